Source: an optimization exercise on an open RTL-to-GDS flow (aim: small area and a short achievable clock period). Production flows keep margins and buffers that such runs may drop. Only simulation tests tie the RTL to the original design; equivalence was not proved. Order is by start time. A run may have started before the one above it ended, and the first run may already hold edits. Some runs may be left out. An edit can pass the tests and still lose a function that they never use.

==> design/flow/design.v <==
module tvg_blend_lane (
    input  wire        is_clear,    
    input  wire        is_image,    
    input  wire        direct,      
    input  wire        maskon,      
    input  wire        inv_mask,    
    input  wire [31:0] color_pm,    
    input  wire [7:0]  cov,         
    input  wire [7:0]  img_k,       
    input  wire [31:0] dst,
    input  wire [31:0] src,
    input  wire [31:0] mask,
    output wire [31:0] pix
);
    function [7:0] amul;
        input [7:0] c;
        input [7:0] k;
        reg   [15:0] t;
        begin
            t = c * k + k;
            amul = t[15:8];
        end
    endfunction
    function [31:0] alpha_mul;
        input [31:0] p;
        input [7:0]  k;
        begin
            alpha_mul = {amul(p[31:24], k), amul(p[23:16], k),
                         amul(p[15:8],  k), amul(p[7:0],   k)};
        end
    endfunction
    wire [31:0] s_fill = (cov == 8'hFF) ? color_pm : alpha_mul(color_pm, cov);
    wire [31:0] s_img = alpha_mul(src, img_k);
    wire [31:0] s = is_image ? s_img : s_fill;
    wire [7:0]  mfac     = inv_mask ? (8'hFF - mask[31:24]) : mask[31:24];
    wire [31:0] s_masked = maskon ? alpha_mul(s, mfac) : s;
    wire [31:0] blended = s_masked + alpha_mul(dst, 8'hFF - s_masked[31:24]);
    assign pix = is_clear ? 32'h0000_0000 :
                 direct   ? s :
                            blended;
endmodule
module tvg_blend4 (
    input  wire         clk,
    input  wire         rst,           
    input  wire         in_valid,
    input  wire [1:0]   in_op,         
    input  wire         in_cs,         
    input  wire [1:0]   in_mm,         
    input  wire [31:0]  in_color,      
    input  wire [7:0]   in_opacity,    
    input  wire [7:0]   in_cov,        
    input  wire [127:0] in_dst,        
    input  wire [127:0] in_src,        
    input  wire [127:0] in_mask,       
    output reg          out_valid,
    output reg  [127:0] out_pix,       
    output reg          out_dst_rd,    
    output reg          out_mask_rd    
);
    localparam OP_CLEAR = 2'd0;
    localparam OP_FILL  = 2'd1;
    localparam OP_IRECT = 2'd2;
    localparam OP_IRLE  = 2'd3;
    function [7:0] alpha_mul8;
        input [7:0] a;
        input [7:0] b;
        reg   [15:0] t;
        begin
            t = a * b + 16'd127;
            alpha_mul8 = t / 16'd255;
        end
    endfunction
    reg         r_valid;
    reg [1:0]   r_op;
    reg         r_cs;
    reg [1:0]   r_mm;
    reg [31:0]  r_color;
    reg [7:0]   r_opacity;
    reg [7:0]   r_cov;
    reg [127:0] r_dst;
    reg [127:0] r_src;
    reg [127:0] r_mask;
    always @(posedge clk) begin
        if (rst)
            r_valid <= 1'b0;
        else
            r_valid <= in_valid;
        r_op      <= in_op;
        r_cs      <= in_cs;
        r_mm      <= in_mm;
        r_color   <= in_color;
        r_opacity <= in_opacity;
        r_cov     <= in_cov;
        r_dst     <= in_dst;
        r_src     <= in_src;
        r_mask    <= in_mask;
    end
    wire [7:0] c_a  = r_color[31:24];
    wire [7:0] c_r  = alpha_mul8(r_color[23:16], c_a);
    wire [7:0] c_g  = alpha_mul8(r_color[15:8],  c_a);
    wire [7:0] c_b  = alpha_mul8(r_color[7:0],   c_a);
    wire [31:0] color_pm = r_cs ? {c_a, c_b, c_g, c_r} : {c_a, c_r, c_g, c_b};
    wire translucent  = (c_a != 8'hFF) || (r_mm != 2'd0);
    wire fpath_opaque = !translucent;
    wire [7:0] img_k = (r_op == OP_IRLE) ? alpha_mul8(r_opacity, r_cov) : r_opacity;
    wire is_clear = (r_op == OP_CLEAR);
    wire is_fill  = (r_op == OP_FILL);
    wire is_image = r_op[1];
    wire maskon   = (r_mm == 2'd2) || (r_mm == 2'd3);
    wire direct   = is_fill && fpath_opaque && (r_cov == 8'hFF);
    wire [127:0] lane_pix;
    genvar j;
    generate
        for (j = 0; j < 4; j = j + 1) begin : g_lane
            tvg_blend_lane u_lane (
                .is_clear (is_clear),
                .is_image (is_image),
                .direct   (direct),
                .maskon   (maskon),
                .inv_mask (r_mm[0]),
                .color_pm (color_pm),
                .cov      (r_cov),
                .img_k    (img_k),
                .dst      (r_dst[32*j +: 32]),
                .src      (r_src[32*j +: 32]),
                .mask     (r_mask[32*j +: 32]),
                .pix      (lane_pix[32*j +: 32])
            );
        end
    endgenerate
    always @(posedge clk) begin
        if (rst)
            out_valid <= 1'b0;
        else
            out_valid <= r_valid;
        out_pix     <= lane_pix;
        out_dst_rd  <= !is_clear && !direct;
        out_mask_rd <= !is_clear && maskon;
    end
endmodule
==> design/flow/run.sh <==
#!/bin/bash
# synth_recipe.tcl (not shown) runs the flow's synth.tcl, then flattens the netlist and writes it again
# the make line also repeats each setting of config.mk as NAME=value (left out here)
make -C /OpenROAD-flow-scripts/flow DESIGN_CONFIG=/design/flow/config.mk WORK_HOME=/design/flow/orfs CLKGATE_MAP_FILE= SYNTH_SCRIPT=/design/flow/synth_recipe.tcl finish
==> design/flow/config.mk <==
export PLATFORM = sky130hd
export DESIGN_NAME = tvg_blend4
export DESIGN_NICKNAME = tvg_blend4
export VERILOG_FILES = /design/flow/design.v
export SDC_FILE = /design/flow/constraint.sdc
export NUM_CORES = 4
export LEC_CHECK = 0
export CAP_MARGIN = 20
export CORE_MARGIN = 2
export CORE_UTILIZATION = 40
export SLEW_MARGIN = 20
==> design/flow/constraint.sdc <==
create_clock -name core_clock -period 30.0 [get_ports {clk}]
set_input_delay 6.0000 -clock core_clock [delete_from_list [all_inputs] [get_ports {clk}]]
set_output_delay 6.0000 -clock core_clock [all_outputs]
set_load 0.01 [all_outputs]
==> impl_metrics.yaml, run 1 <==
routing:
  dr_total_vias: 114417
  wl_per_cell_um: 19.92
  drc: 0
  drt-pass1-iter-count: 6
  ant_nets: 0
  drt_wl_total_mm: 432.0
  viasPerCell: 5.274
  drt_iter0_markers: 7946
placement:
  dpl_worst_slack_ns: -0.2257
  placedCellCount: 21491
  place_area_um2: 153400
  hpwl_mm: 346.3
  io_buffers: 474
  routabilityCongestion: 0.9117
yosys:
  synth_edf_count: 0
  synth_simple_gate_area_share_pct: 18.72
  synth_compound_area_share_pct: 10.02
  synth-xor-area-share_pct: 3.201
  ys_ff_latch: 473
  synth_fa_ha_area_share_pct: 50.88
  synth_comb_area_leader: "adder cells"
  async_flop_share_pct: 0
  synth_cell_types: 149
  syn_area_um2: 142300
  netlist_instances: 16564
  ys.flop_type: "dfxtp_1"
  muxShareOfSynthArea_pct: 0.7824
  synth-seq-area-share_pct: 6.653
  syn_avg_cell_area_um2: 8.592
  yosys_warnings: 2
setup_path:
  end_kind: "register"
  slowest_delay_ns: 0.69
  crit_required_ns: 30.79
  rr_worst_depth: 119
  r2r_slack_ns: 1.43
  crit_type: "register to register"
  crit-reg2reg-launch: "r_opacity[2]"
  crit_fanout: 32
  worstPathArrival_ns: 29.36
  critPathLaunchType: "register"
  r2r_end: "out_pix[31]"
  cp_slowest_cell: "or4b_2"
  crit_top_cell: "fa_1"
finish:
  layout_commonest_cell: "inv_1"
  area.growth.synth_to_final_pct: 10.41
  postLayoutCellArea_um2: 157100
  final_nets: 21633
  fill_cells: 35261
  seqCellArea_um2: 9499
  final_cell_mix: "inv_1, fa_1, ha_1, nand2_1, and2_1"
  drive_above_1_share_pct: 5.126
  multi_input_area_um2: 120100
  finish.utilization_pct: 44.25
  final_cells: 21693
worst_hold_path:
  hp-class: "register to register"
  min_to: "out_valid"
  whs_path_depth: 1
  hold_start: "r_valid"
floorplanning:
  fp.dieH_um: 600.5
  core.rowCount: 219
  die_w_um: 600.5
  dieArea_um2: 360600
  core_um2: 355100
  ioPinCount: 571
  initial_core_util_pct: 40.08
timing:
  maxSlewHeadroom_pct: 18.42
  worstMarginPinSlew_ns: 1.220
  finalHoldViolCount: 0
  fin_crit_ns: 28.57
  period_share_pct: 95.23
  setup_slack_ns: 1.431
  fmax_mhz: 35.00
  skew_ns: 0.1002
  report.final.slew_viol_count: 0
  finalSetupViolCount: 0
global_route:
  overflow: 0
  grt_pass1_vias: 116065
  antenna_found_initial: 36
  grt_usage_pct: 24.10
  grt_pass1_wl_mm: 680.1
  grt_max_degree: 86
clock_network:
  clk-insertion-delay-late_ns: 0.87
  clk_pin_slew_ns: 0.05
  h-tree-depth: 3
  cts_tree: "built"
  clockBufferDepth: 4
  clock-sinks: 473
  cts-root-buf: "clkbuf_16"
  numCtsBuffers: 82
flow_run:
  maxCapViolCount: 0
outcome:
  outcome: "timing/DRC/antenna clean"
==> worst max-delay path, delay by kind of cell, from the launching register on <==
| kind | cells | cell delay (ns) |
|---|---|---|
| compound gates | 47 | 9.01 |
| xor+xnor | 6 | 1.17 |
| fa+ha+maj | 22 | 9.61 |
| buf+inv | 18 | 2.22 |
| flops | 1 | 0.38 |
| simple gates | 26 | 6.08 |
==> sequential cells by signal, indices dropped and copies added (netlist names) <==
name	cells
out_pix	128
r_dst	128
r_src	128
r_color	32
r_mask	32
r_cov	8
r_opacity	8
r_mm	2
r_op	2
out_dst_rd	1
out_mask_rd	1
out_valid	1
r_cs	1
r_valid	1
==> per-stage QoR <==
stage / TNS, ns / hold WS (ns)
CTS: 0 / 0.4408
finish: 0 / 0.4354
global placement: -0.04998 / 0.4199
floorplan: 0 / 0.4138
detailed placement: -0.2257 / 0.4313
global route: -0.6244 / 0.4588
==> cell usage after synthesis (96+ instances only) <==
library cell,n,area [um^2]
a21oi_1,491,2457
a211oi_1,98,735.7
clkbuf_1,478,1794
nand2_1,1853,6955
and3_1,118,738.2
xnor2_1,316,2768
fa_1,2408,48210
nand4_1,96,600.6
ha_1,1932,24170
o21a_1,114,855.8
nand2b_1,141,882.1
and2_1,1422,8896
nor2_1,952,3573
a21o_1,185,1389
inv_1,3075,11540
dfxtp_1,473,9469
nand3_1,157,785.8
nor3_1,232,1161
o21ai_0,383,1917
xor2_1,185,1620
==> worst max path at each step <==
stage	from	to	depth (start not counted)	slack [ns]
final	r_opacity[2]	out_pix[31]	119	1.43
after CTS	r_opacity[3]	out_pix[126]	111	0.02
after global placement	r_opacity[3]	out_pix[126]	112	-0.05
after floorplan	r_cov[2]	out_pix[31]	122	2.24
after detailed placement	r_opacity[3]	out_pix[126]	112	-0.23
after global routing	r_opacity[2]	out_pix[31]	123	-0.18
==> final cells by class <==
cell class | instances | area share, %
clock buffers | 94 | 1.393
diodes | 29 | 0.04618
inverters | 3080 | 7.361
repair buffers | 772 | 4.536
multi-input cells | 12444 | 76.43
well taps | 4751 | 3.783
clock inverters | 50 | 0.4053
flip-flops and latches | 473 | 6.045
==> cells by family after synthesis <==
kind of cell,after synthesis
xor gates and xnor gates,509
muxes,106
buffers and inverters,3647
adders and majority gates,4344
DFF,473
and+or+nand+nor,5391
AOI/OAI and AO/OA,2094
==> layer usage <==
layer / up-vias / part of all wire (%) / track usage, %
met3: 500 / 7.0 / 3.896
met2: 3253 / 44 / 37.75
met1: 57427 / 45 / 33.65
met4: 14 / 3.9 / 8.305
li1: 53223 / - / -
met5: - / 0.020 / 0
==> what timing repair did <==
action	CTS	global route
hold buffers	0	0
pin swaps	0	41
setup endpoints to repair	3	48
gates cloned	0	1
gates resized for setup	5	158
setup buffers	0	27
endpoints found under the hold margin	0	0
Power of run 1 is not shown: default switching activity piles up to over one toggle a cycle in this logic, so the estimate is an artifact.
==> run 2, diff against run 1 <==
==> design/flow/design.v (replaced) <==
module tvg_amul (
    input  wire [7:0] c,
    input  wire [7:0] k,
    output wire [7:0] y
);
    wire [15:0] t = c * k + k;
    assign y = t[15:8];
endmodule
module tvg_amul32 (
    input  wire [31:0] p,
    input  wire [7:0]  k,
    output wire [31:0] y
);
    tvg_amul u3 (.c(p[31:24]), .k(k), .y(y[31:24]));
    tvg_amul u2 (.c(p[23:16]), .k(k), .y(y[23:16]));
    tvg_amul u1 (.c(p[15:8]),  .k(k), .y(y[15:8]));
    tvg_amul u0 (.c(p[7:0]),   .k(k), .y(y[7:0]));
endmodule
module tvg_lane_src (
    input  wire [31:0] x,
    input  wire [7:0]  k,
    input  wire [7:0]  m,
    output wire [31:0] s
);
    wire [31:0] s0;
    tvg_amul32 u_k (.p(x),  .k(k), .y(s0));
    tvg_amul32 u_m (.p(s0), .k(m), .y(s));
endmodule
module tvg_lane_over (
    input  wire        clr,
    input  wire [31:0] s,
    input  wire [31:0] d,
    output wire [31:0] pix
);
    wire [7:0]  f = clr ? 8'h00 : ~s[31:24];
    wire [31:0] dm;
    tvg_amul32 u_d (.p(d), .k(f), .y(dm));
    assign pix = s + dm;
endmodule
module tvg_blend4 (
    input  wire         clk,
    input  wire         rst,           
    input  wire         in_valid,
    input  wire [1:0]   in_op,         
    input  wire         in_cs,         
    input  wire [1:0]   in_mm,         
    input  wire [31:0]  in_color,      
    input  wire [7:0]   in_opacity,    
    input  wire [7:0]   in_cov,        
    input  wire [127:0] in_dst,        
    input  wire [127:0] in_src,        
    input  wire [127:0] in_mask,       
    output reg          out_valid,
    output reg  [127:0] out_pix,       
    output reg          out_dst_rd,    
    output reg          out_mask_rd    
);
    function [7:0] alpha_mul8;
        input [7:0] a;
        input [7:0] b;
        reg   [15:0] t;
        reg   [16:0] u;
        begin
            t = a * b + 16'd128;
            u = t + t[15:8];
            alpha_mul8 = u[15:8];
        end
    endfunction
    reg         v0;
    reg [1:0]   op0;
    reg         cs0;
    reg [1:0]   mm0;
    reg [31:0]  col0;
    reg [7:0]   opa0;
    reg [7:0]   cov0;
    reg [127:0] dst0;
    reg [127:0] src0;
    reg [31:0]  ma0;
    always @(posedge clk) begin
        if (rst)
            v0 <= 1'b0;
        else
            v0 <= in_valid;
        op0  <= in_op;
        cs0  <= in_cs;
        mm0  <= in_mm;
        col0 <= in_color;
        opa0 <= in_opacity;
        cov0 <= in_cov;
        dst0 <= in_dst;
        src0 <= in_src;
        ma0  <= {in_mask[127:120], in_mask[95:88], in_mask[63:56], in_mask[31:24]};
    end
    wire       is_clear = (op0 == 2'd0);
    wire       is_image = op0[1];
    wire       maskon   = mm0[1];
    wire [7:0] c_a      = col0[31:24];
    wire [7:0] u_r = is_image ? alpha_mul8(opa0, cov0) : alpha_mul8(col0[23:16], c_a);
    wire [7:0] c_g = alpha_mul8(col0[15:8], c_a);
    wire [7:0] c_b = alpha_mul8(col0[7:0],  c_a);
    wire [31:0] color_pm = cs0 ? {c_a, c_b, c_g, u_r} : {c_a, u_r, c_g, c_b};
    wire [7:0] k1 = is_clear ? 8'h00 :
                    is_image ? (op0[0] ? u_r : opa0) :
                               cov0;
    wire direct = !is_image && !is_clear && (c_a == 8'hFF) && (mm0 == 2'd0) && (cov0 == 8'hFF);
    reg         v1;
    reg         clr1;
    reg         drd1;
    reg         mrd1;
    reg [7:0]   k_1;
    reg [127:0] x1;
    reg [127:0] d1;
    reg [31:0]  m1;
    integer j;
    always @(posedge clk) begin
        if (rst)
            v1 <= 1'b0;
        else
            v1 <= v0;
        clr1 <= is_clear;
        drd1 <= !is_clear && !direct;
        mrd1 <= !is_clear && maskon;
        k_1  <= k1;
        d1   <= dst0;
        for (j = 0; j < 4; j = j + 1) begin
            x1[32*j +: 32] <= is_image ? src0[32*j +: 32] : color_pm;
            m1[8*j +: 8]   <= !maskon ? 8'hFF : mm0[0] ? ~ma0[8*j +: 8] : ma0[8*j +: 8];
        end
    end
    wire [127:0] s2;
    genvar g;
    generate
        for (g = 0; g < 4; g = g + 1) begin : g_src
            tvg_lane_src u_src (
                .x (x1[32*g +: 32]),
                .k (k_1),
                .m (m1[8*g +: 8]),
                .s (s2[32*g +: 32])
            );
        end
    endgenerate
    reg         v2;
    reg         clr2;
    reg         drd2;
    reg         mrd2;
    reg [127:0] s_2;
    reg [127:0] d2;
    always @(posedge clk) begin
        if (rst)
            v2 <= 1'b0;
        else
            v2 <= v1;
        clr2 <= clr1;
        drd2 <= drd1;
        mrd2 <= mrd1;
        s_2  <= s2;
        d2   <= d1;
    end
    wire [127:0] pix;
    generate
        for (g = 0; g < 4; g = g + 1) begin : g_over
            tvg_lane_over u_over (
                .clr (clr2),
                .s   (s_2[32*g +: 32]),
                .d   (d2[32*g +: 32]),
                .pix (pix[32*g +: 32])
            );
        end
    endgenerate
    always @(posedge clk) begin
        if (rst)
            out_valid <= 1'b0;
        else
            out_valid <= v2;
        out_pix     <= pix;
        out_dst_rd  <= drd2;
        out_mask_rd <= mrd2;
    end
endmodule
==> run 2 against run 1 <==
Still clean on timing, DRC and antenna. Die area down 4.1%. Flip-flop and latch count up 560. First-iteration DRC count down 47%. Routed wire length down 21%. Worst setup slack better by 17 ns. Largest cell class unchanged. Highest routed layer unchanged.
==> impl_metrics.yaml, run 2 <==
routing:
  drc: 0
  drt_wl_total_mm: 340.5
  viasPerCell: 4.890
  drt_iter0_markers: 4201
  ant_nets: 0
  wl_per_cell_um: 17.38
  drt-pass1-iter-count: 6
  dr_total_vias: 95778
placement:
  placedCellCount: 19326
  io_buffers: 474
  place_area_um2: 146200
  hpwl_mm: 269.8
  routabilityCongestion: 0.8867
global_route:
  grt_max_degree: 72
  grt_pass1_vias: 101012
  grt_usage_pct: 20.15
  overflow: 0
  antenna_found_initial: 41
  grt_pass1_wl_mm: 554.5
clock_network:
  clock-sinks: 1033
  cts_tree: "built"
  clockBufferDepth: 4
  clk-insertion-delay-late_ns: 0.86
  post-cts-setup-buffers: 0
  numCtsBuffers: 139
  cts-root-buf: "clkbuf_16"
  cts_resized: 0
  clk_pin_slew_ns: 0.06
  h-tree-depth: 4
  hold_buffers: 0
timing:
  report.final.slew_viol_count: 0
  finalSetupViolCount: 0
  worstMarginPinSlew_ns: 1.297
  fmax_mhz: 89.64
  finalHoldViolCount: 0
  period_share_pct: 37.19
  skew_ns: 0.05978
  fin_setup_tns_ns: 0
  fin_crit_ns: 11.16
  rsz0062_at_grt: "no"
  maxSlewHeadroom_pct: 13.53
setup_path:
  worstPathArrival_ns: 11.85
  crit_required_ns: 30.69
  crit_end: "s_2[15]"
  crit_top_cell: "fa_1"
  critPathLaunchType: "register"
  r2r_slack_ns: 18.84
  startpoint: "k_1[0]"
  crit-reg2reg-launch: "k_1[0]"
  end_kind: "register"
  r2r_end: "s_2[15]"
  slowest_delay_ns: 0.62
  crit_fanout: 48
  cp_slowest_cell: "dfxtp_4"
  rr_worst_depth: 35
  crit_type: "register to register"
finish:
  final_cells: 19587
  drive_above_1_share_pct: 3.379
  postLayoutCellArea_um2: 151000
  area.growth.synth_to_final_pct: 10.72
  final_cell_mix: "inv_1, fa_1, ha_1, and2_1, nand2_1"
  finish.utilization_pct: 44.48
  final_nets: 19431
  layout_commonest_cell: "inv_1"
worst_hold_path:
  hp-class: "register to register"
  whs_path_depth: 0
outcome:
  outcome: "timing/DRC/antenna clean"
floorplanning:
  dieArea_um2: 345600
  ioPinCount: 571
  core_um2: 339500
  core.rowCount: 214
  fp.dieH_um: 587.9
  die_w_um: 587.9
  initial_core_util_pct: 40.17
yosys:
  syn_avg_cell_area_um2: 9.329
  ys_ff_latch: 1033
  synth_top_cells_by_count: "inv_1, fa_1, ha_1"
  yosys.area.top_type_share_pct: 32.53
  synth_largest_area_cell: "fa_1"
  synth-seq-area-share_pct: 15.16
  yosysMostFrequentCell: "inv_1"
  async_flop_share_pct: 0
  netlist_instances: 14619
  synth.area.top_cells: "fa_1, ha_1, dfxtp_1"
  synth_cell_types: 106
  yosys_warnings: 1
  syn_area_um2: 136400
  ys.flop_type: "dfxtp_1"
  synth_edf_count: 0
flow_run:
  maxCapViolCount: 0
[run 2: changes by cell type in the layout (fill, tap and decap cells not counted), sizes merged, moves of 183 or more]
cell,delta
a21oi,-189
o21ai,-220
fa,-192
dfxtp,+560
inv,-198
nor2,-545
buf,-183
and2,+326
[run 2: critical path, delay by kind of cell (launching register included)]
kind                       cells  cell delay, ns
xor gates and xnor gates       2            0.59
DFF                            1            0.62
and+or+nand+nor                4            0.91
adders and majority gates     10            4.57
buffers and inverters          8            1.52
AOI/OAI and AO/OA             11            2.70
[run 2: area by class of cell]
type	count	area [um^2]
Antenna cell	15	37.54
Clock buffer	169	3764
Clock inverter	77	954.7
Fill cell	33114	188500
Inverter	2865	10750
Multi-Input combinational cell	10304	103500
Sequential cell	1033	20730
Tap cell	4536	5675
Timing Repair Buffer	588	5600
[run 2: routing by layer]
| metal | routed length (um) | vias up | GRT usage (%) |
|---|---|---|---|
| met5 | 115 | - | 0 |
| met4 | 14020 | 24 | 7.217 |
| met3 | 15100 | 468 | 2.420 |
| met2 | 160500 | 1690 | 34.18 |
| met1 | 150700 | 47938 | 26.39 |
| li1 | - | 45658 | - |
[run 2: how the worst min path moves through the flow]
stage            start  endpoint
2_1_floorplan     clr1      clr2
3_3_place_gp    d1[89]    d2[89]
3_5_place_dp    d1[56]    d2[56]
4_1_cts        dst0[6]     d1[6]
5_1_grt         d1[81]    d2[81]
6_report        d1[18]    d2[18]
[run 2: through the flow]
stage                     hold slack, ns  setup WS, ns
final                             0.2995         18.84
after global routing              0.3173         18.20
after CTS                         0.2954         18.78
after detailed placement          0.3121         18.81
after global placement            0.3107         18.94
after floorplan                   0.3096         20.46
[run 2: cells by family (layout without fill, tap and decap cells)]
kind of cell             count (synthesis)  in the layout  synth area share, %
AO/OA/AOI/OAI                         1158           1158                5.836
buffers and inverters                 3282           3699                9.044
AND/OR/NAND/NOR                       4504           4504                16.70
other                                    0             15                    0
XOR/XNOR                               543            543                3.515
adder cells (fa/ha/maj)               4060           4060                49.45
multiplexers                            39             39               0.2917
flip-flops                            1033           1033                15.16
Power of run 2 is left out for the same reason.
==> run 3, diff against run 2 <==
==> design/flow/design.v (replaced) <==
module tvg_fa (input wire a, input wire b, input wire c, output wire s, output wire co);
    assign s  = a ^ b ^ c;
    assign co = (a & b) | (c & (a ^ b));
endmodule
module tvg_ha (input wire a, input wire b, output wire s, output wire co);
    assign s  = a ^ b;
    assign co = a & b;
endmodule
module tvg_amul_ii (
    input  wire [7:0] nc,
    input  wire [7:0] nk,
    output wire [7:0] y
);
    wire n1 = nc[0] & ~nk[0];
    wire n2 = ~(nc[0] ? nk[1] : nk[0]);
    wire n3 = ~(nc[0] ? nk[2] : nk[1]);
    wire n4 = ~(nc[0] ? nk[3] : nk[2]);
    wire n5 = ~(nc[0] ? nk[4] : nk[3]);
    wire n6 = ~(nc[0] ? nk[5] : nk[4]);
    wire n7 = ~(nc[0] ? nk[6] : nk[5]);
    wire n8 = ~(nc[0] ? nk[7] : nk[6]);
    wire n9 = ~(nc[0] | nk[7]);
    wire n10 = ~(nc[1] | nk[0]);
    wire n11 = ~(nc[1] | nk[1]);
    wire n12 = ~(nc[1] | nk[2]);
    wire n13 = ~(nc[1] | nk[3]);
    wire n14 = ~(nc[1] | nk[4]);
    wire n15 = ~(nc[1] | nk[5]);
    wire n16 = ~(nc[1] | nk[6]);
    wire n17 = ~(nc[1] | nk[7]);
    wire n18 = ~(nc[2] | nk[0]);
    wire n19 = ~(nc[2] | nk[1]);
    wire n20 = ~(nc[2] | nk[2]);
    wire n21 = ~(nc[2] | nk[3]);
    wire n22 = ~(nc[2] | nk[4]);
    wire n23 = ~(nc[2] | nk[5]);
    wire n24 = ~(nc[2] | nk[6]);
    wire n25 = ~(nc[2] | nk[7]);
    wire n26 = ~(nc[3] | nk[0]);
    wire n27 = ~(nc[3] | nk[1]);
    wire n28 = ~(nc[3] | nk[2]);
    wire n29 = ~(nc[3] | nk[3]);
    wire n30 = ~(nc[3] | nk[4]);
    wire n31 = ~(nc[3] | nk[5]);
    wire n32 = ~(nc[3] | nk[6]);
    wire n33 = ~(nc[3] | nk[7]);
    wire n34 = ~(nc[4] | nk[0]);
    wire n35 = ~(nc[4] | nk[1]);
    wire n36 = ~(nc[4] | nk[2]);
    wire n37 = ~(nc[4] | nk[3]);
    wire n38 = ~(nc[4] | nk[4]);
    wire n39 = ~(nc[4] | nk[5]);
    wire n40 = ~(nc[4] | nk[6]);
    wire n41 = ~(nc[4] | nk[7]);
    wire n42 = ~(nc[5] | nk[0]);
    wire n43 = ~(nc[5] | nk[1]);
    wire n44 = ~(nc[5] | nk[2]);
    wire n45 = ~(nc[5] | nk[3]);
    wire n46 = ~(nc[5] | nk[4]);
    wire n47 = ~(nc[5] | nk[5]);
    wire n48 = ~(nc[5] | nk[6]);
    wire n49 = ~(nc[5] | nk[7]);
    wire n50 = ~(nc[6] | nk[0]);
    wire n51 = ~(nc[6] | nk[1]);
    wire n52 = ~(nc[6] | nk[2]);
    wire n53 = ~(nc[6] | nk[3]);
    wire n54 = ~(nc[6] | nk[4]);
    wire n55 = ~(nc[6] | nk[5]);
    wire n56 = ~(nc[6] | nk[6]);
    wire n57 = ~(nc[6] | nk[7]);
    wire n58 = ~(nc[7] | nk[0]);
    wire n59 = ~(nc[7] | nk[1]);
    wire n60 = ~(nc[7] | nk[2]);
    wire n61 = ~(nc[7] | nk[3]);
    wire n62 = ~(nc[7] | nk[4]);
    wire n63 = ~(nc[7] | nk[5]);
    wire n64 = ~(nc[7] | nk[6]);
    wire n65 = ~(nc[7] | nk[7]);
    wire n66, n67;
    tvg_ha u_n66 (.a(n7), .b(n15), .s(n66), .co(n67));
    wire n68, n69;
    tvg_fa u_n68 (.a(n8), .b(n16), .c(n23), .s(n68), .co(n69));
    wire n70, n71;
    tvg_ha u_n70 (.a(n30), .b(n37), .s(n70), .co(n71));
    wire n72, n73;
    tvg_fa u_n72 (.a(n9), .b(n17), .c(n24), .s(n72), .co(n73));
    wire n74, n75;
    tvg_fa u_n74 (.a(n31), .b(n38), .c(n45), .s(n74), .co(n75));
    wire n76, n77;
    tvg_fa u_n76 (.a(n25), .b(n32), .c(n39), .s(n76), .co(n77));
    wire n78, n79;
    tvg_ha u_n78 (.a(n5), .b(n13), .s(n78), .co(n79));
    wire n80, n81;
    tvg_fa u_n80 (.a(n6), .b(n14), .c(n21), .s(n80), .co(n81));
    wire n82, n83;
    tvg_ha u_n82 (.a(n28), .b(n35), .s(n82), .co(n83));
    wire n84, n85;
    tvg_fa u_n84 (.a(n22), .b(n29), .c(n36), .s(n84), .co(n85));
    wire n86, n87;
    tvg_fa u_n86 (.a(n43), .b(n50), .c(n66), .s(n86), .co(n87));
    wire n88, n89;
    tvg_fa u_n88 (.a(n44), .b(n51), .c(n58), .s(n88), .co(n89));
    wire n90, n91;
    tvg_fa u_n90 (.a(n67), .b(n68), .c(n70), .s(n90), .co(n91));
    wire n92, n93;
    tvg_fa u_n92 (.a(n52), .b(n59), .c(n69), .s(n92), .co(n93));
    wire n94, n95;
    tvg_fa u_n94 (.a(n71), .b(n72), .c(n74), .s(n94), .co(n95));
    wire n96, n97;
    tvg_fa u_n96 (.a(n46), .b(n53), .c(n60), .s(n96), .co(n97));
    wire n98, n99;
    tvg_fa u_n98 (.a(n73), .b(n75), .c(n76), .s(n98), .co(n99));
    wire n100, n101;
    tvg_fa u_n100 (.a(n33), .b(n40), .c(n47), .s(n100), .co(n101));
    wire n102, n103;
    tvg_fa u_n102 (.a(n54), .b(n61), .c(n77), .s(n102), .co(n103));
    wire n104, n105;
    tvg_fa u_n104 (.a(n41), .b(n48), .c(n55), .s(n104), .co(n105));
    wire n106, n107;
    tvg_ha u_n106 (.a(n4), .b(n12), .s(n106), .co(n107));
    wire n108, n109;
    tvg_fa u_n108 (.a(n20), .b(n27), .c(n34), .s(n108), .co(n109));
    wire n110, n111;
    tvg_fa u_n110 (.a(n42), .b(n79), .c(n80), .s(n110), .co(n111));
    wire n112, n113;
    tvg_fa u_n112 (.a(n81), .b(n83), .c(n84), .s(n112), .co(n113));
    wire n114, n115;
    tvg_fa u_n114 (.a(n85), .b(n87), .c(n88), .s(n114), .co(n115));
    wire n116, n117;
    tvg_fa u_n116 (.a(n89), .b(n91), .c(n92), .s(n116), .co(n117));
    wire n118, n119;
    tvg_fa u_n118 (.a(n93), .b(n95), .c(n96), .s(n118), .co(n119));
    wire n120, n121;
    tvg_fa u_n120 (.a(n97), .b(n99), .c(n100), .s(n120), .co(n121));
    wire n122, n123;
    tvg_fa u_n122 (.a(n62), .b(n101), .c(n103), .s(n122), .co(n123));
    wire n124, n125;
    tvg_fa u_n124 (.a(n49), .b(n56), .c(n63), .s(n124), .co(n125));
    wire n126, n127;
    tvg_ha u_n126 (.a(n3), .b(n11), .s(n126), .co(n127));
    wire n128, n129;
    tvg_fa u_n128 (.a(n19), .b(n26), .c(n106), .s(n128), .co(n129));
    wire n130, n131;
    tvg_fa u_n130 (.a(n78), .b(n107), .c(n108), .s(n130), .co(n131));
    wire n132, n133;
    tvg_fa u_n132 (.a(n82), .b(n109), .c(n110), .s(n132), .co(n133));
    wire n134, n135;
    tvg_fa u_n134 (.a(n86), .b(n111), .c(n112), .s(n134), .co(n135));
    wire n136, n137;
    tvg_fa u_n136 (.a(n90), .b(n113), .c(n114), .s(n136), .co(n137));
    wire n138, n139;
    tvg_fa u_n138 (.a(n94), .b(n115), .c(n116), .s(n138), .co(n139));
    wire n140, n141;
    tvg_fa u_n140 (.a(n98), .b(n117), .c(n118), .s(n140), .co(n141));
    wire n142, n143;
    tvg_fa u_n142 (.a(n102), .b(n119), .c(n120), .s(n142), .co(n143));
    wire n144, n145;
    tvg_fa u_n144 (.a(n104), .b(n121), .c(n122), .s(n144), .co(n145));
    wire n146, n147;
    tvg_fa u_n146 (.a(n105), .b(n123), .c(n124), .s(n146), .co(n147));
    wire n148, n149;
    tvg_fa u_n148 (.a(n57), .b(n64), .c(n125), .s(n148), .co(n149));
    wire [15:0] ra = {1'b0, n65, n147, n145, n143, n141, n139, n137, n135, n133, n131, n129, n127, n18, n2, n1};
    wire [15:0] rb = {1'b0, n149, n148, n146, n144, n142, n140, n138, n136, n134, n132, n130, n128, n126, n10, 1'b0};
    wire [8:0] lc;
    assign lc[0] = 1'b0;
    assign lc[1] = (ra[0] & rb[0]) | (lc[0] & (ra[0] | rb[0]));
    assign lc[2] = (ra[1] & rb[1]) | (lc[1] & (ra[1] | rb[1]));
    assign lc[3] = (ra[2] & rb[2]) | (lc[2] & (ra[2] | rb[2]));
    assign lc[4] = (ra[3] & rb[3]) | (lc[3] & (ra[3] | rb[3]));
    assign lc[5] = (ra[4] & rb[4]) | (lc[4] & (ra[4] | rb[4]));
    assign lc[6] = (ra[5] & rb[5]) | (lc[5] & (ra[5] | rb[5]));
    assign lc[7] = (ra[6] & rb[6]) | (lc[6] & (ra[6] | rb[6]));
    assign lc[8] = (ra[7] & rb[7]) | (lc[7] & (ra[7] | rb[7]));
    assign y = ra[15:8] + rb[15:8] + lc[8];
endmodule
module tvg_amul_iin (
    input  wire [7:0] nc,
    input  wire [7:0] nk,
    output wire [7:0] ny
);
    wire n1 = nc[0] & ~nk[0];
    wire n2 = ~(nc[0] ? nk[1] : nk[0]);
    wire n3 = ~(nc[0] ? nk[2] : nk[1]);
    wire n4 = ~(nc[0] ? nk[3] : nk[2]);
    wire n5 = ~(nc[0] ? nk[4] : nk[3]);
    wire n6 = ~(nc[0] ? nk[5] : nk[4]);
    wire n7 = ~(nc[0] ? nk[6] : nk[5]);
    wire n8 = ~(nc[0] ? nk[7] : nk[6]);
    wire n9 = ~(nc[0] | nk[7]);
    wire n10 = ~(nc[1] | nk[0]);
    wire n11 = ~(nc[1] | nk[1]);
    wire n12 = ~(nc[1] | nk[2]);
    wire n13 = ~(nc[1] | nk[3]);
    wire n14 = ~(nc[1] | nk[4]);
    wire n15 = ~(nc[1] | nk[5]);
    wire n16 = ~(nc[1] | nk[6]);
    wire n17 = ~(nc[1] | nk[7]);
    wire n18 = ~(nc[2] | nk[0]);
    wire n19 = ~(nc[2] | nk[1]);
    wire n20 = ~(nc[2] | nk[2]);
    wire n21 = ~(nc[2] | nk[3]);
    wire n22 = ~(nc[2] | nk[4]);
    wire n23 = ~(nc[2] | nk[5]);
    wire n24 = ~(nc[2] | nk[6]);
    wire n25 = ~(nc[2] | nk[7]);
    wire n26 = ~(nc[3] | nk[0]);
    wire n27 = ~(nc[3] | nk[1]);
    wire n28 = ~(nc[3] | nk[2]);
    wire n29 = ~(nc[3] | nk[3]);
    wire n30 = ~(nc[3] | nk[4]);
    wire n31 = ~(nc[3] | nk[5]);
    wire n32 = ~(nc[3] | nk[6]);
    wire n33 = ~(nc[3] | nk[7]);
    wire n34 = ~(nc[4] | nk[0]);
    wire n35 = ~(nc[4] | nk[1]);
    wire n36 = ~(nc[4] | nk[2]);
    wire n37 = ~(nc[4] | nk[3]);
    wire n38 = ~(nc[4] | nk[4]);
    wire n39 = ~(nc[4] | nk[5]);
    wire n40 = ~(nc[4] | nk[6]);
    wire n41 = ~(nc[4] | nk[7]);
    wire n42 = ~(nc[5] | nk[0]);
    wire n43 = ~(nc[5] | nk[1]);
    wire n44 = ~(nc[5] | nk[2]);
    wire n45 = ~(nc[5] | nk[3]);
    wire n46 = ~(nc[5] | nk[4]);
    wire n47 = ~(nc[5] | nk[5]);
    wire n48 = ~(nc[5] | nk[6]);
    wire n49 = ~(nc[5] | nk[7]);
    wire n50 = ~(nc[6] | nk[0]);
    wire n51 = ~(nc[6] | nk[1]);
    wire n52 = ~(nc[6] | nk[2]);
    wire n53 = ~(nc[6] | nk[3]);
    wire n54 = ~(nc[6] | nk[4]);
    wire n55 = ~(nc[6] | nk[5]);
    wire n56 = ~(nc[6] | nk[6]);
    wire n57 = ~(nc[6] | nk[7]);
    wire n58 = ~(nc[7] | nk[0]);
    wire n59 = ~(nc[7] | nk[1]);
    wire n60 = ~(nc[7] | nk[2]);
    wire n61 = ~(nc[7] | nk[3]);
    wire n62 = ~(nc[7] | nk[4]);
    wire n63 = ~(nc[7] | nk[5]);
    wire n64 = ~(nc[7] | nk[6]);
    wire n65 = ~(nc[7] | nk[7]);
    wire n66, n67;
    tvg_ha u_n66 (.a(n7), .b(n15), .s(n66), .co(n67));
    wire n68, n69;
    tvg_fa u_n68 (.a(n8), .b(n16), .c(n23), .s(n68), .co(n69));
    wire n70, n71;
    tvg_ha u_n70 (.a(n30), .b(n37), .s(n70), .co(n71));
    wire n72, n73;
    tvg_fa u_n72 (.a(n9), .b(n17), .c(n24), .s(n72), .co(n73));
    wire n74, n75;
    tvg_fa u_n74 (.a(n31), .b(n38), .c(n45), .s(n74), .co(n75));
    wire n76, n77;
    tvg_fa u_n76 (.a(n25), .b(n32), .c(n39), .s(n76), .co(n77));
    wire n78, n79;
    tvg_ha u_n78 (.a(n5), .b(n13), .s(n78), .co(n79));
    wire n80, n81;
    tvg_fa u_n80 (.a(n6), .b(n14), .c(n21), .s(n80), .co(n81));
    wire n82, n83;
    tvg_ha u_n82 (.a(n28), .b(n35), .s(n82), .co(n83));
    wire n84, n85;
    tvg_fa u_n84 (.a(n22), .b(n29), .c(n36), .s(n84), .co(n85));
    wire n86, n87;
    tvg_fa u_n86 (.a(n43), .b(n50), .c(n66), .s(n86), .co(n87));
    wire n88, n89;
    tvg_fa u_n88 (.a(n44), .b(n51), .c(n58), .s(n88), .co(n89));
    wire n90, n91;
    tvg_fa u_n90 (.a(n67), .b(n68), .c(n70), .s(n90), .co(n91));
    wire n92, n93;
    tvg_fa u_n92 (.a(n52), .b(n59), .c(n69), .s(n92), .co(n93));
    wire n94, n95;
    tvg_fa u_n94 (.a(n71), .b(n72), .c(n74), .s(n94), .co(n95));
    wire n96, n97;
    tvg_fa u_n96 (.a(n46), .b(n53), .c(n60), .s(n96), .co(n97));
    wire n98, n99;
    tvg_fa u_n98 (.a(n73), .b(n75), .c(n76), .s(n98), .co(n99));
    wire n100, n101;
    tvg_fa u_n100 (.a(n33), .b(n40), .c(n47), .s(n100), .co(n101));
    wire n102, n103;
    tvg_fa u_n102 (.a(n54), .b(n61), .c(n77), .s(n102), .co(n103));
    wire n104, n105;
    tvg_fa u_n104 (.a(n41), .b(n48), .c(n55), .s(n104), .co(n105));
    wire n106, n107;
    tvg_ha u_n106 (.a(n4), .b(n12), .s(n106), .co(n107));
    wire n108, n109;
    tvg_fa u_n108 (.a(n20), .b(n27), .c(n34), .s(n108), .co(n109));
    wire n110, n111;
    tvg_fa u_n110 (.a(n42), .b(n79), .c(n80), .s(n110), .co(n111));
    wire n112, n113;
    tvg_fa u_n112 (.a(n81), .b(n83), .c(n84), .s(n112), .co(n113));
    wire n114, n115;
    tvg_fa u_n114 (.a(n85), .b(n87), .c(n88), .s(n114), .co(n115));
    wire n116, n117;
    tvg_fa u_n116 (.a(n89), .b(n91), .c(n92), .s(n116), .co(n117));
    wire n118, n119;
    tvg_fa u_n118 (.a(n93), .b(n95), .c(n96), .s(n118), .co(n119));
    wire n120, n121;
    tvg_fa u_n120 (.a(n97), .b(n99), .c(n100), .s(n120), .co(n121));
    wire n122, n123;
    tvg_fa u_n122 (.a(n62), .b(n101), .c(n103), .s(n122), .co(n123));
    wire n124, n125;
    tvg_fa u_n124 (.a(n49), .b(n56), .c(n63), .s(n124), .co(n125));
    wire n126, n127;
    tvg_ha u_n126 (.a(n3), .b(n11), .s(n126), .co(n127));
    wire n128, n129;
    tvg_fa u_n128 (.a(n19), .b(n26), .c(n106), .s(n128), .co(n129));
    wire n130, n131;
    tvg_fa u_n130 (.a(n78), .b(n107), .c(n108), .s(n130), .co(n131));
    wire n132, n133;
    tvg_fa u_n132 (.a(n82), .b(n109), .c(n110), .s(n132), .co(n133));
    wire n134, n135;
    tvg_fa u_n134 (.a(n86), .b(n111), .c(n112), .s(n134), .co(n135));
    wire n136, n137;
    tvg_fa u_n136 (.a(n90), .b(n113), .c(n114), .s(n136), .co(n137));
    wire n138, n139;
    tvg_fa u_n138 (.a(n94), .b(n115), .c(n116), .s(n138), .co(n139));
    wire n140, n141;
    tvg_fa u_n140 (.a(n98), .b(n117), .c(n118), .s(n140), .co(n141));
    wire n142, n143;
    tvg_fa u_n142 (.a(n102), .b(n119), .c(n120), .s(n142), .co(n143));
    wire n144, n145;
    tvg_fa u_n144 (.a(n104), .b(n121), .c(n122), .s(n144), .co(n145));
    wire n146, n147;
    tvg_fa u_n146 (.a(n105), .b(n123), .c(n124), .s(n146), .co(n147));
    wire n148, n149;
    tvg_fa u_n148 (.a(n57), .b(n64), .c(n125), .s(n148), .co(n149));
    wire [15:0] ra = {1'b0, n65, n147, n145, n143, n141, n139, n137, n135, n133, n131, n129, n127, n18, n2, n1};
    wire [15:0] rb = {1'b0, n149, n148, n146, n144, n142, n140, n138, n136, n134, n132, n130, n128, n126, n10, 1'b0};
    wire [8:0] lc;
    assign lc[0] = 1'b0;
    assign lc[1] = (ra[0] & rb[0]) | (lc[0] & (ra[0] | rb[0]));
    assign lc[2] = (ra[1] & rb[1]) | (lc[1] & (ra[1] | rb[1]));
    assign lc[3] = (ra[2] & rb[2]) | (lc[2] & (ra[2] | rb[2]));
    assign lc[4] = (ra[3] & rb[3]) | (lc[3] & (ra[3] | rb[3]));
    assign lc[5] = (ra[4] & rb[4]) | (lc[4] & (ra[4] | rb[4]));
    assign lc[6] = (ra[5] & rb[5]) | (lc[5] & (ra[5] | rb[5]));
    assign lc[7] = (ra[6] & rb[6]) | (lc[6] & (ra[6] | rb[6]));
    assign lc[8] = (ra[7] & rb[7]) | (lc[7] & (ra[7] | rb[7]));
    assign ny = ~(ra[15:8] + rb[15:8] + lc[8]);
endmodule
module tvg_am8 (
    input  wire [7:0] a,
    input  wire [7:0] b,
    output wire [7:0] y
);
    wire n1 = a[0] & b[0];
    wire n2 = a[0] & b[1];
    wire n3 = a[0] & b[2];
    wire n4 = a[0] & b[3];
    wire n5 = a[0] & b[4];
    wire n6 = a[0] & b[5];
    wire n7 = a[0] & b[6];
    wire n8 = a[0] & b[7];
    wire n9 = a[1] & b[0];
    wire n10 = a[1] & b[1];
    wire n11 = a[1] & b[2];
    wire n12 = a[1] & b[3];
    wire n13 = a[1] & b[4];
    wire n14 = a[1] & b[5];
    wire n15 = a[1] & b[6];
    wire n16 = a[1] & b[7];
    wire n17 = a[2] & b[0];
    wire n18 = a[2] & b[1];
    wire n19 = a[2] & b[2];
    wire n20 = a[2] & b[3];
    wire n21 = a[2] & b[4];
    wire n22 = a[2] & b[5];
    wire n23 = a[2] & b[6];
    wire n24 = a[2] & b[7];
    wire n25 = a[3] & b[0];
    wire n26 = a[3] & b[1];
    wire n27 = a[3] & b[2];
    wire n28 = a[3] & b[3];
    wire n29 = a[3] & b[4];
    wire n30 = a[3] & b[5];
    wire n31 = a[3] & b[6];
    wire n32 = a[3] & b[7];
    wire n33 = a[4] & b[0];
    wire n34 = a[4] & b[1];
    wire n35 = a[4] & b[2];
    wire n36 = a[4] & b[3];
    wire n37 = a[4] & b[4];
    wire n38 = a[4] & b[5];
    wire n39 = a[4] & b[6];
    wire n40 = a[4] & b[7];
    wire n41 = a[5] & b[0];
    wire n42 = a[5] & b[1];
    wire n43 = a[5] & b[2];
    wire n44 = a[5] & b[3];
    wire n45 = a[5] & b[4];
    wire n46 = a[5] & b[5];
    wire n47 = a[5] & b[6];
    wire n48 = a[5] & b[7];
    wire n49 = a[6] & b[0];
    wire n50 = a[6] & b[1];
    wire n51 = a[6] & b[2];
    wire n52 = a[6] & b[3];
    wire n53 = a[6] & b[4];
    wire n54 = a[6] & b[5];
    wire n55 = a[6] & b[6];
    wire n56 = a[6] & b[7];
    wire n57 = a[7] & b[0];
    wire n58 = a[7] & b[1];
    wire n59 = a[7] & b[2];
    wire n60 = a[7] & b[3];
    wire n61 = a[7] & b[4];
    wire n62 = a[7] & b[5];
    wire n63 = a[7] & b[6];
    wire n64 = a[7] & b[7];
    wire n65, n66;
    tvg_ha u_n65 (.a(n7), .b(n14), .s(n65), .co(n66));
    wire n67, n68;
    tvg_fa u_n67 (.a(n8), .b(n15), .c(n22), .s(n67), .co(n68));
    wire n69, n70;
    tvg_fa u_n69 (.a(n29), .b(n36), .c(n43), .s(n69), .co(n70));
    wire n71, n72;
    tvg_fa u_n71 (.a(n16), .b(n23), .c(n30), .s(n71), .co(n72));
    wire n73, n74;
    tvg_ha u_n73 (.a(n37), .b(n44), .s(n73), .co(n74));
    wire n75, n76;
    tvg_fa u_n75 (.a(n24), .b(n31), .c(n38), .s(n75), .co(n76));
    wire n77, n78;
    tvg_ha u_n77 (.a(n5), .b(n12), .s(n77), .co(n78));
    wire n79, n80;
    tvg_fa u_n79 (.a(n6), .b(n13), .c(n20), .s(n79), .co(n80));
    wire n81, n82;
    tvg_ha u_n81 (.a(n27), .b(n34), .s(n81), .co(n82));
    wire n83, n84;
    tvg_fa u_n83 (.a(n21), .b(n28), .c(n35), .s(n83), .co(n84));
    wire n85, n86;
    tvg_fa u_n85 (.a(n42), .b(n49), .c(n65), .s(n85), .co(n86));
    wire n87, n88;
    tvg_fa u_n87 (.a(n50), .b(n57), .c(1'b1), .s(n87), .co(n88));
    wire n89, n90;
    tvg_fa u_n89 (.a(n66), .b(n67), .c(n69), .s(n89), .co(n90));
    wire n91, n92;
    tvg_fa u_n91 (.a(n51), .b(n58), .c(n68), .s(n91), .co(n92));
    wire n93, n94;
    tvg_fa u_n93 (.a(n70), .b(n71), .c(n73), .s(n93), .co(n94));
    wire n95, n96;
    tvg_fa u_n95 (.a(n45), .b(n52), .c(n59), .s(n95), .co(n96));
    wire n97, n98;
    tvg_fa u_n97 (.a(n72), .b(n74), .c(n75), .s(n97), .co(n98));
    wire n99, n100;
    tvg_fa u_n99 (.a(n32), .b(n39), .c(n46), .s(n99), .co(n100));
    wire n101, n102;
    tvg_fa u_n101 (.a(n53), .b(n60), .c(n76), .s(n101), .co(n102));
    wire n103, n104;
    tvg_fa u_n103 (.a(n40), .b(n47), .c(n54), .s(n103), .co(n104));
    wire n105, n106;
    tvg_ha u_n105 (.a(n4), .b(n11), .s(n105), .co(n106));
    wire n107, n108;
    tvg_fa u_n107 (.a(n19), .b(n26), .c(n33), .s(n107), .co(n108));
    wire n109, n110;
    tvg_fa u_n109 (.a(n41), .b(n78), .c(n79), .s(n109), .co(n110));
    wire n111, n112;
    tvg_fa u_n111 (.a(n80), .b(n82), .c(n83), .s(n111), .co(n112));
    wire n113, n114;
    tvg_fa u_n113 (.a(n84), .b(n86), .c(n87), .s(n113), .co(n114));
    wire n115, n116;
    tvg_fa u_n115 (.a(n88), .b(n90), .c(n91), .s(n115), .co(n116));
    wire n117, n118;
    tvg_fa u_n117 (.a(n92), .b(n94), .c(n95), .s(n117), .co(n118));
    wire n119, n120;
    tvg_fa u_n119 (.a(n96), .b(n98), .c(n99), .s(n119), .co(n120));
    wire n121, n122;
    tvg_fa u_n121 (.a(n61), .b(n100), .c(n102), .s(n121), .co(n122));
    wire n123, n124;
    tvg_fa u_n123 (.a(n48), .b(n55), .c(n62), .s(n123), .co(n124));
    wire n125, n126;
    tvg_ha u_n125 (.a(n3), .b(n10), .s(n125), .co(n126));
    wire n127, n128;
    tvg_fa u_n127 (.a(n18), .b(n25), .c(n105), .s(n127), .co(n128));
    wire n129, n130;
    tvg_fa u_n129 (.a(n77), .b(n106), .c(n107), .s(n129), .co(n130));
    wire n131, n132;
    tvg_fa u_n131 (.a(n81), .b(n108), .c(n109), .s(n131), .co(n132));
    wire n133, n134;
    tvg_fa u_n133 (.a(n85), .b(n110), .c(n111), .s(n133), .co(n134));
    wire n135, n136;
    tvg_fa u_n135 (.a(n89), .b(n112), .c(n113), .s(n135), .co(n136));
    wire n137, n138;
    tvg_fa u_n137 (.a(n93), .b(n114), .c(n115), .s(n137), .co(n138));
    wire n139, n140;
    tvg_fa u_n139 (.a(n97), .b(n116), .c(n117), .s(n139), .co(n140));
    wire n141, n142;
    tvg_fa u_n141 (.a(n101), .b(n118), .c(n119), .s(n141), .co(n142));
    wire n143, n144;
    tvg_fa u_n143 (.a(n103), .b(n120), .c(n121), .s(n143), .co(n144));
    wire n145, n146;
    tvg_fa u_n145 (.a(n104), .b(n122), .c(n123), .s(n145), .co(n146));
    wire n147, n148;
    tvg_fa u_n147 (.a(n56), .b(n63), .c(n124), .s(n147), .co(n148));
    wire [15:0] ra = {1'b0, n64, n146, n144, n142, n140, n138, n136, n134, n132, n130, n128, n126, n17, n2, n1};
    wire [15:0] rb = {1'b0, n148, n147, n145, n143, n141, n139, n137, n135, n133, n131, n129, n127, n125, n9, 1'b0};
    wire [15:0] t = ra + rb;
    wire [8:0]  u = t[7:0] + t[15:8];
    assign y = t[15:8] + u[8];
endmodule
module tvg_amul32_ii (
    input  wire [31:0] np,
    input  wire [7:0]  nk,
    output wire [31:0] y
);
    tvg_amul_ii u3 (.nc(np[31:24]), .nk(nk), .y(y[31:24]));
    tvg_amul_ii u2 (.nc(np[23:16]), .nk(nk), .y(y[23:16]));
    tvg_amul_ii u1 (.nc(np[15:8]),  .nk(nk), .y(y[15:8]));
    tvg_amul_ii u0 (.nc(np[7:0]),   .nk(nk), .y(y[7:0]));
endmodule
module tvg_amul32_iin (
    input  wire [31:0] np,
    input  wire [7:0]  nk,
    output wire [31:0] ny
);
    tvg_amul_iin u3 (.nc(np[31:24]), .nk(nk), .ny(ny[31:24]));
    tvg_amul_iin u2 (.nc(np[23:16]), .nk(nk), .ny(ny[23:16]));
    tvg_amul_iin u1 (.nc(np[15:8]),  .nk(nk), .ny(ny[15:8]));
    tvg_amul_iin u0 (.nc(np[7:0]),   .nk(nk), .ny(ny[7:0]));
endmodule
module tvg_blend4 (
    input  wire         clk,
    input  wire         rst,           
    input  wire         in_valid,
    input  wire [1:0]   in_op,         
    input  wire         in_cs,         
    input  wire [1:0]   in_mm,         
    input  wire [31:0]  in_color,      
    input  wire [7:0]   in_opacity,    
    input  wire [7:0]   in_cov,        
    input  wire [127:0] in_dst,        
    input  wire [127:0] in_src,        
    input  wire [127:0] in_mask,       
    output reg          out_valid,
    output reg  [127:0] out_pix,       
    output reg          out_dst_rd,    
    output reg          out_mask_rd    
);
    integer j;
    genvar  g;
    reg         v0;
    reg [1:0]   op0;
    reg         cs0;
    reg [1:0]   mm0;
    reg [31:0]  col0;
    reg [7:0]   opa0;
    reg [7:0]   cov0;
    reg [127:0] dst0;
    reg [127:0] src0;
    reg [31:0]  ma0;
    always @(posedge clk) begin
        if (rst)
            v0 <= 1'b0;
        else
            v0 <= in_valid;
        op0  <= in_op;
        cs0  <= in_cs;
        mm0  <= in_mm;
        col0 <= in_color;
        opa0 <= in_opacity;
        cov0 <= in_cov;
        dst0 <= in_dst;
        src0 <= in_src;
        ma0  <= {in_mask[127:120], in_mask[95:88], in_mask[63:56], in_mask[31:24]};
    end
    wire       is_clear = (op0 == 2'd0);
    wire       is_image = op0[1];
    wire       maskon   = mm0[1];
    wire [7:0] c_a      = col0[31:24];
    wire [7:0] u_r, c_g, c_b;
    tvg_am8 u_am_r (.a(is_image ? opa0 : col0[23:16]), .b(is_image ? cov0 : c_a), .y(u_r));
    tvg_am8 u_am_g (.a(col0[15:8]), .b(c_a), .y(c_g));
    tvg_am8 u_am_b (.a(col0[7:0]),  .b(c_a), .y(c_b));
    wire [31:0] color_pm = cs0 ? {c_a, c_b, c_g, u_r} : {c_a, u_r, c_g, c_b};
    wire [7:0] k_s1 = is_clear ? 8'h00 :
                      is_image ? (op0[0] ? u_r : opa0) :
                                 cov0;
    wire direct = !is_image && !is_clear && (c_a == 8'hFF) && (mm0 == 2'd0) && (cov0 == 8'hFF);
    reg         v1;
    reg         clr1;
    reg         drd1;
    reg         mrd1;
    reg [7:0]   nk1;
    reg [127:0] nx1;
    reg [127:0] nd1;
    reg [31:0]  nm1;
    always @(posedge clk) begin
        if (rst)
            v1 <= 1'b0;
        else
            v1 <= v0;
        clr1 <= is_clear;
        drd1 <= !is_clear && !direct;
        mrd1 <= !is_clear && maskon;
        nk1  <= ~k_s1;
        nd1  <= ~dst0;
        for (j = 0; j < 4; j = j + 1) begin
            nx1[32*j +: 32] <= ~(is_image ? src0[32*j +: 32] : color_pm);
            nm1[8*j +: 8]   <= !maskon ? 8'h00 : mm0[0] ? ma0[8*j +: 8] : ~ma0[8*j +: 8];
        end
    end
    wire [127:0] ns_s2;
    generate
        for (g = 0; g < 4; g = g + 1) begin : g_s
            tvg_amul32_iin u_s (.np(nx1[32*g +: 32]), .nk(nk1), .ny(ns_s2[32*g +: 32]));
        end
    endgenerate
    reg         v2;
    reg         clr2;
    reg         drd2;
    reg         mrd2;
    reg [127:0] ns2;
    reg [127:0] nd2;
    reg [31:0]  nm2;
    always @(posedge clk) begin
        if (rst)
            v2 <= 1'b0;
        else
            v2 <= v1;
        clr2 <= clr1;
        drd2 <= drd1;
        mrd2 <= mrd1;
        ns2  <= ns_s2;
        nd2  <= nd1;
        nm2  <= nm1;
    end
    wire [127:0] s_s3;
    wire [31:0]  nf_s3;
    generate
        for (g = 0; g < 4; g = g + 1) begin : g_m
            tvg_amul32_ii u_m (.np(ns2[32*g +: 32]), .nk(nm2[8*g +: 8]), .y(s_s3[32*g +: 32]));
            assign nf_s3[8*g +: 8] = s_s3[32*g+24 +: 8] | {8{clr2}};
        end
    endgenerate
    reg         v3;
    reg         clr3;
    reg         drd3;
    reg         mrd3;
    reg [95:0]  sc3;        
    reg [31:0]  nf3;
    reg [127:0] nd3;
    always @(posedge clk) begin
        if (rst)
            v3 <= 1'b0;
        else
            v3 <= v2;
        clr3 <= clr2;
        drd3 <= drd2;
        mrd3 <= mrd2;
        nd3  <= nd2;
        for (j = 0; j < 4; j = j + 1) begin
            sc3[24*j +: 24] <= s_s3[32*j +: 24];
            nf3[8*j +: 8]   <= nf_s3[8*j +: 8];
        end
    end
    wire [127:0] pix;
    generate
        for (g = 0; g < 4; g = g + 1) begin : g_o
            wire [7:0]  sa = clr3 ? 8'h00 : nf3[8*g +: 8];
            wire [31:0] dm;
            tvg_amul32_ii u_d (.np(nd3[32*g +: 32]), .nk(nf3[8*g +: 8]), .y(dm));
            assign pix[32*g +: 32] = {sa, sc3[24*g +: 24]} + dm;
        end
    endgenerate
    always @(posedge clk) begin
        if (rst)
            out_valid <= 1'b0;
        else
            out_valid <= v3;
        out_pix     <= pix;
        out_dst_rd  <= drd3;
        out_mask_rd <= mrd3;
    end
endmodule
--- a/design/flow/config.mk
+++ b/design/flow/config.mk
@@ -9,3 +9,4 @@
 export CORE_MARGIN = 2
 export CORE_UTILIZATION = 40
 export SLEW_MARGIN = 20
+export SYNTH_HIERARCHICAL = 1
==> run 3 against run 2 <==
Non-clock buffer count is 22 lower. Cell area down 15%. Via count fell by 12%. Fmax is 23% higher. Register-to-register slack improved by 2.1 ns. Routed wire length is 9.8% lower. Synthesized cell count down 20%. Clock-buffer cell count grew 36. Worst setup slack improved by 2.1 ns. Highest routed layer unchanged. Critical endpoint is now nx1[7].
==> impl_metrics.yaml, run 3 <==
global_route:
  use_met1_pct: 26.40
  grt_pass1_vias: 90808
  met3_usage_pct: 3.045
  grt_pass1_wl_mm: 492.0
  top_usage_layer: "met2"
  antenna_found_initial: 25
  grtUsageMet2_pct: 34.78
  grt_max_degree: 66
  overflow: 0
  grt_usage_pct: 20.85
yosys:
  yosysMostFrequentCell: "nor2_1"
  ys_ff_latch: 1325
  synth_cell_types: 93
  async_flop_share_pct: 0
  syn_area_um2: 116700
  syn_avg_cell_area_um2: 9.943
  synth_largest_area_cell: "fa_1"
  synth-seq-area-share_pct: 22.72
  ys.flop_type: "dfxtp_1"
  synth.area.top_cells: "fa_1, dfxtp_1, nor2_1"
  synth_top_cells_by_count: "nor2_1, fa_1, dfxtp_1"
  netlist_instances: 11740
  synth_edf_count: 0
  yosys_warnings: 7
  yosys.area.top_type_share_pct: 33.25
timing:
  finalHoldViolCount: 0
  fmax_mhz: 110.4
  worstMarginPinSlew_ns: 1.189
  fin_setup_tns_ns: 0
  rsz0062_at_grt: "no"
  maxSlewHeadroom_pct: 20.38
  whs_ns: 0.3013
  setup_slack_ns: 20.94
  finalSetupViolCount: 0
  period_share_pct: 30.19
  report.final.slew_viol_count: 0
  fin_crit_ns: 9.058
  skew_ns: 0.04758
finish:
  final_nets: 14836
  finish.utilization_pct: 44.39
  layout_commonest_cell: "nor2_1"
  area.growth.synth_to_final_pct: 10.51
  drive_above_1_share_pct: 5.695
  final_cell_mix: "nor2_1, fa_1, dfxtp_1, ha_1, clkdlybuf4s50_1"
flow_run:
  maxCapViolCount: 0
routing:
  drt-pass1-iter-count: 6
  ant_nets: 0
  dr_total_vias: 84265
  viasPerCell: 5.363
  drc: 0
  wl_per_cell_um: 19.54
  drt_iter0_markers: 5122
  drt_wl_total_mm: 307.0
placement:
  io_buffers: 474
  routabilityCongestion: 0.9088
  dpl_worst_slack_ns: 21.08
  hpwl_mm: 236.0
clock_network:
  post-cts-setup-buffers: 0
  cts_resized: 0
  clockBufferDepth: 4
  h-tree-depth: 4
  clock-sinks: 1325
  hold_buffers: 0
  numCtsBuffers: 161
  clk-insertion-delay-late_ns: 0.85
  cts-root-buf: "clkbuf_16"
  cts_tree: "built"
  clk_pin_slew_ns: 0.06
worst_hold_path:
  whs_path_depth: 0
  hp-class: "register to register"
setup_path:
  cp_slowest_cell: "nor2b_2"
  worstPathArrival_ns: 9.72
  crit_top_cell: "fa_1"
  end_kind: "register"
  crit_fanout: 18
  rr_worst_depth: 28
  slowest_delay_ns: 1.06
  crit_type: "register to register"
  critPathLaunchType: "register"
  crit_required_ns: 30.66
floorplanning:
  fp.dieH_um: 544.2
  core_um2: 290600
  ioPinCount: 571
  core.rowCount: 198
  initial_core_util_pct: 40.17
  die_w_um: 544.2
  dieArea_um2: 296200
outcome:
  outcome: "timing/DRC/antenna clean"
-- run 3: changes by cell type after synthesis, moves of 135 or more --
cell / previous run / this run
a21oi_1: 301 / 437
and2_1: 1753 / 247
clkbuf_1: 370 / 620
dfxtp_1: 1033 / 1325
fa_1: 2216 / 1939
ha_1: 1844 / 784
inv_1: 2859 / 276
mux2i_1: 33 / 316
nand2_1: 1744 / 283
nor2_1: 410 / 2996
o21ai_0: 181 / 317
xnor2_1: 368 / 233
-- run 3: layout make-up --
type | count | area, um^2
Inverter | 277 | 1040
Sequential cell | 1325 | 26580
Fill cell | 27128 | 161600
Multi-Input combinational cell | 9342 | 85440
Clock buffer | 205 | 4477
Tap cell | 3900 | 4880
Timing Repair Buffer | 566 | 5435
Clock inverter | 85 | 1129
Antenna cell | 11 | 27.53
-- run 3: stage by stage --
step,area [um^2],std cells
2_1_floorplan,116700,11740
3_3_place_gp,123400,15410
3_5_place_dp,123400,15410
4_1_cts,129000,15700
5_1_grt,129000,15703
6_report,129000,15711
-- run 3: cells by family (layout without fill, tap and decap cells) --
group	count (synthesis)	in the layout	share of synthesized area [%]
AO/OA/AOI/OAI	1845	1845	11.16
XOR/XNOR	342	342	2.585
adder cells (fa/ha/maj)	2758	2758	41.98
buffers and inverters	1073	1133	4.098
flip-flops	1325	1325	22.72
multiplexers	324	324	2.787
other	3	14	0.009646
AND/OR/NAND/NOR	4070	4070	14.66
-- run 3: worst paths after layout --
path                                from      end  slack [ns]
worst min-delay path             nd2[39]  nd3[39]        0.30
worst max-delay path            col0[31]   nx1[7]       20.94
worst max register to register  col0[31]   nx1[7]       20.94
worst min register to register   nd2[39]  nd3[39]        0.30
-- run 3: routing by layer --
metal  routed length (um)  vias to the layer above
met5                   68                        -
met4                16360                       10
met3                17920                      525
met2               145800                     2535
met1               126800                    42747
li1                     -                    38448
-- run 3: critical path, delay by kind of cell (launching register included) --
family,cells,cell delay (ns)
fa+ha+maj,7,2.79
simple gates,9,2.72
compound gates,9,1.95
flops,1,0.72
xor+xnor,2,0.55
mux,1,0.13
-- run 3: Yosys stat by module (local to each module, per instance), excerpt --
| module | cells | times used |
|---|---|---|
| tvg_blend4 | 2765 | 1 |
| tvg_fa | 1 | 1836 |
| tvg_amul_iin | 134 | 16 |
| tvg_amul_ii | 129 | 32 |
| tvg_ha | 1 | 306 |
| tvg_am8 | 187 | 3 |
Power of run 3 is left out for the same reason.
==> run 4, diff against run 3 <==
==> design/flow/flow/run.sh (new file) <==
#!/bin/bash
# Layout of the version: the standard flow (standard.sh: ORFS synthesis
# and layout, unchanged), with the port buffers that global placement
# inserts on every input and output made sky130_fd_sc_hd__buf_2 instead of
# the flow's default choice (clkdlybuf4s50_1, a slow delay cell).
set -euo pipefail
export BUFFER_PORTS_ARGS="-buffer_cell sky130_fd_sc_hd__buf_2"
bash standard.sh > standard.log 2>&1
==> design/flow/standard.sh (new file) <==
#!/bin/bash
# synth_recipe.tcl (not shown) runs the flow's synth.tcl, then flattens the netlist and writes it again
# the make line also repeats each setting of config.mk as NAME=value (left out here)
make -C /OpenROAD-flow-scripts/flow DESIGN_CONFIG=/design/flow/config.mk WORK_HOME=/design/flow/orfs CLKGATE_MAP_FILE= SYNTH_SCRIPT=/design/flow/synth_recipe.tcl "${@:-finish}"
removed: design/flow/run.sh
==> run 4 against run 3 <==
Still clean on timing, DRC and antenna. Clock-buffer cell count stayed put. Die area stayed put. Routed wire length down 3.4%. Register-to-register slack got worse by 0.49 ns. First-iteration DRC count decreased by 5.5%. Synthesized area unchanged. Cell area shrank 1.7%.
==> impl_metrics.yaml, run 4 <==
placement:
  routabilityCongestion: 0.9014
  place_area_um2: 121000
  hpwl_mm: 224.9
  io_buffers: 474
  dpl_worst_slack_ns: 20.48
setup_path:
  crit_fanout: 58
  cp_slowest_cell: "dfxtp_4"
  crit_required_ns: 30.62
  crit_buf_inv: 1
  crit_top_cell: "fa_1"
  path_delay_family: "adder cells"
  critPathLaunchType: "register"
  slowest_delay_ns: 0.83
  crit_type: "register to register"
  worstPathArrival_ns: 10.16
  end_kind: "register"
timing:
  period_share_pct: 31.81
  finalSetupViolCount: 0
  setup_slack_ns: 20.46
  fmax_mhz: 104.8
  fin_crit_ns: 9.544
  fin_setup_tns_ns: 0
  maxSlewHeadroom_pct: 21.24
  finalHoldViolCount: 0
  skew_ns: 0.05571
  worstMarginPinSlew_ns: 1.176
  report.final.slew_viol_count: 0
  rsz0062_at_grt: "no"
clock_network:
  post-cts-setup-buffers: 0
  cts_tree: "built"
  h-tree-depth: 4
  cts_resized: 0
  clk-insertion-delay-late_ns: 0.84
  cts-root-buf: "clkbuf_16"
  clock-sinks: 1325
  numCtsBuffers: 163
  clk_pin_slew_ns: 0.06
  clockBufferDepth: 4
  hold_buffers: 0
yosys:
  async_flop_share_pct: 0
  netlist_instances: 11740
  ys_ff_latch: 1325
  yosys.area.top_type_share_pct: 33.25
  synth_edf_count: 0
  ys.flop_type: "dfxtp_1"
  syn_area_um2: 116700
  synth_largest_area_cell: "fa_1"
  syn_avg_cell_area_um2: 9.943
  synth-seq-area-share_pct: 22.72
  synth_top_cells_by_count: "nor2_1, fa_1, dfxtp_1"
  synth.area.top_cells: "fa_1, dfxtp_1, nor2_1"
  yosys_warnings: 7
  yosysMostFrequentCell: "nor2_1"
  synth_cell_types: 93
global_route:
  overflow: 0
  top_usage_layer: "met2"
  grt_pass1_wl_mm: 477.7
  antenna_found_initial: 33
  grt_max_degree: 99
  grt_pass1_vias: 86433
  use_met1_pct: 27.25
  grt_usage_pct: 20.35
  grtUsageMet2_pct: 32.83
  met3_usage_pct: 2.930
finish:
  final_cell_mix: "nor2_1, fa_1, dfxtp_1, ha_1, buf_2"
  layout_commonest_cell: "nor2_1"
  finish.utilization_pct: 43.62
  drive_above_1_share_pct: 9.711
  postLayoutCellArea_um2: 126800
  final_nets: 14835
  fill_cells: 27897
  area.growth.synth_to_final_pct: 8.598
routing:
  drt-pass1-iter-count: 8
  wl_per_cell_um: 18.87
  ant_nets: 0
  drt_wl_total_mm: 296.6
  viasPerCell: 5.246
  drt_iter0_markers: 4841
  dr_total_vias: 82465
  drc: 0
outcome:
  outcome: "timing/DRC/antenna clean"
flow_run:
  maxCapViolCount: 0
floorplanning:
  dieArea_um2: 296200
  core.rowCount: 198
  core_um2: 290600
  ioPinCount: 571
  die_w_um: 544.2
  fp.dieH_um: 544.2
  initial_core_util_pct: 40.17
worst_hold_path:
  hp-class: "register to register"
## run 4: cell counts after synthesis
No cell type changed its count.
## run 4: cell families (layout without fill, tap and decap cells)
group / count (synthesis) / in the layout / share of synthesized area (%)
XOR/XNOR: 342 / 342 / 2.585
AND/OR/NAND/NOR: 4070 / 4070 / 14.66
flip-flops: 1325 / 1325 / 22.72
other: 3 / 21 / 0.009646
AO/OA/AOI/OAI: 1845 / 1845 / 11.16
buffers and inverters: 1073 / 1134 / 4.098
adder cells (fa/ha/maj): 2758 / 2758 / 41.98
multiplexers: 324 / 324 / 2.787
## run 4: per-module statistics from Yosys, one instance, submodules excluded, excerpt
module | flops+latches | cells inside
tvg_am8 | 0 | 187
tvg_amul_ii | 0 | 129
tvg_fa | 0 | 1
tvg_blend4 | 1325 | 2765
tvg_amul_iin | 0 | 134
tvg_ha | 0 | 1
## run 4: worst paths after layout
kind              depth (start not counted)     from  slack (ns)       to
setup reg to reg                         30   op0[1]       20.46  nx1[23]
hold reg to reg                           0  nd1[23]        0.29  nd2[23]
hold / removal                            0  nd1[23]        0.29  nd2[23]
setup / recovery                         30   op0[1]       20.46  nx1[23]
## run 4: per-stage QoR
step           cells  hold WS [ns]
6_report       15719        0.2856
5_1_grt        15710        0.2856
4_1_cts        15701        0.2758
3_5_place_dp   15407        0.3121
3_3_place_gp   15407        0.3105
2_1_floorplan  11740        0.3096
## run 4: per-layer routing
layer / up-vias / part of all wire, %
met5: - / 0.029
met4: 12 / 4.4
met3: 430 / 5.7
met2: 1945 / 46
met1: 41599 / 43
li1: 38479 / -
## run 4: cell type report
cell class                      count  area (um^2)  share of cell area, %
Multi-Input combinational cell   9342        85460                  67.41
Sequential cell                  1325        26570                  20.96
Tap cell                         3900         4880                  3.849
Clock buffer                      205         4542                  3.583
Timing Repair Buffer              563         3053                  2.408
Clock inverter                     89         1182                 0.9327
Inverter                          277         1040                 0.8202
Antenna cell                       18        45.04                0.03553
Power of run 4 is left out for the same reason.
==> run 5, diff against run 4 <==
--- a/design/flow/design.v
+++ b/design/flow/design.v
@@ -174,6 +174,185 @@
     assign lc[8] = (ra[7] & rb[7]) | (lc[7] & (ra[7] | rb[7]));
     assign y = ra[15:8] + rb[15:8] + lc[8];
 endmodule
+module tvg_amul_iir (
+    input  wire [7:0] nc,
+    input  wire [7:0] nk,
+    output wire [7:0] y
+);
+    wire n1 = nc[0] & ~nk[0];
+    wire n2 = ~(nc[0] ? nk[1] : nk[0]);
+    wire n3 = ~(nc[0] ? nk[2] : nk[1]);
+    wire n4 = ~(nc[0] ? nk[3] : nk[2]);
+    wire n5 = ~(nc[0] ? nk[4] : nk[3]);
+    wire n6 = ~(nc[0] ? nk[5] : nk[4]);
+    wire n7 = ~(nc[0] ? nk[6] : nk[5]);
+    wire n8 = ~(nc[0] ? nk[7] : nk[6]);
+    wire n9 = ~(nc[0] | nk[7]);
+    wire n10 = ~(nc[1] | nk[0]);
+    wire n11 = ~(nc[1] | nk[1]);
+    wire n12 = ~(nc[1] | nk[2]);
+    wire n13 = ~(nc[1] | nk[3]);
+    wire n14 = ~(nc[1] | nk[4]);
+    wire n15 = ~(nc[1] | nk[5]);
+    wire n16 = ~(nc[1] | nk[6]);
+    wire n17 = ~(nc[1] | nk[7]);
+    wire n18 = ~(nc[2] | nk[0]);
+    wire n19 = ~(nc[2] | nk[1]);
+    wire n20 = ~(nc[2] | nk[2]);
+    wire n21 = ~(nc[2] | nk[3]);
+    wire n22 = ~(nc[2] | nk[4]);
+    wire n23 = ~(nc[2] | nk[5]);
+    wire n24 = ~(nc[2] | nk[6]);
+    wire n25 = ~(nc[2] | nk[7]);
+    wire n26 = ~(nc[3] | nk[0]);
+    wire n27 = ~(nc[3] | nk[1]);
+    wire n28 = ~(nc[3] | nk[2]);
+    wire n29 = ~(nc[3] | nk[3]);
+    wire n30 = ~(nc[3] | nk[4]);
+    wire n31 = ~(nc[3] | nk[5]);
+    wire n32 = ~(nc[3] | nk[6]);
+    wire n33 = ~(nc[3] | nk[7]);
+    wire n34 = ~(nc[4] | nk[0]);
+    wire n35 = ~(nc[4] | nk[1]);
+    wire n36 = ~(nc[4] | nk[2]);
+    wire n37 = ~(nc[4] | nk[3]);
+    wire n38 = ~(nc[4] | nk[4]);
+    wire n39 = ~(nc[4] | nk[5]);
+    wire n40 = ~(nc[4] | nk[6]);
+    wire n41 = ~(nc[4] | nk[7]);
+    wire n42 = ~(nc[5] | nk[0]);
+    wire n43 = ~(nc[5] | nk[1]);
+    wire n44 = ~(nc[5] | nk[2]);
+    wire n45 = ~(nc[5] | nk[3]);
+    wire n46 = ~(nc[5] | nk[4]);
+    wire n47 = ~(nc[5] | nk[5]);
+    wire n48 = ~(nc[5] | nk[6]);
+    wire n49 = ~(nc[5] | nk[7]);
+    wire n50 = ~(nc[6] | nk[0]);
+    wire n51 = ~(nc[6] | nk[1]);
+    wire n52 = ~(nc[6] | nk[2]);
+    wire n53 = ~(nc[6] | nk[3]);
+    wire n54 = ~(nc[6] | nk[4]);
+    wire n55 = ~(nc[6] | nk[5]);
+    wire n56 = ~(nc[6] | nk[6]);
+    wire n57 = ~(nc[6] | nk[7]);
+    wire n58 = ~(nc[7] | nk[0]);
+    wire n59 = ~(nc[7] | nk[1]);
+    wire n60 = ~(nc[7] | nk[2]);
+    wire n61 = ~(nc[7] | nk[3]);
+    wire n62 = ~(nc[7] | nk[4]);
+    wire n63 = ~(nc[7] | nk[5]);
+    wire n64 = ~(nc[7] | nk[6]);
+    wire n65 = ~(nc[7] | nk[7]);
+    wire n66, n67;
+    tvg_ha u_n66 (.a(n7), .b(n15), .s(n66), .co(n67));
+    wire n68, n69;
+    tvg_fa u_n68 (.a(n8), .b(n16), .c(n23), .s(n68), .co(n69));
+    wire n70, n71;
+    tvg_ha u_n70 (.a(n30), .b(n37), .s(n70), .co(n71));
+    wire n72, n73;
+    tvg_fa u_n72 (.a(n9), .b(n17), .c(n24), .s(n72), .co(n73));
+    wire n74, n75;
+    tvg_fa u_n74 (.a(n31), .b(n38), .c(n45), .s(n74), .co(n75));
+    wire n76, n77;
+    tvg_fa u_n76 (.a(n25), .b(n32), .c(n39), .s(n76), .co(n77));
+    wire n78, n79;
+    tvg_ha u_n78 (.a(n5), .b(n13), .s(n78), .co(n79));
+    wire n80, n81;
+    tvg_fa u_n80 (.a(n6), .b(n14), .c(n21), .s(n80), .co(n81));
+    wire n82, n83;
+    tvg_ha u_n82 (.a(n28), .b(n35), .s(n82), .co(n83));
+    wire n84, n85;
+    tvg_fa u_n84 (.a(n22), .b(n29), .c(n36), .s(n84), .co(n85));
+    wire n86, n87;
+    tvg_fa u_n86 (.a(n43), .b(n50), .c(n66), .s(n86), .co(n87));
+    wire n88, n89;
+    tvg_fa u_n88 (.a(n44), .b(n51), .c(n58), .s(n88), .co(n89));
+    wire n90, n91;
+    tvg_fa u_n90 (.a(n67), .b(n68), .c(n70), .s(n90), .co(n91));
+    wire n92, n93;
+    tvg_fa u_n92 (.a(n52), .b(n59), .c(n69), .s(n92), .co(n93));
+    wire n94, n95;
+    tvg_fa u_n94 (.a(n71), .b(n72), .c(n74), .s(n94), .co(n95));
+    wire n96, n97;
+    tvg_fa u_n96 (.a(n46), .b(n53), .c(n60), .s(n96), .co(n97));
+    wire n98, n99;
+    tvg_fa u_n98 (.a(n73), .b(n75), .c(n76), .s(n98), .co(n99));
+    wire n100, n101;
+    tvg_fa u_n100 (.a(n33), .b(n40), .c(n47), .s(n100), .co(n101));
+    wire n102, n103;
+    tvg_fa u_n102 (.a(n54), .b(n61), .c(n77), .s(n102), .co(n103));
+    wire n104, n105;
+    tvg_fa u_n104 (.a(n41), .b(n48), .c(n55), .s(n104), .co(n105));
+    wire n106, n107;
+    tvg_ha u_n106 (.a(n4), .b(n12), .s(n106), .co(n107));
+    wire n108, n109;
+    tvg_fa u_n108 (.a(n20), .b(n27), .c(n34), .s(n108), .co(n109));
+    wire n110, n111;
+    tvg_fa u_n110 (.a(n42), .b(n79), .c(n80), .s(n110), .co(n111));
+    wire n112, n113;
+    tvg_fa u_n112 (.a(n81), .b(n83), .c(n84), .s(n112), .co(n113));
+    wire n114, n115;
+    tvg_fa u_n114 (.a(n85), .b(n87), .c(n88), .s(n114), .co(n115));
+    wire n116, n117;
+    tvg_fa u_n116 (.a(n89), .b(n91), .c(n92), .s(n116), .co(n117));
+    wire n118, n119;
+    tvg_fa u_n118 (.a(n93), .b(n95), .c(n96), .s(n118), .co(n119));
+    wire n120, n121;
+    tvg_fa u_n120 (.a(n97), .b(n99), .c(n100), .s(n120), .co(n121));
+    wire n122, n123;
+    tvg_fa u_n122 (.a(n62), .b(n101), .c(n103), .s(n122), .co(n123));
+    wire n124, n125;
+    tvg_fa u_n124 (.a(n49), .b(n56), .c(n63), .s(n124), .co(n125));
+    wire n126, n127;
+    tvg_ha u_n126 (.a(n3), .b(n11), .s(n126), .co(n127));
+    wire n128, n129;
+    tvg_fa u_n128 (.a(n19), .b(n26), .c(n106), .s(n128), .co(n129));
+    wire n130, n131;
+    tvg_fa u_n130 (.a(n78), .b(n107), .c(n108), .s(n130), .co(n131));
+    wire n132, n133;
+    tvg_fa u_n132 (.a(n82), .b(n109), .c(n110), .s(n132), .co(n133));
+    wire n134, n135;
+    tvg_fa u_n134 (.a(n86), .b(n111), .c(n112), .s(n134), .co(n135));
+    wire n136, n137;
+    tvg_fa u_n136 (.a(n90), .b(n113), .c(n114), .s(n136), .co(n137));
+    wire n138, n139;
+    tvg_fa u_n138 (.a(n94), .b(n115), .c(n116), .s(n138), .co(n139));
+    wire n140, n141;
+    tvg_fa u_n140 (.a(n98), .b(n117), .c(n118), .s(n140), .co(n141));
+    wire n142, n143;
+    tvg_fa u_n142 (.a(n102), .b(n119), .c(n120), .s(n142), .co(n143));
+    wire n144, n145;
+    tvg_fa u_n144 (.a(n104), .b(n121), .c(n122), .s(n144), .co(n145));
+    wire n146, n147;
+    tvg_fa u_n146 (.a(n105), .b(n123), .c(n124), .s(n146), .co(n147));
+    wire n148, n149;
+    tvg_fa u_n148 (.a(n57), .b(n64), .c(n125), .s(n148), .co(n149));
+    wire [15:0] ra = {1'b0, n65, n147, n145, n143, n141, n139, n137, n135, n133, n131, n129, n127, n18, n2, n1};
+    wire [15:0] rb = {1'b0, n149, n148, n146, n144, n142, n140, n138, n136, n134, n132, n130, n128, n126, n10, 1'b0};
+    wire [8:0] lc;
+    assign lc[0] = 1'b0;
+    assign lc[1] = (ra[0] & rb[0]) | (lc[0] & (ra[0] | rb[0]));
+    assign lc[2] = (ra[1] & rb[1]) | (lc[1] & (ra[1] | rb[1]));
+    assign lc[3] = (ra[2] & rb[2]) | (lc[2] & (ra[2] | rb[2]));
+    assign lc[4] = (ra[3] & rb[3]) | (lc[3] & (ra[3] | rb[3]));
+    assign lc[5] = (ra[4] & rb[4]) | (lc[4] & (ra[4] | rb[4]));
+    assign lc[6] = (ra[5] & rb[5]) | (lc[5] & (ra[5] | rb[5]));
+    assign lc[7] = (ra[6] & rb[6]) | (lc[6] & (ra[6] | rb[6]));
+    assign lc[8] = (ra[7] & rb[7]) | (lc[7] & (ra[7] | rb[7]));
+    wire [8:0] hc;
+    wire [7:0] hs;
+    assign hc[0] = lc[8];
+    tvg_fa u_h0 (.a(ra[8]), .b(rb[8]), .c(hc[0]), .s(hs[0]), .co(hc[1]));
+    tvg_fa u_h1 (.a(ra[9]), .b(rb[9]), .c(hc[1]), .s(hs[1]), .co(hc[2]));
+    tvg_fa u_h2 (.a(ra[10]), .b(rb[10]), .c(hc[2]), .s(hs[2]), .co(hc[3]));
+    tvg_fa u_h3 (.a(ra[11]), .b(rb[11]), .c(hc[3]), .s(hs[3]), .co(hc[4]));
+    tvg_fa u_h4 (.a(ra[12]), .b(rb[12]), .c(hc[4]), .s(hs[4]), .co(hc[5]));
+    tvg_fa u_h5 (.a(ra[13]), .b(rb[13]), .c(hc[5]), .s(hs[5]), .co(hc[6]));
+    tvg_fa u_h6 (.a(ra[14]), .b(rb[14]), .c(hc[6]), .s(hs[6]), .co(hc[7]));
+    tvg_fa u_h7 (.a(ra[15]), .b(rb[15]), .c(hc[7]), .s(hs[7]), .co(hc[8]));
+    assign y = hs;
+endmodule
 module tvg_amul_iin (
     input  wire [7:0] nc,
     input  wire [7:0] nk,
@@ -511,6 +690,16 @@
     tvg_amul_ii u1 (.nc(np[15:8]),  .nk(nk), .y(y[15:8]));
     tvg_amul_ii u0 (.nc(np[7:0]),   .nk(nk), .y(y[7:0]));
 endmodule
+module tvg_amul32_iir (
+    input  wire [31:0] np,
+    input  wire [7:0]  nk,
+    output wire [31:0] y
+);
+    tvg_amul_iir u3 (.nc(np[31:24]), .nk(nk), .y(y[31:24]));
+    tvg_amul_iir u2 (.nc(np[23:16]), .nk(nk), .y(y[23:16]));
+    tvg_amul_iir u1 (.nc(np[15:8]),  .nk(nk), .y(y[15:8]));
+    tvg_amul_iir u0 (.nc(np[7:0]),   .nk(nk), .y(y[7:0]));
+endmodule
 module tvg_amul32_iin (
     input  wire [31:0] np,
     input  wire [7:0]  nk,
@@ -535,22 +724,17 @@
     input  wire [127:0] in_src,        
     input  wire [127:0] in_mask,       
     output reg          out_valid,
-    output reg  [127:0] out_pix,       
+    output wire [127:0] out_pix,       
     output reg          out_dst_rd,    
     output reg          out_mask_rd    
 );
-    integer j;
-    genvar  g;
     reg         v0;
     reg [1:0]   op0;
     reg         cs0;
     reg [1:0]   mm0;
-    reg [31:0]  col0;
+    reg [7:0]   ca0;
     reg [7:0]   opa0;
     reg [7:0]   cov0;
-    reg [127:0] dst0;
-    reg [127:0] src0;
-    reg [31:0]  ma0;
     always @(posedge clk) begin
         if (rst)
             v0 <= 1'b0;
@@ -559,119 +743,146 @@
         op0  <= in_op;
         cs0  <= in_cs;
         mm0  <= in_mm;
-        col0 <= in_color;
+        ca0  <= in_color[31:24];
         opa0 <= in_opacity;
         cov0 <= in_cov;
-        dst0 <= in_dst;
-        src0 <= in_src;
-        ma0  <= {in_mask[127:120], in_mask[95:88], in_mask[63:56], in_mask[31:24]};
     end
-    wire       is_clear = (op0 == 2'd0);
-    wire       is_image = op0[1];
-    wire       maskon   = mm0[1];
-    wire [7:0] c_a      = col0[31:24];
+    wire is_clear = (op0 == 2'd0);
+    wire is_image = op0[1];
+    wire maskon   = mm0[1];
     wire [7:0] u_r, c_g, c_b;
-    tvg_am8 u_am_r (.a(is_image ? opa0 : col0[23:16]), .b(is_image ? cov0 : c_a), .y(u_r));
-    tvg_am8 u_am_g (.a(col0[15:8]), .b(c_a), .y(c_g));
-    tvg_am8 u_am_b (.a(col0[7:0]),  .b(c_a), .y(c_b));
-    wire [31:0] color_pm = cs0 ? {c_a, c_b, c_g, u_r} : {c_a, u_r, c_g, c_b};
+    tvg_am8_r u_am_r (
+        .clk (clk),
+        .a   (in_op[1] ? in_opacity : in_color[23:16]),
+        .b   (in_op[1] ? in_cov     : in_color[31:24]),
+        .y   (u_r)
+    );
+    tvg_am8_r u_am_g (.clk(clk), .a(in_color[15:8]), .b(in_color[31:24]), .y(c_g));
+    tvg_am8_r u_am_b (.clk(clk), .a(in_color[7:0]),  .b(in_color[31:24]), .y(c_b));
+    wire [31:0] color_pm = cs0 ? {ca0, c_b, c_g, u_r} : {ca0, u_r, c_g, c_b};
     wire [7:0] k_s1 = is_clear ? 8'h00 :
                       is_image ? (op0[0] ? u_r : opa0) :
                                  cov0;
-    wire direct = !is_image && !is_clear && (c_a == 8'hFF) && (mm0 == 2'd0) && (cov0 == 8'hFF);
-    reg         v1;
-    reg         clr1;
-    reg         drd1;
-    reg         mrd1;
-    reg [7:0]   nk1;
-    reg [127:0] nx1;
-    reg [127:0] nd1;
-    reg [31:0]  nm1;
-    always @(posedge clk) begin
-        if (rst)
-            v1 <= 1'b0;
-        else
-            v1 <= v0;
-        clr1 <= is_clear;
-        drd1 <= !is_clear && !direct;
-        mrd1 <= !is_clear && maskon;
-        nk1  <= ~k_s1;
-        nd1  <= ~dst0;
-        for (j = 0; j < 4; j = j + 1) begin
-            nx1[32*j +: 32] <= ~(is_image ? src0[32*j +: 32] : color_pm);
-            nm1[8*j +: 8]   <= !maskon ? 8'h00 : mm0[0] ? ma0[8*j +: 8] : ~ma0[8*j +: 8];
-        end
-    end
-    wire [127:0] ns_s2;
+    wire direct = !is_image && !is_clear && (ca0 == 8'hFF) && (mm0 == 2'd0) && (cov0 == 8'hFF);
+    genvar g;
     generate
-        for (g = 0; g < 4; g = g + 1) begin : g_s
-            tvg_amul32_iin u_s (.np(nx1[32*g +: 32]), .nk(nk1), .ny(ns_s2[32*g +: 32]));
+        for (g = 0; g < 4; g = g + 1) begin : g_lane
+            tvg_lane u_lane (
+                .clk      (clk),
+                .in_img   (in_op[1]),
+                .in_src   (in_src[32*g +: 32]),
+                .in_dst   (in_dst[32*g +: 32]),
+                .in_ma    (in_mask[32*g+24 +: 8]),
+                .k        (k_s1),
+                .color_pm (color_pm),
+                .clear    (is_clear),
+                .maskon   (maskon),
+                .inv_mask (mm0[0]),
+                .pix      (out_pix[32*g +: 32])
+            );
         end
     endgenerate
-    reg         v2;
-    reg         clr2;
-    reg         drd2;
-    reg         mrd2;
-    reg [127:0] ns2;
-    reg [127:0] nd2;
-    reg [31:0]  nm2;
+    reg v1, drd1, mrd1;
+    reg v2, drd2, mrd2;
+    reg v3, drd3, mrd3;
+    always @(posedge clk) begin
+        if (rst) begin
+            v1        <= 1'b0;
+            v2        <= 1'b0;
+            v3        <= 1'b0;
+            out_valid <= 1'b0;
+        end else begin
+            v1        <= v0;
+            v2        <= v1;
+            v3        <= v2;
+            out_valid <= v3;
+        end
+        drd1        <= !is_clear && !direct;
+        mrd1        <= !is_clear && maskon;
+        drd2        <= drd1;
+        mrd2        <= mrd1;
+        drd3        <= drd2;
+        mrd3        <= mrd2;
+        out_dst_rd  <= drd3;
+        out_mask_rd <= mrd3;
+    end
+endmodule
+module tvg_am8_r (
+    input  wire       clk,
+    input  wire [7:0] a,
+    input  wire [7:0] b,
+    output wire [7:0] y
+);
+    reg [7:0] a0;
+    reg [7:0] b0;
+    always @(posedge clk) begin
+        a0 <= a;
+        b0 <= b;
+    end
+    tvg_am8 u_am (.a(a0), .b(b0), .y(y));
+endmodule
+module tvg_lane (
+    input  wire        clk,
+    input  wire        in_img,      
+    input  wire [31:0] in_src,
+    input  wire [31:0] in_dst,
+    input  wire [7:0]  in_ma,       
+    input  wire [7:0]  k,           
+    input  wire [31:0] color_pm,    
+    input  wire        clear,       
+    input  wire        maskon,      
+    input  wire        inv_mask,    
+    output reg  [31:0] pix          
+);
+    reg        img0;
+    reg [31:0] src0;
+    reg [31:0] dst0;
+    reg [7:0]  ma0;
+    always @(posedge clk) begin
+        img0 <= in_img;
+        src0 <= in_src;
+        dst0 <= in_dst;
+        ma0  <= in_ma;
+    end
+    reg        clr1;
+    reg [7:0]  nk1;
+    reg [31:0] nx1;
+    reg [7:0]  nm1;
+    reg [31:0] nd1;
+    always @(posedge clk) begin
+        clr1 <= clear;
+        nk1  <= ~k;
+        nx1  <= ~(img0 ? src0 : color_pm);
+        nm1  <= !maskon ? 8'h00 : inv_mask ? ma0 : ~ma0;
+        nd1  <= ~dst0;
+    end
+    wire [31:0] ns_s2;
+    tvg_amul32_iin u_s (.np(nx1), .nk(nk1), .ny(ns_s2));
+    reg        clr2;
+    reg [31:0] ns2;
+    reg [7:0]  nm2;
+    reg [31:0] nd2;
     always @(posedge clk) begin
-        if (rst)
-            v2 <= 1'b0;
-        else
-            v2 <= v1;
         clr2 <= clr1;
-        drd2 <= drd1;
-        mrd2 <= mrd1;
         ns2  <= ns_s2;
-        nd2  <= nd1;
         nm2  <= nm1;
+        nd2  <= nd1;
     end
-    wire [127:0] s_s3;
-    wire [31:0]  nf_s3;
-    generate
-        for (g = 0; g < 4; g = g + 1) begin : g_m
-            tvg_amul32_ii u_m (.np(ns2[32*g +: 32]), .nk(nm2[8*g +: 8]), .y(s_s3[32*g +: 32]));
-            assign nf_s3[8*g +: 8] = s_s3[32*g+24 +: 8] | {8{clr2}};
-        end
-    endgenerate
-    reg         v3;
-    reg         clr3;
-    reg         drd3;
-    reg         mrd3;
-    reg [95:0]  sc3;        
-    reg [31:0]  nf3;
-    reg [127:0] nd3;
+    wire [31:0] s_s3;
+    tvg_amul32_iir u_m (.np(ns2), .nk(nm2), .y(s_s3));
+    reg        clr3;
+    reg [23:0] sc3;      
+    reg [7:0]  nf3;
+    reg [31:0] nd3;
     always @(posedge clk) begin
-        if (rst)
-            v3 <= 1'b0;
-        else
-            v3 <= v2;
         clr3 <= clr2;
-        drd3 <= drd2;
-        mrd3 <= mrd2;
+        sc3  <= s_s3[23:0];
+        nf3  <= s_s3[31:24] | {8{clr2}};
         nd3  <= nd2;
-        for (j = 0; j < 4; j = j + 1) begin
-            sc3[24*j +: 24] <= s_s3[32*j +: 24];
-            nf3[8*j +: 8]   <= nf_s3[8*j +: 8];
-        end
-    end
-    wire [127:0] pix;
-    generate
-        for (g = 0; g < 4; g = g + 1) begin : g_o
-            wire [7:0]  sa = clr3 ? 8'h00 : nf3[8*g +: 8];
-            wire [31:0] dm;
-            tvg_amul32_ii u_d (.np(nd3[32*g +: 32]), .nk(nf3[8*g +: 8]), .y(dm));
-            assign pix[32*g +: 32] = {sa, sc3[24*g +: 24]} + dm;
-        end
-    endgenerate
-    always @(posedge clk) begin
-        if (rst)
-            out_valid <= 1'b0;
-        else
-            out_valid <= v3;
-        out_pix     <= pix;
-        out_dst_rd  <= drd3;
-        out_mask_rd <= mrd3;
     end
+    wire [7:0]  sa = clr3 ? 8'h00 : nf3;
+    wire [31:0] dm;
+    tvg_amul32_ii u_d (.np(nd3), .nk(nf3), .y(dm));
+    always @(posedge clk)
+        pix <= {sa, sc3} + dm;
 endmodule
==> design/flow/config.mk (replaced) <==
export PLATFORM = sky130hd
export DESIGN_NAME = tvg_blend4
export DESIGN_NICKNAME = tvg_blend4
export VERILOG_FILES = /design/flow/design.v
export SDC_FILE = /design/flow/constraint.sdc
export NUM_CORES = 4
export LEC_CHECK = 0
export CAP_MARGIN = 50
export CORE_MARGIN = 2
export CORE_UTILIZATION = 60
export PLACE_DENSITY = 0.7
export SLEW_MARGIN = 75
export SYNTH_HIERARCHICAL = 1
==> run 5 against run 4 <==
Worst setup slack gained 2.2 ns. Clock-buffer cell count shrank 8. Worst hold slack gained 0.028 ns. Via count is essentially flat. Sequential share of layout area grew 1.1 points. Clock skew shrank 0.024 ns. Core utilization grew 22 points. Synthesized cell count shrank 3.0%. Still clean. Flip-flop and latch count grew 61. Routed wire length shrank 4.3%. Cell area grew 0.24%. Register-to-register slack gained 2.4 ns.
==> impl_metrics.yaml, run 5 <==
outcome:
  outcome: "timing/DRC/antenna clean"
clock_network:
  clk-insertion-delay-late_ns: 0.83
  hold_buffers: 0
  clk_pin_slew_ns: 0.06
  cts_resized: 0
  cts_tree: "built"
  clockBufferDepth: 3
  numCtsBuffers: 158
  cts-root-buf: "clkbuf_16"
  h-tree-depth: 4
  post-cts-setup-buffers: 0
  clock-sinks: 1386
floorplanning:
  die_w_um: 445.9
  initial_core_util_pct: 60.27
  dieArea_um2: 198800
  core_um2: 194400
  fp.dieH_um: 445.9
  ioPinCount: 571
  core.rowCount: 162
setup_path:
  end_kind: "output port"
  crit_required_ns: 24.00
  r2r_slack_ns: 22.85
  crit_buf_inv: 1
  path_delay_family: "flip-flops"
  worstPathArrival_ns: 1.33
  cp_cell_sequence: "buf_2"
  crit_type: "register to output port"
  cp_slowest_cell: "dfxtp_1"
  r2r_end: "g_lane[2].u_lane.nx1[23]"
  critPathLaunchType: "register"
  crit_fanout: 1
  rr_worst_depth: 25
  slowest_delay_ns: 0.35
  crit-reg2reg-launch: "u_am_b.a0[0]"
timing:
  finalSetupViolCount: 0
  report.final.slew_viol_count: 0
  fin_setup_tns_ns: 0
  skew_ns: 0.03208
  rsz0062_at_grt: "no"
  period_share_pct: 24.42
  fmax_mhz: 136.5
  setup_slack_ns: 22.67
  finalHoldViolCount: 0
  fin_crit_ns: 7.325
worst_hold_path:
  min_to: "drd3"
  hp-class: "register to register"
  hold_start: "drd2"
  whs_path_depth: 0
finish:
  area.growth.synth_to_final_pct: 8.464
  final_nets: 14555
  final_cells: 14114
  layout_commonest_cell: "nor2_1"
  final_cell_mix: "nor2_1, fa_1, dfxtp_1, ha_1, buf_2"
  drive_above_1_share_pct: 12.97
yosys:
  async_flop_share_pct: 0
  ys.flop_type: "dfxtp_1"
  synth_cell_types: 84
  synth_largest_area_cell: "fa_1"
  ys_ff_latch: 1386
  yosys.area.top_type_share_pct: 34.77
  yosysMostFrequentCell: "nor2_1"
  synth.area.top_cells: "fa_1, dfxtp_1, nor2_1"
  syn_area_um2: 117200
  synth_top_cells_by_count: "nor2_1, fa_1, dfxtp_1"
  syn_avg_cell_area_um2: 10.28
  synth_edf_count: 0
  yosys_warnings: 9
  synth-seq-area-share_pct: 23.68
  netlist_instances: 11391
global_route:
  grt_usage_pct: 29.08
  grt_pass1_wl_mm: 459.5
  antenna_found_initial: 64
  overflow: 0
  grt_max_degree: 38
  grt_pass1_vias: 89039
placement:
  dpl_worst_slack_ns: 22.87
  io_buffers: 474
  hpwl_mm: 218.4
  routabilityCongestion: 0.9328
  placedCellCount: 13768
routing:
  viasPerCell: 5.842
  drt_iter0_markers: 5041
  ant_nets: 0
  dr_total_vias: 82458
  drt-pass1-iter-count: 6
  wl_per_cell_um: 20.10
  drc: 0
  drt_wl_total_mm: 283.7
flow_run:
  maxCapViolCount: 0
run 5: modules after synthesis (local to each module, per instance), excerpt:
module        flops+latches  area, um^2  times used  cells inside
tvg_lane                324        8884           4           667
tvg_blend4               42        1515           1           116
tvg_am8                   0        1416           3           187
tvg_amul_iin              0       782.0          16           134
tvg_amul_ii               0       728.2          16           129
tvg_amul_iir              0       474.2          16            95
tvg_am8_r                16       320.3           3            16
tvg_fa                    0       20.02        1964             1
tvg_ha                    0       12.51         306             1
run 5: cell type report:
cell class | instances | area, um^2
Clock inverter | 97 | 1066
Timing Repair Buffer | 606 | 3895
Sequential cell | 1386 | 28010
Tap cell | 2542 | 3181
Fill cell | 15265 | 67310
Inverter | 302 | 1134
Clock buffer | 197 | 4355
Multi-Input combinational cell | 8938 | 85320
Antenna cell | 46 | 115.1
run 5: per-stage QoR:
| stage | hold WS, ns | util (%) | instance area [um^2] |
|---|---|---|---|
| 2_1_floorplan | 0.3096 | - | 117200 |
| 3_3_place_gp | 0.3097 | 61.62 | 119800 |
| 3_5_place_dp | 0.3121 | 62.31 | 121100 |
| 4_1_cts | 0.3060 | 65.10 | 126500 |
| 5_1_grt | 0.3075 | 65.37 | 127100 |
| 6_report | 0.3132 | 65.37 | 127100 |
run 5: cells by family (layout without fill, tap and decap cells):
logic type,count (synthesis),after routing,share of synthesized area [%]
DFF,1386,1386,23.68
other,19,81,0.06088
buffers and inverters,1083,1202,4.159
xor gates and xnor gates,272,272,2.053
AOI/OAI and AO/OA,1510,1510,9.485
muxes,458,458,3.958
adders and majority gates,2774,2774,42.58
and+or+nand+nor,3889,3889,14.02
run 5: how the worst max path moves through the flow:
stage	cells after the start	startpoint	slack, ns	to
5_1_grt	25	u_am_b.a0[0]	22.52	g_lane[2].u_lane.nx1[7]
4_1_cts	1	g_lane[3].u_lane.pix[8]	22.59	out_pix[104]
3_3_place_gp	25	u_am_g.a0[0]	22.72	g_lane[1].u_lane.nx1[15]
2_1_floorplan	3	in_op[1]	23.25	u_am_r.a0[4]
3_5_place_dp	25	u_am_b.a0[0]	22.87	g_lane[1].u_lane.nx1[23]
6_report	1	g_lane[3].u_lane.pix[10]	22.67	out_pix[106]
run 5: per-layer routing:
| layer | vias up | part of all wire [%] | wire length, um | GRT usage (%) |
|---|---|---|---|---|
| met5 | - | 0.0060 | 17 | 0 |
| met4 | 2 | 6.0 | 17030 | 16.83 |
| met1 | 41807 | 40 | 112400 | 36.00 |
| met2 | 2762 | 48 | 137300 | 48.40 |
| met3 | 674 | 6.0 | 17030 | 4.654 |
| li1 | 37213 | - | - | - |
Power of run 5 is left out for the same reason.
==> run 6, diff against run 5 <==
--- a/design/flow/design.v
+++ b/design/flow/design.v
@@ -174,185 +174,6 @@
     assign lc[8] = (ra[7] & rb[7]) | (lc[7] & (ra[7] | rb[7]));
     assign y = ra[15:8] + rb[15:8] + lc[8];
 endmodule
-module tvg_amul_iir (
-    input  wire [7:0] nc,
-    input  wire [7:0] nk,
-    output wire [7:0] y
-);
-    wire n1 = nc[0] & ~nk[0];
-    wire n2 = ~(nc[0] ? nk[1] : nk[0]);
-    wire n3 = ~(nc[0] ? nk[2] : nk[1]);
-    wire n4 = ~(nc[0] ? nk[3] : nk[2]);
-    wire n5 = ~(nc[0] ? nk[4] : nk[3]);
-    wire n6 = ~(nc[0] ? nk[5] : nk[4]);
-    wire n7 = ~(nc[0] ? nk[6] : nk[5]);
-    wire n8 = ~(nc[0] ? nk[7] : nk[6]);
-    wire n9 = ~(nc[0] | nk[7]);
-    wire n10 = ~(nc[1] | nk[0]);
-    wire n11 = ~(nc[1] | nk[1]);
-    wire n12 = ~(nc[1] | nk[2]);
-    wire n13 = ~(nc[1] | nk[3]);
-    wire n14 = ~(nc[1] | nk[4]);
-    wire n15 = ~(nc[1] | nk[5]);
-    wire n16 = ~(nc[1] | nk[6]);
-    wire n17 = ~(nc[1] | nk[7]);
-    wire n18 = ~(nc[2] | nk[0]);
-    wire n19 = ~(nc[2] | nk[1]);
-    wire n20 = ~(nc[2] | nk[2]);
-    wire n21 = ~(nc[2] | nk[3]);
-    wire n22 = ~(nc[2] | nk[4]);
-    wire n23 = ~(nc[2] | nk[5]);
-    wire n24 = ~(nc[2] | nk[6]);
-    wire n25 = ~(nc[2] | nk[7]);
-    wire n26 = ~(nc[3] | nk[0]);
-    wire n27 = ~(nc[3] | nk[1]);
-    wire n28 = ~(nc[3] | nk[2]);
-    wire n29 = ~(nc[3] | nk[3]);
-    wire n30 = ~(nc[3] | nk[4]);
-    wire n31 = ~(nc[3] | nk[5]);
-    wire n32 = ~(nc[3] | nk[6]);
-    wire n33 = ~(nc[3] | nk[7]);
-    wire n34 = ~(nc[4] | nk[0]);
-    wire n35 = ~(nc[4] | nk[1]);
-    wire n36 = ~(nc[4] | nk[2]);
-    wire n37 = ~(nc[4] | nk[3]);
-    wire n38 = ~(nc[4] | nk[4]);
-    wire n39 = ~(nc[4] | nk[5]);
-    wire n40 = ~(nc[4] | nk[6]);
-    wire n41 = ~(nc[4] | nk[7]);
-    wire n42 = ~(nc[5] | nk[0]);
-    wire n43 = ~(nc[5] | nk[1]);
-    wire n44 = ~(nc[5] | nk[2]);
-    wire n45 = ~(nc[5] | nk[3]);
-    wire n46 = ~(nc[5] | nk[4]);
-    wire n47 = ~(nc[5] | nk[5]);
-    wire n48 = ~(nc[5] | nk[6]);
-    wire n49 = ~(nc[5] | nk[7]);
-    wire n50 = ~(nc[6] | nk[0]);
-    wire n51 = ~(nc[6] | nk[1]);
-    wire n52 = ~(nc[6] | nk[2]);
-    wire n53 = ~(nc[6] | nk[3]);
-    wire n54 = ~(nc[6] | nk[4]);
-    wire n55 = ~(nc[6] | nk[5]);
-    wire n56 = ~(nc[6] | nk[6]);
-    wire n57 = ~(nc[6] | nk[7]);
-    wire n58 = ~(nc[7] | nk[0]);
-    wire n59 = ~(nc[7] | nk[1]);
-    wire n60 = ~(nc[7] | nk[2]);
-    wire n61 = ~(nc[7] | nk[3]);
-    wire n62 = ~(nc[7] | nk[4]);
-    wire n63 = ~(nc[7] | nk[5]);
-    wire n64 = ~(nc[7] | nk[6]);
-    wire n65 = ~(nc[7] | nk[7]);
-    wire n66, n67;
-    tvg_ha u_n66 (.a(n7), .b(n15), .s(n66), .co(n67));
-    wire n68, n69;
-    tvg_fa u_n68 (.a(n8), .b(n16), .c(n23), .s(n68), .co(n69));
-    wire n70, n71;
-    tvg_ha u_n70 (.a(n30), .b(n37), .s(n70), .co(n71));
-    wire n72, n73;
-    tvg_fa u_n72 (.a(n9), .b(n17), .c(n24), .s(n72), .co(n73));
-    wire n74, n75;
-    tvg_fa u_n74 (.a(n31), .b(n38), .c(n45), .s(n74), .co(n75));
-    wire n76, n77;
-    tvg_fa u_n76 (.a(n25), .b(n32), .c(n39), .s(n76), .co(n77));
-    wire n78, n79;
-    tvg_ha u_n78 (.a(n5), .b(n13), .s(n78), .co(n79));
-    wire n80, n81;
-    tvg_fa u_n80 (.a(n6), .b(n14), .c(n21), .s(n80), .co(n81));
-    wire n82, n83;
-    tvg_ha u_n82 (.a(n28), .b(n35), .s(n82), .co(n83));
-    wire n84, n85;
-    tvg_fa u_n84 (.a(n22), .b(n29), .c(n36), .s(n84), .co(n85));
-    wire n86, n87;
-    tvg_fa u_n86 (.a(n43), .b(n50), .c(n66), .s(n86), .co(n87));
-    wire n88, n89;
-    tvg_fa u_n88 (.a(n44), .b(n51), .c(n58), .s(n88), .co(n89));
-    wire n90, n91;
-    tvg_fa u_n90 (.a(n67), .b(n68), .c(n70), .s(n90), .co(n91));
-    wire n92, n93;
-    tvg_fa u_n92 (.a(n52), .b(n59), .c(n69), .s(n92), .co(n93));
-    wire n94, n95;
-    tvg_fa u_n94 (.a(n71), .b(n72), .c(n74), .s(n94), .co(n95));
-    wire n96, n97;
-    tvg_fa u_n96 (.a(n46), .b(n53), .c(n60), .s(n96), .co(n97));
-    wire n98, n99;
-    tvg_fa u_n98 (.a(n73), .b(n75), .c(n76), .s(n98), .co(n99));
-    wire n100, n101;
-    tvg_fa u_n100 (.a(n33), .b(n40), .c(n47), .s(n100), .co(n101));
-    wire n102, n103;
-    tvg_fa u_n102 (.a(n54), .b(n61), .c(n77), .s(n102), .co(n103));
-    wire n104, n105;
-    tvg_fa u_n104 (.a(n41), .b(n48), .c(n55), .s(n104), .co(n105));
-    wire n106, n107;
-    tvg_ha u_n106 (.a(n4), .b(n12), .s(n106), .co(n107));
-    wire n108, n109;
-    tvg_fa u_n108 (.a(n20), .b(n27), .c(n34), .s(n108), .co(n109));
-    wire n110, n111;
-    tvg_fa u_n110 (.a(n42), .b(n79), .c(n80), .s(n110), .co(n111));
-    wire n112, n113;
-    tvg_fa u_n112 (.a(n81), .b(n83), .c(n84), .s(n112), .co(n113));
-    wire n114, n115;
-    tvg_fa u_n114 (.a(n85), .b(n87), .c(n88), .s(n114), .co(n115));
-    wire n116, n117;
-    tvg_fa u_n116 (.a(n89), .b(n91), .c(n92), .s(n116), .co(n117));
-    wire n118, n119;
-    tvg_fa u_n118 (.a(n93), .b(n95), .c(n96), .s(n118), .co(n119));
-    wire n120, n121;
-    tvg_fa u_n120 (.a(n97), .b(n99), .c(n100), .s(n120), .co(n121));
-    wire n122, n123;
-    tvg_fa u_n122 (.a(n62), .b(n101), .c(n103), .s(n122), .co(n123));
-    wire n124, n125;
-    tvg_fa u_n124 (.a(n49), .b(n56), .c(n63), .s(n124), .co(n125));
-    wire n126, n127;
-    tvg_ha u_n126 (.a(n3), .b(n11), .s(n126), .co(n127));
-    wire n128, n129;
-    tvg_fa u_n128 (.a(n19), .b(n26), .c(n106), .s(n128), .co(n129));
-    wire n130, n131;
-    tvg_fa u_n130 (.a(n78), .b(n107), .c(n108), .s(n130), .co(n131));
-    wire n132, n133;
-    tvg_fa u_n132 (.a(n82), .b(n109), .c(n110), .s(n132), .co(n133));
-    wire n134, n135;
-    tvg_fa u_n134 (.a(n86), .b(n111), .c(n112), .s(n134), .co(n135));
-    wire n136, n137;
-    tvg_fa u_n136 (.a(n90), .b(n113), .c(n114), .s(n136), .co(n137));
-    wire n138, n139;
-    tvg_fa u_n138 (.a(n94), .b(n115), .c(n116), .s(n138), .co(n139));
-    wire n140, n141;
-    tvg_fa u_n140 (.a(n98), .b(n117), .c(n118), .s(n140), .co(n141));
-    wire n142, n143;
-    tvg_fa u_n142 (.a(n102), .b(n119), .c(n120), .s(n142), .co(n143));
-    wire n144, n145;
-    tvg_fa u_n144 (.a(n104), .b(n121), .c(n122), .s(n144), .co(n145));
-    wire n146, n147;
-    tvg_fa u_n146 (.a(n105), .b(n123), .c(n124), .s(n146), .co(n147));
-    wire n148, n149;
-    tvg_fa u_n148 (.a(n57), .b(n64), .c(n125), .s(n148), .co(n149));
-    wire [15:0] ra = {1'b0, n65, n147, n145, n143, n141, n139, n137, n135, n133, n131, n129, n127, n18, n2, n1};
-    wire [15:0] rb = {1'b0, n149, n148, n146, n144, n142, n140, n138, n136, n134, n132, n130, n128, n126, n10, 1'b0};
-    wire [8:0] lc;
-    assign lc[0] = 1'b0;
-    assign lc[1] = (ra[0] & rb[0]) | (lc[0] & (ra[0] | rb[0]));
-    assign lc[2] = (ra[1] & rb[1]) | (lc[1] & (ra[1] | rb[1]));
-    assign lc[3] = (ra[2] & rb[2]) | (lc[2] & (ra[2] | rb[2]));
-    assign lc[4] = (ra[3] & rb[3]) | (lc[3] & (ra[3] | rb[3]));
-    assign lc[5] = (ra[4] & rb[4]) | (lc[4] & (ra[4] | rb[4]));
-    assign lc[6] = (ra[5] & rb[5]) | (lc[5] & (ra[5] | rb[5]));
-    assign lc[7] = (ra[6] & rb[6]) | (lc[6] & (ra[6] | rb[6]));
-    assign lc[8] = (ra[7] & rb[7]) | (lc[7] & (ra[7] | rb[7]));
-    wire [8:0] hc;
-    wire [7:0] hs;
-    assign hc[0] = lc[8];
-    tvg_fa u_h0 (.a(ra[8]), .b(rb[8]), .c(hc[0]), .s(hs[0]), .co(hc[1]));
-    tvg_fa u_h1 (.a(ra[9]), .b(rb[9]), .c(hc[1]), .s(hs[1]), .co(hc[2]));
-    tvg_fa u_h2 (.a(ra[10]), .b(rb[10]), .c(hc[2]), .s(hs[2]), .co(hc[3]));
-    tvg_fa u_h3 (.a(ra[11]), .b(rb[11]), .c(hc[3]), .s(hs[3]), .co(hc[4]));
-    tvg_fa u_h4 (.a(ra[12]), .b(rb[12]), .c(hc[4]), .s(hs[4]), .co(hc[5]));
-    tvg_fa u_h5 (.a(ra[13]), .b(rb[13]), .c(hc[5]), .s(hs[5]), .co(hc[6]));
-    tvg_fa u_h6 (.a(ra[14]), .b(rb[14]), .c(hc[6]), .s(hs[6]), .co(hc[7]));
-    tvg_fa u_h7 (.a(ra[15]), .b(rb[15]), .c(hc[7]), .s(hs[7]), .co(hc[8]));
-    assign y = hs;
-endmodule
 module tvg_amul_iin (
     input  wire [7:0] nc,
     input  wire [7:0] nk,
@@ -690,16 +511,6 @@
     tvg_amul_ii u1 (.nc(np[15:8]),  .nk(nk), .y(y[15:8]));
     tvg_amul_ii u0 (.nc(np[7:0]),   .nk(nk), .y(y[7:0]));
 endmodule
-module tvg_amul32_iir (
-    input  wire [31:0] np,
-    input  wire [7:0]  nk,
-    output wire [31:0] y
-);
-    tvg_amul_iir u3 (.nc(np[31:24]), .nk(nk), .y(y[31:24]));
-    tvg_amul_iir u2 (.nc(np[23:16]), .nk(nk), .y(y[23:16]));
-    tvg_amul_iir u1 (.nc(np[15:8]),  .nk(nk), .y(y[15:8]));
-    tvg_amul_iir u0 (.nc(np[7:0]),   .nk(nk), .y(y[7:0]));
-endmodule
 module tvg_amul32_iin (
     input  wire [31:0] np,
     input  wire [7:0]  nk,
@@ -869,7 +680,7 @@
         nd2  <= nd1;
     end
     wire [31:0] s_s3;
-    tvg_amul32_iir u_m (.np(ns2), .nk(nm2), .y(s_s3));
+    tvg_amul32_ii u_m (.np(ns2), .nk(nm2), .y(s_s3));
     reg        clr3;
     reg [23:0] sc3;      
     reg [7:0]  nf3;
==> run 6 against run 5 <==
Largest cell class unchanged. Sequential share of layout area decreased by 0.21 points. Die area increased by 1.3%. Still clean on timing, DRC and antenna. Synthesized area up 1.3%. Critical path type unchanged.
==> impl_metrics.yaml, run 6 <==
global_route:
  antenna_found_initial: 17
  grt_usage_pct: 28.92
  grt_pass1_vias: 89915
  grt_pass1_wl_mm: 470.0
  grt_max_degree: 38
  overflow: 0
setup_path:
  cp_slowest_cell: "dfxtp_1"
  end_kind: "output port"
  worstPathArrival_ns: 1.37
  crit_type: "register to output port"
  crit_required_ns: 24.00
  crit_fanout: 1
  slowest_delay_ns: 0.39
  cp_cell_sequence: "buf_2"
  crit_buf_inv: 1
  path_delay_family: "flip-flops"
  critPathLaunchType: "register"
routing:
  ant_nets: 0
  dr_total_vias: 85273
  drc: 0
  drt_wl_total_mm: 288.3
  viasPerCell: 5.857
  drt-pass1-iter-count: 8
  wl_per_cell_um: 19.80
  drt_iter0_markers: 5975
floorplanning:
  fp.dieH_um: 448.7
  core.rowCount: 163
  initial_core_util_pct: 60.23
  die_w_um: 448.7
  ioPinCount: 571
  core_um2: 197000
  dieArea_um2: 201300
outcome:
  outcome: "timing/DRC/antenna clean"
finish:
  area.growth.synth_to_final_pct: 8.286
  fill_cells: 15667
  final_nets: 14948
  drive_above_1_share_pct: 12.64
  final_cell_mix: "nor2_1, fa_1, dfxtp_1, ha_1, buf_2"
  layout_commonest_cell: "nor2_1"
  seqCellArea_um2: 28050
  multi_input_area_um2: 86750
yosys:
  yosys.area.top_type_share_pct: 32.71
  synth_cell_types: 82
  netlist_instances: 11807
  synth-seq-area-share_pct: 23.38
  synth_edf_count: 0
  ys_ff_latch: 1386
  ys.flop_type: "dfxtp_1"
  syn_avg_cell_area_um2: 10.05
  async_flop_share_pct: 0
  synth_top_cells_by_count: "nor2_1, fa_1, dfxtp_1"
  synth_largest_area_cell: "fa_1"
  yosysMostFrequentCell: "nor2_1"
  yosys_warnings: 9
  syn_area_um2: 118700
  synth.area.top_cells: "fa_1, dfxtp_1, nor2_1"
clock_network:
  hold_buffers: 0
  clk_pin_slew_ns: 0.06
  post-cts-setup-buffers: 0
  cts_tree: "built"
  numCtsBuffers: 155
  cts_resized: 0
  clk-insertion-delay-late_ns: 0.83
  clock-sinks: 1386
  cts-root-buf: "clkbuf_16"
  clockBufferDepth: 3
  h-tree-depth: 4
flow_run:
  maxCapViolCount: 0
placement:
  routabilityCongestion: 0.9341
  hpwl_mm: 222.7
  io_buffers: 474
timing:
  fmax_mhz: 135.7
  period_share_pct: 24.57
  fin_setup_tns_ns: 0
  skew_ns: 0.03688
  finalSetupViolCount: 0
  fin_crit_ns: 7.370
  report.final.slew_viol_count: 0
  finalHoldViolCount: 0
  rsz0062_at_grt: "no"
worst_hold_path:
  hp-class: "register to register"
[run 6: changes by cell type after synthesis, moves of 48 or more]
cell / change
nand2_1: +80
nor2_1: +64
a21oi_1: +48
fa_1: -96
ha_1: +96
xnor2_1: +48
o211ai_1: +48
[run 6: final cells by class]
class / count / area share (%)
Multi-Input combinational cell: 9338 / 67.51
Sequential cell: 1386 / 21.83
Clock buffer: 190 / 3.262
Timing Repair Buffer: 602 / 3.062
Tap cell: 2640 / 2.571
Inverter: 302 / 0.8822
Clock inverter: 93 / 0.8589
Antenna cell: 9 / 0.01753
[run 6: cells by family after synthesis]
logic type	after synthesis	share of synthesized area [%]
AOI/OAI and AO/OA	1718	10.36
xor gates and xnor gates	336	2.499
adders and majority gates	2758	41.30
buffers and inverters	1083	4.106
DFF	1386	23.38
muxes	458	3.908
other	3	0.009489
and+or+nand+nor	4065	14.44
[run 6: per-stage QoR]
stage | cells | hold slack [ns] | worst slack (ns) | utilization [%] | cell area [um^2]
floorplan | 11807 | 0.3096 | 23.25 | - | 118700
global placement | 14238 | 0.3097 | 22.72 | 61.59 | 121300
detailed placement | 14262 | 0.3120 | 22.80 | 62.29 | 122700
CTS | 14545 | 0.3225 | 22.57 | 64.97 | 128000
global route | 14557 | 0.3221 | 22.43 | 65.22 | 128500
finish | 14560 | 0.3204 | 22.63 | 65.22 | 128500
[run 6: metal layers]
metal | vias to the layer above | wire [um] | part of all wire (%) | GRT usage (%)
li1 | 38775 | - | - | -
met1 | 43038 | 115400 | 40 | 36.25
met2 | 2828 | 140600 | 49 | 49.05
met3 | 630 | 17000 | 5.9 | 4.407
met4 | 2 | 15270 | 5.3 | 13.99
met5 | - | 10 | 0.0035 | 0
[run 6: final timing paths]
check                            from                       end  slack [ns]  cells after the start
max           g_lane[2].u_lane.pix[7]               out_pix[71]       22.63                      1
min          g_lane[0].u_lane.nd2[17]  g_lane[0].u_lane.nd3[17]        0.32                      0
max reg2reg              u_am_r.a0[1]   g_lane[0].u_lane.nx1[7]       22.76                     26
min reg2reg  g_lane[0].u_lane.nd2[17]  g_lane[0].u_lane.nd3[17]        0.32                      0
[run 6: Yosys stat by module (local to each module, per instance), a selection]
module	cells inside	cell area, um^2	flops+latches
tvg_am8_r	16	320.3	16
tvg_am8	187	1416	0
tvg_lane	667	8884	324
tvg_ha	1	12.51	0
tvg_amul_iin	134	782.0	0
tvg_fa	1	20.02	0
tvg_blend4	116	1515	42
tvg_amul_ii	129	728.2	0
Power of run 6 is left out for the same reason.
==> run 7, diff against run 6 <==
--- a/design/flow/design.v
+++ b/design/flow/design.v
@@ -174,6 +174,185 @@
     assign lc[8] = (ra[7] & rb[7]) | (lc[7] & (ra[7] | rb[7]));
     assign y = ra[15:8] + rb[15:8] + lc[8];
 endmodule
+module tvg_amul_iir (
+    input  wire [7:0] nc,
+    input  wire [7:0] nk,
+    output wire [7:0] y
+);
+    wire n1 = nc[0] & ~nk[0];
+    wire n2 = ~(nc[0] ? nk[1] : nk[0]);
+    wire n3 = ~(nc[0] ? nk[2] : nk[1]);
+    wire n4 = ~(nc[0] ? nk[3] : nk[2]);
+    wire n5 = ~(nc[0] ? nk[4] : nk[3]);
+    wire n6 = ~(nc[0] ? nk[5] : nk[4]);
+    wire n7 = ~(nc[0] ? nk[6] : nk[5]);
+    wire n8 = ~(nc[0] ? nk[7] : nk[6]);
+    wire n9 = ~(nc[0] | nk[7]);
+    wire n10 = ~(nc[1] | nk[0]);
+    wire n11 = ~(nc[1] | nk[1]);
+    wire n12 = ~(nc[1] | nk[2]);
+    wire n13 = ~(nc[1] | nk[3]);
+    wire n14 = ~(nc[1] | nk[4]);
+    wire n15 = ~(nc[1] | nk[5]);
+    wire n16 = ~(nc[1] | nk[6]);
+    wire n17 = ~(nc[1] | nk[7]);
+    wire n18 = ~(nc[2] | nk[0]);
+    wire n19 = ~(nc[2] | nk[1]);
+    wire n20 = ~(nc[2] | nk[2]);
+    wire n21 = ~(nc[2] | nk[3]);
+    wire n22 = ~(nc[2] | nk[4]);
+    wire n23 = ~(nc[2] | nk[5]);
+    wire n24 = ~(nc[2] | nk[6]);
+    wire n25 = ~(nc[2] | nk[7]);
+    wire n26 = ~(nc[3] | nk[0]);
+    wire n27 = ~(nc[3] | nk[1]);
+    wire n28 = ~(nc[3] | nk[2]);
+    wire n29 = ~(nc[3] | nk[3]);
+    wire n30 = ~(nc[3] | nk[4]);
+    wire n31 = ~(nc[3] | nk[5]);
+    wire n32 = ~(nc[3] | nk[6]);
+    wire n33 = ~(nc[3] | nk[7]);
+    wire n34 = ~(nc[4] | nk[0]);
+    wire n35 = ~(nc[4] | nk[1]);
+    wire n36 = ~(nc[4] | nk[2]);
+    wire n37 = ~(nc[4] | nk[3]);
+    wire n38 = ~(nc[4] | nk[4]);
+    wire n39 = ~(nc[4] | nk[5]);
+    wire n40 = ~(nc[4] | nk[6]);
+    wire n41 = ~(nc[4] | nk[7]);
+    wire n42 = ~(nc[5] | nk[0]);
+    wire n43 = ~(nc[5] | nk[1]);
+    wire n44 = ~(nc[5] | nk[2]);
+    wire n45 = ~(nc[5] | nk[3]);
+    wire n46 = ~(nc[5] | nk[4]);
+    wire n47 = ~(nc[5] | nk[5]);
+    wire n48 = ~(nc[5] | nk[6]);
+    wire n49 = ~(nc[5] | nk[7]);
+    wire n50 = ~(nc[6] | nk[0]);
+    wire n51 = ~(nc[6] | nk[1]);
+    wire n52 = ~(nc[6] | nk[2]);
+    wire n53 = ~(nc[6] | nk[3]);
+    wire n54 = ~(nc[6] | nk[4]);
+    wire n55 = ~(nc[6] | nk[5]);
+    wire n56 = ~(nc[6] | nk[6]);
+    wire n57 = ~(nc[6] | nk[7]);
+    wire n58 = ~(nc[7] | nk[0]);
+    wire n59 = ~(nc[7] | nk[1]);
+    wire n60 = ~(nc[7] | nk[2]);
+    wire n61 = ~(nc[7] | nk[3]);
+    wire n62 = ~(nc[7] | nk[4]);
+    wire n63 = ~(nc[7] | nk[5]);
+    wire n64 = ~(nc[7] | nk[6]);
+    wire n65 = ~(nc[7] | nk[7]);
+    wire n66, n67;
+    tvg_ha u_n66 (.a(n7), .b(n15), .s(n66), .co(n67));
+    wire n68, n69;
+    tvg_fa u_n68 (.a(n8), .b(n16), .c(n23), .s(n68), .co(n69));
+    wire n70, n71;
+    tvg_ha u_n70 (.a(n30), .b(n37), .s(n70), .co(n71));
+    wire n72, n73;
+    tvg_fa u_n72 (.a(n9), .b(n17), .c(n24), .s(n72), .co(n73));
+    wire n74, n75;
+    tvg_fa u_n74 (.a(n31), .b(n38), .c(n45), .s(n74), .co(n75));
+    wire n76, n77;
+    tvg_fa u_n76 (.a(n25), .b(n32), .c(n39), .s(n76), .co(n77));
+    wire n78, n79;
+    tvg_ha u_n78 (.a(n5), .b(n13), .s(n78), .co(n79));
+    wire n80, n81;
+    tvg_fa u_n80 (.a(n6), .b(n14), .c(n21), .s(n80), .co(n81));
+    wire n82, n83;
+    tvg_ha u_n82 (.a(n28), .b(n35), .s(n82), .co(n83));
+    wire n84, n85;
+    tvg_fa u_n84 (.a(n22), .b(n29), .c(n36), .s(n84), .co(n85));
+    wire n86, n87;
+    tvg_fa u_n86 (.a(n43), .b(n50), .c(n66), .s(n86), .co(n87));
+    wire n88, n89;
+    tvg_fa u_n88 (.a(n44), .b(n51), .c(n58), .s(n88), .co(n89));
+    wire n90, n91;
+    tvg_fa u_n90 (.a(n67), .b(n68), .c(n70), .s(n90), .co(n91));
+    wire n92, n93;
+    tvg_fa u_n92 (.a(n52), .b(n59), .c(n69), .s(n92), .co(n93));
+    wire n94, n95;
+    tvg_fa u_n94 (.a(n71), .b(n72), .c(n74), .s(n94), .co(n95));
+    wire n96, n97;
+    tvg_fa u_n96 (.a(n46), .b(n53), .c(n60), .s(n96), .co(n97));
+    wire n98, n99;
+    tvg_fa u_n98 (.a(n73), .b(n75), .c(n76), .s(n98), .co(n99));
+    wire n100, n101;
+    tvg_fa u_n100 (.a(n33), .b(n40), .c(n47), .s(n100), .co(n101));
+    wire n102, n103;
+    tvg_fa u_n102 (.a(n54), .b(n61), .c(n77), .s(n102), .co(n103));
+    wire n104, n105;
+    tvg_fa u_n104 (.a(n41), .b(n48), .c(n55), .s(n104), .co(n105));
+    wire n106, n107;
+    tvg_ha u_n106 (.a(n4), .b(n12), .s(n106), .co(n107));
+    wire n108, n109;
+    tvg_fa u_n108 (.a(n20), .b(n27), .c(n34), .s(n108), .co(n109));
+    wire n110, n111;
+    tvg_fa u_n110 (.a(n42), .b(n79), .c(n80), .s(n110), .co(n111));
+    wire n112, n113;
+    tvg_fa u_n112 (.a(n81), .b(n83), .c(n84), .s(n112), .co(n113));
+    wire n114, n115;
+    tvg_fa u_n114 (.a(n85), .b(n87), .c(n88), .s(n114), .co(n115));
+    wire n116, n117;
+    tvg_fa u_n116 (.a(n89), .b(n91), .c(n92), .s(n116), .co(n117));
+    wire n118, n119;
+    tvg_fa u_n118 (.a(n93), .b(n95), .c(n96), .s(n118), .co(n119));
+    wire n120, n121;
+    tvg_fa u_n120 (.a(n97), .b(n99), .c(n100), .s(n120), .co(n121));
+    wire n122, n123;
+    tvg_fa u_n122 (.a(n62), .b(n101), .c(n103), .s(n122), .co(n123));
+    wire n124, n125;
+    tvg_fa u_n124 (.a(n49), .b(n56), .c(n63), .s(n124), .co(n125));
+    wire n126, n127;
+    tvg_ha u_n126 (.a(n3), .b(n11), .s(n126), .co(n127));
+    wire n128, n129;
+    tvg_fa u_n128 (.a(n19), .b(n26), .c(n106), .s(n128), .co(n129));
+    wire n130, n131;
+    tvg_fa u_n130 (.a(n78), .b(n107), .c(n108), .s(n130), .co(n131));
+    wire n132, n133;
+    tvg_fa u_n132 (.a(n82), .b(n109), .c(n110), .s(n132), .co(n133));
+    wire n134, n135;
+    tvg_fa u_n134 (.a(n86), .b(n111), .c(n112), .s(n134), .co(n135));
+    wire n136, n137;
+    tvg_fa u_n136 (.a(n90), .b(n113), .c(n114), .s(n136), .co(n137));
+    wire n138, n139;
+    tvg_fa u_n138 (.a(n94), .b(n115), .c(n116), .s(n138), .co(n139));
+    wire n140, n141;
+    tvg_fa u_n140 (.a(n98), .b(n117), .c(n118), .s(n140), .co(n141));
+    wire n142, n143;
+    tvg_fa u_n142 (.a(n102), .b(n119), .c(n120), .s(n142), .co(n143));
+    wire n144, n145;
+    tvg_fa u_n144 (.a(n104), .b(n121), .c(n122), .s(n144), .co(n145));
+    wire n146, n147;
+    tvg_fa u_n146 (.a(n105), .b(n123), .c(n124), .s(n146), .co(n147));
+    wire n148, n149;
+    tvg_fa u_n148 (.a(n57), .b(n64), .c(n125), .s(n148), .co(n149));
+    wire [15:0] ra = {1'b0, n65, n147, n145, n143, n141, n139, n137, n135, n133, n131, n129, n127, n18, n2, n1};
+    wire [15:0] rb = {1'b0, n149, n148, n146, n144, n142, n140, n138, n136, n134, n132, n130, n128, n126, n10, 1'b0};
+    wire [8:0] lc;
+    assign lc[0] = 1'b0;
+    assign lc[1] = (ra[0] & rb[0]) | (lc[0] & (ra[0] | rb[0]));
+    assign lc[2] = (ra[1] & rb[1]) | (lc[1] & (ra[1] | rb[1]));
+    assign lc[3] = (ra[2] & rb[2]) | (lc[2] & (ra[2] | rb[2]));
+    assign lc[4] = (ra[3] & rb[3]) | (lc[3] & (ra[3] | rb[3]));
+    assign lc[5] = (ra[4] & rb[4]) | (lc[4] & (ra[4] | rb[4]));
+    assign lc[6] = (ra[5] & rb[5]) | (lc[5] & (ra[5] | rb[5]));
+    assign lc[7] = (ra[6] & rb[6]) | (lc[6] & (ra[6] | rb[6]));
+    assign lc[8] = (ra[7] & rb[7]) | (lc[7] & (ra[7] | rb[7]));
+    wire [8:0] hc;
+    wire [7:0] hs;
+    assign hc[0] = lc[8];
+    tvg_fa u_h0 (.a(ra[8]), .b(rb[8]), .c(hc[0]), .s(hs[0]), .co(hc[1]));
+    tvg_fa u_h1 (.a(ra[9]), .b(rb[9]), .c(hc[1]), .s(hs[1]), .co(hc[2]));
+    tvg_fa u_h2 (.a(ra[10]), .b(rb[10]), .c(hc[2]), .s(hs[2]), .co(hc[3]));
+    tvg_fa u_h3 (.a(ra[11]), .b(rb[11]), .c(hc[3]), .s(hs[3]), .co(hc[4]));
+    tvg_fa u_h4 (.a(ra[12]), .b(rb[12]), .c(hc[4]), .s(hs[4]), .co(hc[5]));
+    tvg_fa u_h5 (.a(ra[13]), .b(rb[13]), .c(hc[5]), .s(hs[5]), .co(hc[6]));
+    tvg_fa u_h6 (.a(ra[14]), .b(rb[14]), .c(hc[6]), .s(hs[6]), .co(hc[7]));
+    tvg_fa u_h7 (.a(ra[15]), .b(rb[15]), .c(hc[7]), .s(hs[7]), .co(hc[8]));
+    assign y = hs;
+endmodule
 module tvg_amul_iin (
     input  wire [7:0] nc,
     input  wire [7:0] nk,
@@ -497,9 +676,11 @@
     tvg_fa u_n147 (.a(n56), .b(n63), .c(n124), .s(n147), .co(n148));
     wire [15:0] ra = {1'b0, n64, n146, n144, n142, n140, n138, n136, n134, n132, n130, n128, n126, n17, n2, n1};
     wire [15:0] rb = {1'b0, n148, n147, n145, n143, n141, n139, n137, n135, n133, n131, n129, n127, n125, n9, 1'b0};
-    wire [15:0] t = ra + rb;
-    wire [8:0]  u = t[7:0] + t[15:8];
-    assign y = t[15:8] + u[8];
+    wire [8:0]  lo = ra[7:0] + rb[7:0];
+    wire [7:0]  h0 = ra[15:8] + rb[15:8] + lo[8];
+    wire [7:0]  h1 = ra[15:8] + rb[15:8] + lo[8] + 8'd1;
+    wire [8:0]  u  = lo[7:0] + h0;
+    assign y = u[8] ? h1 : h0;
 endmodule
 module tvg_amul32_ii (
     input  wire [31:0] np,
@@ -511,6 +692,16 @@
     tvg_amul_ii u1 (.nc(np[15:8]),  .nk(nk), .y(y[15:8]));
     tvg_amul_ii u0 (.nc(np[7:0]),   .nk(nk), .y(y[7:0]));
 endmodule
+module tvg_amul32_iir (
+    input  wire [31:0] np,
+    input  wire [7:0]  nk,
+    output wire [31:0] y
+);
+    tvg_amul_iir u3 (.nc(np[31:24]), .nk(nk), .y(y[31:24]));
+    tvg_amul_iir u2 (.nc(np[23:16]), .nk(nk), .y(y[23:16]));
+    tvg_amul_iir u1 (.nc(np[15:8]),  .nk(nk), .y(y[15:8]));
+    tvg_amul_iir u0 (.nc(np[7:0]),   .nk(nk), .y(y[7:0]));
+endmodule
 module tvg_amul32_iin (
     input  wire [31:0] np,
     input  wire [7:0]  nk,
@@ -561,19 +752,30 @@
     wire is_clear = (op0 == 2'd0);
     wire is_image = op0[1];
     wire maskon   = mm0[1];
-    wire [7:0] u_r, c_g, c_b;
-    tvg_am8_r u_am_r (
+    wire [7:0] u_hi, u_g, u_lo;
+    tvg_am8_r u_am_hi (
         .clk (clk),
-        .a   (in_op[1] ? in_opacity : in_color[23:16]),
+        .a   (in_op[1] ? in_opacity : in_cs ? in_color[7:0] : in_color[23:16]),
         .b   (in_op[1] ? in_cov     : in_color[31:24]),
-        .y   (u_r)
+        .y   (u_hi)
+    );
+    tvg_am8_r u_am_g  (.clk(clk), .a(in_color[15:8]), .b(in_color[31:24]), .y(u_g));
+    tvg_am8_r u_am_lo (
+        .clk (clk),
+        .a   (in_cs ? in_color[23:16] : in_color[7:0]),
+        .b   (in_color[31:24]),
+        .y   (u_lo)
     );
-    tvg_am8_r u_am_g (.clk(clk), .a(in_color[15:8]), .b(in_color[31:24]), .y(c_g));
-    tvg_am8_r u_am_b (.clk(clk), .a(in_color[7:0]),  .b(in_color[31:24]), .y(c_b));
-    wire [31:0] color_pm = cs0 ? {ca0, c_b, c_g, u_r} : {ca0, u_r, c_g, c_b};
-    wire [7:0] k_s1 = is_clear ? 8'h00 :
-                      is_image ? (op0[0] ? u_r : opa0) :
-                                 cov0;
+    wire [7:0] k_other = is_clear ? 8'h00 : is_image ? opa0 : cov0;
+    reg [31:0] nc1;
+    reg [7:0]  nk_other1;
+    reg        rle1;
+    always @(posedge clk) begin
+        nc1      <= ~{ca0, u_hi, u_g, u_lo};
+        nk_other1 <= ~k_other;
+        rle1     <= (op0 == 2'd3);
+    end
+    wire [7:0] nk_s2 = rle1 ? nc1[23:16] : nk_other1;
     wire direct = !is_image && !is_clear && (ca0 == 8'hFF) && (mm0 == 2'd0) && (cov0 == 8'hFF);
     genvar g;
     generate
@@ -584,8 +786,8 @@
                 .in_src   (in_src[32*g +: 32]),
                 .in_dst   (in_dst[32*g +: 32]),
                 .in_ma    (in_mask[32*g+24 +: 8]),
-                .k        (k_s1),
-                .color_pm (color_pm),
+                .nk       (nk_s2),
+                .nc       (nc1),
                 .clear    (is_clear),
                 .maskon   (maskon),
                 .inv_mask (mm0[0]),
@@ -638,8 +840,8 @@
     input  wire [31:0] in_src,
     input  wire [31:0] in_dst,
     input  wire [7:0]  in_ma,       
-    input  wire [7:0]  k,           
-    input  wire [31:0] color_pm,    
+    input  wire [7:0]  nk,          
+    input  wire [31:0] nc,          
     input  wire        clear,       
     input  wire        maskon,      
     input  wire        inv_mask,    
@@ -656,19 +858,20 @@
         ma0  <= in_ma;
     end
     reg        clr1;
-    reg [7:0]  nk1;
-    reg [31:0] nx1;
+    reg        img1;
+    reg [31:0] nsrc1;
     reg [7:0]  nm1;
     reg [31:0] nd1;
     always @(posedge clk) begin
-        clr1 <= clear;
-        nk1  <= ~k;
-        nx1  <= ~(img0 ? src0 : color_pm);
-        nm1  <= !maskon ? 8'h00 : inv_mask ? ma0 : ~ma0;
-        nd1  <= ~dst0;
+        clr1  <= clear;
+        img1  <= img0;
+        nsrc1 <= ~src0;
+        nm1   <= !maskon ? 8'h00 : inv_mask ? ma0 : ~ma0;
+        nd1   <= ~dst0;
     end
+    wire [31:0] nx = img1 ? nsrc1 : nc;
     wire [31:0] ns_s2;
-    tvg_amul32_iin u_s (.np(nx1), .nk(nk1), .ny(ns_s2));
+    tvg_amul32_iin u_s (.np(nx), .nk(nk), .ny(ns_s2));
     reg        clr2;
     reg [31:0] ns2;
     reg [7:0]  nm2;
@@ -680,7 +883,7 @@
         nd2  <= nd1;
     end
     wire [31:0] s_s3;
-    tvg_amul32_ii u_m (.np(ns2), .nk(nm2), .y(s_s3));
+    tvg_amul32_iir u_m (.np(ns2), .nk(nm2), .y(s_s3));
     reg        clr3;
     reg [23:0] sc3;      
     reg [7:0]  nf3;
==> run 7 against run 6 <==
Routed wire length down 1.6%. Non-clock buffer count down 15. Worst setup slack better by 0.00060 ns. Synthesized cell count down 1.9%. Still clean on timing, DRC and antenna. Critical path depth unchanged. Via count down 2.7%.
==> impl_metrics.yaml, run 7 <==
outcome:
  outcome: "timing/DRC/antenna clean"
setup_path:
  cp_cell_sequence: "buf_2"
  r2r_slack_ns: 23.23
  crit_cells: 1
  path_delay_family: "flip-flops"
  crit-reg2reg-launch: "g_lane[2].u_lane.nf3[6]"
  cp_slowest_cell: "dfxtp_1"
  crit_required_ns: 24.00
  crit_buf_inv: 1
  slowest_delay_ns: 0.39
  r2r_end: "g_lane[2].u_lane.pix[17]"
  crit_type: "register to output port"
  critPathLaunchType: "register"
  crit_fanout: 1
  worstPathArrival_ns: 1.37
  end_kind: "output port"
  rr_worst_depth: 23
yosys:
  syn_area_um2: 117700
  yosys_warnings: 9
  synth-seq-area-share_pct: 23.78
  yosys.area.top_type_share_pct: 34.71
  ys_ff_latch: 1398
  ys.flop_type: "dfxtp_1"
  synth_edf_count: 0
  netlist_instances: 11579
  synth_largest_area_cell: "fa_1"
  synth_top_cells_by_count: "nor2_1, fa_1, dfxtp_1"
  async_flop_share_pct: 0
  synth_cell_types: 77
  syn_avg_cell_area_um2: 10.17
  synth.area.top_cells: "fa_1, dfxtp_1, nor2_1"
  yosysMostFrequentCell: "nor2_1"
floorplanning:
  fp.dieH_um: 446.9
  ioPinCount: 571
  core_um2: 195000
  initial_core_util_pct: 60.36
  dieArea_um2: 199700
  core.rowCount: 162
  die_w_um: 446.9
timing:
  fin_crit_ns: 7.370
  finalSetupViolCount: 0
  period_share_pct: 24.57
  rsz0062_at_grt: "no"
  finalHoldViolCount: 0
  fmax_mhz: 135.7
  skew_ns: 0.04553
  report.final.slew_viol_count: 0
  fin_setup_tns_ns: 0
  setup_slack_ns: 22.63
routing:
  viasPerCell: 5.797
  ant_nets: 0
  drt_wl_total_mm: 283.6
  drt_iter0_markers: 5632
  wl_per_cell_um: 19.83
  highest_layer: "met5"
  drt-pass1-iter-count: 7
  drc: 0
  wl_met3_mm: 18.06
  wl_met2_mm: 138.2
  dr_total_vias: 82933
  wl_met1_mm: 113.3
finish:
  final_cell_mix: "nor2_1, fa_1, dfxtp_1, ha_1, inv_1"
  final_nets: 14712
  area.growth.synth_to_final_pct: 8.419
  final_cells: 14306
  drive_above_1_share_pct: 13.16
  layout_commonest_cell: "nor2_1"
placement:
  routabilityCongestion: 0.9167
  hpwl_mm: 216.4
  io_buffers: 474
  placedCellCount: 14012
  dpl_worst_slack_ns: 23.07
flow_run:
  maxCapViolCount: 0
clock_network:
  h-tree-depth: 4
  hold_buffers: 0
  clock-sinks: 1398
  cts_tree: "built"
  clk-insertion-delay-late_ns: 0.84
  post-cts-setup-buffers: 0
  clockBufferDepth: 3
  numCtsBuffers: 152
  cts-root-buf: "clkbuf_16"
  cts_resized: 0
  clk_pin_slew_ns: 0.07
global_route:
  grt_pass1_wl_mm: 461.3
  grt_pass1_vias: 88240
  antenna_found_initial: 10
  overflow: 0
  grt_usage_pct: 28.96
  grt_max_degree: 53
worst_hold_path:
  hp-class: "register to register"
  hold_start: "g_lane[0].u_lane.nd1[0]"
  min_to: "g_lane[0].u_lane.nd2[0]"
  whs_path_depth: 0
==> run 7: area by class of cell <==
cell class | instances | area (um^2)
Antenna cell | 8 | 20.02
Sequential cell | 1398 | 28240
Timing Repair Buffer | 587 | 4040
Inverter | 476 | 1787
Multi-Input combinational cell | 8934 | 84890
Clock inverter | 86 | 1136
Fill cell | 15412 | 67380
Tap cell | 2624 | 3283
Clock buffer | 193 | 4212
==> run 7: worst max-delay path by stage <==
| stage | start | slack, ns | endpoint |
|---|---|---|---|
| floorplan | in_cs | 23.35 | u_am_lo.a0[5] |
| global placement | nc1[21] | 22.93 | g_lane[1].u_lane.ns2[6] |
| detailed placement | in_cs | 23.07 | u_am_hi.a0[0] |
| CTS | g_lane[1].u_lane.pix[4] | 22.57 | out_pix[36] |
| global route | g_lane[1].u_lane.pix[4] | 22.59 | out_pix[36] |
| finish | g_lane[1].u_lane.pix[4] | 22.63 | out_pix[36] |
==> run 7: routing by layer <==
layer	global-route usage, %	vias to the layer above
met5	0	-
met4	13.34	2
met3	4.177	541
met2	48.80	2895
met1	37.01	42105
li1	-	37390
==> run 7: per-module statistics from Yosys (local to each module, per instance), excerpt <==
| module | cells | copies in the design | flip-flops and latches |
|---|---|---|---|
| tvg_amul_ii | 129 | 16 | 0 |
| tvg_am8 | 180 | 3 | 0 |
| tvg_fa | 1 | 1964 | 0 |
| tvg_blend4 | 197 | 1 | 82 |
| tvg_ha | 1 | 306 | 0 |
| tvg_amul_iin | 134 | 16 | 0 |
| tvg_lane | 699 | 4 | 317 |
| tvg_am8_r | 16 | 3 | 16 |
| tvg_amul_iir | 95 | 16 | 0 |
==> run 7: cells by family after synthesis <==
group,synth area share (%)
xor+xnor,1.905
fa+ha+maj,42.39
buf+inv,4.631
mux,4.024
flops,23.78
other cells,0.06059
compound gates,9.032
simple gates,14.18
==> run 7: through the flow <==
step / area (um^2) / hold slack, ns / utilization (%)
after detailed placement: 121700 / 0.3120 / 62.42
after CTS: 127100 / 0.3017 / 65.16
after global placement: 120400 / 0.3097 / 61.75
after floorplan: 117800 / 0.3096 / -
final: 127600 / 0.3052 / 65.45
after global routing: 127600 / 0.3031 / 65.44
Power of run 7 is left out for the same reason.
==> run 8, diff against run 7 <==
--- a/design/flow/design.v
+++ b/design/flow/design.v
@@ -521,6 +521,185 @@
     assign lc[8] = (ra[7] & rb[7]) | (lc[7] & (ra[7] | rb[7]));
     assign ny = ~(ra[15:8] + rb[15:8] + lc[8]);
 endmodule
+module tvg_amul_iinr (
+    input  wire [7:0] nc,
+    input  wire [7:0] nk,
+    output wire [7:0] ny
+);
+    wire n1 = nc[0] & ~nk[0];
+    wire n2 = ~(nc[0] ? nk[1] : nk[0]);
+    wire n3 = ~(nc[0] ? nk[2] : nk[1]);
+    wire n4 = ~(nc[0] ? nk[3] : nk[2]);
+    wire n5 = ~(nc[0] ? nk[4] : nk[3]);
+    wire n6 = ~(nc[0] ? nk[5] : nk[4]);
+    wire n7 = ~(nc[0] ? nk[6] : nk[5]);
+    wire n8 = ~(nc[0] ? nk[7] : nk[6]);
+    wire n9 = ~(nc[0] | nk[7]);
+    wire n10 = ~(nc[1] | nk[0]);
+    wire n11 = ~(nc[1] | nk[1]);
+    wire n12 = ~(nc[1] | nk[2]);
+    wire n13 = ~(nc[1] | nk[3]);
+    wire n14 = ~(nc[1] | nk[4]);
+    wire n15 = ~(nc[1] | nk[5]);
+    wire n16 = ~(nc[1] | nk[6]);
+    wire n17 = ~(nc[1] | nk[7]);
+    wire n18 = ~(nc[2] | nk[0]);
+    wire n19 = ~(nc[2] | nk[1]);
+    wire n20 = ~(nc[2] | nk[2]);
+    wire n21 = ~(nc[2] | nk[3]);
+    wire n22 = ~(nc[2] | nk[4]);
+    wire n23 = ~(nc[2] | nk[5]);
+    wire n24 = ~(nc[2] | nk[6]);
+    wire n25 = ~(nc[2] | nk[7]);
+    wire n26 = ~(nc[3] | nk[0]);
+    wire n27 = ~(nc[3] | nk[1]);
+    wire n28 = ~(nc[3] | nk[2]);
+    wire n29 = ~(nc[3] | nk[3]);
+    wire n30 = ~(nc[3] | nk[4]);
+    wire n31 = ~(nc[3] | nk[5]);
+    wire n32 = ~(nc[3] | nk[6]);
+    wire n33 = ~(nc[3] | nk[7]);
+    wire n34 = ~(nc[4] | nk[0]);
+    wire n35 = ~(nc[4] | nk[1]);
+    wire n36 = ~(nc[4] | nk[2]);
+    wire n37 = ~(nc[4] | nk[3]);
+    wire n38 = ~(nc[4] | nk[4]);
+    wire n39 = ~(nc[4] | nk[5]);
+    wire n40 = ~(nc[4] | nk[6]);
+    wire n41 = ~(nc[4] | nk[7]);
+    wire n42 = ~(nc[5] | nk[0]);
+    wire n43 = ~(nc[5] | nk[1]);
+    wire n44 = ~(nc[5] | nk[2]);
+    wire n45 = ~(nc[5] | nk[3]);
+    wire n46 = ~(nc[5] | nk[4]);
+    wire n47 = ~(nc[5] | nk[5]);
+    wire n48 = ~(nc[5] | nk[6]);
+    wire n49 = ~(nc[5] | nk[7]);
+    wire n50 = ~(nc[6] | nk[0]);
+    wire n51 = ~(nc[6] | nk[1]);
+    wire n52 = ~(nc[6] | nk[2]);
+    wire n53 = ~(nc[6] | nk[3]);
+    wire n54 = ~(nc[6] | nk[4]);
+    wire n55 = ~(nc[6] | nk[5]);
+    wire n56 = ~(nc[6] | nk[6]);
+    wire n57 = ~(nc[6] | nk[7]);
+    wire n58 = ~(nc[7] | nk[0]);
+    wire n59 = ~(nc[7] | nk[1]);
+    wire n60 = ~(nc[7] | nk[2]);
+    wire n61 = ~(nc[7] | nk[3]);
+    wire n62 = ~(nc[7] | nk[4]);
+    wire n63 = ~(nc[7] | nk[5]);
+    wire n64 = ~(nc[7] | nk[6]);
+    wire n65 = ~(nc[7] | nk[7]);
+    wire n66, n67;
+    tvg_ha u_n66 (.a(n7), .b(n15), .s(n66), .co(n67));
+    wire n68, n69;
+    tvg_fa u_n68 (.a(n8), .b(n16), .c(n23), .s(n68), .co(n69));
+    wire n70, n71;
+    tvg_ha u_n70 (.a(n30), .b(n37), .s(n70), .co(n71));
+    wire n72, n73;
+    tvg_fa u_n72 (.a(n9), .b(n17), .c(n24), .s(n72), .co(n73));
+    wire n74, n75;
+    tvg_fa u_n74 (.a(n31), .b(n38), .c(n45), .s(n74), .co(n75));
+    wire n76, n77;
+    tvg_fa u_n76 (.a(n25), .b(n32), .c(n39), .s(n76), .co(n77));
+    wire n78, n79;
+    tvg_ha u_n78 (.a(n5), .b(n13), .s(n78), .co(n79));
+    wire n80, n81;
+    tvg_fa u_n80 (.a(n6), .b(n14), .c(n21), .s(n80), .co(n81));
+    wire n82, n83;
+    tvg_ha u_n82 (.a(n28), .b(n35), .s(n82), .co(n83));
+    wire n84, n85;
+    tvg_fa u_n84 (.a(n22), .b(n29), .c(n36), .s(n84), .co(n85));
+    wire n86, n87;
+    tvg_fa u_n86 (.a(n43), .b(n50), .c(n66), .s(n86), .co(n87));
+    wire n88, n89;
+    tvg_fa u_n88 (.a(n44), .b(n51), .c(n58), .s(n88), .co(n89));
+    wire n90, n91;
+    tvg_fa u_n90 (.a(n67), .b(n68), .c(n70), .s(n90), .co(n91));
+    wire n92, n93;
+    tvg_fa u_n92 (.a(n52), .b(n59), .c(n69), .s(n92), .co(n93));
+    wire n94, n95;
+    tvg_fa u_n94 (.a(n71), .b(n72), .c(n74), .s(n94), .co(n95));
+    wire n96, n97;
+    tvg_fa u_n96 (.a(n46), .b(n53), .c(n60), .s(n96), .co(n97));
+    wire n98, n99;
+    tvg_fa u_n98 (.a(n73), .b(n75), .c(n76), .s(n98), .co(n99));
+    wire n100, n101;
+    tvg_fa u_n100 (.a(n33), .b(n40), .c(n47), .s(n100), .co(n101));
+    wire n102, n103;
+    tvg_fa u_n102 (.a(n54), .b(n61), .c(n77), .s(n102), .co(n103));
+    wire n104, n105;
+    tvg_fa u_n104 (.a(n41), .b(n48), .c(n55), .s(n104), .co(n105));
+    wire n106, n107;
+    tvg_ha u_n106 (.a(n4), .b(n12), .s(n106), .co(n107));
+    wire n108, n109;
+    tvg_fa u_n108 (.a(n20), .b(n27), .c(n34), .s(n108), .co(n109));
+    wire n110, n111;
+    tvg_fa u_n110 (.a(n42), .b(n79), .c(n80), .s(n110), .co(n111));
+    wire n112, n113;
+    tvg_fa u_n112 (.a(n81), .b(n83), .c(n84), .s(n112), .co(n113));
+    wire n114, n115;
+    tvg_fa u_n114 (.a(n85), .b(n87), .c(n88), .s(n114), .co(n115));
+    wire n116, n117;
+    tvg_fa u_n116 (.a(n89), .b(n91), .c(n92), .s(n116), .co(n117));
+    wire n118, n119;
+    tvg_fa u_n118 (.a(n93), .b(n95), .c(n96), .s(n118), .co(n119));
+    wire n120, n121;
+    tvg_fa u_n120 (.a(n97), .b(n99), .c(n100), .s(n120), .co(n121));
+    wire n122, n123;
+    tvg_fa u_n122 (.a(n62), .b(n101), .c(n103), .s(n122), .co(n123));
+    wire n124, n125;
+    tvg_fa u_n124 (.a(n49), .b(n56), .c(n63), .s(n124), .co(n125));
+    wire n126, n127;
+    tvg_ha u_n126 (.a(n3), .b(n11), .s(n126), .co(n127));
+    wire n128, n129;
+    tvg_fa u_n128 (.a(n19), .b(n26), .c(n106), .s(n128), .co(n129));
+    wire n130, n131;
+    tvg_fa u_n130 (.a(n78), .b(n107), .c(n108), .s(n130), .co(n131));
+    wire n132, n133;
+    tvg_fa u_n132 (.a(n82), .b(n109), .c(n110), .s(n132), .co(n133));
+    wire n134, n135;
+    tvg_fa u_n134 (.a(n86), .b(n111), .c(n112), .s(n134), .co(n135));
+    wire n136, n137;
+    tvg_fa u_n136 (.a(n90), .b(n113), .c(n114), .s(n136), .co(n137));
+    wire n138, n139;
+    tvg_fa u_n138 (.a(n94), .b(n115), .c(n116), .s(n138), .co(n139));
+    wire n140, n141;
+    tvg_fa u_n140 (.a(n98), .b(n117), .c(n118), .s(n140), .co(n141));
+    wire n142, n143;
+    tvg_fa u_n142 (.a(n102), .b(n119), .c(n120), .s(n142), .co(n143));
+    wire n144, n145;
+    tvg_fa u_n144 (.a(n104), .b(n121), .c(n122), .s(n144), .co(n145));
+    wire n146, n147;
+    tvg_fa u_n146 (.a(n105), .b(n123), .c(n124), .s(n146), .co(n147));
+    wire n148, n149;
+    tvg_fa u_n148 (.a(n57), .b(n64), .c(n125), .s(n148), .co(n149));
+    wire [15:0] ra = {1'b0, n65, n147, n145, n143, n141, n139, n137, n135, n133, n131, n129, n127, n18, n2, n1};
+    wire [15:0] rb = {1'b0, n149, n148, n146, n144, n142, n140, n138, n136, n134, n132, n130, n128, n126, n10, 1'b0};
+    wire [8:0] lc;
+    assign lc[0] = 1'b0;
+    assign lc[1] = (ra[0] & rb[0]) | (lc[0] & (ra[0] | rb[0]));
+    assign lc[2] = (ra[1] & rb[1]) | (lc[1] & (ra[1] | rb[1]));
+    assign lc[3] = (ra[2] & rb[2]) | (lc[2] & (ra[2] | rb[2]));
+    assign lc[4] = (ra[3] & rb[3]) | (lc[3] & (ra[3] | rb[3]));
+    assign lc[5] = (ra[4] & rb[4]) | (lc[4] & (ra[4] | rb[4]));
+    assign lc[6] = (ra[5] & rb[5]) | (lc[5] & (ra[5] | rb[5]));
+    assign lc[7] = (ra[6] & rb[6]) | (lc[6] & (ra[6] | rb[6]));
+    assign lc[8] = (ra[7] & rb[7]) | (lc[7] & (ra[7] | rb[7]));
+    wire [8:0] hc;
+    wire [7:0] hs;
+    assign hc[0] = lc[8];
+    tvg_fa u_h0 (.a(ra[8]), .b(rb[8]), .c(hc[0]), .s(hs[0]), .co(hc[1]));
+    tvg_fa u_h1 (.a(ra[9]), .b(rb[9]), .c(hc[1]), .s(hs[1]), .co(hc[2]));
+    tvg_fa u_h2 (.a(ra[10]), .b(rb[10]), .c(hc[2]), .s(hs[2]), .co(hc[3]));
+    tvg_fa u_h3 (.a(ra[11]), .b(rb[11]), .c(hc[3]), .s(hs[3]), .co(hc[4]));
+    tvg_fa u_h4 (.a(ra[12]), .b(rb[12]), .c(hc[4]), .s(hs[4]), .co(hc[5]));
+    tvg_fa u_h5 (.a(ra[13]), .b(rb[13]), .c(hc[5]), .s(hs[5]), .co(hc[6]));
+    tvg_fa u_h6 (.a(ra[14]), .b(rb[14]), .c(hc[6]), .s(hs[6]), .co(hc[7]));
+    tvg_fa u_h7 (.a(ra[15]), .b(rb[15]), .c(hc[7]), .s(hs[7]), .co(hc[8]));
+    assign ny = ~hs;
+endmodule
 module tvg_am8 (
     input  wire [7:0] a,
     input  wire [7:0] b,
@@ -702,6 +881,16 @@
     tvg_amul_iir u1 (.nc(np[15:8]),  .nk(nk), .y(y[15:8]));
     tvg_amul_iir u0 (.nc(np[7:0]),   .nk(nk), .y(y[7:0]));
 endmodule
+module tvg_amul32_iinr (
+    input  wire [31:0] np,
+    input  wire [7:0]  nk,
+    output wire [31:0] ny
+);
+    tvg_amul_iinr u3 (.nc(np[31:24]), .nk(nk), .ny(ny[31:24]));
+    tvg_amul_iinr u2 (.nc(np[23:16]), .nk(nk), .ny(ny[23:16]));
+    tvg_amul_iinr u1 (.nc(np[15:8]),  .nk(nk), .ny(ny[15:8]));
+    tvg_amul_iinr u0 (.nc(np[7:0]),   .nk(nk), .ny(ny[7:0]));
+endmodule
 module tvg_amul32_iin (
     input  wire [31:0] np,
     input  wire [7:0]  nk,
@@ -871,7 +1060,7 @@
     end
     wire [31:0] nx = img1 ? nsrc1 : nc;
     wire [31:0] ns_s2;
-    tvg_amul32_iin u_s (.np(nx), .nk(nk), .ny(ns_s2));
+    tvg_amul32_iinr u_s (.np(nx), .nk(nk), .ny(ns_s2));
     reg        clr2;
     reg [31:0] ns2;
     reg [7:0]  nm2;
==> run 8 against run 7 <==
Flip-flop and latch count is the same. Routed wire length shrank 2.7%. Die area shrank 1.5%. Clock skew shrank 0.0059 ns. Fmax shrank 6.3%. Via count shrank 3.7%. Register-to-register slack lost 1.1 ns. Worst setup slack lost 0.50 ns. Non-clock buffer count grew 8. Core utilization grew 0.065 points. Critical path depth grew 21. Final cell count shrank 3.1%. Critical path type is now register to register. Highest routed layer unchanged.
==> impl_metrics.yaml, run 8 <==
yosys:
  synth_top_cells_by_count: "nor2_1, fa_1, dfxtp_1"
  yosys.area.top_type_share_pct: 36.91
  yosys_warnings: 9
  ys.flop_type: "dfxtp_1"
  synth.area.top_cells: "fa_1, dfxtp_1, nor2_1"
  synth_cell_types: 74
  synth_largest_area_cell: "fa_1"
  netlist_instances: 11205
  syn_area_um2: 115900
  synth_edf_count: 0
  syn_avg_cell_area_um2: 10.34
  ys_ff_latch: 1398
  yosysMostFrequentCell: "nor2_1"
  synth-seq-area-share_pct: 24.15
  async_flop_share_pct: 0
flow_run:
  maxCapViolCount: 0
global_route:
  grt_usage_pct: 28.59
  grt_max_degree: 59
  overflow: 0
  grt_pass1_wl_mm: 448.8
  antenna_found_initial: 15
  grt_pass1_vias: 86466
timing:
  fmax_mhz: 127.1
  fin_crit_ns: 7.865
  fin_setup_tns_ns: 0
  skew_ns: 0.03960
  setup_slack_ns: 22.13
  report.final.slew_viol_count: 0
  finalSetupViolCount: 0
  rsz0062_at_grt: "no"
  finalHoldViolCount: 0
  period_share_pct: 26.22
routing:
  drt_iter0_markers: 5688
  drt_wl_total_mm: 276.1
  ant_nets: 0
  drt-pass1-iter-count: 8
  dr_total_vias: 79845
  drc: 0
  viasPerCell: 5.759
  wl_per_cell_um: 19.91
setup_path:
  startpoint: "nc1[20]"
  crit_fanout: 36
  critPathLaunchType: "register"
  crit_type: "register to register"
  end_kind: "register"
  worstPathArrival_ns: 8.61
  crit_required_ns: 30.74
  crit-reg2reg-launch: "nc1[20]"
clock_network:
  clk-insertion-delay-late_ns: 0.84
  numCtsBuffers: 153
  h-tree-depth: 4
  cts_resized: 0
  clock-sinks: 1398
  cts-root-buf: "clkbuf_16"
  cts_tree: "built"
  clockBufferDepth: 3
  hold_buffers: 0
  clk_pin_slew_ns: 0.06
  post-cts-setup-buffers: 0
finish:
  drive_above_1_share_pct: 13.42
  area.growth.synth_to_final_pct: 8.622
  fill_cells: 15097
  seqCellArea_um2: 28220
  final_nets: 14363
  multi_input_area_um2: 83080
  layout_commonest_cell: "nor2_1"
  final_cell_mix: "nor2_1, fa_1, dfxtp_1, ha_1, inv_1"
outcome:
  outcome: "timing/DRC/antenna clean"
placement:
  io_buffers: 474
  hpwl_mm: 212.3
  dpl_worst_slack_ns: 22.25
  routabilityCongestion: 0.9508
floorplanning:
  dieArea_um2: 196700
  initial_core_util_pct: 60.31
  die_w_um: 443.5
  ioPinCount: 571
  fp.dieH_um: 443.5
  core.rowCount: 161
  core_um2: 192200
worst_hold_path:
  hold_start: "drd3"
  hp-class: "register to register"
==> run 8: cell count changes after synthesis, sizes merged, moves of 48 or more <==
cell,previous run,this run
fa,2041,2137
ha,682,586
inv,476,540
o21a,101,37
o21ai,247,183
nor2b,137,76
nor2,2933,2882
a21oi,388,436
==> run 8: layout make-up <==
| cell class | instances | share of cell area (%) |
|---|---|---|
| antenna | 9 | 0.01789 |
| clock buffer | 191 | 3.314 |
| clock inverter | 94 | 0.9660 |
| inverter | 540 | 1.610 |
| multi-input combinational | 8512 | 65.99 |
| sequential | 1398 | 22.42 |
| tap | 2526 | 2.510 |
| timing repair buffer | 595 | 3.170 |
==> run 8: Yosys stat by module, one instance, submodules excluded, a selection <==
module / cell area, um^2 / flip-flops and latches / cells inside
tvg_amul_iinr: 504.2 / 0 / 103
tvg_am8: 1277 / 0 / 178
tvg_amul_iir: 474.2 / 0 / 95
tvg_fa: 20.02 / 0 / 1
tvg_amul_ii: 733.2 / 0 / 129
tvg_lane: 8892 / 317 / 699
==> run 8: kinds of logic after synthesis <==
family	after synthesis	share of synthesized area, %
fa+ha+maj	2755	43.51
buf+inv	1327	4.773
simple gates	3672	13.11
compound gates	1326	8.443
xor+xnor	240	1.814
other cells	35	0.1134
mux	452	4.087
flops	1398	24.15
==> run 8: path summary, 6_finish.rpt <==
check	endpoint	slack (ns)	cells past startpoint
setup / recovery	g_lane[3].u_lane.ns2[31]	22.13	22
hold / removal	out_dst_rd	0.29	0
setup reg to reg	g_lane[3].u_lane.ns2[31]	22.13	22
hold reg to reg	out_dst_rd	0.29	0
==> run 8: routing by layer <==
layer  up-vias  GRT usage [%]  wire length, um
met3       615          4.189            16740
met4         2          14.25            14700
met2      2814          48.72           136400
li1      35795              -                -
met5         -              0               13
met1     40619          35.65           108300
==> run 8: per-stage QoR <==
stage | std cells | cell area (um^2) | util [%] | hold slack (ns)
final | 13865 | 125900 | 65.51 | 0.2914
after detailed placement | 13564 | 120000 | 62.44 | 0.3120
after CTS | 13849 | 125400 | 65.25 | 0.2944
after global placement | 13531 | 118700 | 61.77 | 0.3101
after global routing | 13860 | 125900 | 65.50 | 0.3055
after floorplan | 11237 | 116000 | - | 0.3096
==> run 8: worst max-delay path: stages, from the launching register on <==
cell and delay, ns:
dfxtp_4 0.47, mux2_4 0.37, buf_8 0.31, buf_12 0.24
buf_8 0.25, buf_12 0.23, mux2i_1 0.13, fa_1 0.47
fa_1 0.59, fa_1 0.51, a2111oi_2 0.36, a211oi_2 0.10
a21oi_1 0.19, a211oi_2 0.09, fa_1 0.39, fa_1 0.39
fa_1 0.39, fa_1 0.41, fa_1 0.39, fa_1 0.39
fa_1 0.46, fa_1 0.49, inv_1 0.07
Power of run 8 is left out for the same reason.
==> run 9, diff against run 8 <==
==> design/flow/design.v: back to that of run 7 <==
--- a/design/flow/config.mk
+++ b/design/flow/config.mk
@@ -7,7 +7,9 @@
 export LEC_CHECK = 0
 export CAP_MARGIN = 50
 export CORE_MARGIN = 2
-export CORE_UTILIZATION = 60
-export PLACE_DENSITY = 0.7
+export CORE_UTILIZATION = 70
+export CTS_CLUSTER_DIAMETER = 60
+export CTS_CLUSTER_SIZE = 20
+export PLACE_DENSITY = 0.78
 export SLEW_MARGIN = 75
 export SYNTH_HIERARCHICAL = 1
==> run 9 against run 8 <==
Worst setup slack improved by 0.51 ns. Via count is 4.0% higher. Synthesized cell count rose by 3.3%. Global-route usage grew 4.0 points. Synthesized area grew 1.6%.
==> impl_metrics.yaml, run 9 <==
floorplanning:
  core.rowCount: 150
  initial_core_util_pct: 70.47
  fp.dieH_um: 414.1
  die_w_um: 414.1
  ioPinCount: 571
  core_um2: 167000
  dieArea_um2: 171400
setup_path:
  crit-reg2reg-launch: "g_lane[2].u_lane.nf3[5]"
  crit_cells: 1
  r2r_slack_ns: 23.21
  crit_buf_inv: 1
  crit_required_ns: 24.00
  cp_slowest_cell: "dfxtp_1"
  end_kind: "output port"
  critPathLaunchType: "register"
  crit_end: "out_pix[109]"
  worstPathArrival_ns: 1.35
  cp_cell_sequence: "buf_2"
  startpoint: "g_lane[3].u_lane.pix[13]"
  r2r_end: "g_lane[2].u_lane.pix[17]"
  crit_fanout: 1
  slowest_delay_ns: 0.38
  crit_type: "register to output port"
  rr_worst_depth: 22
  path_delay_family: "flip-flops"
yosys:
  ys.flop_type: "dfxtp_1"
  yosys_warnings: 9
  synth.area.top_cells: "fa_1, dfxtp_1, nor2_1"
  synth_top_cells_by_count: "nor2_1, fa_1, dfxtp_1"
  async_flop_share_pct: 0
  synth_edf_count: 0
  synth-seq-area-share_pct: 23.78
  syn_area_um2: 117700
  syn_avg_cell_area_um2: 10.17
  yosysMostFrequentCell: "nor2_1"
  synth_cell_types: 77
  netlist_instances: 11579
  synth_largest_area_cell: "fa_1"
  ys_ff_latch: 1398
  yosys.area.top_type_share_pct: 34.71
placement:
  dpl_worst_slack_ns: 23.07
  hpwl_mm: 210.6
  io_buffers: 474
  routabilityCongestion: 0.9250
timing:
  finalSetupViolCount: 0
  period_share_pct: 24.52
  finalHoldViolCount: 0
  setup_slack_ns: 22.65
  fin_crit_ns: 7.355
  rsz0062_at_grt: "no"
  skew_ns: 0.03748
  report.final.slew_viol_count: 0
  fin_setup_tns_ns: 0
  fmax_mhz: 136.0
worst_hold_path:
  whs_path_depth: 0
  hp-class: "register to register"
routing:
  dr_total_vias: 83076
  drt_iter0_markers: 6244
  drt_wl_total_mm: 275.3
  drc: 0
  wl_per_cell_um: 19.93
  viasPerCell: 6.016
  drt-pass1-iter-count: 6
  ant_nets: 0
clock_network:
  cts_resized: 0
  hold_buffers: 0
  numCtsBuffers: 119
  clk_pin_slew_ns: 0.07
  clock-sinks: 1398
  post-cts-setup-buffers: 0
  cts_tree: "built"
  clk-insertion-delay-late_ns: 0.82
  clockBufferDepth: 3
  cts-root-buf: "clkbuf_16"
  h-tree-depth: 3
global_route:
  grt_pass1_vias: 89248
  grt_max_degree: 57
  overflow: 0
  antenna_found_initial: 10
  grt_usage_pct: 32.56
  grt_pass1_wl_mm: 451.6
finish:
  drive_above_1_share_pct: 12.27
  final_cell_mix: "nor2_1, fa_1, dfxtp_1, ha_1, inv_1"
  final_nets: 14673
  layout_commonest_cell: "nor2_1"
  finish.utilization_pct: 75.20
  fill_cells: 11413
  area.growth.synth_to_final_pct: 6.713
outcome:
  outcome: "timing/DRC/antenna clean"
flow_run:
  maxCapViolCount: 0
run 9: changes by cell type in the layout (fill, tap and decap cells not counted), moves of 34 or more:
cell	change
ha_1	+99
o31ai_1	+45
fa_1	-96
o21ai_0	+65
inv_1	-64
a21oi_1	-61
clkbuf_16	-34
nor2b_1	+64
nor2_1	+52
o21a_1	+64
run 9: metrics by stage:
step / cell area (um^2) / instances / hold slack (ns)
2_1_floorplan: 117800 / 11595 / 0.3096
3_3_place_gp: 119900 / 13568 / 0.3101
3_5_place_dp: 121000 / 13587 / 0.3120
4_1_cts: 125200 / 13796 / 0.3110
5_1_grt: 125600 / 13805 / 0.3216
6_report: 125600 / 13809 / 0.3178
run 9: cell families (layout without fill, tap and decap cells):
group	Yosys count	count (layout)	share of synthesized area (%)
flops	1398	1398	23.78
compound gates	1470	1470	9.032
mux	452	452	4.024
xor+xnor	256	256	1.905
fa+ha+maj	2771	2771	42.39
buf+inv	1263	1266	4.631
simple gates	3950	3950	14.18
other cells	19	42	0.06059
run 9: worst min-delay path by stage:
stage                              from  slack, ns                        to
2_1_floorplan                      drd1       0.31                      drd2
3_3_place_gp      g_lane[0].u_lane.clr1       0.31     g_lane[0].u_lane.clr2
4_1_cts        g_lane[3].u_lane.nd2[28]       0.31  g_lane[3].u_lane.nd3[28]
6_report       g_lane[3].u_lane.nd2[28]       0.32  g_lane[3].u_lane.nd3[28]
5_1_grt        g_lane[3].u_lane.nd2[28]       0.32  g_lane[3].u_lane.nd3[28]
3_5_place_dp      g_lane[0].u_lane.img0       0.31     g_lane[0].u_lane.img1
run 9: area by class of cell:
class	count	area [um^2]	area share, %
timing repair buffer	581	3837	3.055
tap	2204	2758	2.195
clock inverter	79	1106	0.8806
antenna	7	17.52	0.01395
clock buffer	130	3080	2.452
multi-input combinational	8934	84820	67.53
sequential	1398	28200	22.45
inverter	476	1787	1.422
run 9: metal layers:
layer | global-route usage (%) | share of wire [%]
met1 | 40.91 | 39
met2 | 54.66 | 48
met3 | 5.126 | 6.6
met4 | 17.09 | 5.9
met5 | 0 | 0.029
run 9: modules after synthesis, one instance, submodules excluded, a selection:
module | flops+latches | area [um^2] | cells | times used
tvg_amul_iir | 0 | 474.2 | 95 | 16
tvg_fa | 0 | 20.02 | 1 | 1964
tvg_am8 | 0 | 1277 | 180 | 3
tvg_amul_ii | 0 | 728.2 | 129 | 16
tvg_am8_r | 16 | 320.3 | 16 | 3
tvg_lane | 317 | 8892 | 699 | 4
tvg_blend4 | 82 | 2446 | 197 | 1
tvg_ha | 0 | 12.51 | 1 | 306
tvg_amul_iin | 0 | 782.0 | 134 | 16
Power of run 9 is left out for the same reason.
==> run 10, diff against run 9 <==
--- a/design/flow/design.v
+++ b/design/flow/design.v
@@ -521,6 +521,185 @@
     assign lc[8] = (ra[7] & rb[7]) | (lc[7] & (ra[7] | rb[7]));
     assign ny = ~(ra[15:8] + rb[15:8] + lc[8]);
 endmodule
+module tvg_amul_iinr (
+    input  wire [7:0] nc,
+    input  wire [7:0] nk,
+    output wire [7:0] ny
+);
+    wire n1 = nc[0] & ~nk[0];
+    wire n2 = ~(nc[0] ? nk[1] : nk[0]);
+    wire n3 = ~(nc[0] ? nk[2] : nk[1]);
+    wire n4 = ~(nc[0] ? nk[3] : nk[2]);
+    wire n5 = ~(nc[0] ? nk[4] : nk[3]);
+    wire n6 = ~(nc[0] ? nk[5] : nk[4]);
+    wire n7 = ~(nc[0] ? nk[6] : nk[5]);
+    wire n8 = ~(nc[0] ? nk[7] : nk[6]);
+    wire n9 = ~(nc[0] | nk[7]);
+    wire n10 = ~(nc[1] | nk[0]);
+    wire n11 = ~(nc[1] | nk[1]);
+    wire n12 = ~(nc[1] | nk[2]);
+    wire n13 = ~(nc[1] | nk[3]);
+    wire n14 = ~(nc[1] | nk[4]);
+    wire n15 = ~(nc[1] | nk[5]);
+    wire n16 = ~(nc[1] | nk[6]);
+    wire n17 = ~(nc[1] | nk[7]);
+    wire n18 = ~(nc[2] | nk[0]);
+    wire n19 = ~(nc[2] | nk[1]);
+    wire n20 = ~(nc[2] | nk[2]);
+    wire n21 = ~(nc[2] | nk[3]);
+    wire n22 = ~(nc[2] | nk[4]);
+    wire n23 = ~(nc[2] | nk[5]);
+    wire n24 = ~(nc[2] | nk[6]);
+    wire n25 = ~(nc[2] | nk[7]);
+    wire n26 = ~(nc[3] | nk[0]);
+    wire n27 = ~(nc[3] | nk[1]);
+    wire n28 = ~(nc[3] | nk[2]);
+    wire n29 = ~(nc[3] | nk[3]);
+    wire n30 = ~(nc[3] | nk[4]);
+    wire n31 = ~(nc[3] | nk[5]);
+    wire n32 = ~(nc[3] | nk[6]);
+    wire n33 = ~(nc[3] | nk[7]);
+    wire n34 = ~(nc[4] | nk[0]);
+    wire n35 = ~(nc[4] | nk[1]);
+    wire n36 = ~(nc[4] | nk[2]);
+    wire n37 = ~(nc[4] | nk[3]);
+    wire n38 = ~(nc[4] | nk[4]);
+    wire n39 = ~(nc[4] | nk[5]);
+    wire n40 = ~(nc[4] | nk[6]);
+    wire n41 = ~(nc[4] | nk[7]);
+    wire n42 = ~(nc[5] | nk[0]);
+    wire n43 = ~(nc[5] | nk[1]);
+    wire n44 = ~(nc[5] | nk[2]);
+    wire n45 = ~(nc[5] | nk[3]);
+    wire n46 = ~(nc[5] | nk[4]);
+    wire n47 = ~(nc[5] | nk[5]);
+    wire n48 = ~(nc[5] | nk[6]);
+    wire n49 = ~(nc[5] | nk[7]);
+    wire n50 = ~(nc[6] | nk[0]);
+    wire n51 = ~(nc[6] | nk[1]);
+    wire n52 = ~(nc[6] | nk[2]);
+    wire n53 = ~(nc[6] | nk[3]);
+    wire n54 = ~(nc[6] | nk[4]);
+    wire n55 = ~(nc[6] | nk[5]);
+    wire n56 = ~(nc[6] | nk[6]);
+    wire n57 = ~(nc[6] | nk[7]);
+    wire n58 = ~(nc[7] | nk[0]);
+    wire n59 = ~(nc[7] | nk[1]);
+    wire n60 = ~(nc[7] | nk[2]);
+    wire n61 = ~(nc[7] | nk[3]);
+    wire n62 = ~(nc[7] | nk[4]);
+    wire n63 = ~(nc[7] | nk[5]);
+    wire n64 = ~(nc[7] | nk[6]);
+    wire n65 = ~(nc[7] | nk[7]);
+    wire n66, n67;
+    tvg_ha u_n66 (.a(n7), .b(n15), .s(n66), .co(n67));
+    wire n68, n69;
+    tvg_fa u_n68 (.a(n8), .b(n16), .c(n23), .s(n68), .co(n69));
+    wire n70, n71;
+    tvg_ha u_n70 (.a(n30), .b(n37), .s(n70), .co(n71));
+    wire n72, n73;
+    tvg_fa u_n72 (.a(n9), .b(n17), .c(n24), .s(n72), .co(n73));
+    wire n74, n75;
+    tvg_fa u_n74 (.a(n31), .b(n38), .c(n45), .s(n74), .co(n75));
+    wire n76, n77;
+    tvg_fa u_n76 (.a(n25), .b(n32), .c(n39), .s(n76), .co(n77));
+    wire n78, n79;
+    tvg_ha u_n78 (.a(n5), .b(n13), .s(n78), .co(n79));
+    wire n80, n81;
+    tvg_fa u_n80 (.a(n6), .b(n14), .c(n21), .s(n80), .co(n81));
+    wire n82, n83;
+    tvg_ha u_n82 (.a(n28), .b(n35), .s(n82), .co(n83));
+    wire n84, n85;
+    tvg_fa u_n84 (.a(n22), .b(n29), .c(n36), .s(n84), .co(n85));
+    wire n86, n87;
+    tvg_fa u_n86 (.a(n43), .b(n50), .c(n66), .s(n86), .co(n87));
+    wire n88, n89;
+    tvg_fa u_n88 (.a(n44), .b(n51), .c(n58), .s(n88), .co(n89));
+    wire n90, n91;
+    tvg_fa u_n90 (.a(n67), .b(n68), .c(n70), .s(n90), .co(n91));
+    wire n92, n93;
+    tvg_fa u_n92 (.a(n52), .b(n59), .c(n69), .s(n92), .co(n93));
+    wire n94, n95;
+    tvg_fa u_n94 (.a(n71), .b(n72), .c(n74), .s(n94), .co(n95));
+    wire n96, n97;
+    tvg_fa u_n96 (.a(n46), .b(n53), .c(n60), .s(n96), .co(n97));
+    wire n98, n99;
+    tvg_fa u_n98 (.a(n73), .b(n75), .c(n76), .s(n98), .co(n99));
+    wire n100, n101;
+    tvg_fa u_n100 (.a(n33), .b(n40), .c(n47), .s(n100), .co(n101));
+    wire n102, n103;
+    tvg_fa u_n102 (.a(n54), .b(n61), .c(n77), .s(n102), .co(n103));
+    wire n104, n105;
+    tvg_fa u_n104 (.a(n41), .b(n48), .c(n55), .s(n104), .co(n105));
+    wire n106, n107;
+    tvg_ha u_n106 (.a(n4), .b(n12), .s(n106), .co(n107));
+    wire n108, n109;
+    tvg_fa u_n108 (.a(n20), .b(n27), .c(n34), .s(n108), .co(n109));
+    wire n110, n111;
+    tvg_fa u_n110 (.a(n42), .b(n79), .c(n80), .s(n110), .co(n111));
+    wire n112, n113;
+    tvg_fa u_n112 (.a(n81), .b(n83), .c(n84), .s(n112), .co(n113));
+    wire n114, n115;
+    tvg_fa u_n114 (.a(n85), .b(n87), .c(n88), .s(n114), .co(n115));
+    wire n116, n117;
+    tvg_fa u_n116 (.a(n89), .b(n91), .c(n92), .s(n116), .co(n117));
+    wire n118, n119;
+    tvg_fa u_n118 (.a(n93), .b(n95), .c(n96), .s(n118), .co(n119));
+    wire n120, n121;
+    tvg_fa u_n120 (.a(n97), .b(n99), .c(n100), .s(n120), .co(n121));
+    wire n122, n123;
+    tvg_fa u_n122 (.a(n62), .b(n101), .c(n103), .s(n122), .co(n123));
+    wire n124, n125;
+    tvg_fa u_n124 (.a(n49), .b(n56), .c(n63), .s(n124), .co(n125));
+    wire n126, n127;
+    tvg_ha u_n126 (.a(n3), .b(n11), .s(n126), .co(n127));
+    wire n128, n129;
+    tvg_fa u_n128 (.a(n19), .b(n26), .c(n106), .s(n128), .co(n129));
+    wire n130, n131;
+    tvg_fa u_n130 (.a(n78), .b(n107), .c(n108), .s(n130), .co(n131));
+    wire n132, n133;
+    tvg_fa u_n132 (.a(n82), .b(n109), .c(n110), .s(n132), .co(n133));
+    wire n134, n135;
+    tvg_fa u_n134 (.a(n86), .b(n111), .c(n112), .s(n134), .co(n135));
+    wire n136, n137;
+    tvg_fa u_n136 (.a(n90), .b(n113), .c(n114), .s(n136), .co(n137));
+    wire n138, n139;
+    tvg_fa u_n138 (.a(n94), .b(n115), .c(n116), .s(n138), .co(n139));
+    wire n140, n141;
+    tvg_fa u_n140 (.a(n98), .b(n117), .c(n118), .s(n140), .co(n141));
+    wire n142, n143;
+    tvg_fa u_n142 (.a(n102), .b(n119), .c(n120), .s(n142), .co(n143));
+    wire n144, n145;
+    tvg_fa u_n144 (.a(n104), .b(n121), .c(n122), .s(n144), .co(n145));
+    wire n146, n147;
+    tvg_fa u_n146 (.a(n105), .b(n123), .c(n124), .s(n146), .co(n147));
+    wire n148, n149;
+    tvg_fa u_n148 (.a(n57), .b(n64), .c(n125), .s(n148), .co(n149));
+    wire [15:0] ra = {1'b0, n65, n147, n145, n143, n141, n139, n137, n135, n133, n131, n129, n127, n18, n2, n1};
+    wire [15:0] rb = {1'b0, n149, n148, n146, n144, n142, n140, n138, n136, n134, n132, n130, n128, n126, n10, 1'b0};
+    wire [8:0] lc;
+    assign lc[0] = 1'b0;
+    assign lc[1] = (ra[0] & rb[0]) | (lc[0] & (ra[0] | rb[0]));
+    assign lc[2] = (ra[1] & rb[1]) | (lc[1] & (ra[1] | rb[1]));
+    assign lc[3] = (ra[2] & rb[2]) | (lc[2] & (ra[2] | rb[2]));
+    assign lc[4] = (ra[3] & rb[3]) | (lc[3] & (ra[3] | rb[3]));
+    assign lc[5] = (ra[4] & rb[4]) | (lc[4] & (ra[4] | rb[4]));
+    assign lc[6] = (ra[5] & rb[5]) | (lc[5] & (ra[5] | rb[5]));
+    assign lc[7] = (ra[6] & rb[6]) | (lc[6] & (ra[6] | rb[6]));
+    assign lc[8] = (ra[7] & rb[7]) | (lc[7] & (ra[7] | rb[7]));
+    wire [8:0] hc;
+    wire [7:0] hs;
+    assign hc[0] = lc[8];
+    tvg_fa u_h0 (.a(ra[8]), .b(rb[8]), .c(hc[0]), .s(hs[0]), .co(hc[1]));
+    tvg_fa u_h1 (.a(ra[9]), .b(rb[9]), .c(hc[1]), .s(hs[1]), .co(hc[2]));
+    tvg_fa u_h2 (.a(ra[10]), .b(rb[10]), .c(hc[2]), .s(hs[2]), .co(hc[3]));
+    tvg_fa u_h3 (.a(ra[11]), .b(rb[11]), .c(hc[3]), .s(hs[3]), .co(hc[4]));
+    tvg_fa u_h4 (.a(ra[12]), .b(rb[12]), .c(hc[4]), .s(hs[4]), .co(hc[5]));
+    tvg_fa u_h5 (.a(ra[13]), .b(rb[13]), .c(hc[5]), .s(hs[5]), .co(hc[6]));
+    tvg_fa u_h6 (.a(ra[14]), .b(rb[14]), .c(hc[6]), .s(hs[6]), .co(hc[7]));
+    tvg_fa u_h7 (.a(ra[15]), .b(rb[15]), .c(hc[7]), .s(hs[7]), .co(hc[8]));
+    assign ny = ~hs;
+endmodule
 module tvg_am8 (
     input  wire [7:0] a,
     input  wire [7:0] b,
@@ -702,6 +881,16 @@
     tvg_amul_iir u1 (.nc(np[15:8]),  .nk(nk), .y(y[15:8]));
     tvg_amul_iir u0 (.nc(np[7:0]),   .nk(nk), .y(y[7:0]));
 endmodule
+module tvg_amul32_iinr (
+    input  wire [31:0] np,
+    input  wire [7:0]  nk,
+    output wire [31:0] ny
+);
+    tvg_amul_iinr u3 (.nc(np[31:24]), .nk(nk), .ny(ny[31:24]));
+    tvg_amul_iinr u2 (.nc(np[23:16]), .nk(nk), .ny(ny[23:16]));
+    tvg_amul_iinr u1 (.nc(np[15:8]),  .nk(nk), .ny(ny[15:8]));
+    tvg_amul_iinr u0 (.nc(np[7:0]),   .nk(nk), .ny(ny[7:0]));
+endmodule
 module tvg_amul32_iin (
     input  wire [31:0] np,
     input  wire [7:0]  nk,
@@ -766,16 +955,9 @@
         .b   (in_color[31:24]),
         .y   (u_lo)
     );
+    wire [31:0] color_pm = {ca0, u_hi, u_g, u_lo};
     wire [7:0] k_other = is_clear ? 8'h00 : is_image ? opa0 : cov0;
-    reg [31:0] nc1;
-    reg [7:0]  nk_other1;
-    reg        rle1;
-    always @(posedge clk) begin
-        nc1      <= ~{ca0, u_hi, u_g, u_lo};
-        nk_other1 <= ~k_other;
-        rle1     <= (op0 == 2'd3);
-    end
-    wire [7:0] nk_s2 = rle1 ? nc1[23:16] : nk_other1;
+    wire [7:0] k_s1    = (op0 == 2'd3) ? u_hi : k_other;
     wire direct = !is_image && !is_clear && (ca0 == 8'hFF) && (mm0 == 2'd0) && (cov0 == 8'hFF);
     genvar g;
     generate
@@ -786,8 +968,8 @@
                 .in_src   (in_src[32*g +: 32]),
                 .in_dst   (in_dst[32*g +: 32]),
                 .in_ma    (in_mask[32*g+24 +: 8]),
-                .nk       (nk_s2),
-                .nc       (nc1),
+                .k        (k_s1),
+                .color_pm (color_pm),
                 .clear    (is_clear),
                 .maskon   (maskon),
                 .inv_mask (mm0[0]),
@@ -840,8 +1022,8 @@
     input  wire [31:0] in_src,
     input  wire [31:0] in_dst,
     input  wire [7:0]  in_ma,       
-    input  wire [7:0]  nk,          
-    input  wire [31:0] nc,          
+    input  wire [7:0]  k,           
+    input  wire [31:0] color_pm,    
     input  wire        clear,       
     input  wire        maskon,      
     input  wire        inv_mask,    
@@ -858,20 +1040,19 @@
         ma0  <= in_ma;
     end
     reg        clr1;
-    reg        img1;
-    reg [31:0] nsrc1;
+    reg [7:0]  nk1;
+    reg [31:0] nx1;
     reg [7:0]  nm1;
     reg [31:0] nd1;
     always @(posedge clk) begin
-        clr1  <= clear;
-        img1  <= img0;
-        nsrc1 <= ~src0;
-        nm1   <= !maskon ? 8'h00 : inv_mask ? ma0 : ~ma0;
-        nd1   <= ~dst0;
+        clr1 <= clear;
+        nk1  <= ~k;
+        nx1  <= ~(img0 ? src0 : color_pm);
+        nm1  <= !maskon ? 8'h00 : inv_mask ? ma0 : ~ma0;
+        nd1  <= ~dst0;
     end
-    wire [31:0] nx = img1 ? nsrc1 : nc;
     wire [31:0] ns_s2;
-    tvg_amul32_iin u_s (.np(nx), .nk(nk), .ny(ns_s2));
+    tvg_amul32_iinr u_s (.np(nx1), .nk(nk1), .ny(ns_s2));
     reg        clr2;
     reg [31:0] ns2;
     reg [7:0]  nm2;
--- a/design/flow/config.mk
+++ b/design/flow/config.mk
@@ -7,9 +7,7 @@
 export LEC_CHECK = 0
 export CAP_MARGIN = 50
 export CORE_MARGIN = 2
-export CORE_UTILIZATION = 70
-export CTS_CLUSTER_DIAMETER = 60
-export CTS_CLUSTER_SIZE = 20
-export PLACE_DENSITY = 0.78
+export CORE_UTILIZATION = 60
+export PLACE_DENSITY = 0.7
 export SLEW_MARGIN = 75
 export SYNTH_HIERARCHICAL = 1
==> run 10 against run 9 <==
Still clean. Worst setup slack worse by 0.024 ns. Global-route usage is 3.4 points lower. Synthesized cell count is 5.0% lower. Die area is 14% higher. Worst hold slack worse by 0.0088 ns. Final cell count is 0.87% lower. Cell area is 0.33% lower. Via count is 4.8% lower. Clock-buffer cell count is 73 higher. Register-to-register slack better by 0.10 ns. First-iteration DRC count is 15% lower. Fmax is 0.33% lower.
==> impl_metrics.yaml, run 10 <==
floorplanning:
  initial_core_util_pct: 60.41
  core_um2: 190200
  die_w_um: 441.6
  core.rowCount: 160
  fp.dieH_um: 441.6
  dieArea_um2: 195000
  ioPinCount: 571
clock_network:
  numCtsBuffers: 157
  hold_buffers: 0
  clockBufferDepth: 3
  clk-insertion-delay-late_ns: 0.83
  h-tree-depth: 4
  cts-root-buf: "clkbuf_16"
  clk_pin_slew_ns: 0.06
  cts_resized: 0
  cts_tree: "built"
  post-cts-setup-buffers: 0
  clock-sinks: 1385
global_route:
  antenna_found_initial: 11
  grt_max_degree: 38
  grt_pass1_wl_mm: 449.4
  grt_pass1_vias: 85500
  grt_usage_pct: 29.17
  overflow: 0
setup_path:
  r2r_end: "g_lane[0].u_lane.nf3[7]"
  critPathLaunchType: "register"
  crit_type: "register to output port"
  slowest_delay_ns: 0.38
  r2r_slack_ns: 23.31
  end_kind: "output port"
  crit_required_ns: 24.00
  crit_buf_inv: 1
  crit-reg2reg-launch: "g_lane[0].u_lane.nm2[4]"
  crit_fanout: 1
  path_delay_family: "flip-flops"
  rr_worst_depth: 18
  worstPathArrival_ns: 1.38
  cp_slowest_cell: "dfxtp_1"
  cp_cell_sequence: "buf_2"
routing:
  ant_nets: 0
  viasPerCell: 5.780
  drt-pass1-iter-count: 6
  drc: 0
  dr_total_vias: 79122
  drt_iter0_markers: 5278
  drt_wl_total_mm: 278.1
  wl_per_cell_um: 20.32
yosys:
  yosysMostFrequentCell: "nor2_1"
  synth_top_cells_by_count: "nor2_1, fa_1, dfxtp_1"
  ys.flop_type: "dfxtp_1"
  yosys_warnings: 9
  synth.area.top_cells: "fa_1, dfxtp_1, nor2_1"
  syn_area_um2: 114900
  async_flop_share_pct: 0
  muxShareOfSynthArea_pct: 3.933
  synth-seq-area-share_pct: 24.13
  netlist_instances: 11004
  yosys.area.top_type_share_pct: 37.24
  synth_comb_area_leader: "adder cells"
  synth_cell_types: 76
  synth_edf_count: 0
  synth_simple_gate_area_share_pct: 13.00
  synth_largest_area_cell: "fa_1"
  syn_avg_cell_area_um2: 10.44
  synth-xor-area-share_pct: 1.860
  ys_ff_latch: 1385
  synth_compound_area_share_pct: 8.699
  synth_fa_ha_area_share_pct: 43.90
finish:
  final_nets: 14205
  drive_above_1_share_pct: 13.42
  fill_cells: 14709
  area.growth.synth_to_final_pct: 8.968
  finish.utilization_pct: 65.83
  layout_commonest_cell: "nor2_1"
  final_cell_mix: "nor2_1, fa_1, dfxtp_1, ha_1, buf_2"
  seqCellArea_um2: 27990
  multi_input_area_um2: 83060
timing:
  finalSetupViolCount: 0
  report.final.slew_viol_count: 0
  fin_crit_ns: 7.379
  fmax_mhz: 135.5
  finalHoldViolCount: 0
  fin_setup_tns_ns: 0
  period_share_pct: 24.60
  skew_ns: 0.03467
  rsz0062_at_grt: "no"
worst_hold_path:
  min_to: "g_lane[2].u_lane.nd3[30]"
  hold_start: "g_lane[2].u_lane.nd2[30]"
  whs_path_depth: 0
  hp-class: "register to register"
outcome:
  outcome: "timing/DRC/antenna clean"
placement:
  hpwl_mm: 214.3
  routabilityCongestion: 0.9232
  io_buffers: 474
flow_run:
  maxCapViolCount: 0
==> run 10: changes by cell type in the layout (fill, tap and decap cells not counted), moves of 42 or more <==
cell / delta
a21oi_1: +55
o21ai_0: -70
dfxtp_2: +53
nor2b_1: -68
nor2_1: -58
inv_1: -68
ha_1: -95
mux2_2: -113
nand3_1: -60
o21a_1: -64
mux2i_1: +103
nor3_1: -42
fa_1: +96
dfxtp_1: -61
==> run 10: Yosys stat by module (local to each module, per instance), excerpt <==
| module | cells | copies in the design |
|---|---|---|
| tvg_am8 | 178 | 3 |
| tvg_am8_r | 16 | 3 |
| tvg_amul_ii | 129 | 16 |
| tvg_amul_iinr | 103 | 16 |
| tvg_amul_iir | 95 | 16 |
| tvg_blend4 | 124 | 1 |
| tvg_fa | 1 | 2092 |
| tvg_ha | 1 | 306 |
| tvg_lane | 667 | 4 |
==> run 10: per-layer routing <==
| metal | part of all wire (%) | GRT usage [%] | up-vias |
|---|---|---|---|
| met4 | 5.9 | 15.34 | 6 |
| li1 | - | - | 35393 |
| met5 | 0.013 | 0 | - |
| met3 | 5.8 | 4.596 | 695 |
| met1 | 39 | 36.35 | 40290 |
| met2 | 49 | 49.13 | 2738 |
==> run 10: per-stage QoR <==
stage | std cells | area [um^2] | worst slack, ns | hold WS [ns]
2_1_floorplan | 11036 | 115000 | 23.23 | 0.3096
3_3_place_gp | 13348 | 117900 | 22.83 | 0.3096
3_5_place_dp | 13389 | 119300 | 23.14 | 0.3120
4_1_cts | 13676 | 124800 | 22.57 | 0.3160
5_1_grt | 13685 | 125200 | 22.58 | 0.3140
6_report | 13689 | 125200 | 22.62 | 0.3090
==> run 10: layout make-up <==
cell class / instances / area share (%)
multi-input cells: 8464 / 66.34
flip-flops and latches: 1385 / 22.36
clock buffers: 203 / 3.470
repair buffers: 626 / 3.171
well taps: 2511 / 2.510
inverters: 408 / 1.223
clock inverters: 84 / 0.9065
diodes: 8 / 0.01599
==> run 10: how the worst max path moves through the flow <==
| stage | start | endpoint | slack (ns) | cells after the start |
|---|---|---|---|---|
| 2_1_floorplan | in_op[1] | u_am_hi.b0[3] | 23.23 | 3 |
| 3_3_place_gp | in_cs | u_am_hi.a0[3] | 22.83 | 3 |
| 3_5_place_dp | in_cs | u_am_hi.a0[2] | 23.14 | 3 |
| 4_1_cts | g_lane[1].u_lane.pix[5] | out_pix[37] | 22.57 | 1 |
| 5_1_grt | g_lane[1].u_lane.pix[5] | out_pix[37] | 22.58 | 1 |
| 6_report | out_dst_rd | out_dst_rd | 22.62 | 1 |
==> run 10: kinds of logic after synthesis <==
kind of cell,count (synthesis)
XOR/XNOR,244
buffers and inverters,1187
other,35
AND/OR/NAND/NOR,3612
multiplexers,448
adder cells (fa/ha/maj),2755
AO/OA/AOI/OAI,1338
flip-flops,1385
Power of run 10 is left out for the same reason.
==> run 11, diff against run 10 <==
--- a/design/flow/config.mk
+++ b/design/flow/config.mk
@@ -7,7 +7,9 @@
 export LEC_CHECK = 0
 export CAP_MARGIN = 50
 export CORE_MARGIN = 2
-export CORE_UTILIZATION = 60
-export PLACE_DENSITY = 0.7
+export CORE_UTILIZATION = 75
+export CTS_CLUSTER_DIAMETER = 60
+export CTS_CLUSTER_SIZE = 20
+export PLACE_DENSITY = 0.82
 export SLEW_MARGIN = 75
 export SYNTH_HIERARCHICAL = 1
==> run 11 against run 10 <==
Final cell count down 4.2%. Clock-buffer cell count down 76. Global-route usage rose by 7.1 points. Die area fell by 20%. Still clean. Critical endpoint is now out_pix[37]. Synthesized area unchanged.
==> impl_metrics.yaml, run 11 <==
global_route:
  grt_pass1_wl_mm: 452.0
  grt_max_degree: 38
  overflow: 0
  antenna_found_initial: 13
  grt_pass1_vias: 88090
  grt_usage_pct: 36.32
clock_network:
  post-cts-setup-buffers: 0
  h-tree-depth: 3
  cts_tree: "built"
  clk-insertion-delay-late_ns: 0.78
  clockBufferDepth: 3
  hold_buffers: 0
  cts_resized: 0
  numCtsBuffers: 115
  clk_pin_slew_ns: 0.09
  clock-sinks: 1385
  cts-root-buf: "clkbuf_16"
yosys:
  yosys_warnings: 9
  synth_top_cells_by_count: "nor2_1, fa_1, dfxtp_1"
  syn_area_um2: 114900
  synth_edf_count: 0
  yosysMostFrequentCell: "nor2_1"
  ys.flop_type: "dfxtp_1"
  synth_largest_area_cell: "fa_1"
  netlist_instances: 11004
  synth_cell_types: 76
  synth-seq-area-share_pct: 24.13
  synth.area.top_cells: "fa_1, dfxtp_1, nor2_1"
  syn_avg_cell_area_um2: 10.44
  yosys.area.top_type_share_pct: 37.24
  async_flop_share_pct: 0
  ys_ff_latch: 1385
finish:
  fill_cells: 9238
  drive_above_1_share_pct: 12.52
  final_cell_mix: "nor2_1, fa_1, dfxtp_1, ha_1, buf_2"
  finish.utilization_pct: 80.89
  area.growth.synth_to_final_pct: 7.072
  layout_commonest_cell: "nor2_1"
  final_nets: 14156
routing:
  drt_iter0_markers: 6404
  drc: 0
  drt-pass1-iter-count: 7
  wl_per_cell_um: 21.28
  ant_nets: 0
  viasPerCell: 6.177
  drt_wl_total_mm: 279.1
  dr_total_vias: 81036
placement:
  hpwl_mm: 210.6
  io_buffers: 474
  routabilityCongestion: 0.9673
setup_path:
  slowest_delay_ns: 0.40
  crit_type: "register to output port"
  cp_cell_sequence: "buf_2"
  cp_slowest_cell: "dfxtp_1"
  path_delay_family: "flip-flops"
  crit_required_ns: 24.00
  crit_buf_inv: 1
  critPathLaunchType: "register"
  worstPathArrival_ns: 1.34
  end_kind: "output port"
  crit_fanout: 1
timing:
  report.final.slew_viol_count: 0
  fin_crit_ns: 7.341
  finalHoldViolCount: 0
  whs_ns: 0.3133
  skew_ns: 0.03261
  fin_setup_tns_ns: 0
  fmax_mhz: 136.2
  finalSetupViolCount: 0
  rsz0062_at_grt: "no"
  period_share_pct: 24.47
floorplanning:
  ioPinCount: 571
  core_um2: 152100
  dieArea_um2: 156300
  fp.dieH_um: 395.4
  die_w_um: 395.4
  initial_core_util_pct: 75.54
  core.rowCount: 143
outcome:
  outcome: "timing/DRC/antenna clean"
flow_run:
  maxCapViolCount: 0
worst_hold_path:
  hp-class: "register to register"
run 11: cell counts after synthesis:
No cell type changed its count.
run 11: modules after synthesis (local to each module, per instance), a selection:
module | cells | flops+latches | cell area (um^2)
tvg_am8_r | 16 | 16 | 320.3
tvg_blend4 | 124 | 41 | 1468
tvg_lane | 667 | 324 | 8884
tvg_amul_ii | 129 | 0 | 733.2
tvg_ha | 1 | 0 | 12.51
tvg_amul_iir | 95 | 0 | 474.2
tvg_amul_iinr | 103 | 0 | 504.2
tvg_fa | 1 | 0 | 20.02
tvg_am8 | 178 | 0 | 1277
run 11: path summary, 6_finish.rpt:
check                           from                       end  slack (ns)  cells past startpoint
max reg2reg  g_lane[0].u_lane.nk1[5]  g_lane[0].u_lane.ns2[31]       23.21                     18
max          g_lane[1].u_lane.pix[5]               out_pix[37]       22.66                      1
min reg2reg  g_lane[1].u_lane.nd2[6]   g_lane[1].u_lane.nd3[6]        0.31                      0
min          g_lane[1].u_lane.nd2[6]   g_lane[1].u_lane.nd3[6]        0.31                      0
run 11: area by class of cell:
class | instances | area (um^2) | area share, %
clock inverters | 79 | 996.0 | 0.8096
inverters | 408 | 1531 | 1.245
clock buffers | 127 | 3038 | 2.470
diodes | 6 | 15.01 | 0.01221
multi-input cells | 8464 | 82890 | 67.38
well taps | 2030 | 2540 | 2.065
repair buffers | 619 | 4006 | 3.257
flip-flops and latches | 1385 | 28000 | 22.76
run 11: logic make-up after synthesis:
| logic type | Yosys count | share of synthesized area (%) |
|---|---|---|
| AO/OA/AOI/OAI | 1338 | 8.699 |
| XOR/XNOR | 244 | 1.860 |
| adder cells (fa/ha/maj) | 2755 | 43.90 |
| buffers and inverters | 1187 | 4.362 |
| flip-flops | 1385 | 24.13 |
| multiplexers | 448 | 3.933 |
| other | 35 | 0.1144 |
| AND/OR/NAND/NOR | 3612 | 13.00 |
run 11: through the flow:
stage	setup slack (ns)	instance area, um^2	std cells
2_1_floorplan	23.23	115000	11036
3_3_place_gp	23.02	117300	12866
3_5_place_dp	23.09	118500	12900
4_1_cts	22.63	122500	13106
5_1_grt	22.64	123000	13113
6_report	22.66	123000	13118
run 11: per-layer routing:
metal  vias to the layer above  part of all wire [%]  global-route usage (%)
met1                     40799                    37                   45.86
met5                         -                 0.031                       0
met3                       851                   9.1                   7.942
met4                        10                   5.5                   17.79
met2                      4104                    48                   59.75
li1                      35272                     -                       -
Power of run 11 is left out for the same reason.
==> run 12, diff against run 11 <==
--- a/design/flow/design.v
+++ b/design/flow/design.v
@@ -861,6 +861,222 @@
     wire [8:0]  u  = lo[7:0] + h0;
     assign y = u[8] ? h1 : h0;
 endmodule
+module tvg_add32 (
+    input  wire [31:0] a,
+    input  wire [31:0] b,
+    output wire [31:0] y
+);
+    wire p0 = a[0] ^ b[0];
+    wire g0 = a[0] & b[0];
+    wire p1 = a[1] ^ b[1];
+    wire g1 = a[1] & b[1];
+    wire p2 = a[2] ^ b[2];
+    wire g2 = a[2] & b[2];
+    wire p3 = a[3] ^ b[3];
+    wire g3 = a[3] & b[3];
+    wire p4 = a[4] ^ b[4];
+    wire g4 = a[4] & b[4];
+    wire p5 = a[5] ^ b[5];
+    wire g5 = a[5] & b[5];
+    wire p6 = a[6] ^ b[6];
+    wire g6 = a[6] & b[6];
+    wire p7 = a[7] ^ b[7];
+    wire g7 = a[7] & b[7];
+    wire p8 = a[8] ^ b[8];
+    wire g8 = a[8] & b[8];
+    wire p9 = a[9] ^ b[9];
+    wire g9 = a[9] & b[9];
+    wire p10 = a[10] ^ b[10];
+    wire g10 = a[10] & b[10];
+    wire p11 = a[11] ^ b[11];
+    wire g11 = a[11] & b[11];
+    wire p12 = a[12] ^ b[12];
+    wire g12 = a[12] & b[12];
+    wire p13 = a[13] ^ b[13];
+    wire g13 = a[13] & b[13];
+    wire p14 = a[14] ^ b[14];
+    wire g14 = a[14] & b[14];
+    wire p15 = a[15] ^ b[15];
+    wire g15 = a[15] & b[15];
+    wire p16 = a[16] ^ b[16];
+    wire g16 = a[16] & b[16];
+    wire p17 = a[17] ^ b[17];
+    wire g17 = a[17] & b[17];
+    wire p18 = a[18] ^ b[18];
+    wire g18 = a[18] & b[18];
+    wire p19 = a[19] ^ b[19];
+    wire g19 = a[19] & b[19];
+    wire p20 = a[20] ^ b[20];
+    wire g20 = a[20] & b[20];
+    wire p21 = a[21] ^ b[21];
+    wire g21 = a[21] & b[21];
+    wire p22 = a[22] ^ b[22];
+    wire g22 = a[22] & b[22];
+    wire p23 = a[23] ^ b[23];
+    wire g23 = a[23] & b[23];
+    wire p24 = a[24] ^ b[24];
+    wire g24 = a[24] & b[24];
+    wire p25 = a[25] ^ b[25];
+    wire g25 = a[25] & b[25];
+    wire p26 = a[26] ^ b[26];
+    wire g26 = a[26] & b[26];
+    wire p27 = a[27] ^ b[27];
+    wire g27 = a[27] & b[27];
+    wire p28 = a[28] ^ b[28];
+    wire g28 = a[28] & b[28];
+    wire p29 = a[29] ^ b[29];
+    wire g29 = a[29] & b[29];
+    wire p30 = a[30] ^ b[30];
+    wire g30 = a[30] & b[30];
+    wire p31 = a[31] ^ b[31];
+    wire g31 = a[31] & b[31];
+    wire G1 = g1 | (p1 & g0);
+    wire P1 = p1 & p0;
+    wire G2 = g3 | (p3 & g2);
+    wire P2 = p3 & p2;
+    wire G3 = g5 | (p5 & g4);
+    wire P3 = p5 & p4;
+    wire G4 = g7 | (p7 & g6);
+    wire P4 = p7 & p6;
+    wire G5 = g9 | (p9 & g8);
+    wire P5 = p9 & p8;
+    wire G6 = g11 | (p11 & g10);
+    wire P6 = p11 & p10;
+    wire G7 = g13 | (p13 & g12);
+    wire P7 = p13 & p12;
+    wire G8 = g15 | (p15 & g14);
+    wire P8 = p15 & p14;
+    wire G9 = g17 | (p17 & g16);
+    wire P9 = p17 & p16;
+    wire G10 = g19 | (p19 & g18);
+    wire P10 = p19 & p18;
+    wire G11 = g21 | (p21 & g20);
+    wire P11 = p21 & p20;
+    wire G12 = g23 | (p23 & g22);
+    wire P12 = p23 & p22;
+    wire G13 = g25 | (p25 & g24);
+    wire P13 = p25 & p24;
+    wire G14 = g27 | (p27 & g26);
+    wire P14 = p27 & p26;
+    wire G15 = g29 | (p29 & g28);
+    wire P15 = p29 & p28;
+    wire G16 = g31 | (p31 & g30);
+    wire P16 = p31 & p30;
+    wire G17 = G2 | (P2 & G1);
+    wire P17 = P2 & P1;
+    wire G18 = G4 | (P4 & G3);
+    wire P18 = P4 & P3;
+    wire G19 = G6 | (P6 & G5);
+    wire P19 = P6 & P5;
+    wire G20 = G8 | (P8 & G7);
+    wire P20 = P8 & P7;
+    wire G21 = G10 | (P10 & G9);
+    wire P21 = P10 & P9;
+    wire G22 = G12 | (P12 & G11);
+    wire P22 = P12 & P11;
+    wire G23 = G14 | (P14 & G13);
+    wire P23 = P14 & P13;
+    wire G24 = G16 | (P16 & G15);
+    wire P24 = P16 & P15;
+    wire G25 = G18 | (P18 & G17);
+    wire P25 = P18 & P17;
+    wire G26 = G20 | (P20 & G19);
+    wire P26 = P20 & P19;
+    wire G27 = G22 | (P22 & G21);
+    wire P27 = P22 & P21;
+    wire G28 = G24 | (P24 & G23);
+    wire P28 = P24 & P23;
+    wire G29 = G26 | (P26 & G25);
+    wire P29 = P26 & P25;
+    wire G30 = G28 | (P28 & G27);
+    wire P30 = P28 & P27;
+    wire G31 = G30 | (P30 & G29);
+    wire P31 = P30 & P29;
+    wire G32 = G27 | (P27 & G29);
+    wire P32 = P27 & P29;
+    wire G33 = G19 | (P19 & G25);
+    wire P33 = P19 & P25;
+    wire G34 = G21 | (P21 & G29);
+    wire P34 = P21 & P29;
+    wire G35 = G23 | (P23 & G32);
+    wire P35 = P23 & P32;
+    wire G36 = G3 | (P3 & G17);
+    wire P36 = P3 & P17;
+    wire G37 = G5 | (P5 & G25);
+    wire P37 = P5 & P25;
+    wire G38 = G7 | (P7 & G33);
+    wire P38 = P7 & P33;
+    wire G39 = G9 | (P9 & G29);
+    wire P39 = P9 & P29;
+    wire G40 = G11 | (P11 & G34);
+    wire P40 = P11 & P34;
+    wire G41 = G13 | (P13 & G32);
+    wire P41 = P13 & P32;
+    wire G42 = G15 | (P15 & G35);
+    wire P42 = P15 & P35;
+    wire G43 = g2 | (p2 & G1);
+    wire P43 = p2 & P1;
+    wire G44 = g4 | (p4 & G17);
+    wire P44 = p4 & P17;
+    wire G45 = g6 | (p6 & G36);
+    wire P45 = p6 & P36;
+    wire G46 = g8 | (p8 & G25);
+    wire P46 = p8 & P25;
+    wire G47 = g10 | (p10 & G37);
+    wire P47 = p10 & P37;
+    wire G48 = g12 | (p12 & G33);
+    wire P48 = p12 & P33;
+    wire G49 = g14 | (p14 & G38);
+    wire P49 = p14 & P38;
+    wire G50 = g16 | (p16 & G29);
+    wire P50 = p16 & P29;
+    wire G51 = g18 | (p18 & G39);
+    wire P51 = p18 & P39;
+    wire G52 = g20 | (p20 & G34);
+    wire P52 = p20 & P34;
+    wire G53 = g22 | (p22 & G40);
+    wire P53 = p22 & P40;
+    wire G54 = g24 | (p24 & G32);
+    wire P54 = p24 & P32;
+    wire G55 = g26 | (p26 & G41);
+    wire P55 = p26 & P41;
+    wire G56 = g28 | (p28 & G35);
+    wire P56 = p28 & P35;
+    wire G57 = g30 | (p30 & G42);
+    wire P57 = p30 & P42;
+    assign y[0] = p0;
+    assign y[1] = p1 ^ g0;
+    assign y[2] = p2 ^ G1;
+    assign y[3] = p3 ^ G43;
+    assign y[4] = p4 ^ G17;
+    assign y[5] = p5 ^ G44;
+    assign y[6] = p6 ^ G36;
+    assign y[7] = p7 ^ G45;
+    assign y[8] = p8 ^ G25;
+    assign y[9] = p9 ^ G46;
+    assign y[10] = p10 ^ G37;
+    assign y[11] = p11 ^ G47;
+    assign y[12] = p12 ^ G33;
+    assign y[13] = p13 ^ G48;
+    assign y[14] = p14 ^ G38;
+    assign y[15] = p15 ^ G49;
+    assign y[16] = p16 ^ G29;
+    assign y[17] = p17 ^ G50;
+    assign y[18] = p18 ^ G39;
+    assign y[19] = p19 ^ G51;
+    assign y[20] = p20 ^ G34;
+    assign y[21] = p21 ^ G52;
+    assign y[22] = p22 ^ G40;
+    assign y[23] = p23 ^ G53;
+    assign y[24] = p24 ^ G32;
+    assign y[25] = p25 ^ G54;
+    assign y[26] = p26 ^ G41;
+    assign y[27] = p27 ^ G55;
+    assign y[28] = p28 ^ G35;
+    assign y[29] = p29 ^ G56;
+    assign y[30] = p30 ^ G42;
+    assign y[31] = p31 ^ G57;
+endmodule
 module tvg_amul32_ii (
     input  wire [31:0] np,
     input  wire [7:0]  nk,
@@ -1078,6 +1294,8 @@
     wire [7:0]  sa = clr3 ? 8'h00 : nf3;
     wire [31:0] dm;
     tvg_amul32_ii u_d (.np(nd3), .nk(nf3), .y(dm));
+    wire [31:0] sum;
+    tvg_add32 u_add (.a({sa, sc3}), .b(dm), .y(sum));
     always @(posedge clk)
-        pix <= {sa, sc3} + dm;
+        pix <= sum;
 endmodule
--- a/design/flow/config.mk
+++ b/design/flow/config.mk
@@ -7,9 +7,9 @@
 export LEC_CHECK = 0
 export CAP_MARGIN = 50
 export CORE_MARGIN = 2
-export CORE_UTILIZATION = 75
+export CORE_UTILIZATION = 70
 export CTS_CLUSTER_DIAMETER = 60
 export CTS_CLUSTER_SIZE = 20
-export PLACE_DENSITY = 0.82
+export PLACE_DENSITY = 0.78
 export SLEW_MARGIN = 75
 export SYNTH_HIERARCHICAL = 1
==> run 12 against run 11 <==
Worst setup slack lost 0.18 ns. Fmax shrank 2.4%. Final cell count shrank 1.2%. Via count shrank 5.4%. Routed wire length shrank 6.4%. Cell area shrank 0.69%. Synthesized area shrank 1.2%. Still clean. Global-route usage shrank 3.8 points. Clock skew shrank 0.0045 ns. Synthesized cell count shrank 3.2%. Flip-flop and latch count is the same. Worst hold slack gained 0.0027 ns.
==> impl_metrics.yaml, run 12 <==
outcome:
  outcome: "timing/DRC/antenna clean"
global_route:
  grt_usage_pct: 32.56
  grt_pass1_vias: 83067
  grt_pass1_wl_mm: 424.0
  overflow: 0
  antenna_found_initial: 16
  grt_max_degree: 38
timing:
  fin_crit_ns: 7.520
  skew_ns: 0.02811
  report.final.slew_viol_count: 0
  fmax_mhz: 133.0
  fin_setup_tns_ns: 0
  finalSetupViolCount: 0
  period_share_pct: 25.07
  finalHoldViolCount: 0
  rsz0062_at_grt: "no"
  setup_slack_ns: 22.48
yosys:
  synth-seq-area-share_pct: 24.44
  synth_largest_area_cell: "fa_1"
  netlist_instances: 10656
  ys.flop_type: "dfxtp_1"
  synth_top_cells_by_count: "nor2_1, fa_1, dfxtp_1"
  synth_edf_count: 0
  synth_cell_types: 62
  async_flop_share_pct: 0
  synth.area.top_cells: "fa_1, dfxtp_1, nor2_1"
  ys_ff_latch: 1385
  yosysMostFrequentCell: "nor2_1"
  yosys_warnings: 9
  yosys.area.top_type_share_pct: 38.76
  syn_avg_cell_area_um2: 10.65
  syn_area_um2: 113500
finish:
  final_nets: 13913
  final_cells: 12966
  area.growth.synth_to_final_pct: 7.672
  drive_above_1_share_pct: 12.71
  layout_commonest_cell: "nor2_1"
  multi_input_area_um2: 81080
  fill_cells: 10651
  finish.utilization_pct: 76.00
  seqCellArea_um2: 27980
  final_cell_mix: "nor2_1, fa_1, dfxtp_1, ha_1, buf_2"
placement:
  placedCellCount: 12720
  dpl_worst_slack_ns: 22.62
  io_buffers: 474
  hpwl_mm: 199.3
  routabilityCongestion: 0.9199
clock_network:
  cts-root-buf: "clkbuf_16"
  hold_buffers: 0
  clock-sinks: 1385
  cts_tree: "built"
  clk-insertion-delay-late_ns: 0.81
  clockBufferDepth: 3
  h-tree-depth: 4
  cts_resized: 0
  post-cts-setup-buffers: 0
  clk_pin_slew_ns: 0.08
  numCtsBuffers: 130
routing:
  highest_layer: "met5"
  dr_total_vias: 76646
  viasPerCell: 5.911
  ant_nets: 0
  drt_wl_total_mm: 261.4
  wl_met3_mm: 23.96
  drc: 0
  drt-pass1-iter-count: 6
  wl_per_cell_um: 20.16
  wl_met2_mm: 124.6
  wl_met1_mm: 100.7
  drt_iter0_markers: 5324
floorplanning:
  core.rowCount: 147
  ioPinCount: 571
  initial_core_util_pct: 70.58
  dieArea_um2: 165300
  die_w_um: 406.6
  core_um2: 160800
  fp.dieH_um: 406.6
worst_hold_path:
  min_to: "g_lane[3].u_lane.nd3[31]"
  hold_start: "g_lane[3].u_lane.nd2[31]"
  whs_path_depth: 0
  hp-class: "register to register"
setup_path:
  crit_fanout: 23
  crit_required_ns: 30.68
  crit-reg2reg-launch: "g_lane[1].u_lane.nf3[7]"
  worstPathArrival_ns: 8.20
  critPathLaunchType: "register"
  r2r_end: "g_lane[1].u_lane.pix[30]"
  r2r_slack_ns: 22.48
  end_kind: "register"
  rr_worst_depth: 25
  crit_type: "register to register"
  startpoint: "g_lane[1].u_lane.nf3[7]"
flow_run:
  maxCapViolCount: 0
run 12: cells by family after synthesis:
family	after synthesis	synth area share, %
flip-flops	1385	24.44
AND/OR/NAND/NOR	3453	12.41
multiplexers	448	3.982
AO/OA/AOI/OAI	1102	7.411
other	35	0.1158
buffers and inverters	1230	4.717
adder cells (fa/ha/maj)	2807	45.42
XOR/XNOR	196	1.513
run 12: Yosys stat by module (local to each module, per instance), a selection:
module,times used,area [um^2]
tvg_lane,4,7244
tvg_add32,4,1309
tvg_amul_iinr,16,504.2
tvg_fa,2092,20.02
tvg_ha,306,12.51
tvg_amul_iir,16,474.2
tvg_blend4,1,1468
run 12: layout make-up:
class | count | area share [%]
diodes | 13 | 0.02663
clock buffers | 141 | 2.783
clock inverters | 86 | 0.8521
inverters | 475 | 1.459
multi-input cells | 8073 | 66.36
flip-flops and latches | 1385 | 22.90
well taps | 2160 | 2.212
repair buffers | 633 | 3.401
run 12: worst max-delay path by stage:
| stage | end | slack [ns] | depth (start not counted) |
|---|---|---|---|
| 2_1_floorplan | u_am_hi.b0[3] | 23.23 | 3 |
| 3_3_place_gp | g_lane[0].u_lane.pix[29] | 22.64 | 23 |
| 3_5_place_dp | g_lane[1].u_lane.pix[30] | 22.62 | 24 |
| 4_1_cts | out_pix[109] | 22.59 | 1 |
| 5_1_grt | g_lane[1].u_lane.pix[30] | 22.10 | 26 |
| 6_report | g_lane[1].u_lane.pix[30] | 22.48 | 25 |
run 12: per-layer routing:
metal  vias to the layer above  GRT usage [%]
met5                         -              0
met4                         8          15.03
met3                       611          8.034
met2                      3237          52.58
met1                     38989          41.66
li1                      33801              -
run 12: critical path: stages (launching register included):
cell and delay, ns:
dfxtp_2 0.51, buf_4 0.36, mux2i_1 0.17, fa_1 0.58, fa_1 0.46, fa_1 0.56
a211o_1 0.28, o211ai_1 0.09, a21oi_2 0.05, fa_1 0.43, fa_1 0.41, a21oi_1 0.20
o211ai_1 0.13, a21oi_1 0.19, xnor2_1 0.12, ha_1 0.31, nand4_1 0.20, a2111oi_4 0.26
o21ai_2 0.17, a2111oi_4 0.30, dlymetal6s2s_1 0.25, o31ai_4 0.09, clkdlybuf4s18_2 0.27, buf_4 0.18
o31ai_2 0.33, fa_1 0.48
run 12: metrics by stage:
stage | area, um^2 | hold WS [ns]
floorplan | 113600 | 0.3096
global placement | 116000 | 0.3100
detailed placement | 117300 | 0.3120
CTS | 121700 | 0.3185
global route | 122100 | 0.3215
finish | 122200 | 0.3160
Power of run 12 is left out for the same reason.
==> run 13, diff against run 12 <==
==> design/flow/design.v: back to that of run 10 <==
--- a/design/flow/config.mk
+++ b/design/flow/config.mk
@@ -7,9 +7,9 @@
 export LEC_CHECK = 0
 export CAP_MARGIN = 50
 export CORE_MARGIN = 2
-export CORE_UTILIZATION = 70
+export CORE_UTILIZATION = 80
 export CTS_CLUSTER_DIAMETER = 60
 export CTS_CLUSTER_SIZE = 20
-export PLACE_DENSITY = 0.78
+export PLACE_DENSITY = 0.86
 export SLEW_MARGIN = 75
 export SYNTH_HIERARCHICAL = 1
==> run 13 against run 12 <==
First-iteration DRC count grew 43%. Via count up 7.8%. Highest routed layer unchanged. Global-route usage is 7.4 points higher. Synthesized area up 1.3%.
==> impl_metrics.yaml, run 13 <==
global_route:
  antenna_found_initial: 15
  grt_pass1_vias: 88951
  grt_pass1_wl_mm: 461.7
  grt_max_degree: 38
  overflow: 0
  grt_usage_pct: 39.97
setup_path:
  crit_fanout: 1
  crit-reg2reg-launch: "g_lane[2].u_lane.nf3[4]"
  cp_slowest_cell: "dfxtp_1"
  cp_cell_sequence: "buf_2"
  worstPathArrival_ns: 1.32
  startpoint: "g_lane[0].u_lane.pix[31]"
  slowest_delay_ns: 0.38
  path_delay_family: "flip-flops"
  r2r_slack_ns: 23.15
  crit_type: "register to output port"
  critPathLaunchType: "register"
  crit_cells: 1
  crit_end: "out_pix[31]"
  end_kind: "output port"
  crit_buf_inv: 1
  r2r_end: "g_lane[2].u_lane.pix[23]"
  rr_worst_depth: 24
  crit_required_ns: 24.00
timing:
  finalSetupViolCount: 0
  skew_ns: 0.04002
  fin_crit_ns: 7.316
  report.final.slew_viol_count: 0
  finalHoldViolCount: 0
  rsz0062_at_grt: "no"
  period_share_pct: 24.39
  fin_setup_tns_ns: 0
  fmax_mhz: 136.7
clock_network:
  clk_pin_slew_ns: 0.08
  cts_resized: 0
  h-tree-depth: 3
  cts-root-buf: "clkbuf_16"
  clockBufferDepth: 3
  clock-sinks: 1385
  post-cts-setup-buffers: 0
  clk-insertion-delay-late_ns: 0.78
  hold_buffers: 0
  numCtsBuffers: 120
  cts_tree: "built"
floorplanning:
  initial_core_util_pct: 80.27
  core.rowCount: 139
  die_w_um: 383.0
  core_um2: 143100
  dieArea_um2: 146700
  ioPinCount: 571
  fp.dieH_um: 383.0
yosys:
  synth_simple_gate_area_share_pct: 13.00
  synth_edf_count: 0
  netlist_instances: 11004
  yosys.area.top_type_share_pct: 37.24
  yosysMostFrequentCell: "nor2_1"
  ys.flop_type: "dfxtp_1"
  ys_ff_latch: 1385
  synth.area.top_cells: "fa_1, dfxtp_1, nor2_1"
  muxShareOfSynthArea_pct: 3.933
  synth_fa_ha_area_share_pct: 43.90
  async_flop_share_pct: 0
  synth_cell_types: 76
  synth_comb_area_leader: "adder cells"
  syn_avg_cell_area_um2: 10.44
  synth_largest_area_cell: "fa_1"
  synth_top_cells_by_count: "nor2_1, fa_1, dfxtp_1"
  synth_compound_area_share_pct: 8.699
  yosys_warnings: 9
  synth-xor-area-share_pct: 1.860
  synth-seq-area-share_pct: 24.13
  syn_area_um2: 114900
routing:
  wl_per_cell_um: 22.26
  viasPerCell: 6.355
  dr_total_vias: 82605
  drt-pass1-iter-count: 8
  ant_nets: 0
  drt_wl_total_mm: 289.3
  drc: 0
  drt_iter0_markers: 7597
finish:
  seqCellArea_um2: 28000
  fill_cells: 7391
  area.growth.synth_to_final_pct: 7.118
  drive_above_1_share_pct: 12.82
  final_cell_mix: "nor2_1, fa_1, dfxtp_1, ha_1, buf_2"
  multi_input_area_um2: 82910
  layout_commonest_cell: "nor2_1"
  final_nets: 14159
flow_run:
  maxCapViolCount: 0
placement:
  routabilityCongestion: 0.9524
  io_buffers: 474
  hpwl_mm: 213.7
worst_hold_path:
  hold_start: "g_lane[0].u_lane.nd1[15]"
  hp-class: "register to register"
outcome:
  outcome: "timing/DRC/antenna clean"
==> run 13: cell count changes after synthesis, moves of 16 or more <==
cell | previous run | this run
a21o_1 | 30 | 58
a211oi_1 | 26 | 42
xnor2_1 | 144 | 184
a31oi_1 | 1 | 21
a21oi_1 | 327 | 391
o21ai_0 | 140 | 164
inv_1 | 475 | 408
buf_2 | 99 | 119
nand3_1 | 36 | 60
nand2_1 | 170 | 202
nor2_1 | 2833 | 2876
fa_1 | 2197 | 2137
==> run 13: cells by family after synthesis <==
| group | Yosys count |
|---|---|
| other | 35 |
| AOI/OAI and AO/OA | 1338 |
| adders and majority gates | 2755 |
| muxes | 448 |
| buffers and inverters | 1187 |
| and+or+nand+nor | 3612 |
| DFF | 1385 |
| xor gates and xnor gates | 244 |
==> run 13: metrics by stage <==
stage / setup slack (ns) / instances / hold slack [ns] / instance area, um^2 / utilization (%)
floorplan: 23.23 / 11036 / 0.3096 / 115000 / -
global placement: 23.00 / 12740 / 0.3099 / 117100 / 81.84
detailed placement: 23.03 / 12775 / 0.3120 / 118300 / 82.68
CTS: 22.65 / 12989 / 0.3007 / 122600 / 85.64
global route: 22.64 / 12991 / 0.3104 / 123000 / 85.97
finish: 22.68 / 12999 / 0.3034 / 123100 / 85.98
==> run 13: final cells by class <==
cell class | count | share of cell area, %
clock inverters | 84 | 0.9292
well taps | 1903 | 1.935
multi-input cells | 8464 | 67.37
diodes | 8 | 0.01627
inverters | 408 | 1.244
clock buffers | 130 | 2.511
repair buffers | 617 | 3.248
flip-flops and latches | 1385 | 22.75
==> run 13: metal layers <==
metal | track usage, % | vias to the layer above | part of all wire, % | wire (um)
met5 | 0 | - | 0.046 | 132
met2 | 64.85 | 4880 | 48 | 138100
met1 | 49.96 | 41231 | 36 | 103700
met4 | 21.73 | 22 | 6.3 | 18350
li1 | - | 35294 | - | -
met3 | 9.455 | 1178 | 10 | 29060
==> run 13: how the worst min path moves through the flow <==
stage                               end  slack (ns)  cells past startpoint
3_5_place_dp    g_lane[0].u_lane.nd3[0]        0.31                      0
4_1_cts        g_lane[0].u_lane.nd2[15]        0.30                      0
5_1_grt        g_lane[0].u_lane.nd2[15]        0.31                      0
2_1_floorplan                      drd2        0.31                      0
3_3_place_gp   g_lane[1].u_lane.nd3[10]        0.31                      0
6_report       g_lane[0].u_lane.nd2[15]        0.30                      0
==> run 13: modules after synthesis, one instance, submodules excluded, a selection <==
module | area (um^2) | flip-flops and latches | cells
tvg_am8 | 1277 | 0 | 178
tvg_am8_r | 320.3 | 16 | 16
tvg_amul_ii | 733.2 | 0 | 129
tvg_amul_iinr | 504.2 | 0 | 103
tvg_amul_iir | 474.2 | 0 | 95
tvg_blend4 | 1468 | 41 | 124
tvg_fa | 20.02 | 0 | 1
tvg_ha | 12.51 | 0 | 1
tvg_lane | 8884 | 324 | 667
Power of run 13 is left out for the same reason.
==> run 14, diff against run 13 <==
==> design/flow/config.mk (replaced) <==
export PLATFORM = sky130hd
export DESIGN_NAME = tvg_blend4
export DESIGN_NICKNAME = tvg_blend4
export VERILOG_FILES = /design/flow/design.v
export SDC_FILE = /design/flow/constraint.sdc
export NUM_CORES = 4
export LEC_CHECK = 0
export CAP_MARGIN = 35
export CORE_MARGIN = 2
export CORE_UTILIZATION = 75
export CTS_CLUSTER_DIAMETER = 60
export CTS_CLUSTER_SIZE = 20
export PLACE_DENSITY = 0.82
export SLEW_MARGIN = 60
export SYNTH_HIERARCHICAL = 1
==> run 14 against run 13 <==
Core utilization fell by 6.0 points. Non-clock buffer count fell by 28. Routed wire length fell by 4.4%. Cell area fell by 1.1%. Global-route usage fell by 3.9 points. Sequential share of layout area rose by 0.089 points. Die area rose by 6.6%.
==> impl_metrics.yaml, run 14 <==
placement:
  hpwl_mm: 208.0
  placedCellCount: 12871
  routabilityCongestion: 0.9673
  io_buffers: 474
  place_area_um2: 117500
finish:
  fill_cells: 9532
  layout_commonest_cell: "nor2_1"
  area.growth.synth_to_final_pct: 5.923
  final_cells: 13086
  final_nets: 14126
  postLayoutCellArea_um2: 121700
  multi_input_area_um2: 82410
  final_cell_mix: "nor2_1, fa_1, dfxtp_1, ha_1, buf_2"
  seqCellArea_um2: 27790
  drive_above_1_share_pct: 10.46
  finish.utilization_pct: 80.02
setup_path:
  slowest_delay_ns: 0.39
  cp_slowest_cell: "dfxtp_1"
  crit-reg2reg-launch: "g_lane[0].u_lane.nk1[5]"
  crit_type: "register to output port"
  path_delay_family: "flip-flops"
  end_kind: "output port"
  critPathLaunchType: "register"
  crit_required_ns: 24.00
  crit_buf_inv: 1
  startpoint: "g_lane[2].u_lane.pix[9]"
  worstPathArrival_ns: 1.30
  crit_fanout: 1
  cp_cell_sequence: "buf_2"
yosys:
  synth_edf_count: 0
  synth_largest_area_cell: "fa_1"
  yosys_warnings: 9
  yosys.area.top_type_share_pct: 37.24
  syn_avg_cell_area_um2: 10.44
  ys_ff_latch: 1385
  synth.area.top_cells: "fa_1, dfxtp_1, nor2_1"
  netlist_instances: 11004
  ys.flop_type: "dfxtp_1"
  async_flop_share_pct: 0
  yosysMostFrequentCell: "nor2_1"
  synth-seq-area-share_pct: 24.13
  syn_area_um2: 114900
  synth_top_cells_by_count: "nor2_1, fa_1, dfxtp_1"
  synth_cell_types: 76
routing:
  wl_per_cell_um: 21.13
  viasPerCell: 6.172
  ant_nets: 0
  drt_wl_total_mm: 276.5
  dr_total_vias: 80768
  drt-pass1-iter-count: 12
  drc: 0
  drt_iter0_markers: 6351
global_route:
  grt_pass1_wl_mm: 448.7
  grt_usage_pct: 36.11
  overflow: 0
  grt_pass1_vias: 87369
  grt_max_degree: 38
  antenna_found_initial: 11
outcome:
  outcome: "timing/DRC/antenna clean"
flow_run:
  maxCapViolCount: 0
timing:
  fin_setup_tns_ns: 0
  finalHoldViolCount: 0
  fmax_mhz: 136.9
  skew_ns: 0.03779
  worstMarginPinSlew_ns: 0.6407
  finalSetupViolCount: 0
  period_share_pct: 24.34
  report.final.slew_viol_count: 0
  rsz0062_at_grt: "no"
  maxSlewHeadroom_pct: 57.29
  fin_crit_ns: 7.302
clock_network:
  hold_buffers: 0
  numCtsBuffers: 115
  h-tree-depth: 3
  cts-root-buf: "clkbuf_16"
  cts_resized: 0
  clk_pin_slew_ns: 0.08
  cts_tree: "built"
  clk-insertion-delay-late_ns: 0.77
  clock-sinks: 1385
  post-cts-setup-buffers: 0
  clockBufferDepth: 3
floorplanning:
  initial_core_util_pct: 75.54
  ioPinCount: 571
  dieArea_um2: 156300
  fp.dieH_um: 395.4
  core_um2: 152100
  core.rowCount: 143
  die_w_um: 395.4
worst_hold_path:
  hold_start: "g_lane[1].u_lane.nd2[28]"
  hp-class: "register to register"
==> run 14: cell types whose count changed in the layout (fill, tap and decap cells not counted), sizes merged <==
| cell | change |
|---|---|
| bufinv | +2 |
| diode | -3 |
| buf | -22 |
| clkinv | +2 |
| inv | -9 |
| clkbuf | -11 |
| clkinvlp | +2 |
| clkdlybuf4s18 | -1 |
==> run 14: cell type report <==
cell class,instances,area share [%]
flip-flops and latches,1385,22.84
multi-input cells,8464,67.72
repair buffers,589,2.755
clock buffers,124,2.443
inverters,408,1.258
well taps,2030,2.087
clock inverters,81,0.8893
diodes,5,0.01028
==> run 14: cell families (layout without fill, tap and decap cells) <==
kind of cell | after synthesis | after routing | synth area share [%]
compound gates | 1338 | 1338 | 8.699
xor+xnor | 244 | 244 | 1.860
fa+ha+maj | 2755 | 2755 | 43.90
buf+inv | 1187 | 1202 | 4.362
flops | 1385 | 1385 | 24.13
mux | 448 | 448 | 3.933
other cells | 35 | 72 | 0.1144
simple gates | 3612 | 3612 | 13.00
==> run 14: per-layer routing <==
| layer | vias to the layer above | global-route usage, % | part of all wire [%] |
|---|---|---|---|
| met5 | - | 0 | 0.029 |
| met4 | 12 | 17.55 | 5.5 |
| met3 | 815 | 7.374 | 8.9 |
| met2 | 3959 | 59.06 | 48 |
| met1 | 40763 | 46.34 | 38 |
| li1 | 35219 | - | - |
==> run 14: Yosys stat by module (local to each module, per instance), excerpt <==
module,area [um^2],flip-flops and latches,times used
tvg_amul_iinr,504.2,0,16
tvg_am8_r,320.3,16,3
tvg_amul_iir,474.2,0,16
tvg_fa,20.02,0,2092
tvg_lane,8884,324,4
tvg_am8,1277,0,3
tvg_blend4,1468,41,1
tvg_amul_ii,733.2,0,16
tvg_ha,12.51,0,306
==> run 14: per-stage QoR <==
step           setup WS [ns]  hold slack (ns)
6_report               22.70           0.3158
5_1_grt                22.66           0.3242
4_1_cts                22.64           0.3132
3_5_place_dp           22.99           0.3121
3_3_place_gp           23.02           0.3099
2_1_floorplan          23.23           0.3096
==> run 14: path summary, 6_finish.rpt <==
path	end	slack, ns	cells after the start
hold / removal	g_lane[1].u_lane.nd3[28]	0.32	0
setup reg to reg	g_lane[0].u_lane.ns2[31]	23.04	18
hold reg to reg	g_lane[1].u_lane.nd3[28]	0.32	0
setup / recovery	out_pix[73]	22.70	1
Power of run 14 is left out for the same reason.
==> run 15, diff against run 14 <==
--- a/design/flow/config.mk
+++ b/design/flow/config.mk
@@ -5,11 +5,11 @@
 export SDC_FILE = /design/flow/constraint.sdc
 export NUM_CORES = 4
 export LEC_CHECK = 0
-export CAP_MARGIN = 35
+export CAP_MARGIN = 25
 export CORE_MARGIN = 2
 export CORE_UTILIZATION = 75
 export CTS_CLUSTER_DIAMETER = 60
 export CTS_CLUSTER_SIZE = 20
 export PLACE_DENSITY = 0.82
-export SLEW_MARGIN = 60
+export SLEW_MARGIN = 50
 export SYNTH_HIERARCHICAL = 1
==> run 15 against run 14 <==
Worst hold slack improved by 0.0060 ns. Die area unchanged. Clock-buffer cell count decreased by 3. Critical endpoint unchanged. Cell area decreased by 0.38%. Still clean on timing, DRC and antenna.
==> impl_metrics.yaml, run 15 <==
yosys:
  synth_comb_area_leader: "adder cells"
  async_flop_share_pct: 0
  syn_avg_cell_area_um2: 10.44
  synth_largest_area_cell: "fa_1"
  synth_cell_types: 76
  synth_top_cells_by_count: "nor2_1, fa_1, dfxtp_1"
  yosysMostFrequentCell: "nor2_1"
  synth_fa_ha_area_share_pct: 43.90
  ys.flop_type: "dfxtp_1"
  muxShareOfSynthArea_pct: 3.933
  netlist_instances: 11004
  synth_edf_count: 0
  synth_compound_area_share_pct: 8.699
  syn_area_um2: 114900
  yosys.area.top_type_share_pct: 37.24
  synth_simple_gate_area_share_pct: 13.00
  synth-seq-area-share_pct: 24.13
  ys_ff_latch: 1385
  yosys_warnings: 9
  synth-xor-area-share_pct: 1.860
  synth.area.top_cells: "fa_1, dfxtp_1, nor2_1"
flow_run:
  maxCapViolCount: 0
setup_path:
  slowest_delay_ns: 0.39
  cp_slowest_cell: "dfxtp_1"
  crit_fanout: 1
  crit-reg2reg-launch: "u_am_hi.a0[2]"
  startpoint: "g_lane[2].u_lane.pix[9]"
  cp_cell_sequence: "buf_2"
  path_delay_family: "flip-flops"
  end_kind: "output port"
  critPathLaunchType: "register"
  worstPathArrival_ns: 1.31
  crit_buf_inv: 1
  crit_type: "register to output port"
  crit_required_ns: 24.00
finish:
  drive_above_1_share_pct: 10.23
  postLayoutCellArea_um2: 121200
  final_nets: 14114
  multi_input_area_um2: 82400
  seqCellArea_um2: 27770
  layout_commonest_cell: "nor2_1"
  area.growth.synth_to_final_pct: 5.523
  final_cell_mix: "nor2_1, fa_1, dfxtp_1, ha_1, buf_2"
  fill_cells: 9548
timing:
  fmax_mhz: 136.8
  period_share_pct: 24.36
  finalHoldViolCount: 0
  maxSlewHeadroom_pct: 51.08
  fin_setup_tns_ns: 0
  worstMarginPinSlew_ns: 0.7327
  report.final.slew_viol_count: 0
  rsz0062_at_grt: "no"
  fin_crit_ns: 7.309
  finalSetupViolCount: 0
  whs_ns: 0.3217
  skew_ns: 0.02543
worst_hold_path:
  hp-class: "register to register"
  hold_start: "g_lane[0].u_lane.nm1[6]"
floorplanning:
  die_w_um: 395.4
  ioPinCount: 571
  fp.dieH_um: 395.4
  core_um2: 152100
  core.rowCount: 143
  dieArea_um2: 156300
  initial_core_util_pct: 75.54
clock_network:
  clk-insertion-delay-late_ns: 0.77
  clockBufferDepth: 3
  clk_pin_slew_ns: 0.08
  hold_buffers: 0
  numCtsBuffers: 112
  clock-sinks: 1385
  cts-root-buf: "clkbuf_16"
  cts_resized: 0
  h-tree-depth: 3
  post-cts-setup-buffers: 0
  cts_tree: "built"
routing:
  drt_iter0_markers: 6349
  wl_per_cell_um: 21.04
  ant_nets: 0
  viasPerCell: 6.150
  drt_wl_total_mm: 275.0
  drt-pass1-iter-count: 6
  dr_total_vias: 80375
  drc: 0
placement:
  routabilityCongestion: 0.9673
  hpwl_mm: 208.0
  io_buffers: 474
  place_area_um2: 117400
global_route:
  antenna_found_initial: 7
  overflow: 0
  grt_max_degree: 38
  grt_pass1_wl_mm: 448.8
  grt_usage_pct: 36.05
  grt_pass1_vias: 87557
outcome:
  outcome: "timing/DRC/antenna clean"
## run 15: cells by family (layout without fill, tap and decap cells)
group / count (synthesis) / count (layout)
and+or+nand+nor: 3612 / 3612
adders and majority gates: 2755 / 2755
DFF: 1385 / 1385
AOI/OAI and AO/OA: 1338 / 1338
buffers and inverters: 1187 / 1185
muxes: 448 / 448
xor gates and xnor gates: 244 / 244
other: 35 / 72
## run 15: through the flow
| stage | worst slack (ns) | std cells | util [%] |
|---|---|---|---|
| 6_report | 22.69 | 13069 | 79.72 |
| 5_1_grt | 22.65 | 13066 | 79.71 |
| 4_1_cts | 22.64 | 13064 | 79.70 |
| 3_5_place_dp | 22.99 | 12867 | 77.20 |
| 3_3_place_gp | 23.02 | 12866 | 77.12 |
| 2_1_floorplan | 23.23 | 11036 | - |
## run 15: final timing paths
kind | depth (start not counted) | endpoint | slack, ns
max | 1 | out_pix[73] | 22.69
min | 0 | g_lane[0].u_lane.nm2[6] | 0.32
max reg2reg | 25 | g_lane[2].u_lane.nk1[5] | 22.96
min reg2reg | 0 | g_lane[0].u_lane.nm2[6] | 0.32
## run 15: worst reg2reg max path, stage by stage (launching register included)
cell       delay, ns
dfxtp_1         0.51
and2_1          0.20
fa_1            0.43
fa_1            0.52
fa_1            0.42
ha_1            0.37
o21ai_0         0.11
inv_1           0.07
a21oi_1         0.06
o21ba_2         0.21
fa_1            0.41
fa_1            0.46
xnor2_1         0.57
ha_1            0.34
o21ai_0         0.17
a21oi_1         0.06
o211ai_1        0.17
a2bb2oi_1       0.09
a211o_1         0.41
nand2_1         0.12
xnor2_1         0.19
buf_4           0.27
mux2_2          0.17
nand2_1         0.05
o21ai_1         0.40
inv_1           0.10
## run 15: Yosys stat by module, one instance, submodules excluded, excerpt
module	times used	cells inside	flip-flops and latches	cell area, um^2
tvg_amul_ii	16	129	0	733.2
tvg_lane	4	667	324	8884
tvg_ha	306	1	0	12.51
tvg_am8_r	3	16	16	320.3
tvg_fa	2092	1	0	20.02
tvg_amul_iir	16	95	0	474.2
tvg_blend4	1	124	41	1468
## run 15: area by class of cell
class	count	share of cell area, %
Tap cell	2030	2.095
Clock inverter	76	0.7627
Multi-Input combinational cell	8464	67.96
Sequential cell	1385	22.91
Antenna cell	5	0.01032
Inverter	408	1.263
Clock buffer	121	2.374
Timing Repair Buffer	580	2.623
## run 15: per-layer routing
layer | part of all wire [%] | up-vias | GRT usage (%)
met2 | 48 | 3867 | 58.83
met1 | 38 | 40562 | 46.13
met4 | 5.4 | 10 | 17.59
met3 | 8.8 | 760 | 7.658
met5 | 0.024 | - | 0
li1 | - | 35176 | -
Power of run 15 is left out for the same reason.
==> run 16, diff against run 15 <==
--- a/design/flow/config.mk
+++ b/design/flow/config.mk
@@ -5,11 +5,11 @@
 export SDC_FILE = /design/flow/constraint.sdc
 export NUM_CORES = 4
 export LEC_CHECK = 0
-export CAP_MARGIN = 25
+export CAP_MARGIN = 20
 export CORE_MARGIN = 2
 export CORE_UTILIZATION = 75
 export CTS_CLUSTER_DIAMETER = 60
 export CTS_CLUSTER_SIZE = 20
 export PLACE_DENSITY = 0.82
-export SLEW_MARGIN = 50
+export SLEW_MARGIN = 40
 export SYNTH_HIERARCHICAL = 1
==> run 16 against run 15 <==
Critical path type unchanged. Sequential share of layout area about the same. Clock-buffer cell count increased by 3. Via count increased by 0.60%. Flip-flop and latch count unchanged. Non-clock buffer count unchanged. Critical path depth unchanged. Final cell count about the same.
==> impl_metrics.yaml, run 16 <==
timing:
  fin_crit_ns: 7.315
  whs_ns: 0.3129
  report.final.slew_viol_count: 0
  finalSetupViolCount: 0
  maxSlewHeadroom_pct: 46.04
  finalHoldViolCount: 0
  period_share_pct: 24.38
  skew_ns: 0.02874
  rsz0062_at_grt: "no"
  fmax_mhz: 136.7
  fin_setup_tns_ns: 0
  worstMarginPinSlew_ns: 0.8082
routing:
  drt-pass1-iter-count: 8
  viasPerCell: 6.183
  wl_per_cell_um: 21.10
  drt_wl_total_mm: 276.0
  dr_total_vias: 80859
  drt_iter0_markers: 5852
  drc: 0
  ant_nets: 0
setup_path:
  crit_type: "register to output port"
  crit_buf_inv: 1
  crit_fanout: 1
  slowest_delay_ns: 0.39
  r2r_end: "g_lane[0].u_lane.ns2[31]"
  r2r_slack_ns: 23.06
  rr_worst_depth: 18
  crit-reg2reg-launch: "g_lane[0].u_lane.nk1[5]"
  cp_slowest_cell: "dfxtp_1"
  end_kind: "output port"
  path_delay_family: "flip-flops"
  cp_cell_sequence: "buf_2"
  crit_required_ns: 24.00
  worstPathArrival_ns: 1.32
  critPathLaunchType: "register"
worst_hold_path:
  whs_path_depth: 0
  hold_start: "g_lane[1].u_lane.nd2[28]"
  hp-class: "register to register"
  min_to: "g_lane[1].u_lane.nd3[28]"
global_route:
  grt_pass1_wl_mm: 449.4
  antenna_found_initial: 12
  grt_usage_pct: 36.10
  grt_max_degree: 38
  overflow: 0
  grt_pass1_vias: 87682
clock_network:
  hold_buffers: 0
  clk_pin_slew_ns: 0.08
  clockBufferDepth: 3
  cts_resized: 0
  cts_tree: "built"
  clock-sinks: 1385
  clk-insertion-delay-late_ns: 0.77
  numCtsBuffers: 114
  h-tree-depth: 3
  post-cts-setup-buffers: 0
  cts-root-buf: "clkbuf_16"
placement:
  routabilityCongestion: 0.9673
  hpwl_mm: 207.8
  io_buffers: 474
floorplanning:
  die_w_um: 395.4
  ioPinCount: 571
  core.rowCount: 143
  core_um2: 152100
  dieArea_um2: 156300
  initial_core_util_pct: 75.54
  fp.dieH_um: 395.4
finish:
  layout_commonest_cell: "nor2_1"
  drive_above_1_share_pct: 10.25
  area.growth.synth_to_final_pct: 5.706
  final_nets: 14116
  final_cell_mix: "nor2_1, fa_1, dfxtp_1, ha_1, buf_2"
yosys:
  synth_cell_types: 76
  synth-seq-area-share_pct: 24.13
  ys_ff_latch: 1385
  yosys.area.top_type_share_pct: 37.24
  yosys_warnings: 9
  ys.flop_type: "dfxtp_1"
  async_flop_share_pct: 0
  synth.area.top_cells: "fa_1, dfxtp_1, nor2_1"
  syn_avg_cell_area_um2: 10.44
  synth_largest_area_cell: "fa_1"
  synth_top_cells_by_count: "nor2_1, fa_1, dfxtp_1"
  synth_edf_count: 0
  yosysMostFrequentCell: "nor2_1"
  netlist_instances: 11004
  syn_area_um2: 114900
flow_run:
  maxCapViolCount: 0
outcome:
  outcome: "timing/DRC/antenna clean"
==> run 16: changes by cell type in the layout (fill, tap and decap cells not counted), moves of 2 or more <==
| cell | change |
|---|---|
| bufinv_16 | +4 |
| clkinv_8 | +3 |
| dfxtp_1 | +2 |
| inv_8 | -3 |
| diode_2 | +3 |
| inv_16 | +4 |
| inv_12 | -3 |
| dfxtp_2 | -2 |
| clkbuf_16 | +3 |
==> run 16: Yosys stat by module (local to each module, per instance), a selection <==
| module | cells | flops+latches | times used | cell area (um^2) |
|---|---|---|---|---|
| tvg_amul_iir | 95 | 0 | 16 | 474.2 |
| tvg_am8_r | 16 | 16 | 3 | 320.3 |
| tvg_blend4 | 124 | 41 | 1 | 1468 |
| tvg_amul_ii | 129 | 0 | 16 | 733.2 |
| tvg_am8 | 178 | 0 | 3 | 1277 |
| tvg_ha | 1 | 0 | 306 | 12.51 |
| tvg_fa | 1 | 0 | 2092 | 20.02 |
==> run 16: final cells by class <==
| class | instances | area (um^2) |
|---|---|---|
| Fill cell | 9458 | 30640 |
| Multi-Input combinational cell | 8464 | 82380 |
| Tap cell | 2030 | 2540 |
| Inverter | 408 | 1531 |
| Clock buffer | 124 | 2953 |
| Antenna cell | 8 | 20.02 |
| Clock inverter | 78 | 1070 |
| Timing Repair Buffer | 580 | 3181 |
| Sequential cell | 1385 | 27770 |
==> run 16: worst max-delay path by stage <==
stage,startpoint,endpoint,depth (start not counted)
after global routing,g_lane[2].u_lane.pix[9],out_pix[73],1
final,g_lane[2].u_lane.pix[9],out_pix[73],1
after detailed placement,in_op[1],u_am_hi.b0[6],2
after global placement,in_op[1],u_am_hi.b0[6],2
after CTS,g_lane[1].u_lane.pix[0],out_pix[32],1
after floorplan,in_op[1],u_am_hi.b0[3],3
==> run 16: kinds of logic (layout without fill, tap and decap cells) <==
logic type / after synthesis / in the layout / synth area share (%)
xor gates and xnor gates: 244 / 244 / 1.860
other: 35 / 75 / 0.1144
DFF: 1385 / 1385 / 24.13
muxes: 448 / 448 / 3.933
and+or+nand+nor: 3612 / 3612 / 13.00
adders and majority gates: 2755 / 2755 / 43.90
buffers and inverters: 1187 / 1190 / 4.362
AOI/OAI and AO/OA: 1338 / 1338 / 8.699
==> run 16: layer usage <==
metal	GRT usage [%]	vias up	routed length, um
met4	17.99	10	15520
met5	0	-	56
met3	7.629	843	24650
met1	46.19	40822	103900
li1	-	35208	-
met2	58.77	3976	131900
==> run 16: stage by stage <==
| step | std cells | worst slack [ns] | utilization [%] | area (um^2) |
|---|---|---|---|---|
| floorplan | 11036 | 23.23 | - | 115000 |
| global placement | 12866 | 23.02 | 77.12 | 117300 |
| detailed placement | 12867 | 22.99 | 77.18 | 117400 |
| CTS | 13069 | 22.64 | 79.83 | 121400 |
| global route | 13072 | 22.66 | 79.85 | 121400 |
| finish | 13077 | 22.69 | 79.86 | 121400 |
Power of run 16 is left out for the same reason.

-- separate check: timing with driven ports --
How much do the figures lean on ideal ports? The routed layouts below were timed once more, with nothing changed but the port constraints. Step 1 sets driving cells, clkbuf_16 on the clock port and buf_2 on the other inputs (assumed; they add their load-dependent delay and slew). Step 2, shift: input delay + t, output delay - t, t = (earliest + latest rising clock arrival at the registers) / 2. This alone moves slack from input paths to output paths. a / b / c = no drivers / after step 1 / after step 2; a / b = the first two.
run	shift t [ns]	setup WS [ns]	worst setup path at the end	slew at the worst register clock pin (ns)
run 1	0.933	1.431 / 1.431 / 1.431	register to register	0.07 / 0.07
run 2	0.925	18.844 / 18.844 / 18.844	register to register	0.07 / 0.07
run 3	0.916	20.942 / 20.942 / 20.942	register to register	0.07 / 0.07
run 4	0.914	20.456 / 20.456 / 20.456	register to register	0.07 / 0.07
run 5	0.894	22.675 / 22.590 / 22.846	register to register	0.07 / 0.07
run 6	0.907	22.630 / 22.536 / 22.762	register to register	0.07 / 0.07
run 7	0.907	22.630 / 22.544 / 23.187	input to register	0.07 / 0.07
run 8	0.905	22.135 / 22.135 / 22.135	register to register	0.08 / 0.08
run 9	0.884	22.645 / 22.564 / 23.140	input to register	0.08 / 0.08
run 10	0.897	22.621 / 22.538 / 23.154	input to register	0.07 / 0.07
run 11	0.851	22.659 / 22.573 / 23.075	input to register	0.09 / 0.09
run 12	0.889	22.480 / 22.480 / 22.480	register to register	0.08 / 0.08
run 13	0.856	22.684 / 22.590 / 23.132	input to register	0.09 / 0.09
run 14	0.845	22.698 / 22.604 / 23.042	register to register	0.08 / 0.08
run 15	0.835	22.691 / 22.606 / 22.900	input to register	0.08 / 0.08
run 16	0.845	22.685 / 22.592 / 22.908	input to register	0.08 / 0.08
After both steps every run listed still meets setup and hold.
